This design comes from an exercise in tuning for small area, a short achievable clock period and few clock cycles on the open sky130 flow, not from production work. RTL that was checked went through simulation tests only; none was proved equivalent to the original. Runs are listed by start time; runs that overlapped did not see each other's results, and the first one shown may already differ from the original design. Not every run is shown, and edits may drop behaviour that the tests do not exercise. The RTL of runs 3 to 8, 10 and 12 was laid out without a check of its function.

[run.sh]
#!/bin/bash
# synth_recipe.tcl (not shown) runs the flow's synth.tcl, then flattens the netlist and writes it again
# the make line also repeats each setting of config.mk as NAME=value (left out here)
make -C /OpenROAD-flow-scripts/flow DESIGN_CONFIG=/design/flow/config.mk WORK_HOME=/design/flow/orfs CLKGATE_MAP_FILE= SYNTH_SCRIPT=/design/flow/synth_recipe.tcl finish
[config.mk]
export PLATFORM = sky130hd
export DESIGN_NAME = vlq_codec
export DESIGN_NICKNAME = vlq_codec
export VERILOG_FILES = /design/flow/design.v
export SDC_FILE = /design/flow/constraint.sdc
export NUM_CORES = 4
export LEC_CHECK = 0
export CAP_MARGIN = 20
export CORE_MARGIN = 2
export CORE_UTILIZATION = 40
export SLEW_MARGIN = 20
[constraint.sdc]
create_clock -name core_clock -period 8.0 [get_ports {clk}]
set_input_delay 1.6000 -clock core_clock [delete_from_list [all_inputs] [get_ports {clk}]]
set_output_delay 1.6000 -clock core_clock [all_outputs]
set_load 0.01 [all_outputs]
[design.v]
module vlq_codec (
    input  wire         clk,
    input  wire         rst,
    input  wire         req_valid,
    output wire         req_ready,
    input  wire [4:0]   req_op,
    input  wire [127:0] req_value,
    input  wire [127:0] req_acc,
    input  wire [31:0]  req_cap,
    input  wire [31:0]  req_len,
    output wire         rsp_valid,
    output wire [31:0]  rsp_count,
    output wire [127:0] rsp_acc,
    output wire         rsp_term,
    output wire [1:0]   rsp_status,
    output wire         mem_valid,
    output wire         mem_we,
    output wire [31:0]  mem_addr,
    output wire [7:0]   mem_wdata,
    input  wire         mem_ready,
    input  wire [7:0]   mem_rdata
);
    localparam [1:0] F_SIZE = 2'd0, F_ENC = 2'd1, F_DEC = 2'd2;
    localparam [1:0] W_32 = 2'd0, W_64 = 2'd1, W_128 = 2'd2;
    localparam [1:0] ST_OK = 2'd0, ST_NOCAP = 2'd1, ST_INCOMPLETE = 2'd2,
                     ST_ILLEGAL = 2'd3;
    localparam [2:0] S_IDLE  = 3'd0,
                     S_SIZE  = 3'd1,
                     S_CHECK = 3'd2,
                     S_WRITE = 3'd3,
                     S_READ  = 3'd4,
                     S_DONE  = 3'd5;
    reg [2:0]   state;
    reg [1:0]   width_q;
    reg         orient_r_q;      
    reg [1:0]   func_q;
    reg [127:0] value_q;         
    reg [31:0]  cap_q;
    reg [31:0]  len_q;
    reg [127:0] t_q;             
    reg [4:0]   n_q;             
    reg [31:0]  i_q;             
    reg [127:0] acc_q;           
    reg [31:0]  count_q;
    reg         term_q;
    reg [1:0]   status_q;
    wire [1:0] req_width  = req_op[4:3];
    wire       req_orient = req_op[2];
    wire [1:0] req_func   = req_op[1:0];
    wire       req_illegal = (req_width == 2'b11) || (req_func == 2'b11);
    function [127:0] mask_w(input [1:0] w, input [127:0] x);
        case (w)
            W_32:    mask_w = {96'd0, x[31:0]};
            W_64:    mask_w = {64'd0, x[63:0]};
            default: mask_w = x;
        endcase
    endfunction
    function [127:0] left_align(input [1:0] w, input [127:0] x);
        case (w)
            W_32:    left_align = {x[31:0], 96'd0};
            W_64:    left_align = {x[63:0], 64'd0};
            default: left_align = x;
        endcase
    endfunction
    wire [127:0] req_value_w = mask_w(req_width, req_value);
    wire [4:0]   k = n_q - 5'd1 - i_q[4:0];
    wire [132:0] l_ext = {left_align(width_q, value_q), 5'd0};
    wire [6:0]   grp_l = l_ext[126 - 7*k +: 7];
    wire [132:0] r_ext = {5'd0, value_q};
    wire [6:0]   grp_r = r_ext[7*k +: 7];
    wire         last_byte = (i_q[4:0] == n_q - 5'd1);
    wire [7:0]   enc_byte  = {~last_byte, orient_r_q ? grp_r : grp_l};
    reg [127:0] acc_step;
    always @(*) begin
        if (orient_r_q) begin
            acc_step = mask_w(width_q, {acc_q[120:0], mem_rdata[6:0]});
        end else begin
            case (width_q)
                W_32:    acc_step = {96'd0, mem_rdata[6:0], acc_q[31:7]};
                W_64:    acc_step = {64'd0, mem_rdata[6:0], acc_q[63:7]};
                default: acc_step = {mem_rdata[6:0], acc_q[127:7]};
            endcase
        end
    end
    always @(posedge clk) begin
        if (rst) begin
            state <= S_IDLE;
        end else begin
            case (state)
                S_IDLE: begin
                    if (req_valid) begin
                        width_q    <= req_width;
                        orient_r_q <= req_orient;
                        func_q     <= req_func;
                        value_q    <= req_value_w;
                        cap_q      <= req_cap;
                        len_q      <= req_len;
                        i_q        <= 32'd0;
                        n_q        <= 5'd0;
                        t_q        <= req_orient ? req_value_w
                                                 : left_align(req_width, req_value_w);
                        term_q     <= 1'b0;
                        if (req_illegal) begin
                            acc_q    <= req_acc;
                            count_q  <= 32'd0;
                            status_q <= ST_ILLEGAL;
                            state    <= S_DONE;
                        end else begin
                            acc_q <= mask_w(req_width, req_acc);
                            if (req_func == F_DEC)
                                state <= S_READ;
                            else
                                state <= S_SIZE;
                        end
                    end
                end
                S_SIZE: begin
                    if (t_q == 128'd0) begin
                        if (n_q == 5'd0)
                            n_q <= 5'd1;
                        state <= S_CHECK;
                    end else begin
                        t_q <= orient_r_q ? (t_q >> 7) : (t_q << 7);
                        n_q <= n_q + 5'd1;
                    end
                end
                S_CHECK: begin
                    if (func_q == F_SIZE) begin
                        count_q  <= {27'd0, n_q};
                        status_q <= ST_OK;
                        state    <= S_DONE;
                    end else if (cap_q < {27'd0, n_q}) begin
                        count_q  <= 32'd0;
                        status_q <= ST_NOCAP;
                        state    <= S_DONE;
                    end else begin
                        state <= S_WRITE;
                    end
                end
                S_WRITE: begin
                    if (mem_ready) begin
                        i_q <= i_q + 32'd1;
                        if (last_byte) begin
                            count_q  <= {27'd0, n_q};
                            status_q <= ST_OK;
                            state    <= S_DONE;
                        end
                    end
                end
                S_READ: begin
                    if (i_q == len_q) begin
                        count_q  <= i_q;
                        term_q   <= 1'b0;
                        status_q <= ST_INCOMPLETE;
                        state    <= S_DONE;
                    end else if (mem_ready) begin
                        acc_q <= acc_step;
                        i_q   <= i_q + 32'd1;
                        if (!mem_rdata[7]) begin
                            count_q  <= i_q + 32'd1;
                            term_q   <= 1'b1;
                            status_q <= ST_OK;
                            state    <= S_DONE;
                        end
                    end
                end
                S_DONE: begin
                    state <= S_IDLE;
                end
                default: state <= S_IDLE;
            endcase
        end
    end
    assign req_ready  = (state == S_IDLE);
    assign rsp_valid  = (state == S_DONE);
    assign rsp_count  = count_q;
    assign rsp_acc    = acc_q;
    assign rsp_term   = term_q;
    assign rsp_status = status_q;
    assign mem_valid  = (state == S_WRITE) || (state == S_READ && i_q != len_q);
    assign mem_we     = (state == S_WRITE);
    assign mem_addr   = i_q;
    assign mem_wdata  = enc_byte;
endmodule
==> results of run 1 <==
## critical path, cell delays in order (launching register included)
cell,delay [ns]
edfxtp_1,0.38
inv_1,0.09
ha_1,0.34
inv_1,0.08
ha_1,0.29
a21o_1,0.19
a21oi_4,0.20
xnor2_4,0.13
fa_1,0.59
inv_1,0.07
fa_1,0.56
buf_6,0.19
and4bb_1,0.24
and2_1,0.18
and3_2,0.25
a211o_4,0.41
nor2_2,0.16
o21ai_0,0.15
a31oi_1,0.24
a41o_1,0.23
clkdlybuf4s50_1,0.54
## synthesized netlist by cell type, drive strengths merged (39+ instances only)
library cell | number | area (sq um)
edfxtp | 525 | 15800
nand2 | 330 | 1240
mux2i | 321 | 3210
o21ai | 288 | 1440
nor2 | 215 | 817
a21oi | 186 | 931
clkbuf | 135 | 507
buf | 116 | 689
mux4 | 115 | 2590
nand3 | 86 | 430
and2 | 77 | 484
nor3 | 73 | 370
xnor2 | 60 | 552
nor4 | 53 | 359
a211oi | 48 | 360
xor2 | 42 | 394
nor2b | 41 | 264
mux2 | 39 | 439
## state kept, by name, indices dropped and copies added, names as in the netlist, 3 cells and up
name and count:
count_q 32, n_q 5, state 3, acc_q 128
t_q 128, value_q 128, i_q 32, cap_q 32
len_q 32
## worst paths after layout
check             startpoint      endpoint  slack (ns)  cells after the start
setup / recovery      n_q[1]  mem_wdata[4]        0.23                     20
hold / removal      state[1]      state[0]        0.62                      2
setup reg to reg     t_q[60]        t_q[2]        4.20                      7
hold reg to reg     state[1]      state[0]        0.62                      2
## stage by stage
stage	instances	setup WS (ns)	cell area, sq um
floorplan	3133	-0.456	33900
global placement	4637	0.501	40400
detailed placement	4637	0.370	40400
CTS	4742	0.0000409	42400
global route	4752	-0.0280	42500
finish	4755	0.233	42500
## area by class of cell
| class | instances | area [sq um] |
|---|---|---|
| fillers | 7615 | 41100 |
| multi-input cells | 2324 | 17000 |
| flip-flops and latches | 528 | 15800 |
| repair buffers | 628 | 6160 |
| clock buffers | 75 | 1540 |
| well taps | 1134 | 1420 |
| clock inverters | 30 | 439 |
| inverters | 30 | 113 |
| diodes | 6 | 15.0 |
## layout by cell type (no fill, tap or decap), drive strengths merged, types with 8 or more instances in the layout
cell	n
and2	77
edfxtp	525
nor3	73
xor2	42
nand4	33
o21ai	288
o211ai	24
mux4	115
nand2	330
clkinv	17
and3	17
xnor2	60
clkbuf	75
nand3	86
a21o	10
o22ai	21
nor2b	41
mux2i	321
buf	87
nor4	53
mux2	39
a21oi	186
o221ai	8
inv	31
or3	23
nor2	215
a22oi	34
ha	20
nand2b	17
a211oi	48
or2	9
clkdlybuf4s50	535
a221oi	9
bufinv	9
a31oi	23
## kinds of logic after synthesis
| logic type | count (synthesis) | share of synthesized area |
|---|---|---|
| AND/OR/NAND/NOR | 992 | 0.141 |
| buffers and inverters | 281 | 0.0386 |
| AO/OA/AOI/OAI | 729 | 0.129 |
| multiplexers | 475 | 0.184 |
| XOR/XNOR | 102 | 0.0279 |
| adder cells (fa/ha/maj) | 26 | 0.0109 |
| flip-flops | 528 | 0.467 |
## per-layer routing
metal / track usage / vias to the layer above / part of all wire
met5: 0 / - / 0
met2: 0.491 / 1873 / 0.44
met3: 0.0683 / 292 / 0.10
li1: - / 12800 / -
met4: 0.141 / 0 / 0.047
met1: 0.482 / 14700 / 0.41
## timing repair
action / in CTS / in global routing
cloned: 0 / 0
setup buffers: 0 / 7
pin swaps: 1 / 3
setup endpoints to repair: 7 / 6
hold buffers: 0 / 0
resized for setup: 20 / 9
==> run summary, run 1 <==
drt via density 6.25; Final Hold Viols 0; IO Pins 544; DRT Wirelength 150 mm; fin crit period 7.77 ns; clock root cell clkbuf_16; Tightest Pin Transition 1.13 ns; count of cell types in the netlist 95; Hold/Removal Path Class reg -> reg; DIE AREA 87,000 sq um; drt pass-1 iters 6; post-route clock period utilization 0.971; number of synthesized flops with an enable pin 525; WP data required 6.40 ns; H-tree Lvls 2; global-route wire length before repair 210 mm; CTS tree built; largest net degree at the start of global routing 198; CTS Buf Count 59; vias in the first global route 27,600; Most used DFF post-synth edfxtp_1; Core ar. 83,700 sq um; skew final 0.0671 ns; Rel. slew slack 0.242; drt wl/cell 31.6 um; fin. max-slew vios 0; asr flop ratio synth 0; crit path launch type register; Detailed Place HPWL 114 mm; gr ovfl total 0; Final Net Count 3,934; Synth Cell Area 33,900 sq um; FF+latch count, synth 528; IO Port Bufs 543; Fmax achieved 0.129 GHz; Mapped Cells 3,133; hold_ws 0.616 ns; Initial Util 0.405; via count 29,700; Overall Global Routing Usage 0.335; result of the run complete, no violations; Crit. End Element output pin; Site Rows 106; share of cells above drive strength 1 0.108; Die X 295 um; clock slew at reported path FFs 0.07 ns; RePlAce Congestion 0.996; Final setup violation count 0; synthesized area per cell 10.8 sq um; CTS Buffer Depth 3; syn nets 3,496; register area share after synthesis 0.467; Sum Neg Setup Slack 0 ns; clock sink count 528; Synthesis Warnings 1; Max-Cap Viols 0; initial antenna violation count 6; Layout area overhead 25.6%; DIE HEIGHT 295 um; CP max FO 11; CP Class reg -> out; drt drc 0; post-layout util 0.508; Clock Latency Late Sink 0.66 ns; Initial DRC Count 4,734; Critical Path AT 6.17 ns; Routed Antenna Nets 0
Testbench counts, summed over its fixed seeds: cycles 100,890.
Power of run 1 is not shown: the default activity estimate is doubtful for this run.
==> inputs of run 2 (changes only) <==
==> design.v (replaced) <==
module vlq_codec (
    input  wire         clk,
    input  wire         rst,
    input  wire         req_valid,
    output wire         req_ready,
    input  wire [4:0]   req_op,
    input  wire [127:0] req_value,
    input  wire [127:0] req_acc,
    input  wire [31:0]  req_cap,
    input  wire [31:0]  req_len,
    output wire         rsp_valid,
    output wire [31:0]  rsp_count,
    output wire [127:0] rsp_acc,
    output wire         rsp_term,
    output wire [1:0]   rsp_status,
    output wire         mem_valid,
    output wire         mem_we,
    output wire [31:0]  mem_addr,
    output wire [7:0]   mem_wdata,
    input  wire         mem_ready,
    input  wire [7:0]   mem_rdata
);
    localparam [1:0] F_SIZE = 2'd0, F_ENC = 2'd1, F_DEC = 2'd2;
    localparam [1:0] W_32 = 2'd0, W_64 = 2'd1, W_128 = 2'd2;
    localparam [1:0] ST_OK = 2'd0, ST_NOCAP = 2'd1, ST_INCOMPLETE = 2'd2,
                     ST_ILLEGAL = 2'd3;
    localparam [1:0] S_IDLE = 2'd0, S_RSP = 2'd1, S_WRITE = 2'd2, S_READ = 2'd3;
    reg [1:0]   state;
    reg [1:0]   width_q;
    reg         orient_r_q;      
    reg [127:0] x_q;             
    reg [4:0]   n_q;             
    reg [31:0]  c_q;             
    reg [31:0]  len_q;
    reg         term_q;
    reg [1:0]   status_q;
    wire [1:0] req_width  = req_op[4:3];
    wire       req_orient = req_op[2];
    wire [1:0] req_func   = req_op[1:0];
    wire       req_illegal = (req_width == 2'b11) || (req_func == 2'b11);
    wire [127:0] v = (req_width == W_32) ? {96'd0, req_value[31:0]} :
                     (req_width == W_64) ? {64'd0, req_value[63:0]} : req_value;
    wire [132:0] v_ext = {5'd0, v};
    reg  [18:0]  nz_r;
    reg  [18:0]  nz_l32, nz_l64, nz_l128;
    reg  [18:0]  nz;
    integer g;
    always @(*) begin
        for (g = 0; g < 19; g = g + 1)
            nz_r[g] = |v_ext[7*g +: 7];
        nz_l32 = 19'd0; nz_l64 = 19'd0; nz_l128 = 19'd0;
        for (g = 0; g < 4; g = g + 1)  nz_l32[g]  = |req_value[31 - 7*g -: 7];
        nz_l32[4] = |req_value[3:0];
        for (g = 0; g < 9; g = g + 1)  nz_l64[g]  = |req_value[63 - 7*g -: 7];
        nz_l64[9] = |req_value[0:0];
        for (g = 0; g < 18; g = g + 1) nz_l128[g] = |req_value[127 - 7*g -: 7];
        nz_l128[18] = |req_value[1:0];
        if (req_orient)
            nz = nz_r;
        else
            nz = (req_width == W_32) ? nz_l32 : (req_width == W_64) ? nz_l64 : nz_l128;
    end
    reg [4:0] req_n;
    always @(*) begin
        req_n = 5'd1;
        for (g = 1; g < 19; g = g + 1)
            if (nz[g]) req_n = g + 1;
    end
    wire cap_short = (req_cap[31:5] == 27'd0) && (req_cap[4:0] < req_n);
    reg [6:0] grp_l;
    always @(*) begin
        case (width_q)
            W_32:    grp_l = x_q[31:25];
            W_64:    grp_l = x_q[63:57];
            default: grp_l = x_q[127:121];
        endcase
    end
    wire       first_byte = (c_q[4:0] == 5'd0);
    wire       last_write = (c_q[4:0] == n_q - 5'd1);
    wire [7:0] enc_byte   = {~first_byte, orient_r_q ? x_q[6:0] : grp_l};
    wire [6:0] b = (state == S_READ) ? mem_rdata[6:0] : 7'd0;
    wire [127:0] up7 = {x_q[120:0], b};
    reg  [127:0] x_up, x_dn;
    always @(*) begin
        case (width_q)
            W_32:    begin x_up = {96'd0, up7[31:0]}; x_dn = {96'd0, b, x_q[31:7]}; end
            W_64:    begin x_up = {64'd0, up7[63:0]}; x_dn = {64'd0, b, x_q[63:7]}; end
            default: begin x_up = up7;                x_dn = {b, x_q[127:7]};      end
        endcase
    end
    wire shift_up = (state == S_READ) ? orient_r_q : ~orient_r_q;
    wire [31:0] c_inc = c_q + 32'd1;
    wire accept = req_valid && (state == S_IDLE || state == S_RSP);
    always @(posedge clk) begin
        if (rst) begin
            state <= S_IDLE;
        end else if (accept) begin
            width_q    <= req_width;
            orient_r_q <= req_orient;
            len_q      <= req_len;
            n_q        <= req_n;
            term_q     <= 1'b0;
            x_q        <= req_illegal ? req_acc :
                          (req_func == F_ENC) ? v :
                          (req_width == W_32) ? {96'd0, req_acc[31:0]} :
                          (req_width == W_64) ? {64'd0, req_acc[63:0]} : req_acc;
            c_q        <= (req_func == F_SIZE && !req_illegal) ? {27'd0, req_n} : 32'd0;
            if (req_illegal) begin
                status_q <= ST_ILLEGAL;
                state    <= S_RSP;
            end else if (req_func == F_SIZE) begin
                status_q <= ST_OK;
                state    <= S_RSP;
            end else if (req_func == F_ENC) begin
                status_q <= cap_short ? ST_NOCAP : ST_OK;
                state    <= cap_short ? S_RSP : S_WRITE;
            end else begin
                status_q <= ST_INCOMPLETE;
                state    <= (req_len == 32'd0) ? S_RSP : S_READ;
            end
        end else begin
            case (state)
                S_RSP: state <= S_IDLE;
                S_WRITE: if (mem_ready) begin
                    x_q <= shift_up ? x_up : x_dn;
                    c_q <= c_inc;
                    if (last_write) state <= S_RSP;
                end
                S_READ: if (mem_ready) begin
                    x_q <= shift_up ? x_up : x_dn;
                    c_q <= c_inc;
                    if (!mem_rdata[7]) begin
                        term_q   <= 1'b1;
                        status_q <= ST_OK;
                        state    <= S_RSP;
                    end else if (c_inc == len_q) begin
                        state    <= S_RSP;
                    end
                end
                default: ;
            endcase
        end
    end
    assign req_ready  = (state == S_IDLE) || (state == S_RSP);
    assign rsp_valid  = (state == S_RSP);
    assign rsp_count  = c_q;
    assign rsp_acc    = x_q;
    assign rsp_term   = term_q;
    assign rsp_status = status_q;
    assign mem_valid  = state[1];
    assign mem_we     = (state == S_WRITE);
    assign mem_addr   = {c_q[31:5], (state == S_WRITE) ? (n_q - 5'd1 - c_q[4:0]) : c_q[4:0]};
    assign mem_wdata  = enc_byte;
endmodule
==> run summary, run 2 <==
result of the run complete, no violations; Hold Buf Count CTS 0; Synth Cell Area 13,800 sq um; syn nets 1,850; Synthesis Warnings 1; Site Rows 67; CTS Buf Count 27; Fmax achieved 0.174 GHz; drt via density 6.11; Critical Path AT 6.20 ns; Overall Global Routing Usage 0.358; drt drc 0; Most used DFF post-synth edfxtp_1; Tightest Pin Transition 1.28 ns; largest net degree at the start of global routing 161; FF+latch count, synth 205; Reg with most FFs x_q; Die X 190 um; asr flop ratio synth 0; skew final 0.0181 ns; fin crit period 5.76 ns; Fillers 2,924; H-tree Lvls 1; Hold/Removal Path Class reg -> reg; drt pass-1 iters 5; biggest regs x_q x128, c_q x32, len_q x32; CTS tree built; register area share after synthesis 0.446; IO Port Bufs 543; Initial DRC Count 1,494; RePlAce Congestion 0.970; WP data required 8.44 ns; crit path launch type input port; Synth top area share 0.443; register area 6140 sq um; share of cells above drive strength 1 0.0507; vias in the first global route 14,500; synthesized area per cell 9.20 sq um; post-route clock period utilization 0.720; CTS Buffer Depth 3; clock sink count 205; RSZ-0062 raised after global routing false; initial antenna violation count 16; Crit. End Element register; number of synthesized flops with an enable pin 203; via count 14,900; global-route wire length before repair 95.1 mm; fin. max-slew vios 0; count leader, synth nand2_1; CP max FO 24; count of cell types in the netlist 78; Mapped Cells 1,497; Final Hold Viols 0; drt wl/cell 27.6 um; Core ar. 33,700 sq um; Clock Latency Late Sink 0.55 ns; Routed Antenna Nets 0; CTS resizes 0; commonest cells in the netlist 287 x nand2_1, 203 x edfxtp_1, 116 x nor2_1, 113 x a21oi_1, 84 x clkbuf_1; IO Pins 544; Sum Neg Setup Slack 0 ns; clock root cell clkbuf_16; DIE HEIGHT 190 um; gr ovfl total 0; Post-CTS Setup Repair Bufs 0; Layout area overhead 47.0%; Detailed Place HPWL 52.0 mm; top post-synthesis cells by area edfxtp_1 44%, nand2_1 7.8%, a221o_1 5.7%; Initial Util 0.409; most common cell after layout, fill and taps aside clkdlybuf4s50_1; clock slew at reported path FFs 0.06 ns; Final Net Count 2,309; CP Class in -> reg; max reg flops 128; DRT Wirelength 67.2 mm; Rel. slew slack 0.144; Max-Cap Viols 0; most frequent cells in the layout 543 x clkdlybuf4s50_1, 286 x nand2_1, 203 x edfxtp_1, 112 x nor2_1, 112 x a21oi_1; area occupied by multi-input gates 6950 sq um; Final setup violation count 0; area leader, netlist edfxtp_1; DIE AREA 35,900 sq um
==> run 2: changes by cell type in the layout (fill, tap and decap cells not counted), sizes merged, moves of 72 or more <==
cell | previous run | this run
edfxtp | 525 | 203
mux2i | 321 | 25
o21ai | 288 | 34
mux4 | 115 | 0
nor2 | 215 | 116
a221o | 4 | 78
a21oi | 186 | 114
==> run 2: final timing paths <==
kind	startpoint	end	slack, ns	cells after the start
hold reg to reg	state[0]	state[0]	0.57	2
setup / recovery	req_op[2]	state[1]	2.24	15
hold / removal	state[0]	state[0]	0.57	2
setup reg to reg	state[1]	x_q[59]	3.95	8
==> run 2: kinds of logic after synthesis <==
logic type | count (synthesis) | share of synthesized area
AO/OA/AOI/OAI | 394 | 0.202
XOR/XNOR | 64 | 0.0428
adder cells (fa/ha/maj) | 17 | 0.0158
buffers and inverters | 166 | 0.0537
flip-flops | 205 | 0.446
multiplexers | 41 | 0.0313
AND/OR/NAND/NOR | 610 | 0.209
==> run 2: cell type report <==
type | count | area share
clock inverters | 11 | 0.00655
inverters | 34 | 0.00630
flip-flops and latches | 205 | 0.303
well taps | 448 | 0.0277
repair buffers | 562 | 0.276
multi-input cells | 1126 | 0.343
diodes | 15 | 0.00185
clock buffers | 36 | 0.0350
==> run 2: critical path, cell delays in order <==
cell	delay [ns]
clkdlybuf4s50_1	0.95
buf_4	0.45
nor4_1	0.46
a31oi_1	0.12
nor2b_1	0.18
nor2_1	0.07
nor3_1	0.51
o21ai_0	0.32
ha_1	0.37
a21o_1	0.16
a21o_1	0.17
a211oi_1	0.28
o21ai_0	0.12
a21o_1	0.22
a32o_1	0.21
==> run 2: per-layer routing <==
| metal | wire length (um) | share of wire | vias up | global-route usage |
|---|---|---|---|---|
| met5 | 11 | 0.00016 | - | 0 |
| met4 | 3580 | 0.053 | 2 | 0.178 |
| met3 | 7430 | 0.11 | 173 | 0.0957 |
| met2 | 31000 | 0.46 | 950 | 0.579 |
| met1 | 25200 | 0.37 | 7176 | 0.444 |
| li1 | - | - | 6592 | - |
==> run 2: per-stage QoR <==
step                hold WS, ns   util  instances  setup WS (ns)  cell area (sq um)
detailed placement        0.549  0.574       2375           1.73              19400
finish                    0.567  0.601       2437           2.24              20200
CTS                       0.557  0.599       2422           2.31              20200
floorplan                 0.487      -       1497          0.487              13800
global placement          0.542  0.574       2375           1.87              19400
global route              0.584  0.601       2436           1.80              20200
Testbench counts for the RTL of run 2, summed over its fixed seeds: cycles 49,749.
Power of run 2 is not shown: the default activity estimate is doubtful for this run.
==> inputs of run 3 (changes only) <==
--- a/design.v
+++ b/design.v
@@ -32,4 +32,5 @@
     reg [4:0]   n_q;             
     reg [31:0]  c_q;             
+    reg         first_q;         
     reg [31:0]  len_q;
     reg         term_q;
@@ -61,11 +62,20 @@
             nz = (req_width == W_32) ? nz_l32 : (req_width == W_64) ? nz_l64 : nz_l128;
     end
-    reg [4:0] req_n;
+    reg [4:0] req_n, req_m;
+    reg       cap_lt;
     always @(*) begin
         req_n = 5'd1;
-        for (g = 1; g < 19; g = g + 1)
-            if (nz[g]) req_n = g + 1;
+        req_m = 5'd0;
+        cap_lt = 1'b0;
+        for (g = 0; g < 19; g = g + 1) begin
+            if (nz[g] || g == 0) begin
+                req_n = g + 1;
+                req_m = g;
+            end
+            if ((nz[g] || g == 0) && req_cap[4:0] <= g)
+                cap_lt = 1'b1;
+        end
     end
-    wire cap_short = (req_cap[31:5] == 27'd0) && (req_cap[4:0] < req_n);
+    wire cap_short = (req_cap[31:5] == 27'd0) && cap_lt;
     reg [6:0] grp_l;
     always @(*) begin
@@ -76,7 +86,6 @@
         endcase
     end
-    wire       first_byte = (c_q[4:0] == 5'd0);
-    wire       last_write = (c_q[4:0] == n_q - 5'd1);
-    wire [7:0] enc_byte   = {~first_byte, orient_r_q ? x_q[6:0] : grp_l};
+    wire       last_write = (c_q[4:0] == 5'd0);
+    wire [7:0] enc_byte   = {~first_q, orient_r_q ? x_q[6:0] : grp_l};
     wire [6:0] b = (state == S_READ) ? mem_rdata[6:0] : 7'd0;
     wire [127:0] up7 = {x_q[120:0], b};
@@ -105,5 +114,8 @@
                           (req_width == W_32) ? {96'd0, req_acc[31:0]} :
                           (req_width == W_64) ? {64'd0, req_acc[63:0]} : req_acc;
-            c_q        <= (req_func == F_SIZE && !req_illegal) ? {27'd0, req_n} : 32'd0;
+            first_q    <= 1'b1;
+            c_q        <= req_illegal ? 32'd0 :
+                          (req_func == F_SIZE) ? {27'd0, req_n} :
+                          (req_func == F_ENC && !cap_short) ? {27'd0, req_m} : 32'd0;
             if (req_illegal) begin
                 status_q <= ST_ILLEGAL;
@@ -123,7 +135,12 @@
                 S_RSP: state <= S_IDLE;
                 S_WRITE: if (mem_ready) begin
-                    x_q <= shift_up ? x_up : x_dn;
-                    c_q <= c_inc;
-                    if (last_write) state <= S_RSP;
+                    x_q     <= shift_up ? x_up : x_dn;
+                    first_q <= 1'b0;
+                    if (last_write) begin
+                        c_q   <= {27'd0, n_q};
+                        state <= S_RSP;
+                    end else begin
+                        c_q[4:0] <= c_q[4:0] - 5'd1;
+                    end
                 end
                 S_READ: if (mem_ready) begin
@@ -150,5 +167,5 @@
     assign mem_valid  = state[1];
     assign mem_we     = (state == S_WRITE);
-    assign mem_addr   = {c_q[31:5], (state == S_WRITE) ? (n_q - 5'd1 - c_q[4:0]) : c_q[4:0]};
+    assign mem_addr   = c_q;
     assign mem_wdata  = enc_byte;
 endmodule
--- a/config.mk
+++ b/config.mk
@@ -6,6 +6,9 @@
 export NUM_CORES = 4
 export LEC_CHECK = 0
+export ABC_CLOCK_PERIOD_IN_PS = 3000
 export CAP_MARGIN = 20
 export CORE_MARGIN = 2
 export CORE_UTILIZATION = 40
+export SETUP_SLACK_MARGIN = 5
 export SLEW_MARGIN = 20
+export TNS_END_PERCENT = 100
==> run summary, run 3 <==
gr ovfl total 0; CP max FO 2; largest net degree at the start of global routing 68; Buffers & Inverters on Critical Path 2; fin crit period 3.76 ns; Most used DFF post-synth edfxtp_1; CTS Buf Count 25; result of the run complete, no violations; most common cell after layout, fill and taps aside clkdlybuf4s50_1; Mapped Cells 1,472; CP max-delay cell or4_4; DRT Wirelength 73.8 mm; Synth top area share 0.431; drt via density 6.21; area occupied by multi-input gates 8350 sq um; max reg flops 128; number of synthesized flops with an enable pin 204; count leader, synth edfxtp_1; syn nets 1,816; asr flop ratio synth 0; CTS Buffer Depth 3; register area share after synthesis 0.434; vias in the first global route 16,000; Fillers 3,013; most numerous cell on the critical path a21oi_1; RePlAce Congestion 0.958; Clock Latency Late Sink 0.56 ns; FF+latch count, synth 206; Fmax achieved 0.266 GHz; Initial Util 0.403; Site Rows 69; most frequent cells in the layout 251 x clkdlybuf4s50_1, 204 x edfxtp_1, 179 x dlygate4sd2_1, 170 x buf_4, 149 x nand2_1; fin. max-slew vios 0; register area 6170 sq um; clock slew at reported path FFs 0.07 ns; Detailed Place HPWL 51.4 mm; Reg2Reg Launch Point c_q[8]; Hold Buf Count CTS 0; crit path launch type input port; IO Port Bufs 543; drt drc 0; area leader, netlist edfxtp_1; Synth Cell Area 14,200 sq um; Worst R2R Setup Slack 4.37 ns; top post-synthesis cells by area edfxtp_1 43%, mux2i_1 6.6%, a22oi_1 5.2%; Crit. End Element register; hold worst-path end state[1]; skew final 0.0321 ns; H-tree Lvls 1; count of cell types in the netlist 85; r2r worst-path depth 9; Final Net Count 2,480; Initial DRC Count 1,672; synthesized area per cell 9.66 sq um; Synthesis Warnings 1; CP Class in -> reg; via count 16,300; biggest regs x_q x128, c_q x32, len_q x32; Layout area overhead 63.0%; drt pass-1 iters 5; hold path startpoint state[1]; Routed Antenna Nets 0; Reg with most FFs x_q; Overall Global Routing Usage 0.381; slowest stage delay, CP 0.56 ns; Hold/Removal Path Class reg -> reg; share of cells above drive strength 1 0.250; commonest cells in the netlist 204 x edfxtp_1, 155 x nand2_1, 98 x a22oi_1, 94 x mux2i_1, 93 x o22ai_1; DIE AREA 37,100 sq um; global-route wire length before repair 104 mm; Die X 193 um; Sum Neg Setup Slack 0 ns; RSZ-0062 raised after global routing true; Critical Path AT 4.05 ns; worst hold stages 2; Max-Cap Viols 0; post-route clock period utilization 0.470; Tightest Pin Transition 0.972 ns; WP data required 8.29 ns; Final setup violation count 0; Core ar. 35,300 sq um; Critical Path, Cell by Cell buf_6 > or4_4 > o41a_1 > nor3_4 > a21oi_1 > o311ai_1 > o211ai_1 > buf_4 > o31a_1 > o21ai_1 > a21oi_1; drt wl/cell 28.1 um; critical path's top delay family compound AO/OA/AOI/OAI gates; initial antenna violation count 12; clock sink count 206; CTS tree built; IO Pins 544; clock root cell clkbuf_16; FF-to-FF End state[0]; Final Hold Viols 0; Rel. slew slack 0.352; DIE HEIGHT 193 um
[run 3: kinds of logic after synthesis]
kind of cell / Yosys count / share of synthesized area
and+or+nand+nor: 494 / 0.179
AOI/OAI and AO/OA: 423 / 0.202
DFF: 206 / 0.434
buffers and inverters: 167 / 0.0565
muxes: 109 / 0.0783
xor gates and xnor gates: 66 / 0.0438
adders and majority gates: 7 / 0.00616
[run 3: per-stage QoR]
| stage | setup WS, ns | area (sq um) | hold slack (ns) | util | instances |
|---|---|---|---|---|---|
| floorplan | 3.49 | 14500 | 0.549 | - | 1472 |
| CTS | 4.18 | 22500 | 0.539 | 0.638 | 2576 |
| detailed placement | 2.53 | 19800 | 0.601 | 0.562 | 2351 |
| global placement | 2.65 | 19800 | 0.588 | 0.562 | 2351 |
| global route | 4.12 | 23200 | 0.538 | 0.656 | 2623 |
| finish | 4.24 | 23200 | 0.526 | 0.656 | 2625 |
[run 3: worst max-delay path by stage]
stage | slack, ns | cells after the start | start | endpoint
final | 4.24 | 11 | req_value[90] | status_q[0]
after global routing | 4.12 | 11 | req_value[90] | status_q[0]
after CTS | 4.18 | 11 | req_value[90] | state[1]
after detailed placement | 2.53 | 10 | req_op[4] | state[0]
after global placement | 2.65 | 10 | req_op[4] | state[0]
after floorplan | 3.49 | 4 | req_valid | x_q[0]
[run 3: per-layer routing]
layer,GRT usage,vias up,part of all wire
li1,-,7067,-
met1,0.447,7895,0.36
met2,0.664,1085,0.49
met3,0.0740,242,0.094
met4,0.190,0,0.061
met5,0,-,0
[run 3: cell type report]
class / instances / share of cell area
antenna: 11 / 0.00119
clock buffer: 28 / 0.0275
clock inverter: 16 / 0.00686
inverter: 25 / 0.00475
multi-input combinational: 1102 / 0.360
sequential: 206 / 0.266
tap: 461 / 0.0249
timing repair buffer: 776 / 0.308
[run 3: worst register-to-register path, cell delays in order (launching register included)]
cell	delay, ns
edfxtp_1	0.40
nand4_1	0.49
nor4_4	0.60
and2_1	0.42
o221ai_1	0.16
a2111o_1	0.35
nor4_4	0.37
a31oi_1	0.32
a2111oi_4	0.35
a31o_1	0.14
[run 3: timing repair]
| action | 4_1_cts | 5_1_grt |
|---|---|---|
| pin swaps | 57 | 38 |
| setup buffers | 178 | 37 |
| cloned | 3 | 1 |
| gates resized for setup | 657 | 146 |
| endpoints found under the setup margin | 551 | 273 |
Power of run 3 is not shown: the default activity estimate is doubtful for this run.
==> inputs of run 4 (changes only) <==
--- a/config.mk
+++ b/config.mk
@@ -10,5 +10,5 @@
 export CORE_MARGIN = 2
 export CORE_UTILIZATION = 40
-export SETUP_SLACK_MARGIN = 5
+export SETUP_SLACK_MARGIN = 4
 export SLEW_MARGIN = 20
 export TNS_END_PERCENT = 100
==> run summary, run 4 <==
largest net degree at the start of global routing 129; Clock Latency Late Sink 0.56 ns; drt drc 0; Worst Setup EP mem_wdata[0]; initial antenna violation count 9; Mapped Cells 1,472; Synthesis Warnings 1; vias in the first global route 14,900; Core ar. 35,300 sq um; clock root cell clkbuf_16; Die X 193 um; IO Port Bufs 543; result of the run complete, no violations; drt wl/cell 28.2 um; drt pass-1 iters 6; Sum Neg Setup Slack 0 ns; Detailed Place HPWL 51.2 mm; Initial DRC Count 1,489; r2r worst-path depth 9; clock slew at reported path FFs 0.06 ns; hold_ws 0.613 ns; most common cell after layout, fill and taps aside clkdlybuf4s50_1; IO Pins 544; commonest cells in the netlist 204 x edfxtp_1, 155 x nand2_1, 98 x a22oi_1, 94 x mux2i_1, 93 x o22ai_1; top post-synthesis cells by area edfxtp_1 43%, mux2i_1 6.6%, a22oi_1 5.2%; DIE AREA 37,100 sq um; RePlAce Congestion 0.976; syn nets 1,816; post-route clock period utilization 0.496; clock sink count 206; post-place setup slack 2.49 ns; max reg flops 128; synthesized area per cell 9.66 sq um; WP data required 6.40 ns; crit path launch type register; post-layout util 0.598; CP max-delay cell clkdlybuf4s50_1; Site Rows 69; Reg with most FFs x_q; CTS Buffer Depth 3; Critical Path AT 2.37 ns; drt via density 6.26; Initial Util 0.403; Synth top area share 0.431; global-route wire length before repair 97.4 mm; asr flop ratio synth 0; Synth Cell Area 14,200 sq um; FF+latch count, synth 206; Final setup violation count 0; biggest regs x_q x128, c_q x32, len_q x32; CTS tree built; critical path's top delay family buffers and inverters; Most used DFF post-synth edfxtp_1; number of synthesized flops with an enable pin 204; Crit path depth 5; Tightest Pin Transition 1.05 ns; Buffers & Inverters on Critical Path 1; Critical Path, Cell by Cell mux2i_1 > nor2_1 > a21oi_1 > o21ai_0 > clkdlybuf4s50_1; Reg2Reg Launch Point c_q[3]; RSZ-0062 raised after global routing true; gr ovfl total 0; Fmax achieved 0.252 GHz; fin. max-slew vios 0; Max-Cap Viols 0; Routed Antenna Nets 0; H-tree Lvls 1; count of cell types in the netlist 85; final setup margin 4.03 ns; FF-to-FF End state[0]; skew final 0.0244 ns; Overall Global Routing Usage 0.358; share of cells above drive strength 1 0.0913; CTS Buf Count 26; area leader, netlist edfxtp_1; Rel. slew slack 0.297; fin crit period 3.97 ns; most frequent cells in the layout 514 x clkdlybuf4s50_1, 204 x edfxtp_1, 153 x nand2_1, 98 x a22oi_1, 94 x mux2i_1; CP max FO 4; DIE HEIGHT 193 um; critical path launch point x_q[57]; via count 15,100; CP Class reg -> out; Final Net Count 2,278; Final Hold Viols 0; slowest stage delay, CP 0.60 ns; register area share after synthesis 0.434; Hold/Removal Path Class reg -> reg; Worst R2R Setup Slack 4.15 ns; Crit. End Element output pin; DRT Wirelength 68.3 mm; Layout area overhead 48.6%; count leader, synth edfxtp_1
-- run 4: worst min-delay path by stage --
stage                     endpoint  slack [ns]  cells after the start  startpoint
after floorplan           state[0]        0.55                      1    state[0]
after global placement    state[0]        0.59                      1    state[0]
after detailed placement    c_q[3]        0.60                      2      n_q[3]
after CTS                 state[0]        0.62                      1    state[0]
after global routing      state[0]        0.65                      1    state[0]
final                     state[0]        0.61                      1    state[0]
-- run 4: routing by layer --
metal / global-route usage / vias to the layer above / share of wire
li1: - / 6671 / -
met1: 0.434 / 7428 / 0.37
met2: 0.619 / 831 / 0.50
met3: 0.0640 / 194 / 0.078
met4: 0.165 / 6 / 0.053
met5: 0 / - / 0.00069
-- run 4: cell families (layout without fill, tap and decap cells) --
| family | Yosys count | after routing | synth area share |
|---|---|---|---|
| buffers and inverters | 167 | 644 | 0.0565 |
| DFF | 206 | 206 | 0.434 |
| xor gates and xnor gates | 66 | 66 | 0.0438 |
| adders and majority gates | 7 | 7 | 0.00616 |
| and+or+nand+nor | 494 | 495 | 0.179 |
| other | 0 | 7 | 0 |
| AOI/OAI and AO/OA | 423 | 423 | 0.202 |
| muxes | 109 | 109 | 0.0783 |
-- run 4: final cells by class --
type | count | area [sq um]
clock inverter | 12 | 135
sequential | 206 | 6170
fill | 3138 | 14200
multi-input combinational | 1100 | 7700
timing repair buffer | 575 | 5730
tap | 461 | 577
antenna | 7 | 17.5
clock buffer | 32 | 694
inverter | 25 | 108
-- run 4: stage by stage --
step	area, sq um	instances
4_1_cts	20800	2405
2_1_floorplan	14300	1472
3_5_place_dp	19800	2354
3_3_place_gp	19800	2354
6_report	21100	2418
5_1_grt	21100	2415
-- run 4: repair_timing --
item | in CTS | in global routing
setup buffers | 6 | 6
endpoints found under the setup margin | 116 | 13
hold buffers | 0 | 0
gates resized for setup | 45 | 77
cloned | 1 | 0
pin swaps | 12 | 20
Power of run 4 is not shown: the default activity estimate is doubtful for this run.
==> inputs of run 5 (changes only) <==
==> design.v (replaced) <==
module vlq_codec (
    input  wire         clk,
    input  wire         rst,
    input  wire         req_valid,
    output wire         req_ready,
    input  wire [4:0]   req_op,
    input  wire [127:0] req_value,
    input  wire [127:0] req_acc,
    input  wire [31:0]  req_cap,
    input  wire [31:0]  req_len,
    output wire         rsp_valid,
    output wire [31:0]  rsp_count,
    output wire [127:0] rsp_acc,
    output wire         rsp_term,
    output wire [1:0]   rsp_status,
    output wire         mem_valid,
    output wire         mem_we,
    output wire [31:0]  mem_addr,
    output wire [7:0]   mem_wdata,
    input  wire         mem_ready,
    input  wire [7:0]   mem_rdata
);
    localparam [1:0] F_SIZE = 2'd0, F_ENC = 2'd1, F_DEC = 2'd2;
    localparam [1:0] W_32 = 2'd0, W_64 = 2'd1, W_128 = 2'd2;
    localparam [1:0] ST_OK = 2'd0, ST_NOCAP = 2'd1, ST_INCOMPLETE = 2'd2,
                     ST_ILLEGAL = 2'd3;
    reg         wr_q, rd_q, rsp_q, mv_q, rdy_q;
    reg [1:0]   width_q;
    reg         orient_r_q;      
    reg [127:0] x_q;             
    reg [31:0]  c_q;             
    reg [31:0]  rem_q;           
    reg [7:0]   wd_q;            
    reg         term_q;
    reg [1:0]   status_q;
    wire [1:0] req_width  = req_op[4:3];
    wire       req_orient = req_op[2];
    wire [1:0] req_func   = req_op[1:0];
    wire       req_illegal = (req_width == 2'b11) || (req_func == 2'b11);
    reg  [18:0] nz_r32, nz_r64, nz_r128, nz_l32, nz_l64, nz_l128, nz;
    integer g;
    always @(*) begin
        nz_r32 = 19'd0; nz_r64 = 19'd0; nz_r128 = 19'd0;
        nz_l32 = 19'd0; nz_l64 = 19'd0; nz_l128 = 19'd0;
        for (g = 0; g < 18; g = g + 1) nz_r128[g] = |req_value[7*g +: 7];
        nz_r128[18] = |req_value[127:126];
        for (g = 0; g < 9; g = g + 1)  nz_r64[g]  = |req_value[7*g +: 7];
        nz_r64[9] = req_value[63];
        for (g = 0; g < 4; g = g + 1)  nz_r32[g]  = |req_value[7*g +: 7];
        nz_r32[4] = |req_value[31:28];
        for (g = 0; g < 4; g = g + 1)  nz_l32[g]  = |req_value[31 - 7*g -: 7];
        nz_l32[4] = |req_value[3:0];
        for (g = 0; g < 9; g = g + 1)  nz_l64[g]  = |req_value[63 - 7*g -: 7];
        nz_l64[9] = req_value[0];
        for (g = 0; g < 18; g = g + 1) nz_l128[g] = |req_value[127 - 7*g -: 7];
        nz_l128[18] = |req_value[1:0];
        case ({req_width, req_orient})
            3'b001:  nz = nz_r32;
            3'b011:  nz = nz_r64;
            3'b000:  nz = nz_l32;
            3'b010:  nz = nz_l64;
            3'b100:  nz = nz_l128;
            default: nz = nz_r128;
        endcase
    end
    reg [4:0] req_n, req_m;
    reg       cap_lt;
    always @(*) begin
        req_n = 5'd1;
        req_m = 5'd0;
        cap_lt = 1'b0;
        for (g = 0; g < 19; g = g + 1) begin
            if (nz[g] || g == 0) begin
                req_n = g + 1;
                req_m = g;
            end
            if ((nz[g] || g == 0) && req_cap[4:0] <= g)
                cap_lt = 1'b1;
        end
    end
    wire cap_short = (req_cap[31:5] == 27'd0) && cap_lt;
    reg [6:0] grp0;
    always @(*) begin
        if (req_orient)
            grp0 = req_value[6:0];
        else case (req_width)
            W_32:    grp0 = req_value[31:25];
            W_64:    grp0 = req_value[63:57];
            default: grp0 = req_value[127:121];
        endcase
    end
    wire [6:0] b = rd_q ? mem_rdata[6:0] : 7'd0;
    wire [127:0] up7 = {x_q[120:0], b};
    reg  [127:0] x_up, x_dn;
    reg  [6:0]   grp_next;       
    always @(*) begin
        case (width_q)
            W_32:    begin x_up = {96'd0, up7[31:0]}; x_dn = {96'd0, b, x_q[31:7]}; end
            W_64:    begin x_up = {64'd0, up7[63:0]}; x_dn = {64'd0, b, x_q[63:7]}; end
            default: begin x_up = up7;                x_dn = {b, x_q[127:7]};      end
        endcase
        if (orient_r_q)
            grp_next = x_q[13:7];
        else case (width_q)
            W_32:    grp_next = x_q[24:18];
            W_64:    grp_next = x_q[56:50];
            default: grp_next = x_q[120:114];
        endcase
    end
    wire shift_up = rd_q ? orient_r_q : ~orient_r_q;
    wire last_write = (c_q[4:0] == 5'd0);
    wire last_read  = (rem_q == 32'd1);
    wire accept = req_valid && rdy_q;
    wire adv    = mv_q && mem_ready;
    wire fin    = adv && (wr_q ? last_write : (!mem_rdata[7] || last_read));
    always @(posedge clk) begin
        if (rst) begin
            wr_q  <= 1'b0;
            rd_q  <= 1'b0;
            rsp_q <= 1'b0;
            mv_q  <= 1'b0;
            rdy_q <= 1'b1;
        end else if (accept) begin
            wr_q  <= !req_illegal && req_func == F_ENC && !cap_short;
            rd_q  <= !req_illegal && req_func == F_DEC && req_len != 32'd0;
            rsp_q <= req_illegal || req_func == F_SIZE ||
                     (req_func == F_ENC && cap_short) ||
                     (req_func == F_DEC && req_len == 32'd0);
            mv_q  <= !req_illegal && ((req_func == F_ENC && !cap_short) ||
                                      (req_func == F_DEC && req_len != 32'd0));
            rdy_q <= req_illegal || req_func == F_SIZE ||
                     (req_func == F_ENC && cap_short) ||
                     (req_func == F_DEC && req_len == 32'd0);
        end else begin
            if (fin) begin
                wr_q  <= 1'b0;
                rd_q  <= 1'b0;
                mv_q  <= 1'b0;
                rsp_q <= 1'b1;
                rdy_q <= 1'b1;
            end else if (rsp_q) begin
                rsp_q <= 1'b0;
            end
        end
    end
    always @(posedge clk) begin
        if (accept) begin
            width_q    <= req_width;
            orient_r_q <= req_orient;
            rem_q      <= (req_func == F_DEC) ? req_len : {27'd0, req_n};
            wd_q       <= {1'b0, grp0};
            term_q     <= 1'b0;
            x_q        <= req_illegal ? req_acc :
                          (req_func == F_ENC) ? req_value :
                          (req_width == W_32) ? {96'd0, req_acc[31:0]} :
                          (req_width == W_64) ? {64'd0, req_acc[63:0]} : req_acc;
            c_q        <= req_illegal ? 32'd0 :
                          (req_func == F_SIZE) ? {27'd0, req_n} :
                          (req_func == F_ENC && !cap_short) ? {27'd0, req_m} : 32'd0;
            status_q   <= req_illegal ? ST_ILLEGAL :
                          (req_func == F_SIZE) ? ST_OK :
                          (req_func == F_ENC) ? (cap_short ? ST_NOCAP : ST_OK) :
                          ST_INCOMPLETE;
        end else if (adv) begin
            x_q <= shift_up ? x_up : x_dn;
            if (wr_q) begin
                wd_q <= {1'b1, grp_next};
                c_q  <= last_write ? rem_q : {27'd0, c_q[4:0] - 5'd1};
            end else begin
                c_q   <= c_q + 32'd1;
                rem_q <= rem_q - 32'd1;
                if (!mem_rdata[7]) begin
                    term_q   <= 1'b1;
                    status_q <= ST_OK;
                end
            end
        end
    end
    assign req_ready  = rdy_q;
    assign rsp_valid  = rsp_q;
    assign rsp_count  = c_q;
    assign rsp_acc    = x_q;
    assign rsp_term   = term_q;
    assign rsp_status = status_q;
    assign mem_valid  = mv_q;
    assign mem_we     = wr_q;
    assign mem_addr   = c_q;
    assign mem_wdata  = wd_q;
endmodule
--- a/config.mk
+++ b/config.mk
@@ -6,9 +6,8 @@
 export NUM_CORES = 4
 export LEC_CHECK = 0
-export ABC_CLOCK_PERIOD_IN_PS = 3000
 export CAP_MARGIN = 20
 export CORE_MARGIN = 2
 export CORE_UTILIZATION = 40
-export SETUP_SLACK_MARGIN = 4
+export SETUP_SLACK_MARGIN = 5
 export SLEW_MARGIN = 20
 export TNS_END_PERCENT = 100
==> run summary, run 5 <==
result of the run complete, no violations; RePlAce Congestion 1.01; post-route clock period utilization 0.562; drt wl/cell 28.0 um; initial antenna violation count 12; Overall Global Routing Usage 0.404; Synth Cell Area 15,500 sq um; simple-gate area share of the yosys netlist 0.278; main combinational cell family by area after synthesis simple AND/OR/NAND/NOR gates; fin crit period 4.50 ns; Hold/Removal Path Class reg -> reg; commonest cells in the netlist 440 x nand2_1, 233 x a21oi_1, 219 x nor2_1, 204 x edfxtp_1, 121 x clkbuf_1; CTS Buf Count 27; Die X 201 um; most numerous cell on the critical path o41a_1; Fmax achieved 0.222 GHz; critical path launch point req_value[62]; clock root cell clkbuf_16; share of cells above drive strength 1 0.175; vias in the first global route 18,400; hold path startpoint wd_q[7]; drt via density 6.18; Synth top area share 0.395; CTS tree built; gr ovfl total 0; WP data required 8.39 ns; Clock Latency Late Sink 0.57 ns; count of cell types in the netlist 82; Fillers 3,500; max reg flops 128; clock slew at reported path FFs 0.06 ns; register area 6270 sq um; Reg2Reg Launch Point c_q[1]; xor-xnor portion of the synthesized cell area 0.0338; area leader, netlist edfxtp_1; slowest stage delay, CP 0.53 ns; area share of fa/ha/maj cells after synthesis 0.00387; drt pass-1 iters 8; skew final 0.0158 ns; RSZ-0062 raised after global routing true; DIE AREA 40,400 sq um; CP max FO 5; Final Net Count 2,915; Final Hold Viols 0; DIE HEIGHT 201 um; Max-Cap Viols 0; IO Port Bufs 543; CP max-delay cell or4_4; area occupied by multi-input gates 9380 sq um; synthesized area per cell 7.84 sq um; Crit. End Element register; IO Pins 544; Reg with most FFs x_q; Mapped Cells 1,980; syn nets 2,321; Layout area overhead 55.1%; Tightest Pin Transition 0.859 ns; DRT Wirelength 87.6 mm; CTS Buffer Depth 3; Buffers & Inverters on Critical Path 1; Critical Path, Cell by Cell buf_8 > or4_4 > o41a_1 > or3_4 > o41a_1 > a2111o_1 > o41a_1 > or3_4 > o311ai_4; Synthesis Warnings 1; Critical Path AT 4.89 ns; global-route wire length before repair 122 mm; Detailed Place HPWL 60.6 mm; complex-gate fraction of the synthesized area 0.204; Final setup violation count 0; Core ar. 38,500 sq um; Initial Util 0.404; placed cell count 2,889; largest net degree at the start of global routing 91; biggest regs x_q x128, c_q x32, rem_q x32; via count 19,300; CP Class in -> reg; FF+latch count, synth 211; count leader, synth nand2_1; Routed Antenna Nets 0; most common cell after layout, fill and taps aside nand2_1; H-tree Lvls 1; Sum Neg Setup Slack 0 ns; mux cell area share after synthesis 0.0192; asr flop ratio synth 0; register area share after synthesis 0.404; number of synthesized flops with an enable pin 204; clock sink count 211; Rel. slew slack 0.427; drt drc 0; most frequent cells in the layout 428 x nand2_1, 274 x clkdlybuf4s50_1, 223 x a21oi_1, 209 x nor2_1, 204 x edfxtp_1; Most used DFF post-synth edfxtp_1; Site Rows 72; Initial DRC Count 2,176; top post-synthesis cells by area edfxtp_1 39%, nand2_1 11%, a21oi_1 7.5%; Final Non-Filler Cells 3,124; Hold Buf Count CTS 0; fin. max-slew vios 0; critical path's top delay family compound AO/OA/AOI/OAI gates; crit path launch type input port
run 5: changes by cell type after synthesis, moves of 14 or more:
| cell | before | now |
|---|---|---|
| nand2_1 | 155 | 440 |
| a21oi_1 | 64 | 233 |
| nor2_1 | 84 | 219 |
| a22oi_1 | 98 | 0 |
| o21ai_0 | 27 | 117 |
| o22ai_1 | 93 | 4 |
| nor3_1 | 30 | 111 |
| mux2i_1 | 94 | 14 |
| clkbuf_1 | 92 | 121 |
| o221a_2 | 1 | 26 |
| and2_1 | 26 | 9 |
| inv_1 | 23 | 9 |
run 5: worst min-delay path, delay by kind of cell (launching register included):
kind	cells	cell delay, ns
flops	1	0.32
simple gates	1	0.07
compound gates	1	0.04
run 5: layout make-up:
| cell class | instances | area share |
|---|---|---|
| timing repair buffer | 729 | 0.281 |
| clock inverter | 22 | 0.0103 |
| tap | 518 | 0.0269 |
| sequential | 211 | 0.260 |
| clock buffer | 28 | 0.0282 |
| multi-input combinational | 1596 | 0.389 |
| inverter | 9 | 0.00249 |
| antenna | 11 | 0.00114 |
run 5: worst paths after layout:
path             end  slack, ns  cells past startpoint
min          wd_q[7]       0.47                      2
min reg2reg  wd_q[7]       0.47                      2
max           c_q[3]       3.50                      9
max reg2reg   c_q[0]       5.05                     14
run 5: stage by stage:
| stage | hold slack, ns | instance area (sq um) | worst slack (ns) | utilization |
|---|---|---|---|---|
| 2_1_floorplan | 0.505 | 15800 | 3.35 | - |
| 3_3_place_gp | 0.449 | 21100 | 2.24 | 0.549 |
| 3_5_place_dp | 0.459 | 21100 | 2.19 | 0.549 |
| 4_1_cts | 0.468 | 23400 | 3.49 | 0.608 |
| 5_1_grt | 0.526 | 24100 | 3.44 | 0.626 |
| 6_report | 0.469 | 24100 | 3.50 | 0.626 |
run 5: layer usage:
metal	wire length (um)	GRT usage	share of wire	vias to the layer above
li1	-	-	-	8393
met1	31100	0.486	0.35	9160
met2	40400	0.667	0.46	1444
met3	10000	0.0950	0.11	318
met4	6090	0.225	0.070	6
met5	44	0	0.00050	-
run 5: cells by family (layout without fill, tap and decap cells):
kind of cell | count (synthesis) | count (layout)
AO/OA/AOI/OAI | 521 | 523
multiplexers | 28 | 28
adder cells (fa/ha/maj) | 5 | 5
AND/OR/NAND/NOR | 970 | 980
other | 0 | 11
buffers and inverters | 185 | 788
XOR/XNOR | 60 | 60
flip-flops | 211 | 211
run 5: repair_timing:
action / in CTS / in global routing
gates resized for setup: 413 / 124
setup buffers: 123 / 36
pin swaps: 40 / 40
endpoints found under the setup margin: 561 / 246
cloned: 8 / 6
Power of run 5 is not shown: the default activity estimate is doubtful for this run.
==> inputs of run 6 (changes only) <==
==> design.v: back to that of run 3 <==
==> flow/run.sh (new file) <==
#!/bin/bash
# The standard layout, with the port buffers made from the smallest buffer
# cell instead of the one buffer_ports picks by default; the resizer still
# sizes them up where timing or slew calls for it.
set -euo pipefail
export BUFFER_PORTS_ARGS="-buffer_cell sky130_fd_sc_hd__buf_1"
bash standard.sh finish > standard_flow.log 2>&1
==> standard.sh (new file) <==
#!/bin/bash
# synth_recipe.tcl (not shown) runs the flow's synth.tcl, then flattens the netlist and writes it again
# the make line also repeats each setting of config.mk as NAME=value (left out here)
make -C /OpenROAD-flow-scripts/flow DESIGN_CONFIG=/design/flow/config.mk WORK_HOME=/design/flow/orfs CLKGATE_MAP_FILE= SYNTH_SCRIPT=/design/flow/synth_recipe.tcl "${@:-finish}"
--- a/config.mk
+++ b/config.mk
@@ -9,5 +9,5 @@
 export CORE_MARGIN = 2
 export CORE_UTILIZATION = 40
-export SETUP_SLACK_MARGIN = 5
+export SETUP_SLACK_MARGIN = 4
 export SLEW_MARGIN = 20
 export TNS_END_PERCENT = 100
removed: run.sh
==> run summary, run 6 <==
Die X 193 um; IO Port Bufs 543; met2 global-route usage 0.572; Overall Global Routing Usage 0.327; Synth top area share 0.431; Site Rows 69; RePlAce Congestion 0.961; top post-synthesis cells by area edfxtp_1 43%, mux2i_1 6.6%, a22oi_1 5.2%; DIE HEIGHT 193 um; area leader, netlist edfxtp_1; GR Util met1 0.417; Mapped Cells 1,472; Initial DRC Count 1,435; FF+latch count, synth 206; via count 14,800; drt via density 6.14; CP max FO 11; RSZ-0062 raised after global routing false; CTS Buffer Depth 3; clock sink count 206; Final setup violation count 0; Layout area overhead 22.2%; register area share after synthesis 0.434; WP data required 6.40 ns; IO Pins 544; Max-Cap Viols 0; most frequent cells in the layout 541 x buf_1, 204 x edfxtp_1, 154 x nand2_1, 98 x a22oi_1, 94 x mux2i_1; hold_ws 0.612 ns; Synthesis Warnings 1; Hold/Removal Path Class reg -> reg; drt pass-1 iters 5; vias in the first global route 14,000; number of synthesized flops with an enable pin 204; Crit. End Element output pin; result of the run complete, no violations; global-route wire length before repair 90.0 mm; Most used DFF post-synth edfxtp_1; synthesized area per cell 9.66 sq um; DRT Wirelength 63.1 mm; grt met3 use 0.0411; H-tree Lvls 1; Reg with most FFs x_q; Initial Util 0.403; DIE AREA 37,100 sq um; Tightest Pin Transition 1.03 ns; Core ar. 35,300 sq um; Clock Latency Late Sink 0.55 ns; commonest cells in the netlist 204 x edfxtp_1, 155 x nand2_1, 98 x a22oi_1, 94 x mux2i_1, 93 x o22ai_1; max reg flops 128; CP Class reg -> out; Critical Path AT 2.29 ns; Rel. slew slack 0.311; clock root cell clkbuf_16; count of cell types in the netlist 85; asr flop ratio synth 0; Final Non-Filler Cells 2,410; gr ovfl total 0; most common cell after layout, fill and taps aside buf_1; share of cells above drive strength 1 0.0694; final setup margin 4.11 ns; drt drc 0; Sum Neg Setup Slack 0 ns; syn nets 1,816; largest net degree at the start of global routing 121; placed cell count 2,353; Routed Antenna Nets 0; biggest regs x_q x128, c_q x32, len_q x32; count leader, synth edfxtp_1; fin. max-slew vios 0; Detailed Place HPWL 47.8 mm; CTS tree built; GR peak layer met2; Final Hold Viols 0; post-route clock period utilization 0.486; drt wl/cell 26.2 um; fin crit period 3.89 ns; Fmax achieved 0.257 GHz; initial antenna violation count 5; crit path launch type register; CTS Buf Count 26; Final Net Count 2,269; clock slew at reported path FFs 0.07 ns; skew final 0.0200 ns; post-place setup slack 2.88 ns; Synth Cell Area 14,200 sq um
run 6: cell count changes in the layout (fill, tap and decap cells not counted), moves of 140 or more:
cell,delta
buf_4,-140
clkdlybuf4s50_1,-274
buf_1,+541
a21oi_1,-160
dlygate4sd2_1,-199
nand2_1,-274
run 6: metal layers:
metal,wire length (um),share of wire
met1,24700,0.39
met2,31500,0.50
met3,4360,0.069
met4,2550,0.040
met5,30,0.00048
run 6: cell families (layout without fill, tap and decap cells):
kind of cell / count (synthesis) / after routing / share of synthesized area
XOR/XNOR: 66 / 66 / 0.0438
AO/OA/AOI/OAI: 423 / 423 / 0.202
other: 0 / 5 / 0
adder cells (fa/ha/maj): 7 / 7 / 0.00616
flip-flops: 206 / 206 / 0.434
buffers and inverters: 167 / 639 / 0.0565
AND/OR/NAND/NOR: 494 / 494 / 0.179
multiplexers: 109 / 109 / 0.0783
run 6: metrics by stage:
| step | utilization | cell area (sq um) |
|---|---|---|
| after floorplan | - | 14300 |
| after global placement | 0.463 | 16400 |
| after detailed placement | 0.463 | 16400 |
| after CTS | 0.488 | 17200 |
| after global routing | 0.492 | 17400 |
| final | 0.492 | 17400 |
run 6: worst paths after layout:
path / start / endpoint / slack [ns] / cells after the start
max: width_q[0] / mem_wdata[0] / 4.11 / 5
min: n_q[3] / c_q[3] / 0.61 / 2
min reg2reg: n_q[3] / c_q[3] / 0.61 / 2
max reg2reg: state[1] / x_q[38] / 4.25 / 7
run 6: worst max-delay path, stage by stage, from the launching register on:
cell	delay, ns
edfxtp_1	0.70
mux2i_1	0.47
nor2_1	0.09
a21oi_1	0.18
o21ai_0	0.15
buf_1	0.16
run 6: area by class of cell:
type	count	area, sq um
Inverter	25	101
Multi-Input combinational cell	1099	7450
Fill cell	3467	17900
Tap cell	461	577
Timing Repair Buffer	567	2240
Antenna cell	5	12.5
Clock buffer	30	687
Clock inverter	17	138
Sequential cell	206	6170
run 6: repair_timing:
action                     in CTS  in global routing
setup buffers                   1                  4
hold buffers                    0                  0
gates resized for setup         8                 17
setup endpoints to repair       8                  8
pin swaps                       1                  3
Power of run 6 is not shown: the default activity estimate is doubtful for this run.
==> inputs of run 7 (changes only) <==
==> design.v: back to that of run 5 <==
--- a/config.mk
+++ b/config.mk
@@ -9,5 +9,5 @@
 export CORE_MARGIN = 2
 export CORE_UTILIZATION = 40
-export SETUP_SLACK_MARGIN = 4
+export SETUP_SLACK_MARGIN = 5
 export SLEW_MARGIN = 20
 export TNS_END_PERCENT = 100
==> run summary, run 7 <==
result of the run complete, no violations; Initial Util 0.404; syn nets 2,321; Overall Global Routing Usage 0.398; register area share after synthesis 0.404; count leader, synth nand2_1; top routing layer in use met5; initial antenna violation count 14; Reg with most FFs x_q; asr flop ratio synth 0; Synth top area share 0.395; Reg2Reg Launch Point c_q[0]; IO Port Bufs 543; crit path launch type input port; Worst R2R Setup Slack 5.06 ns; FF-to-FF End c_q[0]; H-tree Lvls 1; Detailed Place HPWL 59.7 mm; drt drc 0; commonest cells in the netlist 440 x nand2_1, 233 x a21oi_1, 219 x nor2_1, 204 x edfxtp_1, 121 x clkbuf_1; post-route clock period utilization 0.559; FF+latch count, synth 211; Tightest Pin Transition 1.11 ns; Site Rows 72; vias in the first global route 17,400; global-route wire length before repair 120 mm; post-place setup slack 2.55 ns; Initial DRC Count 2,037; via count 18,500; Routed Antenna Nets 0; Fillers 3,893; Synth Cell Area 15,500 sq um; clock slew at reported path FFs 0.06 ns; Final setup violation count 0; CTS tree built; CTS Buffer Depth 3; DIE AREA 40,400 sq um; Rel. slew slack 0.261; clock sink count 211; DIE HEIGHT 201 um; routed wl met2 39.4 mm; CTS Buf Count 27; most common cell after layout, fill and taps aside buf_1; Mapped Cells 1,980; met3 WL 8.24 mm; register area 6270 sq um; Core ar. 38,500 sq um; IO Pins 544; Die X 201 um; area leader, netlist edfxtp_1; Clock Latency Late Sink 0.55 ns; CP max FO 5; Most used DFF post-synth edfxtp_1; RePlAce Congestion 1.01; area occupied by multi-input gates 9160 sq um; Final Hold Viols 0; r2r worst-path depth 12; top post-synthesis cells by area edfxtp_1 39%, nand2_1 11%, a21oi_1 7.5%; RSZ-0062 raised after global routing true; largest net degree at the start of global routing 95; fin crit period 4.47 ns; DRT Wirelength 84.0 mm; Final Net Count 2,779; final setup margin 3.53 ns; synthesized area per cell 7.84 sq um; biggest regs x_q x128, c_q x32, rem_q x32; fin. max-slew vios 0; clock root cell clkbuf_16; Met1 Routed Length 31.4 mm; gr ovfl total 0; drt via density 6.19; Hold Buf Count CTS 0; Crit. End Element register; Hold/Removal Path Class reg -> reg; max reg flops 128; Synthesis Warnings 1; count of cell types in the netlist 82; drt pass-1 iters 5; skew final 0.0104 ns; Critical Path AT 4.85 ns; drt wl/cell 28.1 um; share of cells above drive strength 1 0.107; WP data required 8.38 ns; CP Class in -> reg; Fmax achieved 0.224 GHz; Worst Setup EP c_q[3]; critical path launch point req_value[90]; Max-Cap Viols 0; Layout area overhead 27.6%; Sum Neg Setup Slack 0 ns; number of synthesized flops with an enable pin 204; most frequent cells in the layout 535 x buf_1, 428 x nand2_1, 222 x a21oi_1, 213 x nor2_1, 204 x edfxtp_1
[run 7: kinds of logic (layout without fill, tap and decap cells)]
logic type	after synthesis	count (layout)	share of synthesized area
AO/OA/AOI/OAI	521	522	0.204
other	0	12	0
XOR/XNOR	60	60	0.0338
adder cells (fa/ha/maj)	5	5	0.00387
AND/OR/NAND/NOR	970	977	0.278
flip-flops	211	211	0.404
buffers and inverters	185	655	0.0581
multiplexers	28	28	0.0192
[run 7: routing by layer]
metal,global-route usage,up-vias
li1,-,8100
met1,0.501,8919
met2,0.664,1259
met3,0.0657,216
met4,0.191,4
met5,0,-
[run 7: what timing repair did]
action | 4_1_cts | 5_1_grt
setup buffers | 23 | 4
gates resized for setup | 96 | 44
cloned | 11 | 0
endpoints found under the setup margin | 227 | 103
pin swaps | 15 | 13
[run 7: cell type report]
type                            count  area share
Multi-Input combinational cell   1592       0.462
Timing Repair inverter              1    0.000442
Clock buffer                       33      0.0352
Sequential cell                   211       0.316
Clock inverter                     16      0.0143
Tap cell                          518      0.0327
Inverter                            9     0.00303
Antenna cell                       12     0.00152
Timing Repair Buffer              596       0.134
[run 7: worst min-delay path by stage]
| stage | start | endpoint | cells after the start |
|---|---|---|---|
| 5_1_grt | term_q | term_q | 2 |
| 4_1_cts | term_q | term_q | 2 |
| 2_1_floorplan | term_q | term_q | 2 |
| 3_3_place_gp | wd_q[7] | wd_q[7] | 2 |
| 6_report | term_q | term_q | 2 |
| 3_5_place_dp | term_q | term_q | 2 |
[run 7: worst max-delay path, stage by stage]
cell and delay, ns:
buf_6 0.09, or4_4 0.56, or4_4 0.48, o211ai_1 0.30
a221oi_2 0.10, or4_4 0.57, o41a_1 0.48, or3_4 0.41
o311ai_4 0.26
[run 7: metrics by stage]
stage / util / instance area, sq um / hold WS (ns) / instances
after CTS: 0.508 / 19500 / 0.508 / 2971
after global placement: 0.461 / 17700 / 0.448 / 2888
after floorplan: - / 15800 / 0.505 / 1980
after global routing: 0.515 / 19800 / 0.526 / 2982
final: 0.515 / 19800 / 0.508 / 2988
after detailed placement: 0.461 / 17700 / 0.493 / 2888
Power of run 7 is not shown: the default activity estimate is doubtful for this run.
==> inputs of run 8 (changes only) <==
--- a/design.v
+++ b/design.v
@@ -25,5 +25,6 @@
     localparam [1:0] ST_OK = 2'd0, ST_NOCAP = 2'd1, ST_INCOMPLETE = 2'd2,
                      ST_ILLEGAL = 2'd3;
-    reg         wr_q, rd_q, rsp_q, mv_q, rdy_q;
+    reg         sz_q, wr_q, rd_q, rsp_q, mv_q, rdy_q;
+    reg         size_q;          
     reg [1:0]   width_q;
     reg         orient_r_q;      
@@ -43,17 +44,17 @@
         nz_r32 = 19'd0; nz_r64 = 19'd0; nz_r128 = 19'd0;
         nz_l32 = 19'd0; nz_l64 = 19'd0; nz_l128 = 19'd0;
-        for (g = 0; g < 18; g = g + 1) nz_r128[g] = |req_value[7*g +: 7];
-        nz_r128[18] = |req_value[127:126];
-        for (g = 0; g < 9; g = g + 1)  nz_r64[g]  = |req_value[7*g +: 7];
-        nz_r64[9] = req_value[63];
-        for (g = 0; g < 4; g = g + 1)  nz_r32[g]  = |req_value[7*g +: 7];
-        nz_r32[4] = |req_value[31:28];
-        for (g = 0; g < 4; g = g + 1)  nz_l32[g]  = |req_value[31 - 7*g -: 7];
-        nz_l32[4] = |req_value[3:0];
-        for (g = 0; g < 9; g = g + 1)  nz_l64[g]  = |req_value[63 - 7*g -: 7];
-        nz_l64[9] = req_value[0];
-        for (g = 0; g < 18; g = g + 1) nz_l128[g] = |req_value[127 - 7*g -: 7];
-        nz_l128[18] = |req_value[1:0];
-        case ({req_width, req_orient})
+        for (g = 0; g < 18; g = g + 1) nz_r128[g] = |x_q[7*g +: 7];
+        nz_r128[18] = |x_q[127:126];
+        for (g = 0; g < 9; g = g + 1)  nz_r64[g]  = |x_q[7*g +: 7];
+        nz_r64[9] = x_q[63];
+        for (g = 0; g < 4; g = g + 1)  nz_r32[g]  = |x_q[7*g +: 7];
+        nz_r32[4] = |x_q[31:28];
+        for (g = 0; g < 4; g = g + 1)  nz_l32[g]  = |x_q[31 - 7*g -: 7];
+        nz_l32[4] = |x_q[3:0];
+        for (g = 0; g < 9; g = g + 1)  nz_l64[g]  = |x_q[63 - 7*g -: 7];
+        nz_l64[9] = x_q[0];
+        for (g = 0; g < 18; g = g + 1) nz_l128[g] = |x_q[127 - 7*g -: 7];
+        nz_l128[18] = |x_q[1:0];
+        case ({width_q, orient_r_q})
             3'b001:  nz = nz_r32;
             3'b011:  nz = nz_r64;
@@ -64,28 +65,28 @@
         endcase
     end
-    reg [4:0] req_n, req_m;
+    reg [4:0] sz_n, sz_m;
     reg       cap_lt;
     always @(*) begin
-        req_n = 5'd1;
-        req_m = 5'd0;
+        sz_n = 5'd1;
+        sz_m = 5'd0;
         cap_lt = 1'b0;
         for (g = 0; g < 19; g = g + 1) begin
             if (nz[g] || g == 0) begin
-                req_n = g + 1;
-                req_m = g;
+                sz_n = g + 1;
+                sz_m = g;
             end
-            if ((nz[g] || g == 0) && req_cap[4:0] <= g)
+            if ((nz[g] || g == 0) && rem_q[4:0] <= g)
                 cap_lt = 1'b1;
         end
     end
-    wire cap_short = (req_cap[31:5] == 27'd0) && cap_lt;
+    wire cap_short = (rem_q[31:5] == 27'd0) && cap_lt;
     reg [6:0] grp0;
     always @(*) begin
-        if (req_orient)
-            grp0 = req_value[6:0];
-        else case (req_width)
-            W_32:    grp0 = req_value[31:25];
-            W_64:    grp0 = req_value[63:57];
-            default: grp0 = req_value[127:121];
+        if (orient_r_q)
+            grp0 = x_q[6:0];
+        else case (width_q)
+            W_32:    grp0 = x_q[31:25];
+            W_64:    grp0 = x_q[63:57];
+            default: grp0 = x_q[127:121];
         endcase
     end
@@ -114,6 +115,8 @@
     wire adv    = mv_q && mem_ready;
     wire fin    = adv && (wr_q ? last_write : (!mem_rdata[7] || last_read));
+    wire enc_go = !size_q && !cap_short;     
     always @(posedge clk) begin
         if (rst) begin
+            sz_q  <= 1'b0;
             wr_q  <= 1'b0;
             rd_q  <= 1'b0;
@@ -122,24 +125,24 @@
             rdy_q <= 1'b1;
         end else if (accept) begin
-            wr_q  <= !req_illegal && req_func == F_ENC && !cap_short;
+            sz_q  <= !req_illegal && !req_func[1];
+            wr_q  <= 1'b0;
             rd_q  <= !req_illegal && req_func == F_DEC && req_len != 32'd0;
-            rsp_q <= req_illegal || req_func == F_SIZE ||
-                     (req_func == F_ENC && cap_short) ||
-                     (req_func == F_DEC && req_len == 32'd0);
-            mv_q  <= !req_illegal && ((req_func == F_ENC && !cap_short) ||
-                                      (req_func == F_DEC && req_len != 32'd0));
-            rdy_q <= req_illegal || req_func == F_SIZE ||
-                     (req_func == F_ENC && cap_short) ||
-                     (req_func == F_DEC && req_len == 32'd0);
-        end else begin
-            if (fin) begin
-                wr_q  <= 1'b0;
-                rd_q  <= 1'b0;
-                mv_q  <= 1'b0;
-                rsp_q <= 1'b1;
-                rdy_q <= 1'b1;
-            end else if (rsp_q) begin
-                rsp_q <= 1'b0;
-            end
+            rsp_q <= req_illegal || (req_func == F_DEC && req_len == 32'd0);
+            mv_q  <= !req_illegal && req_func == F_DEC && req_len != 32'd0;
+            rdy_q <= req_illegal || (req_func == F_DEC && req_len == 32'd0);
+        end else if (sz_q) begin
+            sz_q  <= 1'b0;
+            wr_q  <= enc_go;
+            mv_q  <= enc_go;
+            rsp_q <= !enc_go;
+            rdy_q <= !enc_go;
+        end else if (fin) begin
+            wr_q  <= 1'b0;
+            rd_q  <= 1'b0;
+            mv_q  <= 1'b0;
+            rsp_q <= 1'b1;
+            rdy_q <= 1'b1;
+        end else if (rsp_q) begin
+            rsp_q <= 1'b0;
         end
     end
@@ -148,18 +151,18 @@
             width_q    <= req_width;
             orient_r_q <= req_orient;
-            rem_q      <= (req_func == F_DEC) ? req_len : {27'd0, req_n};
-            wd_q       <= {1'b0, grp0};
+            size_q     <= !req_func[0];
+            rem_q      <= (req_func == F_DEC) ? req_len : req_cap;
             term_q     <= 1'b0;
             x_q        <= req_illegal ? req_acc :
-                          (req_func == F_ENC) ? req_value :
+                          (req_func != F_DEC) ? req_value :
                           (req_width == W_32) ? {96'd0, req_acc[31:0]} :
                           (req_width == W_64) ? {64'd0, req_acc[63:0]} : req_acc;
-            c_q        <= req_illegal ? 32'd0 :
-                          (req_func == F_SIZE) ? {27'd0, req_n} :
-                          (req_func == F_ENC && !cap_short) ? {27'd0, req_m} : 32'd0;
-            status_q   <= req_illegal ? ST_ILLEGAL :
-                          (req_func == F_SIZE) ? ST_OK :
-                          (req_func == F_ENC) ? (cap_short ? ST_NOCAP : ST_OK) :
-                          ST_INCOMPLETE;
+            c_q        <= 32'd0;
+            status_q   <= req_illegal ? ST_ILLEGAL : ST_INCOMPLETE;
+        end else if (sz_q) begin
+            wd_q       <= {1'b0, grp0};
+            rem_q      <= {27'd0, sz_n};
+            c_q        <= size_q ? {27'd0, sz_n} : cap_short ? 32'd0 : {27'd0, sz_m};
+            status_q   <= (!size_q && cap_short) ? ST_NOCAP : ST_OK;
         end else if (adv) begin
             x_q <= shift_up ? x_up : x_dn;
==> run summary, run 8 <==
Fillers 3,653; initial antenna violation count 3; FF+latch count, synth 213; Initial Util 0.406; most numerous cell on the critical path a211o_1; DIE HEIGHT 199 um; H-tree Lvls 1; Detailed Place HPWL 48.1 mm; register area 6010 sq um; Overall Global Routing Usage 0.326; IO Port Bufs 543; CTS Buf Count 26; biggest regs x_q x128, c_q x32, rem_q x32; global-route wire length before repair 96.9 mm; share of cells above drive strength 1 0.125; post-place setup slack 3.94 ns; Synth top area share 0.342; vias in the first global route 15,300; Crit. End Element register; CP max-delay cell edfxtp_1; WP data required 8.43 ns; main combinational cell family by area after synthesis compound AO/OA/AOI/OAI gates; Fmax achieved 0.309 GHz; drt wl/cell 25.3 um; Site Rows 71; crit path launch type register; simple-gate area share of the yosys netlist 0.173; complex-gate fraction of the synthesized area 0.229; Final Hold Viols 0; clock sink count 213; RePlAce Congestion 0.959; post-route clock period utilization 0.405; count of cell types in the netlist 79; commonest cells in the netlist 174 x edfxtp_1, 168 x nand2_1, 154 x mux2i_1, 126 x o22ai_1, 112 x nor2_1; max reg flops 128; result of the run complete, no violations; Core ar. 37,600 sq um; clock root cell clkbuf_16; Hold/Removal Path Class reg -> reg; Buffers & Inverters on Critical Path 1; Rel. slew slack 0.253; area leader, netlist edfxtp_1; Synthesis Warnings 1; syn nets 2,026; skew final 0.0264 ns; Routed Antenna Nets 0; Initial DRC Count 1,625; largest net degree at the start of global routing 147; slowest stage delay, CP 0.58 ns; drt pass-1 iters 6; RSZ-0062 raised after global routing true; xor-xnor portion of the synthesized cell area 0.0247; register area share after synthesis 0.394; synthesized area per cell 9.07 sq um; Final Net Count 2,530; Sum Neg Setup Slack 0 ns; Final setup violation count 0; gr ovfl total 0; final setup margin 4.76 ns; Max-Cap Viols 0; Synth Cell Area 15,300 sq um; top post-synthesis cells by area edfxtp_1 34%, mux2i_1 10%, o22ai_1 5.2%; fin crit period 3.24 ns; drt via density 6.20; CTS tree built; Critical Path AT 3.67 ns; drt drc 0; Most used DFF post-synth edfxtp_1; IO Pins 544; area share of fa/ha/maj cells after synthesis 0.00648; Layout area overhead 29.4%; Clock Latency Late Sink 0.56 ns; most frequent cells in the layout 540 x buf_1, 174 x edfxtp_1, 164 x nand2_1, 154 x mux2i_1, 124 x o22ai_1; asr flop ratio synth 0; CTS Buffer Depth 3; CP max FO 6; mux cell area share after synthesis 0.119; critical path's top delay family simple AND/OR/NAND/NOR gates; via count 16,900; Mapped Cells 1,682; DIE AREA 39,700 sq um; Tightest Pin Transition 1.12 ns; fin. max-slew vios 0; CP Class reg -> reg; Reg with most FFs x_q; Critical Path, Cell by Cell or2_2 > nor4b_1 > a211oi_1 > buf_4 > a211o_1 > or4_4 > a2111oi_4 > nor3_1 > a211o_1; most common cell after layout, fill and taps aside buf_1; area occupied by multi-input gates 9200 sq um; DRT Wirelength 68.9 mm; Die X 199 um; count leader, synth edfxtp_1; number of synthesized flops with an enable pin 174; clock slew at reported path FFs 0.06 ns
## run 8: cell count changes after synthesis, sizes merged, moves of 74 or more
cell	delta
o22ai	+122
nor2	-104
a21oi	-156
mux2i	+140
nand2	-272
a22oi	+74
## run 8: worst register-to-register path, cell delays in order, from the launching register on
cell and delay, ns:
edfxtp_1 0.58, or2_2 0.37, nor4b_1 0.25, a211oi_1 0.13, buf_4 0.17, a211o_1 0.26, or4_4 0.58, a2111oi_4 0.46
nor3_1 0.08, a211o_1 0.23
## run 8: per-stage QoR
| stage | hold slack, ns | cells | instance area, sq um | utilization |
|---|---|---|---|---|
| 3_5_place_dp | 0.467 | 2587 | 17400 | 0.463 |
| 6_report | 0.477 | 2720 | 19700 | 0.525 |
| 2_1_floorplan | 0.505 | 1682 | 15400 | - |
| 5_1_grt | 0.531 | 2718 | 19700 | 0.525 |
| 4_1_cts | 0.482 | 2687 | 19200 | 0.511 |
| 3_3_place_gp | 0.462 | 2587 | 17400 | 0.463 |
## run 8: repair_timing
| action | CTS | global route |
|---|---|---|
| gates cloned | 7 | 3 |
| setup endpoints to repair | 274 | 218 |
| setup buffers | 46 | 26 |
| hold buffers | 0 | 0 |
| gates resized for setup | 81 | 61 |
| pin swaps | 10 | 28 |
## run 8: layout make-up
class	instances	area share
well taps	511	0.0324
inverters	14	0.00291
flip-flops and latches	213	0.304
diodes	4	0.000507
clock buffers	31	0.0355
multi-input cells	1293	0.466
repair buffers	638	0.152
clock inverters	16	0.00634
## run 8: logic make-up (layout without fill, tap and decap cells)
kind of cell / Yosys count / count (layout)
AOI/OAI and AO/OA: 528 / 529
xor gates and xnor gates: 43 / 43
adders and majority gates: 8 / 8
buffers and inverters: 181 / 699
DFF: 213 / 213
muxes: 174 / 174
other: 0 / 4
and+or+nand+nor: 535 / 539
## run 8: worst paths after layout
check,startpoint,to,slack (ns),depth (start not counted)
max,x_q[63],rsp_q,4.76,9
min,term_q,term_q,0.48,2
max reg2reg,x_q[63],rsp_q,4.76,9
min reg2reg,term_q,term_q,0.48,2
## run 8: routing by layer
metal	track usage	wire [um]	share of wire	vias up
met2	0.560	33800	0.49	979
met4	0.147	3400	0.049	2
met3	0.0378	5240	0.076	170
met5	0	13	0.00019	-
li1	-	-	-	7531
met1	0.413	26500	0.38	8177
Power of run 8 is not shown: the default activity estimate is doubtful for this run.
==> inputs of run 9 (changes only) <==
--- a/design.v
+++ b/design.v
@@ -92,13 +92,6 @@
     end
     wire [6:0] b = rd_q ? mem_rdata[6:0] : 7'd0;
-    wire [127:0] up7 = {x_q[120:0], b};
-    reg  [127:0] x_up, x_dn;
     reg  [6:0]   grp_next;       
     always @(*) begin
-        case (width_q)
-            W_32:    begin x_up = {96'd0, up7[31:0]}; x_dn = {96'd0, b, x_q[31:7]}; end
-            W_64:    begin x_up = {64'd0, up7[63:0]}; x_dn = {64'd0, b, x_q[63:7]}; end
-            default: begin x_up = up7;                x_dn = {b, x_q[127:7]};      end
-        endcase
         if (orient_r_q)
             grp_next = x_q[13:7];
@@ -154,8 +147,4 @@
             rem_q      <= (req_func == F_DEC) ? req_len : req_cap;
             term_q     <= 1'b0;
-            x_q        <= req_illegal ? req_acc :
-                          (req_func != F_DEC) ? req_value :
-                          (req_width == W_32) ? {96'd0, req_acc[31:0]} :
-                          (req_width == W_64) ? {64'd0, req_acc[63:0]} : req_acc;
             c_q        <= 32'd0;
             status_q   <= req_illegal ? ST_ILLEGAL : ST_INCOMPLETE;
@@ -166,5 +155,4 @@
             status_q   <= (!size_q && cap_short) ? ST_NOCAP : ST_OK;
         end else if (adv) begin
-            x_q <= shift_up ? x_up : x_dn;
             if (wr_q) begin
                 wd_q <= {1'b1, grp_next};
@@ -180,4 +168,29 @@
         end
     end
+    wire ld_acc  = req_illegal || req_func == F_DEC;
+    wire ld_val  = accept && !ld_acc;
+    wire ld_a0   = accept && ld_acc;                             
+    wire ld_a1   = ld_a0 && (req_illegal || req_width != W_32);   
+    wire ld_a2   = ld_a0 && (req_illegal || req_width[1]);       
+    wire sh      = !accept && adv;
+    wire sh_up   = sh && shift_up;
+    wire sh_dn   = sh && !shift_up;
+    wire w32     = (width_q == W_32);
+    wire w128    = width_q[1];
+    wire hold    = !accept && !adv;
+    wire [127:0] sel_ld_acc = {{64{ld_a2}}, {32{ld_a1}}, {32{ld_a0}}};
+    wire [127:0] sel_up = {{64{sh_up && w128}}, {32{sh_up && !w32}}, {32{sh_up}}};
+    wire [127:0] sel_dn = {7'd0, {57{sh_dn && w128}}, {7{sh_dn && w128}},
+                           {25{sh_dn && !w32}}, {7{sh_dn && !w32}}, {25{sh_dn}}};
+    wire [127:0] sel_b  = {{7{sh_dn && w128}}, 57'd0, {7{sh_dn && !w32 && !w128}},
+                           25'd0, {7{sh_dn && w32}}, 25'd0};
+    always @(posedge clk) begin
+        x_q <= ({128{ld_val}} & req_value)
+             | (sel_ld_acc & req_acc)
+             | (sel_up & {x_q[120:0], b})
+             | (sel_dn & {7'd0, x_q[127:7]})
+             | (sel_b & {b, 57'd0, b, 25'd0, b, 25'd0})
+             | ({128{hold}} & x_q);
+    end
     assign req_ready  = rdy_q;
     assign rsp_valid  = rsp_q;
--- a/config.mk
+++ b/config.mk
@@ -9,5 +9,5 @@
 export CORE_MARGIN = 2
 export CORE_UTILIZATION = 40
-export SETUP_SLACK_MARGIN = 5
+export SETUP_SLACK_MARGIN = 4
 export SLEW_MARGIN = 20
 export TNS_END_PERCENT = 100
==> run summary, run 9 <==
fin. max-slew vios 0; complex-gate fraction of the synthesized area 0.280; result of the run complete, no violations; gr ovfl total 0; IO Pins 544; commonest cells in the netlist 271 x nand2_1, 167 x dfxtp_1, 116 x a222oi_1, 115 x clkbuf_1, 98 x nor2_1; max reg flops 128; area occupied by multi-input gates 7840 sq um; largest net degree at the start of global routing 78; Final Hold Viols 0; skew final 0.0126 ns; drt pass-1 iters 11; Tightest Pin Transition 0.982 ns; DIE AREA 34,600 sq um; most frequent cells in the layout 543 x buf_1, 271 x nand2_1, 167 x dfxtp_1, 116 x a222oi_1, 96 x a22oi_1; mux cell area share after synthesis 0.0492; Mapped Cells 1,626; Reg2Reg Launch Point width_q[1]; Reg with most FFs x_q; RSZ-0062 raised after global routing false; Most used DFF post-synth dfxtp_1; drt wl/cell 25.2 um; drt via density 6.40; r2r worst-path depth 10; via count 16,100; DP Area 15,400 sq um; clock root cell clkbuf_16; top post-synthesis cells by area dfxtp_1 25%, edfxtp_1 10%, a222oi_1 8.8%; synthesized area per cell 8.16 sq um; Site Rows 66; CTS Buffer Depth 3; Hold/Removal Path Class reg -> reg; Initial Util 0.407; area leader, netlist dfxtp_1; CP max FO 46; most common cell after layout, fill and taps aside buf_1; FF+latch count, synth 213; number of synthesized flops with an enable pin 46; Max-Cap Viols 0; Fillers 3,323; Hold Buf Count CTS 0; Layout area overhead 22.8%; Core ar. 32,600 sq um; vias in the first global route 14,800; register area share after synthesis 0.356; count leader, synth nand2_1; Die X 186 um; global-route wire length before repair 90.7 mm; simple-gate area share of the yosys netlist 0.221; Overall Global Routing Usage 0.345; hold_ws 0.474 ns; H-tree Lvls 1; Final Net Count 2,405; IO Port Bufs 543; clock slew at reported path FFs 0.06 ns; clock sink count 213; drt drc 0; DIE HEIGHT 186 um; Critical Path AT 4.28 ns; Synth Cell Area 13,300 sq um; Synthesis Warnings 1; asr flop ratio synth 0; share of cells above drive strength 1 0.0553; CTS Buf Count 25; Detailed Place HPWL 46.9 mm; final instance area 16,300 sq um; xor-xnor portion of the synthesized cell area 0.0271; Worst R2R Setup Slack 4.35 ns; Synth top area share 0.252; DRT Wirelength 63.7 mm; CP Class in -> reg; WP data required 8.47 ns; FF-to-FF End rdy_q; CTS tree built; Routed Antenna Nets 0; syn nets 1,970; crit path launch type input port; hold worst-path end term_q; biggest regs x_q x128, c_q x32, rem_q x32; Rel. slew slack 0.343; register area 4720 sq um; post-route clock period utilization 0.476; Final setup violation count 0; Sum Neg Setup Slack 0 ns; count of cell types in the netlist 73; initial antenna violation count 0; Initial DRC Count 2,198; RePlAce Congestion 0.956; fin crit period 3.81 ns; area share of fa/ha/maj cells after synthesis 0.00661; hold path startpoint term_q; worst hold stages 2; Fmax achieved 0.263 GHz; Clock Latency Late Sink 0.53 ns; main combinational cell family by area after synthesis compound AO/OA/AOI/OAI gates; Crit. End Element register
-- run 9: through the flow --
| stage | util | cells | setup WS (ns) |
|---|---|---|---|
| after global placement | 0.471 | 2473 | 2.95 |
| after CTS | 0.497 | 2518 | 4.02 |
| after detailed placement | 0.471 | 2473 | 2.90 |
| after global routing | 0.499 | 2521 | 4.06 |
| final | 0.499 | 2522 | 4.19 |
| after floorplan | - | 1626 | 4.44 |
-- run 9: logic make-up (layout without fill, tap and decap cells) --
kind of cell             Yosys count  in the layout
AO/OA/AOI/OAI                    500            500
multiplexers                      56             56
flip-flops                       213            213
other                              0              1
AND/OR/NAND/NOR                  630            631
buffers and inverters            179            631
XOR/XNOR                          41             41
adder cells (fa/ha/maj)            7              7
-- run 9: critical path: stages --
cell,delay [ns]
buf_1,0.06
nand2_1,0.05
buf_4,0.29
clkinv_2,0.29
buf_4,0.36
nand2_1,0.25
nor2_4,0.49
buf_4,0.54
a222oi_1,0.20
nand2_1,0.10
-- run 9: timing repair --
item | 4_1_cts | 5_1_grt
pin swaps | 0 | 1
setup buffers | 0 | 1
setup endpoints to repair | 106 | 118
gates resized for setup | 4 | 8
cloned | 0 | 1
-- run 9: worst max-delay path by stage --
stage	slack [ns]	cells past startpoint	start	endpoint
2_1_floorplan	4.44	5	mem_ready	rem_q[0]
3_3_place_gp	2.95	10	req_valid	x_q[52]
3_5_place_dp	2.90	10	req_valid	x_q[60]
4_1_cts	4.02	10	req_valid	x_q[35]
5_1_grt	4.06	10	req_valid	x_q[48]
6_report	4.19	10	req_valid	x_q[125]
-- run 9: routing by layer --
layer  part of all wire  wire length [um]  global-route usage
met5                  0                 0                   0
met3              0.093              5910              0.0571
met4              0.056              3570               0.171
met1               0.37             23700               0.430
met2               0.48             30500               0.577
-- run 9: layout make-up --
class / instances / share of cell area
Sequential cell: 213 / 0.290
Timing Repair Buffer: 569 / 0.140
Clock inverter: 3 / 0.00115
Clock buffer: 42 / 0.0498
Multi-Input combinational cell: 1235 / 0.481
Tap cell: 442 / 0.0340
Antenna cell: 1 / 0.000154
Inverter: 17 / 0.00422
Testbench counts for the RTL of run 9, summed over its fixed seeds: cycles 54,168.
Power of run 9 is not shown: the default activity estimate is doubtful for this run.
==> inputs of run 10 (changes only) <==
--- a/design.v
+++ b/design.v
@@ -40,21 +40,22 @@
     wire       req_illegal = (req_width == 2'b11) || (req_func == 2'b11);
     reg  [18:0] nz_r32, nz_r64, nz_r128, nz_l32, nz_l64, nz_l128, nz;
+    reg  [18:0] nz_q;
     integer g;
     always @(*) begin
         nz_r32 = 19'd0; nz_r64 = 19'd0; nz_r128 = 19'd0;
         nz_l32 = 19'd0; nz_l64 = 19'd0; nz_l128 = 19'd0;
-        for (g = 0; g < 18; g = g + 1) nz_r128[g] = |x_q[7*g +: 7];
-        nz_r128[18] = |x_q[127:126];
-        for (g = 0; g < 9; g = g + 1)  nz_r64[g]  = |x_q[7*g +: 7];
-        nz_r64[9] = x_q[63];
-        for (g = 0; g < 4; g = g + 1)  nz_r32[g]  = |x_q[7*g +: 7];
-        nz_r32[4] = |x_q[31:28];
-        for (g = 0; g < 4; g = g + 1)  nz_l32[g]  = |x_q[31 - 7*g -: 7];
-        nz_l32[4] = |x_q[3:0];
-        for (g = 0; g < 9; g = g + 1)  nz_l64[g]  = |x_q[63 - 7*g -: 7];
-        nz_l64[9] = x_q[0];
-        for (g = 0; g < 18; g = g + 1) nz_l128[g] = |x_q[127 - 7*g -: 7];
-        nz_l128[18] = |x_q[1:0];
-        case ({width_q, orient_r_q})
+        for (g = 0; g < 18; g = g + 1) nz_r128[g] = |req_value[7*g +: 7];
+        nz_r128[18] = |req_value[127:126];
+        for (g = 0; g < 9; g = g + 1)  nz_r64[g]  = |req_value[7*g +: 7];
+        nz_r64[9] = req_value[63];
+        for (g = 0; g < 4; g = g + 1)  nz_r32[g]  = |req_value[7*g +: 7];
+        nz_r32[4] = |req_value[31:28];
+        for (g = 0; g < 4; g = g + 1)  nz_l32[g]  = |req_value[31 - 7*g -: 7];
+        nz_l32[4] = |req_value[3:0];
+        for (g = 0; g < 9; g = g + 1)  nz_l64[g]  = |req_value[63 - 7*g -: 7];
+        nz_l64[9] = req_value[0];
+        for (g = 0; g < 18; g = g + 1) nz_l128[g] = |req_value[127 - 7*g -: 7];
+        nz_l128[18] = |req_value[1:0];
+        case ({req_width, req_orient})
             3'b001:  nz = nz_r32;
             3'b011:  nz = nz_r64;
@@ -72,9 +73,9 @@
         cap_lt = 1'b0;
         for (g = 0; g < 19; g = g + 1) begin
-            if (nz[g] || g == 0) begin
+            if (nz_q[g] || g == 0) begin
                 sz_n = g + 1;
                 sz_m = g;
             end
-            if ((nz[g] || g == 0) && rem_q[4:0] <= g)
+            if ((nz_q[g] || g == 0) && rem_q[4:0] <= g)
                 cap_lt = 1'b1;
         end
@@ -140,6 +141,8 @@
         end
     end
+    always @(posedge clk)
+        nz_q <= nz;
     always @(posedge clk) begin
-        if (accept) begin
+        if (rdy_q) begin
             width_q    <= req_width;
             orient_r_q <= req_orient;
@@ -169,14 +172,14 @@
     end
     wire ld_acc  = req_illegal || req_func == F_DEC;
-    wire ld_val  = accept && !ld_acc;
-    wire ld_a0   = accept && ld_acc;                             
+    wire ld_val  = rdy_q && !ld_acc;
+    wire ld_a0   = rdy_q && ld_acc;                              
     wire ld_a1   = ld_a0 && (req_illegal || req_width != W_32);   
     wire ld_a2   = ld_a0 && (req_illegal || req_width[1]);       
-    wire sh      = !accept && adv;
+    wire sh      = adv;                  
     wire sh_up   = sh && shift_up;
     wire sh_dn   = sh && !shift_up;
     wire w32     = (width_q == W_32);
     wire w128    = width_q[1];
-    wire hold    = !accept && !adv;
+    wire hold    = !rdy_q && !adv;
     wire [127:0] sel_ld_acc = {{64{ld_a2}}, {32{ld_a1}}, {32{ld_a0}}};
     wire [127:0] sel_up = {{64{sh_up && w128}}, {32{sh_up && !w32}}, {32{sh_up}}};
--- a/config.mk
+++ b/config.mk
@@ -9,5 +9,5 @@
 export CORE_MARGIN = 2
 export CORE_UTILIZATION = 40
-export SETUP_SLACK_MARGIN = 4
+export SETUP_SLACK_MARGIN = 5
 export SLEW_MARGIN = 20
 export TNS_END_PERCENT = 100
==> run summary, run 10 <==
CTS tree built; Overall Global Routing Usage 0.360; DRT Wirelength 69.1 mm; crit path launch type register; largest net degree at the start of global routing 73; max reg flops 128; CP Class reg -> out; critical path launch point x_q[31]; Synthesis Warnings 1; Synth Cell Area 13,900 sq um; Buffers & Inverters on Critical Path 1; most frequent cells in the layout 541 x buf_1, 317 x nand2_1, 178 x dfxtp_1, 113 x a222oi_1, 99 x o21ai_0; drt pass-1 iters 9; clock sink count 231; drt wl/cell 26.3 um; count leader, synth nand2_1; syn nets 2,047; Final Non-Filler Cells 2,625; drt via density 6.34; Final setup violation count 0; Synth top area share 0.266; IO Port Bufs 543; biggest regs x_q x128, c_q x32, rem_q x32; via count 16,700; Site Rows 68; Critical Path, Cell by Cell buf_1; Max-Cap Viols 0; drt drc 0; Tightest Pin Transition 1.13 ns; Reg with most FFs x_q; Rel. slew slack 0.245; Crit. End Element output pin; number of synthesized flops with an enable pin 46; r2r worst-path depth 9; Worst R2R Setup Slack 5.19 ns; CP max-delay cell dfxtp_1; commonest cells in the netlist 318 x nand2_1, 185 x dfxtp_1, 113 x a222oi_1, 105 x clkbuf_1, 101 x nor2_1; DIE HEIGHT 191 um; initial antenna violation count 4; routed wl met2 32.3 mm; IO Pins 544; fin. max-slew vios 0; Die X 191 um; Met1 Routed Length 25.8 mm; count of cell types in the netlist 75; skew final 0.0178 ns; WP data required 6.40 ns; Core ar. 34,400 sq um; Final Hold Viols 0; synthesized area per cell 8.18 sq um; Crit path depth 1; CTS Buffer Depth 3; fin crit period 3.00 ns; Fmax achieved 0.333 GHz; CTS Buf Count 28; Most used DFF post-synth dfxtp_1; area leader, netlist dfxtp_1; DIE AREA 36,300 sq um; Final Net Count 2,488; clock slew at reported path FFs 0.06 ns; placed cell count 2,560; clock root cell clkbuf_16; global-route wire length before repair 99.1 mm; Detailed Place HPWL 52.6 mm; Critical Path AT 1.40 ns; Hold Buf Count CTS 0; met3 WL 7.41 mm; RSZ-0062 raised after global routing false; Layout area overhead 23.8%; register area share after synthesis 0.365; gr ovfl total 0; FF+latch count, synth 231; Hold/Removal Path Class reg -> reg; Worst Setup EP rsp_acc[31]; CP max FO 5; top routing layer in use met5; post-route clock period utilization 0.375; slowest stage delay, CP 0.62 ns; Sum Neg Setup Slack 0 ns; Reg2Reg Launch Point rem_q[1]; Clock Latency Late Sink 0.57 ns; Initial Util 0.405; share of cells above drive strength 1 0.0767; top post-synthesis cells by area dfxtp_1 27%, edfxtp_1 9.9%, nand2_1 8.6%; RePlAce Congestion 0.974; most common cell after layout, fill and taps aside buf_1; Initial DRC Count 2,704; Routed Antenna Nets 0; asr flop ratio synth 0; H-tree Lvls 1; FF-to-FF End rem_q[22]; vias in the first global route 15,600; result of the run complete, no violations; critical path's top delay family flip-flops; Mapped Cells 1,703
-- run 10: metrics by stage --
step,setup WS (ns),util,hold WS (ns),cell area [sq um]
finish,5.00,0.502,0.511,17200
detailed placement,3.82,0.466,0.488,16000
CTS,5.01,0.499,0.498,17100
global route,5.00,0.501,0.526,17200
global placement,3.86,0.466,0.483,16000
floorplan,5.00,-,0.505,14000
-- run 10: worst register-to-register path, cell delays in order, from the launching register on --
cell and delay [ns]:
edfxtp_1 0.45, inv_1 0.13, ha_1 0.21, or4b_4 0.51, or3_1 0.48, nor3_4 0.26, nand2_2 0.12, nor4_4 0.16
xnor2_1 0.16, o21ai_2 0.07
-- run 10: kinds of logic after synthesis --
family / share of synthesized area
simple gates: 0.228
compound gates: 0.264
flops: 0.365
buf+inv: 0.0609
mux: 0.0509
xor+xnor: 0.0252
fa+ha+maj: 0.00629
-- run 10: per-layer routing --
metal	track usage	vias up
met3	0.0784	202
met4	0.155	4
met5	0	-
li1	-	7401
met2	0.595	1124
met1	0.452	7919
-- run 10: repair_timing --
action / CTS / global route
gates cloned: 1 / 1
setup endpoints to repair: 108 / 105
pin swaps: 1 / 2
setup buffers: 1 / 5
resized for setup: 17 / 7
-- run 10: cell type report --
class	count	area [sq um]
Fill cell	3504	17100
Multi-Input combinational cell	1286	8090
Sequential cell	231	5090
Timing Repair Buffer	572	2330
Clock buffer	38	832
Tap cell	455	569
Clock inverter	13	225
Inverter	25	93.8
Antenna cell	5	12.5
-- run 10: worst min-delay path by stage --
| stage | slack, ns | end | cells after the start | startpoint |
|---|---|---|---|---|
| after floorplan | 0.50 | term_q | 2 | term_q |
| after global placement | 0.48 | x_q[42] | 2 | x_q[49] |
| after detailed placement | 0.49 | x_q[40] | 2 | x_q[47] |
| after CTS | 0.50 | x_q[40] | 2 | x_q[47] |
| after global routing | 0.53 | x_q[35] | 2 | x_q[42] |
| final | 0.51 | x_q[40] | 2 | x_q[47] |
Power of run 10 is not shown: the default activity estimate is doubtful for this run.
==> inputs of run 11 (changes only) <==
==> design.v: back to that of run 9 <==
==> run summary, run 11 <==
largest net degree at the start of global routing 83; Reg2Reg Launch Point x_q[79]; Synthesis Warnings 1; synthesized area per cell 8.16 sq um; vias in the first global route 15,200; Synth top area share 0.252; Sum Neg Setup Slack 0 ns; RePlAce Congestion 0.947; CP Class reg -> reg; final instance area 17,200 sq um; WP data required 8.44 ns; global-route wire length before repair 93.4 mm; Mapped Cells 1,626; Worst R2R Setup Slack 4.88 ns; Crit. End Element register; critical path launch point x_q[79]; Rel. slew slack 0.265; Layout area overhead 29.8%; H-tree Lvls 1; Final Net Count 2,448; clock sink count 213; clock root cell clkbuf_16; Synth Cell Area 13,300 sq um; fin crit period 3.12 ns; IO Pins 544; max reg flops 128; Final setup violation count 0; biggest regs x_q x128, c_q x32, rem_q x32; register area share after synthesis 0.356; Initial DRC Count 2,229; count leader, synth nand2_1; Clock Latency Late Sink 0.55 ns; clock slew at reported path FFs 0.06 ns; FF+latch count, synth 213; skew final 0.0326 ns; CTS Buffer Depth 3; CTS tree built; mux cell area share after synthesis 0.0492; post-route clock period utilization 0.390; Routed Antenna Nets 0; IO Port Bufs 543; commonest cells in the netlist 271 x nand2_1, 167 x dfxtp_1, 116 x a222oi_1, 115 x clkbuf_1, 98 x nor2_1; Worst Setup EP c_q[0]; main combinational cell family by area after synthesis compound AO/OA/AOI/OAI gates; initial antenna violation count 1; DP Area 15,400 sq um; Hold Buf Count CTS 0; most frequent cells in the layout 541 x buf_1, 266 x nand2_1, 158 x dfxtp_1, 116 x a222oi_1, 96 x a22oi_1; CTS Buf Count 25; hold path startpoint term_q; grt met3 use 0.0560; share of cells above drive strength 1 0.103; gr ovfl total 0; drt drc 0; Critical Path AT 3.57 ns; syn nets 1,970; GR peak layer met2; Final Hold Viols 0; most common cell after layout, fill and taps aside buf_1; fin. max-slew vios 0; drt pass-1 iters 11; result of the run complete, no violations; crit path launch type register; DIE AREA 34,600 sq um; DIE HEIGHT 186 um; Tightest Pin Transition 1.10 ns; Core ar. 32,600 sq um; Die X 186 um; area share of fa/ha/maj cells after synthesis 0.00661; Max-Cap Viols 0; hold_ws 0.471 ns; CP max FO 3; Fmax achieved 0.320 GHz; xor-xnor portion of the synthesized cell area 0.0271; FF-to-FF End c_q[0]; DRT Wirelength 66.1 mm; drt via density 6.46; count of cell types in the netlist 73; drt wl/cell 25.8 um; simple-gate area share of the yosys netlist 0.221; post-layout util 0.528; Most used DFF post-synth dfxtp_1; RSZ-0062 raised after global routing true; Initial Util 0.407; area leader, netlist dfxtp_1; Site Rows 66; GR Util met1 0.436; number of synthesized flops with an enable pin 46; Hold/Removal Path Class reg -> reg; Fillers 3,334; top post-synthesis cells by area dfxtp_1 25%, edfxtp_1 10%, a222oi_1 8.8%; Reg with most FFs x_q; complex-gate fraction of the synthesized area 0.280; Overall Global Routing Usage 0.357; Detailed Place HPWL 46.7 mm; met2 global-route usage 0.609; via count 16,600; r2r worst-path depth 9; asr flop ratio synth 0
-- run 11: cell count changes in the layout (fill, tap and decap cells not counted), sizes merged, moves of 13 or more --
cell	before	now
a21oi	74	87
buf	572	605
dfxtp	185	167
mux2	31	3
mux2i	18	46
nand2	320	272
nor4	27	43
o21ai	106	59
o22ai	8	35
-- run 11: through the flow --
| step | setup slack [ns] | instances |
|---|---|---|
| after floorplan | 4.92 | 1626 |
| after global placement | 3.18 | 2472 |
| after detailed placement | 3.14 | 2472 |
| after CTS | 4.87 | 2550 |
| after global routing | 4.80 | 2562 |
| final | 4.88 | 2564 |
-- run 11: how the worst min path moves through the flow --
| stage | cells past startpoint | end |
|---|---|---|
| floorplan | 2 | term_q |
| global placement | 2 | term_q |
| detailed placement | 2 | term_q |
| CTS | 2 | term_q |
| global route | 2 | term_q |
| finish | 2 | term_q |
-- run 11: cells by family (layout without fill, tap and decap cells) --
group	count (synthesis)	after routing
compound gates	500	500
mux	56	56
xor+xnor	41	41
simple gates	630	633
other cells	0	2
fa+ha+maj	7	7
flops	213	213
buf+inv	179	670
-- run 11: worst max-delay path: stages, from the launching register on --
cell and delay [ns]:
dfxtp_4 0.34, or4_4 0.54, or4_4 0.48, a311oi_4 0.31, nand2_2 0.12, a211oi_2 0.19
a21oi_1 0.09, o31a_1 0.37, or3_1 0.38, a211oi_2 0.19
-- run 11: layer usage --
layer	routed length [um]	part of all wire	vias up
li1	-	-	7287
met1	24300	0.37	7943
met2	32100	0.49	1121
met3	6210	0.094	206
met4	3540	0.054	2
met5	13	0.00020	-
-- run 11: area by class of cell --
class	instances	area, sq um	share of cell area
clock inverter	5	30.0	0.00174
sequential	213	4740	0.275
tap	442	553	0.0321
inverter	17	95.1	0.00552
timing repair buffer	610	2730	0.158
antenna	2	5.00	0.000291
multi-input combinational	1237	8340	0.484
clock buffer	38	724	0.0421
-- run 11: what timing repair did --
action,CTS,global route
gates cloned,5,1
pin swaps,21,14
setup buffers,30,11
gates resized for setup,85,46
setup endpoints to repair,208,124
Testbench counts for the RTL of run 11, summed over its fixed seeds: cycles 54,168.
Power of run 11 is not shown: the default activity estimate is doubtful for this run.
==> inputs of run 12 (changes only) <==
==> design.v: back to that of run 10 <==
--- a/config.mk
+++ b/config.mk
@@ -9,4 +9,6 @@
 export CORE_MARGIN = 2
 export CORE_UTILIZATION = 40
+export CTS_BUF_LIST = sky130_fd_sc_hd__clkbuf_8
+export CTS_CLUSTER_SIZE = 24
 export SETUP_SLACK_MARGIN = 5
 export SLEW_MARGIN = 20
==> run summary, run 12 <==
result of the run complete, no violations; asr flop ratio synth 0; placed cell count 2,560; RSZ-0062 raised after global routing false; WP data required 6.40 ns; Die X 191 um; Overall Global Routing Usage 0.361; most common cell after layout, fill and taps aside buf_1; DP Area 16,000 sq um; Critical Path, Cell by Cell buf_1; number of synthesized flops with an enable pin 46; count of cell types in the netlist 75; Final Non-Filler Cells 2,661; Detailed Place HPWL 52.6 mm; H-tree Lvls 2; Tightest Pin Transition 1.11 ns; Fmax achieved 0.335 GHz; Most used DFF post-synth dfxtp_1; biggest regs x_q x128, c_q x32, rem_q x32; gr ovfl total 0; DIE AREA 36,300 sq um; area leader, netlist dfxtp_1; Fillers 3,539; Sum Neg Setup Slack 0 ns; clock root cell clkbuf_8; critical path's top delay family flip-flops; CP max FO 5; Clock Latency Late Sink 0.57 ns; Final setup violation count 0; Mapped Cells 1,703; clock slew at reported path FFs 0.06 ns; drt wl/cell 26.1 um; share of cells above drive strength 1 0.0869; drt via density 6.30; Rel. slew slack 0.259; RePlAce Congestion 0.974; Reg with most FFs x_q; Layout area overhead 23.3%; synthesized area per cell 8.18 sq um; Initial Util 0.405; slowest stage delay, CP 0.60 ns; final setup margin 5.02 ns; Final Net Count 2,505; IO Port Bufs 543; most frequent cells in the layout 541 x buf_1, 317 x nand2_1, 177 x dfxtp_1, 113 x a222oi_1, 99 x o21ai_0; Hold/Removal Path Class reg -> reg; FF+latch count, synth 231; Max-Cap Viols 0; Hold Buf Count CTS 0; Synthesis Warnings 1; vias in the first global route 15,700; count leader, synth nand2_1; drt pass-1 iters 12; CTS Buf Count 46; DRT Wirelength 69.4 mm; Critical Path AT 1.38 ns; IO Pins 544; drt drc 0; commonest cells in the netlist 318 x nand2_1, 185 x dfxtp_1, 113 x a222oi_1, 105 x clkbuf_1, 101 x nor2_1; largest net degree at the start of global routing 73; register area share after synthesis 0.365; Final Hold Viols 0; initial antenna violation count 6; CTS Buffer Depth 3; Routed Antenna Nets 0; post-place setup slack 3.82 ns; Crit. End Element output pin; CP max-delay cell dfxtp_1; max reg flops 128; Core ar. 34,400 sq um; global-route wire length before repair 99.2 mm; Synth top area share 0.266; post-route clock period utilization 0.373; Synth Cell Area 13,900 sq um; Buffers & Inverters on Critical Path 1; final instance area 17,200 sq um; Initial DRC Count 2,552; top post-synthesis cells by area dfxtp_1 27%, edfxtp_1 9.9%, nand2_1 8.6%; CTS tree built; fin crit period 2.98 ns; skew final 0.0346 ns; crit path launch type register; via count 16,800; clock sink count 231; Site Rows 68; syn nets 2,047; CP Class reg -> out; DIE HEIGHT 191 um; fin. max-slew vios 0
-- run 12: changes by cell type after synthesis, moves of 7 or more --
cell / delta
o31ai_1: +10
a32o_1: -7
nor4_1: -21
a21oi_1: -13
inv_1: +10
dfxtp_1: +18
xnor2_1: -7
mux2_2: +28
o22ai_1: -27
clkbuf_1: -10
o21ai_0: +41
mux2i_1: -28
nand2_1: +47
-- run 12: metal layers --
metal  routed length, um  share of wire  global-route usage  up-vias
met5                  39        0.00056                   0        -
met4                3340          0.048               0.157        6
met3                7800           0.11              0.0986      217
met2               32500           0.47               0.596     1138
met1               25800           0.37               0.440     7975
li1                    -              -                   -     7437
-- run 12: kinds of logic (layout without fill, tap and decap cells) --
group                    after synthesis  after routing  synth area share
XOR/XNOR                              40             40            0.0252
multiplexers                          57             57            0.0509
other                                  0              7                 0
AO/OA/AOI/OAI                        506            507             0.264
adder cells (fa/ha/maj)                7              7           0.00629
AND/OR/NAND/NOR                      674            676             0.228
flip-flops                           231            231             0.365
buffers and inverters                188            681            0.0609
-- run 12: worst min-delay path: stages, from the launching register on --
cell	delay, ns
dfxtp_1	0.34
nand2_1	0.07
nand3_1	0.05
-- run 12: repair_timing --
action	4_1_cts	5_1_grt
pin swaps	1	3
setup buffers	1	4
cloned	1	2
setup endpoints to repair	108	139
resized for setup	17	10
-- run 12: worst paths after layout --
path             from           to  slack [ns]  cells past startpoint
max           x_q[31]  rsp_acc[31]        5.02                      1
min           x_q[47]      x_q[40]        0.51                      2
max reg2reg  rem_q[1]    rem_q[22]        5.20                      9
min reg2reg   x_q[47]      x_q[40]        0.51                      2
-- run 12: cell type report --
| type | count | area [sq um] | share of cell area |
|---|---|---|---|
| timing repair buffer | 570 | 2300 | 0.134 |
| sequential | 231 | 5100 | 0.297 |
| multi-input combinational | 1287 | 8100 | 0.471 |
| clock buffer | 62 | 853 | 0.0497 |
| tap | 455 | 569 | 0.0331 |
| antenna | 7 | 17.5 | 0.00102 |
| clock inverter | 24 | 151 | 0.00881 |
| inverter | 25 | 93.8 | 0.00546 |
-- run 12: per-stage QoR --
stage,util,hold WS (ns)
2_1_floorplan,-,0.505
3_3_place_gp,0.466,0.483
3_5_place_dp,0.466,0.488
4_1_cts,0.497,0.493
5_1_grt,0.499,0.526
6_report,0.500,0.507
Power of run 12 is not shown: the default activity estimate is doubtful for this run.
==> inputs of run 13 (changes only) <==
--- a/design.v
+++ b/design.v
@@ -81,5 +81,5 @@
         end
     end
-    wire cap_short = (rem_q[31:5] == 27'd0) && cap_lt;
+    wire cap_short = rem_q[5] && cap_lt;
     reg [6:0] grp0;
     always @(*) begin
@@ -93,14 +93,4 @@
     end
     wire [6:0] b = rd_q ? mem_rdata[6:0] : 7'd0;
-    reg  [6:0]   grp_next;       
-    always @(*) begin
-        if (orient_r_q)
-            grp_next = x_q[13:7];
-        else case (width_q)
-            W_32:    grp_next = x_q[24:18];
-            W_64:    grp_next = x_q[56:50];
-            default: grp_next = x_q[120:114];
-        endcase
-    end
     wire shift_up = rd_q ? orient_r_q : ~orient_r_q;
     wire last_write = (c_q[4:0] == 5'd0);
@@ -148,5 +138,6 @@
             orient_r_q <= req_orient;
             size_q     <= !req_func[0];
-            rem_q      <= (req_func == F_DEC) ? req_len : req_cap;
+            rem_q      <= (req_func == F_DEC) ? req_len :
+                          {req_len[31:6], req_cap[31:5] == 27'd0, req_cap[4:0]};
             term_q     <= 1'b0;
             c_q        <= 32'd0;
@@ -159,5 +150,5 @@
         end else if (adv) begin
             if (wr_q) begin
-                wd_q <= {1'b1, grp_next};
+                wd_q <= {1'b1, grp0};
                 c_q  <= last_write ? rem_q : {27'd0, c_q[4:0] - 5'd1};
             end else begin
@@ -176,10 +167,10 @@
     wire ld_a1   = ld_a0 && (req_illegal || req_width != W_32);   
     wire ld_a2   = ld_a0 && (req_illegal || req_width[1]);       
-    wire sh      = adv;                  
+    wire sh      = adv || sz_q;          
     wire sh_up   = sh && shift_up;
     wire sh_dn   = sh && !shift_up;
     wire w32     = (width_q == W_32);
     wire w128    = width_q[1];
-    wire hold    = !rdy_q && !adv;
+    wire hold    = !rdy_q && !adv && !sz_q;
     wire [127:0] sel_ld_acc = {{64{ld_a2}}, {32{ld_a1}}, {32{ld_a0}}};
     wire [127:0] sel_up = {{64{sh_up && w128}}, {32{sh_up && !w32}}, {32{sh_up}}};
--- a/config.mk
+++ b/config.mk
@@ -9,6 +9,4 @@
 export CORE_MARGIN = 2
 export CORE_UTILIZATION = 40
-export CTS_BUF_LIST = sky130_fd_sc_hd__clkbuf_8
-export CTS_CLUSTER_SIZE = 24
 export SETUP_SLACK_MARGIN = 5
 export SLEW_MARGIN = 20
==> run summary, run 13 <==
drt pass-1 iters 12; CP max-delay cell dfxtp_1; DP Area 15,200 sq um; Synth top area share 0.283; count of cell types in the netlist 77; RSZ-0062 raised after global routing true; Final Non-Filler Cells 2,493; clock sink count 231; Clock Latency Late Sink 0.55 ns; Hold Buf Count CTS 0; clock slew at reported path FFs 0.06 ns; Routed Antenna Nets 0; max reg flops 128; H-tree Lvls 1; Initial DRC Count 2,302; Rel. slew slack 0.333; slowest stage delay, CP 0.62 ns; drt wl/cell 26.0 um; Worst R2R Setup Slack 5.06 ns; commonest cells in the netlist 251 x nand2_1, 185 x dfxtp_1, 123 x a22oi_1, 121 x a222oi_1, 102 x clkbuf_1; skew final 0.0183 ns; fin. max-slew vios 0; gr ovfl total 0; top post-synthesis cells by area dfxtp_1 28%, edfxtp_1 11%, a222oi_1 9.3%; critical path's top delay family flip-flops; vias in the first global route 14,400; IO Pins 544; DIE HEIGHT 185 um; RePlAce Congestion 0.931; Overall Global Routing Usage 0.351; biggest regs x_q x128, c_q x32, rem_q x32; count leader, synth nand2_1; Critical Path, Cell by Cell buf_1; Site Rows 66; result of the run complete, no violations; crit path launch type register; Sum Neg Setup Slack 0 ns; Detailed Place HPWL 47.2 mm; IO Port Bufs 543; Final Net Count 2,371; Fmax achieved 0.336 GHz; CTS tree built; final instance area 16,600 sq um; CTS Buf Count 28; share of cells above drive strength 1 0.0688; Tightest Pin Transition 1.00 ns; synthesized area per cell 8.42 sq um; clock root cell clkbuf_16; Final setup violation count 0; Reg with most FFs x_q; Critical Path AT 1.38 ns; placed cell count 2,408; Layout area overhead 26.5%; Core ar. 32,400 sq um; Most used DFF post-synth dfxtp_1; Synthesis Warnings 1; via count 16,000; fin crit period 2.98 ns; number of synthesized flops with an enable pin 46; asr flop ratio synth 0; post-route clock period utilization 0.372; FF+latch count, synth 231; area leader, netlist dfxtp_1; most common cell after layout, fill and taps aside buf_1; register area share after synthesis 0.388; Initial Util 0.404; most frequent cells in the layout 540 x buf_1, 250 x nand2_1, 184 x dfxtp_1, 123 x a22oi_1, 121 x a222oi_1; Mapped Cells 1,555; CP max FO 5; Final Hold Viols 0; CP Class reg -> out; initial antenna violation count 1; CTS Buffer Depth 3; Synth Cell Area 13,100 sq um; Die X 185 um; WP data required 6.40 ns; DIE AREA 34,200 sq um; global-route wire length before repair 91.3 mm; drt via density 6.40; Buffers & Inverters on Critical Path 1; drt drc 0; Max-Cap Viols 0; Crit. End Element output pin; syn nets 1,899; DRT Wirelength 64.7 mm; largest net degree at the start of global routing 86; Hold/Removal Path Class reg -> reg
## run 13: logic make-up after synthesis
family | share of synthesized area
compound gates | 0.294
xor+xnor | 0.0294
fa+ha+maj | 0.00745
buf+inv | 0.0602
flops | 0.388
mux | 0.0136
simple gates | 0.207
## run 13: layer usage
metal,vias to the layer above,track usage,share of wire
met2,1159,0.588,0.47
met5,-,0,0
met4,0,0.151,0.052
met1,7593,0.453,0.38
li1,7026,-,-
met3,182,0.0478,0.095
## run 13: repair_timing
action / in CTS / in global routing
pin swaps: 3 / 5
endpoints found under the setup margin: 168 / 120
setup buffers: 8 / 15
resized for setup: 25 / 19
cloned: 5 / 3
## run 13: path summary, 6_finish.rpt
check                           startpoint           to  cells after the start
worst max-delay path               x_q[58]  rsp_acc[58]                      1
worst min-delay path               x_q[56]      x_q[63]                      2
worst min register to register     x_q[56]      x_q[63]                      2
worst max register to register    rem_q[7]    rem_q[31]                      8
## run 13: final cells by class
| type | count | area (sq um) |
|---|---|---|
| clock buffer | 44 | 832 |
| fill | 3222 | 15800 |
| antenna | 2 | 5.00 |
| clock inverter | 8 | 90.1 |
| tap | 442 | 553 |
| multi-input combinational | 1155 | 7390 |
| timing repair buffer | 588 | 2520 |
| inverter | 23 | 86.3 |
| sequential | 231 | 5090 |
## run 13: through the flow
step | hold slack, ns | setup slack, ns | util
after floorplan | 0.505 | 4.89 | -
after global placement | 0.499 | 3.01 | 0.469
after detailed placement | 0.507 | 2.93 | 0.469
after CTS | 0.513 | 4.93 | 0.503
after global routing | 0.549 | 4.96 | 0.512
final | 0.530 | 5.02 | 0.512
Testbench counts for the RTL of run 13, summed over its fixed seeds: cycles 54,168.
Power of run 13 is not shown: the default activity estimate is doubtful for this run.
==> inputs of run 14 (changes only) <==
==> flow/run.sh (replaced) <==
#!/bin/bash
set -euo pipefail
export BUFFER_PORTS_ARGS="-buffer_cell sky130_fd_sc_hd__buf_1"
bash standard.sh SETUP_SLACK_MARGIN=5.6 finish > standard_flow.log 2>&1
==> run summary, run 14 <==
Crit. End Element register; gr ovfl total 0; drt drc 0; WP data required 8.50 ns; count of cell types in the netlist 77; global-route wire length before repair 111 mm; Site Rows 66; Initial DRC Count 2,891; CP max FO 17; IO Port Bufs 543; Reg with most FFs x_q; Tightest Pin Transition 1.08 ns; count leader, synth nand2_1; asr flop ratio synth 0; CTS Buffer Depth 3; critical path's top delay family simple AND/OR/NAND/NOR gates; CP max-delay cell nor2_2; Core ar. 32,400 sq um; Most used DFF post-synth dfxtp_1; max reg flops 128; Routed Antenna Nets 0; Rel. slew slack 0.282; clock root cell clkbuf_16; Overall Global Routing Usage 0.435; via count 18,500; commonest cells in the netlist 251 x nand2_1, 185 x dfxtp_1, 123 x a22oi_1, 121 x a222oi_1, 102 x clkbuf_1; Sum Neg Setup Slack 0 ns; number of synthesized flops with an enable pin 46; vias in the first global route 17,300; H-tree Lvls 1; FF+latch count, synth 231; skew final 0.0331 ns; fin. max-slew vios 0; crit path launch type input port; DIE HEIGHT 185 um; RSZ-0062 raised after global routing true; register area share after synthesis 0.388; area leader, netlist dfxtp_1; Die X 185 um; Critical Path, Cell by Cell buf_12 > and2_4 > buf_12 > buf_6 > nor2_2 > a222oi_1 > nand2_1; Synthesis Warnings 1; result of the run complete, no violations; placed cell count 2,408; most common cell after layout, fill and taps aside buf_1; Final Non-Filler Cells 2,781; top post-synthesis cells by area dfxtp_1 28%, edfxtp_1 11%, a222oi_1 9.3%; Mapped Cells 1,555; clock sink count 231; Final Hold Viols 0; post-route clock period utilization 0.353; hold_ws 0.501 ns; Final setup violation count 0; synthesized area per cell 8.42 sq um; Synth top area share 0.283; Critical Path AT 3.33 ns; slowest stage delay, CP 0.84 ns; clock slew at reported path FFs 0.06 ns; post-layout util 0.701; Hold Buf Count CTS 0; Initial Util 0.404; Max-Cap Viols 0; Final Net Count 2,655; drt pass-1 iters 14; Layout area overhead 73.2%; syn nets 1,899; most numerous cell on the critical path buf_12; fin crit period 2.82 ns; CP Class in -> reg; largest net degree at the start of global routing 51; biggest regs x_q x128, c_q x32, rem_q x32; RePlAce Congestion 0.956; DIE AREA 34,200 sq um; initial antenna violation count 6; Synth Cell Area 13,100 sq um; Clock Latency Late Sink 0.57 ns; share of cells above drive strength 1 0.418; Buffers & Inverters on Critical Path 3; CTS Buf Count 29; most frequent cells in the layout 314 x buf_1, 242 x nand2_1, 235 x buf_6, 234 x buf_4, 125 x dfxtp_4; CTS tree built; Fmax achieved 0.354 GHz; Hold/Removal Path Class reg -> reg; IO Pins 544; drt wl/cell 28.8 um; DRT Wirelength 80.1 mm; drt via density 6.64; Detailed Place HPWL 48.8 mm
run 14: cell types whose count changed in the layout (fill, tap and decap cells not counted), moves of 38 or more:
cell / previous run / this run
dfxtp_2: 1 / 39
a22oi_1: 123 / 69
buf_4: 34 / 234
dfxtp_4: 0 / 125
buf_1: 540 / 314
buf_6: 2 / 235
dfxtp_1: 184 / 21
a22oi_2: 0 / 54
run 14: area by class of cell:
class / instances / area, sq um
fill: 2526 / 9690
multi-input combinational: 1164 / 8460
timing repair buffer: 862 / 7000
sequential: 231 / 5600
clock buffer: 34 / 764
tap: 442 / 553
clock inverter: 19 / 195
inverter: 23 / 86.3
antenna: 6 / 15.0
run 14: kinds of logic after synthesis:
| family | after synthesis | share of synthesized area |
|---|---|---|
| fa+ha+maj | 8 | 0.00745 |
| simple gates | 572 | 0.207 |
| buf+inv | 175 | 0.0602 |
| mux | 17 | 0.0136 |
| xor+xnor | 44 | 0.0294 |
| flops | 231 | 0.388 |
| compound gates | 508 | 0.294 |
run 14: routing by layer:
metal | vias up | routed length (um) | global-route usage
li1 | 7656 | - | -
met1 | 8710 | 27800 | 0.523
met2 | 1668 | 35800 | 0.703
met3 | 440 | 9730 | 0.103
met4 | 4 | 6680 | 0.270
met5 | - | 27 | 0
run 14: path summary, 6_finish.rpt:
check / endpoint / start / slack, ns / cells after the start
setup / recovery: x_q[116] / mem_ready / 5.18 / 7
hold / removal: term_q / term_q / 0.50 / 2
setup reg to reg: rem_q[19] / rem_q[5] / 5.20 / 7
hold reg to reg: term_q / term_q / 0.50 / 2
run 14: metrics by stage:
| step | setup WS, ns | instance area [sq um] |
|---|---|---|
| 4_1_cts | 5.19 | 21800 |
| 2_1_floorplan | 4.90 | 13500 |
| 6_report | 5.18 | 22700 |
| 3_3_place_gp | 3.97 | 15400 |
| 5_1_grt | 5.13 | 22700 |
| 3_5_place_dp | 3.91 | 15400 |
run 14: worst min-delay path, cell delays in order, from the launching register on:
cell and delay [ns]:
dfxtp_2 0.34, a31oi_1 0.04, nor2_1 0.08
run 14: what timing repair did:
item	CTS	global route
setup endpoints to repair	441	398
pin swaps	141	97
setup buffers	235	34
cloned	41	4
gates resized for setup	926	126
Power of run 14 is not shown: the default activity estimate is doubtful for this run.
==> inputs of run 15 (changes only) <==
==> flow/run.sh (replaced) <==
#!/bin/bash
# The standard layout, with the port buffers made from the smallest buffer
# cell instead of the one buffer_ports picks by default; the resizer still
# sizes them up where timing or slew calls for it.
set -euo pipefail
export BUFFER_PORTS_ARGS="-buffer_cell sky130_fd_sc_hd__buf_1"
bash standard.sh finish > standard_flow.log 2>&1
--- a/config.mk
+++ b/config.mk
@@ -8,5 +8,5 @@
 export CAP_MARGIN = 20
 export CORE_MARGIN = 2
-export CORE_UTILIZATION = 40
+export CORE_UTILIZATION = 55
 export SETUP_SLACK_MARGIN = 5
 export SLEW_MARGIN = 20
==> run summary, run 15 <==
Layout area overhead 24.7%; IO Pins 544; Max-Cap Viols 0; slowest stage delay, CP 0.45 ns; Reg with most FFs x_q; largest net degree at the start of global routing 104; Initial Util 0.559; Synth top area share 0.283; Core ar. 23,400 sq um; Critical Path, Cell by Cell buf_1; Crit. End Element output pin; FF-to-FF End rem_q[19]; Worst R2R Setup Slack 5.04 ns; clock root cell clkbuf_16; via count 16,500; r2r worst-path depth 7; drt drc 0; Tightest Pin Transition 1.01 ns; critical path's top delay family buffers and inverters; critical path launch point x_q[51]; Critical Path AT 1.41 ns; Buffers & Inverters on Critical Path 1; Reg2Reg Launch Point rem_q[6]; Clock Latency Late Sink 0.54 ns; crit path launch type register; Synthesis Warnings 1; biggest regs x_q x128, c_q x32, rem_q x32; RSZ-0062 raised after global routing true; top post-synthesis cells by area dfxtp_1 28%, edfxtp_1 11%, a222oi_1 9.3%; Crit path depth 1; max reg flops 128; Overall Global Routing Usage 0.475; area leader, netlist dfxtp_1; hold_ws 0.507 ns; most common cell after layout, fill and taps aside buf_1; RePlAce Congestion 0.987; count of cell types in the netlist 77; gr ovfl total 0; FF+latch count, synth 231; post-route clock period utilization 0.377; Rel. slew slack 0.324; count leader, synth nand2_1; syn nets 1,899; Site Rows 56; share of cells above drive strength 1 0.0660; skew final 0.0127 ns; commonest cells in the netlist 251 x nand2_1, 185 x dfxtp_1, 123 x a22oi_1, 121 x a222oi_1, 102 x clkbuf_1; DRT Wirelength 64.0 mm; initial antenna violation count 1; Worst Setup EP rsp_acc[51]; drt wl/cell 26.9 um; Routed Antenna Nets 0; asr flop ratio synth 0; Synth Cell Area 13,100 sq um; CTS tree built; DIE HEIGHT 158 um; clock slew at reported path FFs 0.06 ns; register area share after synthesis 0.388; vias in the first global route 14,500; fin crit period 3.01 ns; synthesized area per cell 8.42 sq um; DIE AREA 25,100 sq um; H-tree Lvls 1; Final Net Count 2,372; IO Port Bufs 543; Most used DFF post-synth dfxtp_1; CP Class reg -> out; global-route wire length before repair 89.9 mm; most frequent cells in the layout 541 x buf_1, 251 x nand2_1, 183 x dfxtp_1, 123 x a22oi_1, 121 x a222oi_1; CTS Buffer Depth 3; Sum Neg Setup Slack 0 ns; Hold/Removal Path Class reg -> reg; fin. max-slew vios 0; Mapped Cells 1,555; Fmax achieved 0.332 GHz; number of synthesized flops with an enable pin 46; Detailed Place HPWL 46.9 mm; CTS Buf Count 26; CP max FO 4; CP max-delay cell buf_1; Die X 158 um; Initial DRC Count 3,726; result of the run complete, no violations; Hold Buf Count CTS 0; drt pass-1 iters 14; drt via density 6.96; Final Hold Viols 0; clock sink count 231; WP data required 6.40 ns; Final setup violation count 0
==> run 15: through the flow <==
stage	instances	worst slack, ns	cell area, sq um	util
finish	2374	4.99	16300	0.698
CTS	2347	4.96	16100	0.686
global placement	2284	3.32	15000	0.642
detailed placement	2284	3.29	15000	0.642
floorplan	1555	4.89	13200	-
global route	2366	4.98	16300	0.697
==> run 15: metal layers <==
| layer | global-route usage | share of wire | vias to the layer above |
|---|---|---|---|
| met4 | 0.301 | 0.081 | 0 |
| met1 | 0.574 | 0.33 | 7655 |
| met3 | 0.129 | 0.14 | 328 |
| li1 | - | - | 7048 |
| met2 | 0.748 | 0.44 | 1492 |
| met5 | 0.0269 | 0 | - |
==> run 15: worst min-delay path by stage <==
| stage | from | endpoint | depth (start not counted) |
|---|---|---|---|
| after global routing | x_q[56] | x_q[63] | 2 |
| final | term_q | term_q | 2 |
| after CTS | term_q | term_q | 2 |
| after global placement | term_q | term_q | 2 |
| after floorplan | term_q | term_q | 2 |
| after detailed placement | term_q | term_q | 2 |
==> run 15: cell families (layout without fill, tap and decap cells) <==
family	Yosys count	count (layout)	synth area share
flops	231	231	0.388
simple gates	572	576	0.207
other cells	0	9	0
fa+ha+maj	8	8	0.00745
mux	17	17	0.0136
xor+xnor	44	44	0.0294
buf+inv	175	661	0.0602
compound gates	508	509	0.294
==> run 15: repair_timing <==
action,CTS,global route
setup buffers,12,15
endpoints found under the setup margin,142,27
cloned,5,2
pin swaps,5,4
gates resized for setup,28,11
==> run 15: area by class of cell <==
class                      count  area, sq um
multi-input combinational   1154         7370
antenna                        9         22.5
clock buffer                  40          754
tap                          319          399
inverter                      23         86.3
fill                        2058         7070
timing repair buffer         592         2550
sequential                   231         5090
clock inverter                 6         56.3
Power of run 15 is not shown: the default activity estimate is doubtful for this run.
==> inputs of run 16 (changes only) <==
--- a/config.mk
+++ b/config.mk
@@ -8,5 +8,7 @@
 export CAP_MARGIN = 20
 export CORE_MARGIN = 2
-export CORE_UTILIZATION = 55
+export CORE_UTILIZATION = 40
+export CTS_CLUSTER_DIAMETER = 100
+export CTS_CLUSTER_SIZE = 22
 export SETUP_SLACK_MARGIN = 5
 export SLEW_MARGIN = 20
==> run summary, run 16 <==
Site Rows 66; CTS Buf Count 14; vias in the first global route 14,200; CP max FO 74; Clock Latency Late Sink 0.51 ns; Sum Neg Setup Slack 0 ns; skew final 0.0209 ns; count of cell types in the netlist 77; DRT Wirelength 64.2 mm; Synthesis Warnings 1; Fmax achieved 0.335 GHz; GR Util met1 0.449; via count 15,800; Tightest Pin Transition 0.989 ns; fin. max-slew vios 0; area leader, netlist dfxtp_1; Routed Antenna Nets 0; Hold Buf Count CTS 0; Layout area overhead 22.9%; H-tree Lvls 1; CP Class in -> reg; DIE AREA 34,200 sq um; Reg with most FFs x_q; drt drc 0; RSZ-0062 raised after global routing true; met2 global-route usage 0.591; Hold/Removal Path Class reg -> reg; initial antenna violation count 2; Crit. End Element register; CP max-delay cell buf_8; asr flop ratio synth 0; IO Pins 544; drt via density 6.40; FF+latch count, synth 231; Synth top area share 0.283; global-route wire length before repair 90.6 mm; clock root cell clkbuf_16; Final Net Count 2,362; clock sink count 231; post-layout util 0.497; drt wl/cell 26.0 um; slowest stage delay, CP 0.47 ns; number of synthesized flops with an enable pin 46; Rel. slew slack 0.335; final instance area 16,100 sq um; crit path launch type input port; Final Hold Viols 0; fin crit period 2.98 ns; syn nets 1,899; Mapped Cells 1,555; Critical Path, Cell by Cell clkbuf_2 > and2_4 > buf_4 > nor2_4 > buf_8 > a22oi_1 > nand2_1; Detailed Place HPWL 47.2 mm; DIE HEIGHT 185 um; Max-Cap Viols 0; Critical Path AT 3.44 ns; drt pass-1 iters 13; clock slew at reported path FFs 0.09 ns; most frequent cells in the layout 539 x buf_1, 250 x nand2_1, 184 x dfxtp_1, 123 x a22oi_1, 121 x a222oi_1; critical path's top delay family buffers and inverters; DP Area 15,200 sq um; IO Port Bufs 543; Core ar. 32,400 sq um; register area share after synthesis 0.388; max reg flops 128; WP data required 8.45 ns; commonest cells in the netlist 251 x nand2_1, 185 x dfxtp_1, 123 x a22oi_1, 121 x a222oi_1, 102 x clkbuf_1; GR peak layer met2; most common cell after layout, fill and taps aside buf_1; post-route clock period utilization 0.373; Synth Cell Area 13,100 sq um; synthesized area per cell 8.42 sq um; gr ovfl total 0; CTS Buffer Depth 3; RePlAce Congestion 0.931; Buffers & Inverters on Critical Path 3; Die X 185 um; largest net degree at the start of global routing 86; top post-synthesis cells by area dfxtp_1 28%, edfxtp_1 11%, a222oi_1 9.3%; count leader, synth nand2_1; grt met3 use 0.0480; Initial DRC Count 2,493; share of cells above drive strength 1 0.0618; CTS tree built; Overall Global Routing Usage 0.349; Final setup violation count 0; Initial Util 0.404; result of the run complete, no violations; Most used DFF post-synth dfxtp_1; biggest regs x_q x128, c_q x32, rem_q x32
## run 16: cells by family (layout without fill, tap and decap cells)
kind of cell | after synthesis | count (layout) | synth area share
xor gates and xnor gates | 44 | 44 | 0.0294
muxes | 17 | 17 | 0.0136
AOI/OAI and AO/OA | 508 | 510 | 0.294
other | 0 | 3 | 0
DFF | 231 | 231 | 0.388
and+or+nand+nor | 572 | 577 | 0.207
adders and majority gates | 8 | 8 | 0.00745
buffers and inverters | 175 | 637 | 0.0602
## run 16: final cells by class
| class | count | area [sq um] |
|---|---|---|
| fill | 3254 | 16300 |
| multi-input combinational | 1156 | 7430 |
| sequential | 231 | 5090 |
| timing repair buffer | 592 | 2510 |
| tap | 442 | 553 |
| clock buffer | 20 | 404 |
| inverter | 23 | 86.3 |
| clock inverter | 2 | 11.3 |
| antenna | 3 | 7.51 |
## run 16: routing by layer
layer  vias up  part of all wire  wire length, um
li1       7010                 -                -
met1      7482              0.38            24300
met2      1125              0.48            30600
met3       177             0.095             6090
met4         2             0.050             3230
met5         -           0.00020               13
## run 16: path summary, 6_finish.rpt
path / to / start / cells past startpoint / slack (ns)
setup / recovery: x_q[16] / mem_ready / 7 / 5.02
hold / removal: x_q[57] / x_q[50] / 2 / 0.52
setup reg to reg: rem_q[31] / rem_q[7] / 8 / 5.07
hold reg to reg: x_q[57] / x_q[50] / 2 / 0.52
## run 16: through the flow
step	std cells	setup slack [ns]	hold WS (ns)
floorplan	1555	4.89	0.505
global placement	2407	3.01	0.499
detailed placement	2408	2.93	0.507
CTS	2444	4.91	0.521
global route	2466	4.96	0.557
finish	2469	5.02	0.525
## run 16: repair_timing
item	in CTS	in global routing
cloned	5	3
setup buffers	9	19
setup endpoints to repair	170	119
hold endpoints to repair	0	0
pin swaps	4	7
resized for setup	28	23
## run 16: worst min-delay path, cell delays in order (launching register included)
cell     delay [ns]
dfxtp_1        0.35
nand2_1        0.07
nand3_1        0.06
Power of run 16 is not shown: the default activity estimate is doubtful for this run.
==> inputs of run 17 (changes only) <==
--- a/config.mk
+++ b/config.mk
@@ -9,6 +9,6 @@
 export CORE_MARGIN = 2
 export CORE_UTILIZATION = 40
-export CTS_CLUSTER_DIAMETER = 100
-export CTS_CLUSTER_SIZE = 22
+export CTS_CLUSTER_DIAMETER = 120
+export CTS_CLUSTER_SIZE = 30
 export SETUP_SLACK_MARGIN = 5
 export SLEW_MARGIN = 20
==> run summary, run 17 <==
Final Non-Filler Cells 2,467; synthesized area per cell 8.42 sq um; Worst Setup EP x_q[16]; Initial DRC Count 2,419; CP Class in -> reg; crit path launch type input port; count of cell types in the netlist 77; FF+latch count, synth 231; Layout area overhead 22.5%; clock slew at reported path FFs 0.12 ns; CP max FO 74; CTS tree built; max reg flops 128; Max-Cap Viols 0; H-tree Lvls 1; drt wl/cell 26.2 um; Most used DFF post-synth dfxtp_1; Tightest Pin Transition 0.961 ns; Hold/Removal Path Class reg -> reg; Clock Latency Late Sink 0.49 ns; Die X 185 um; Core ar. 32,400 sq um; Routed Antenna Nets 0; CTS Buf Count 11; share of cells above drive strength 1 0.0609; placed cell count 2,408; Overall Global Routing Usage 0.350; critical path launch point mem_ready; CTS Buffer Depth 3; Critical Path, Cell by Cell clkbuf_2 > and2_4 > buf_12 > nor2_4 > buf_8 > a22oi_1 > nand2_1; largest net degree at the start of global routing 86; skew final 0.0113 ns; top routing layer in use met4; vias in the first global route 14,200; Reg2Reg Launch Point rem_q[7]; Rel. slew slack 0.354; initial antenna violation count 1; DRT Wirelength 64.6 mm; drt via density 6.42; most common cell after layout, fill and taps aside buf_1; Met1 Routed Length 24.6 mm; Synth Cell Area 13,100 sq um; Initial Util 0.404; Buffers & Inverters on Critical Path 3; critical path's top delay family buffers and inverters; clock sink count 231; Critical Path AT 3.43 ns; Site Rows 66; Sum Neg Setup Slack 0 ns; Synth top area share 0.283; syn nets 1,899; gr ovfl total 0; FF-to-FF End rem_q[31]; register area share after synthesis 0.388; WP data required 8.44 ns; Final Hold Viols 0; RePlAce Congestion 0.931; IO Pins 544; CP max-delay cell buf_8; number of synthesized flops with an enable pin 46; drt pass-1 iters 14; Final Net Count 2,362; most frequent cells in the layout 540 x buf_1, 250 x nand2_1, 184 x dfxtp_1, 123 x a22oi_1, 121 x a222oi_1; Fillers 3,249; RSZ-0062 raised after global routing true; r2r worst-path depth 8; Worst R2R Setup Slack 5.08 ns; post-route clock period utilization 0.374; fin. max-slew vios 0; Final setup violation count 0; DP Area 15,200 sq um; DIE AREA 34,200 sq um; area leader, netlist dfxtp_1; Crit path depth 7; clock root cell clkbuf_16; asr flop ratio synth 0; met3 WL 5.92 mm; Mapped Cells 1,555; Fmax achieved 0.335 GHz; fin crit period 2.99 ns; DIE HEIGHT 185 um; drt drc 0; global-route wire length before repair 90.8 mm; commonest cells in the netlist 251 x nand2_1, 185 x dfxtp_1, 123 x a22oi_1, 121 x a222oi_1, 102 x clkbuf_1; final instance area 16,000 sq um; result of the run complete, no violations; IO Port Bufs 543; Detailed Place HPWL 47.2 mm; biggest regs x_q x128, c_q x32, rem_q x32; slowest stage delay, CP 0.48 ns; top post-synthesis cells by area dfxtp_1 28%, edfxtp_1 11%, a222oi_1 9.3%; Crit. End Element register; Synthesis Warnings 1; Reg with most FFs x_q; count leader, synth nand2_1; via count 15,800; routed wl met2 31.1 mm
==> run 17: cell counts after synthesis <==
Identical to the previous run, type by type.
==> run 17: per-layer routing <==
layer / global-route usage / vias to the layer above
met5: 0 / -
met4: 0.143 / 0
met3: 0.0427 / 159
met2: 0.590 / 1107
met1: 0.455 / 7576
li1: - / 7001
==> run 17: what timing repair did <==
action	in CTS	in global routing
setup endpoints to repair	170	122
setup buffers	10	21
hold buffers	0	0
pin swaps	4	7
gates resized for setup	28	26
cloned	5	3
==> run 17: area by class of cell <==
| class | instances | area [sq um] | share of cell area |
|---|---|---|---|
| Inverter | 23 | 86.3 | 0.00538 |
| Antenna cell | 4 | 10.0 | 0.000624 |
| Tap cell | 442 | 553 | 0.0345 |
| Clock inverter | 2 | 13.8 | 0.000858 |
| Clock buffer | 14 | 287 | 0.0179 |
| Timing Repair Buffer | 596 | 2580 | 0.161 |
| Multi-Input combinational cell | 1155 | 7420 | 0.463 |
| Sequential cell | 231 | 5090 | 0.317 |
==> run 17: metrics by stage <==
step	setup WS (ns)	hold slack, ns	util
after global placement	3.01	0.499	0.469
after detailed placement	2.93	0.507	0.469
after CTS	4.90	0.525	0.485
after global routing	4.97	0.559	0.495
final	5.01	0.529	0.495
after floorplan	4.89	0.505	-
==> run 17: kinds of logic after synthesis <==
logic type                 after synthesis  synth area share
DFF                                    231             0.388
xor gates and xnor gates                44            0.0294
AOI/OAI and AO/OA                      508             0.294
muxes                                   17            0.0136
and+or+nand+nor                        572             0.207
adders and majority gates                8           0.00745
buffers and inverters                  175            0.0602
==> run 17: worst min-delay path: cells and delay by family (launching register included) <==
kind / cells / cell delay, ns
and+or+nand+nor: 2 / 0.13
DFF: 1 / 0.36
==> run 17: worst min path at each step <==
stage	startpoint	to	slack, ns	depth (start not counted)
5_1_grt	x_q[50]	x_q[57]	0.56	2
3_3_place_gp	term_q	term_q	0.50	2
4_1_cts	x_q[50]	x_q[57]	0.53	2
2_1_floorplan	term_q	term_q	0.50	2
6_report	x_q[50]	x_q[57]	0.53	2
3_5_place_dp	x_q[50]	x_q[57]	0.51	2
Power of run 17 is not shown: the default activity estimate is doubtful for this run.
==> inputs of run 18 (changes only) <==
==> flow/run.sh (replaced) <==
#!/bin/bash
set -euo pipefail
export BUFFER_PORTS_ARGS="-buffer_cell sky130_fd_sc_hd__buf_1"
bash standard.sh SETUP_SLACK_MARGIN=5.3 finish > standard_flow.log 2>&1
--- a/config.mk
+++ b/config.mk
@@ -9,6 +9,6 @@
 export CORE_MARGIN = 2
 export CORE_UTILIZATION = 40
-export CTS_CLUSTER_DIAMETER = 120
-export CTS_CLUSTER_SIZE = 30
+export CTS_CLUSTER_DIAMETER = 100
+export CTS_CLUSTER_SIZE = 22
 export SETUP_SLACK_MARGIN = 5
 export SLEW_MARGIN = 20
==> run summary, run 18 <==
skew final 0.0151 ns; CP max FO 6; hold path startpoint x_q[50]; drt pass-1 iters 14; syn nets 1,899; asr flop ratio synth 0; Hold Buf Count CTS 0; fin. max-slew vios 0; IO Port Bufs 543; Worst R2R Setup Slack 5.12 ns; vias in the first global route 14,800; via count 16,600; gr ovfl total 0; Routed Antenna Nets 0; CP Class reg -> reg; Crit. End Element register; IO Pins 544; most common cell after layout, fill and taps aside buf_1; FF-to-FF End rem_q[19]; area leader, netlist dfxtp_1; Reg2Reg Launch Point rem_q[2]; CTS tree built; clock sink count 231; Mapped Cells 1,555; Fillers 3,084; area occupied by multi-input gates 7960 sq um; Hold/Removal Path Class reg -> reg; main combinational cell family by area after synthesis compound AO/OA/AOI/OAI gates; count of cell types in the netlist 77; Initial Util 0.404; RSZ-0062 raised after global routing true; synthesized area per cell 8.42 sq um; Detailed Place HPWL 47.5 mm; Core ar. 32,400 sq um; Die X 185 um; Overall Global Routing Usage 0.372; Final Hold Viols 0; Reg with most FFs x_q; register area share after synthesis 0.388; global-route wire length before repair 96.0 mm; Clock Latency Late Sink 0.51 ns; drt via density 6.56; Fmax achieved 0.347 GHz; FF+latch count, synth 231; Final Net Count 2,429; mux cell area share after synthesis 0.0136; area share of fa/ha/maj cells after synthesis 0.00745; complex-gate fraction of the synthesized area 0.294; Most used DFF post-synth dfxtp_1; Final setup violation count 0; register area 5410 sq um; initial antenna violation count 1; hold worst-path end x_q[57]; Tightest Pin Transition 1.05 ns; r2r worst-path depth 7; Synth Cell Area 13,100 sq um; top post-synthesis cells by area dfxtp_1 28%, edfxtp_1 11%, a222oi_1 9.3%; Synth top area share 0.283; DIE HEIGHT 185 um; xor-xnor portion of the synthesized cell area 0.0294; DRT Wirelength 69.1 mm; drt drc 0; RePlAce Congestion 0.976; clock slew at reported path FFs 0.10 ns; Sum Neg Setup Slack 0 ns; largest net degree at the start of global routing 103; CTS Buffer Depth 3; Layout area overhead 38.6%; most frequent cells in the layout 428 x buf_1, 247 x nand2_1, 121 x a222oi_1, 98 x dfxtp_2, 88 x nor2_1; WP data required 8.23 ns; commonest cells in the netlist 251 x nand2_1, 185 x dfxtp_1, 123 x a22oi_1, 121 x a222oi_1, 102 x clkbuf_1; fin crit period 2.88 ns; CTS Buf Count 14; Rel. slew slack 0.302; crit path launch type register; result of the run complete, no violations; Synthesis Warnings 1; clock root cell clkbuf_16; count leader, synth nand2_1; worst hold stages 2; post-route clock period utilization 0.360; share of cells above drive strength 1 0.260; number of synthesized flops with an enable pin 46; Site Rows 66; drt wl/cell 27.2 um; simple-gate area share of the yosys netlist 0.207; Max-Cap Viols 0; H-tree Lvls 1; DIE AREA 34,200 sq um; Initial DRC Count 2,803; max reg flops 128; Critical Path AT 3.11 ns; biggest regs x_q x128, c_q x32, rem_q x32
[run 18: cell counts after synthesis]
No cell type changed its count.
[run 18: cell families after synthesis]
| kind of cell | count (synthesis) |
|---|---|
| AND/OR/NAND/NOR | 572 |
| AO/OA/AOI/OAI | 508 |
| flip-flops | 231 |
| buffers and inverters | 175 |
| XOR/XNOR | 44 |
| multiplexers | 17 |
| adder cells (fa/ha/maj) | 8 |
[run 18: stage by stage]
step           setup slack [ns]  hold WS, ns  cell area, sq um  utilization  cells
3_5_place_dp               3.35        0.515             15300        0.471   2407
2_1_floorplan              4.90        0.505             13400            -   1555
6_report                   5.12        0.494             18100        0.561   2536
3_3_place_gp               3.37        0.504             15300        0.471   2407
5_1_grt                    5.03        0.527             18100        0.560   2533
4_1_cts                    5.09        0.491             17100        0.527   2501
[run 18: how the worst max path moves through the flow]
stage | startpoint | endpoint | slack (ns) | cells past startpoint
floorplan | req_value[18] | nz_q[2] | 4.90 | 6
global placement | req_op[4] | x_q[121] | 3.37 | 7
detailed placement | req_op[4] | x_q[125] | 3.35 | 7
CTS | rem_q[7] | rem_q[19] | 5.09 | 7
global route | rem_q[7] | rem_q[26] | 5.03 | 9
finish | rem_q[2] | rem_q[19] | 5.12 | 7
[run 18: critical path, cell delays in order, from the launching register on]
cell and delay, ns:
edfxtp_1 0.48, nor2_1 0.30, and4_1 0.51, nand2_2 0.12
or4_4 0.44, or4b_4 0.53, xor2_1 0.17, o21ai_2 0.06
[run 18: final cells by class]
type                       count  area share
tap                          442      0.0305
clock inverter                 1    0.000345
multi-input combinational   1157       0.439
clock buffer                  21      0.0236
inverter                      23     0.00476
sequential                   231       0.298
timing repair buffer         658       0.204
antenna                        3    0.000414
[run 18: repair_timing]
action / 4_1_cts / 5_1_grt
setup buffers: 56 / 24
setup endpoints to repair: 379 / 238
resized for setup: 281 / 226
gates cloned: 16 / 7
pin swaps: 25 / 104
[run 18: layer usage]
metal / up-vias / global-route usage / part of all wire
li1: 7145 / - / -
met1: 7997 / 0.481 / 0.37
met2: 1273 / 0.618 / 0.47
met3: 219 / 0.0611 / 0.11
met4: 0 / 0.152 / 0.051
met5: - / 0 / 0
Power of run 18 is not shown: the default activity estimate is doubtful for this run.
==> inputs of run 19 (changes only) <==
--- a/design.v
+++ b/design.v
@@ -138,6 +138,4 @@
             orient_r_q <= req_orient;
             size_q     <= !req_func[0];
-            rem_q      <= (req_func == F_DEC) ? req_len :
-                          {req_len[31:6], req_cap[31:5] == 27'd0, req_cap[4:0]};
             term_q     <= 1'b0;
             c_q        <= 32'd0;
@@ -145,5 +143,4 @@
         end else if (sz_q) begin
             wd_q       <= {1'b0, grp0};
-            rem_q      <= {27'd0, sz_n};
             c_q        <= size_q ? {27'd0, sz_n} : cap_short ? 32'd0 : {27'd0, sz_m};
             status_q   <= (!size_q && cap_short) ? ST_NOCAP : ST_OK;
@@ -154,5 +151,4 @@
             end else begin
                 c_q   <= c_q + 32'd1;
-                rem_q <= rem_q - 32'd1;
                 if (!mem_rdata[7]) begin
                     term_q   <= 1'b1;
@@ -161,4 +157,17 @@
             end
         end
+    end
+    wire        rem_ld   = rdy_q;
+    wire        rem_sz   = sz_q;
+    wire        rem_dec  = rd_q && mem_ready;
+    wire        rem_hold = !rdy_q && !sz_q && !rem_dec;
+    wire [31:0] rem_new  = (req_func == F_DEC) ? req_len :
+                           {req_len[31:6], req_cap[31:5] == 27'd0, req_cap[4:0]};
+    wire [31:0] rem_m1   = rem_q - 32'd1;
+    always @(posedge clk) begin
+        rem_q <= ({32{rem_ld}} & rem_new)
+               | ({32{rem_sz}} & {27'd0, sz_n})
+               | ({32{rem_dec}} & rem_m1)
+               | ({32{rem_hold}} & rem_q);
     end
     wire ld_acc  = req_illegal || req_func == F_DEC;
==> flow/run.sh (replaced) <==
#!/bin/bash
# The standard layout, with the port buffers made from the smallest buffer
# cell instead of the one buffer_ports picks by default; the resizer still
# sizes them up where timing or slew calls for it.
set -euo pipefail
export BUFFER_PORTS_ARGS="-buffer_cell sky130_fd_sc_hd__buf_1"
bash standard.sh finish > standard_flow.log 2>&1
==> run summary, run 19 <==
asr flop ratio synth 0; Hold/Removal Path Class reg -> reg; critical path launch point rdy_q; initial antenna violation count 2; drt pass-1 iters 15; Sum Neg Setup Slack 0 ns; WP data required 6.40 ns; register area share after synthesis 0.368; global-route wire length before repair 95.4 mm; Final Net Count 2,371; post-route clock period utilization 0.370; Critical Path AT 1.36 ns; Reg2Reg Launch Point c_q[6]; Initial Util 0.408; count leader, synth nand2_1; Hold Buf Count CTS 0; commonest cells in the netlist 256 x nand2_1, 217 x dfxtp_1, 126 x a22oi_1, 124 x a222oi_1, 111 x clkbuf_1; hold path startpoint term_q; drt via density 6.70; clock sink count 231; area leader, netlist dfxtp_1; Final setup violation count 0; Reg with most FFs x_q; Rel. slew slack 0.284; fin. max-slew vios 0; Die X 184 um; Synth top area share 0.335; fin crit period 2.96 ns; Site Rows 65; largest net degree at the start of global routing 74; share of cells above drive strength 1 0.0448; Core ar. 31,700 sq um; top post-synthesis cells by area dfxtp_1 34%, a222oi_1 9.6%, nand2_1 7.4%; Fmax achieved 0.338 GHz; RSZ-0062 raised after global routing false; clock slew at reported path FFs 0.10 ns; CTS tree built; count of cell types in the netlist 73; syn nets 1,939; DIE HEIGHT 184 um; via count 16,300; FF+latch count, synth 231; most common cell after layout, fill and taps aside buf_1; Clock Latency Late Sink 0.51 ns; H-tree Lvls 1; RePlAce Congestion 0.976; Synth Cell Area 13,000 sq um; Worst R2R Setup Slack 5.18 ns; Max-Cap Viols 0; max reg flops 128; CTS Buf Count 14; DIE AREA 33,800 sq um; Final Hold Viols 0; synthesized area per cell 8.12 sq um; Tightest Pin Transition 1.06 ns; final setup margin 5.04 ns; Layout area overhead 21.0%; vias in the first global route 14,700; Routed Antenna Nets 0; Synthesis Warnings 1; post-place setup slack 3.20 ns; crit path launch type register; CTS Buffer Depth 3; biggest regs x_q x128, c_q x32, rem_q x32; Detailed Place HPWL 49.5 mm; most frequent cells in the layout 541 x buf_1, 255 x nand2_1, 215 x dfxtp_1, 125 x a22oi_1, 124 x a222oi_1; CP max FO 50; DRT Wirelength 67.0 mm; number of synthesized flops with an enable pin 14; IO Pins 544; Mapped Cells 1,595; result of the run complete, no violations; Initial DRC Count 2,590; IO Port Bufs 543; Overall Global Routing Usage 0.371; gr ovfl total 0; drt drc 0; drt wl/cell 27.5 um; clock root cell clkbuf_16; CP Class reg -> out; skew final 0.0218 ns; Crit. End Element output pin; Most used DFF post-synth dfxtp_1
run 19: worst max-delay path, cell delays in order, from the launching register on:
cell	delay [ns]
dfxtp_2	0.35
buf_8	0.31
buf_1	0.19
run 19: final timing paths:
check,endpoint,cells past startpoint
hold / removal,term_q,2
setup reg to reg,c_q[31],6
setup / recovery,req_ready,2
hold reg to reg,term_q,2
run 19: logic make-up after synthesis:
family | count (synthesis) | share of synthesized area
xor gates and xnor gates | 13 | 0.00879
adders and majority gates | 7 | 0.00676
AOI/OAI and AO/OA | 552 | 0.327
muxes | 9 | 0.00705
buffers and inverters | 184 | 0.0640
and+or+nand+nor | 599 | 0.219
DFF | 231 | 0.368
run 19: final cells by class:
class	instances	area, sq um
Clock inverter	2	13.8
Tap cell	402	503
Fill cell	3287	16000
Timing Repair Buffer	572	2420
Inverter	26	105
Antenna cell	3	7.51
Sequential cell	231	4770
Clock buffer	18	387
Multi-Input combinational cell	1182	7470
run 19: metal layers:
metal  track usage  share of wire  wire, um  vias to the layer above
li1              -              -         -                     7152
met1         0.497           0.40     26700                     7883
met2         0.616           0.47     31300                     1132
met3        0.0511          0.095      6380                      163
met4         0.117          0.039      2610                        0
met5             0              0         0                        -
run 19: metrics by stage:
step,instance area [sq um],hold WS (ns),cells,utilization
2_1_floorplan,13100,0.454,1595,-
3_3_place_gp,14900,0.450,2399,0.471
3_5_place_dp,14900,0.461,2399,0.471
4_1_cts,15500,0.480,2424,0.489
5_1_grt,15700,0.518,2435,0.494
6_report,15700,0.471,2436,0.494
run 19: timing repair:
item                       CTS  global route
gates resized for setup     32            20
setup endpoints to repair  152           120
setup buffers                2             6
pin swaps                    2             7
gates cloned                 3             3
Testbench counts for the RTL of run 19, summed over its fixed seeds: cycles 54,168.
Power of run 19 is not shown: the default activity estimate is doubtful for this run.
==> inputs of run 20 (changes only) <==
--- a/design.v
+++ b/design.v
@@ -139,16 +139,12 @@
             size_q     <= !req_func[0];
             term_q     <= 1'b0;
-            c_q        <= 32'd0;
             status_q   <= req_illegal ? ST_ILLEGAL : ST_INCOMPLETE;
         end else if (sz_q) begin
             wd_q       <= {1'b0, grp0};
-            c_q        <= size_q ? {27'd0, sz_n} : cap_short ? 32'd0 : {27'd0, sz_m};
             status_q   <= (!size_q && cap_short) ? ST_NOCAP : ST_OK;
         end else if (adv) begin
             if (wr_q) begin
                 wd_q <= {1'b1, grp0};
-                c_q  <= last_write ? rem_q : {27'd0, c_q[4:0] - 5'd1};
             end else begin
-                c_q   <= c_q + 32'd1;
                 if (!mem_rdata[7]) begin
                     term_q   <= 1'b1;
@@ -157,4 +153,15 @@
             end
         end
+    end
+    wire       c_wr   = wr_q && mem_ready;
+    wire       c_rd   = rd_q && mem_ready;
+    wire       c_hold = !rdy_q && !sz_q && !c_wr && !c_rd;
+    wire [4:0] c_szv  = size_q ? sz_n : cap_short ? 5'd0 : sz_m;
+    wire [4:0] c_wrv  = last_write ? rem_q[4:0] : c_q[4:0] - 5'd1;
+    always @(posedge clk) begin
+        c_q <= ({32{sz_q}} & {27'd0, c_szv})
+             | ({32{c_wr}} & {27'd0, c_wrv})
+             | ({32{c_rd}} & (c_q + 32'd1))
+             | ({32{c_hold}} & c_q);
     end
     wire        rem_ld   = rdy_q;
==> run summary, run 20 <==
placed cell count 2,328; Die X 181 um; asr flop ratio synth 0; drt via density 6.51; result of the run complete, no violations; Hold Buf Count CTS 0; register area share after synthesis 0.380; gr ovfl total 0; vias in the first global route 14,100; Layout area overhead 21.1%; area share of fa/ha/maj cells after synthesis 0.00699; drt drc 0; FF-to-FF End c_q[3]; main combinational cell family by area after synthesis compound AO/OA/AOI/OAI gates; CP max-delay cell dfxtp_1; commonest cells in the netlist 245 x nand2_1, 217 x dfxtp_1, 127 x a22oi_1, 121 x a222oi_1, 109 x clkbuf_1; initial antenna violation count 5; Hold/Removal Path Class reg -> reg; Sum Neg Setup Slack 0 ns; syn nets 1,867; hold worst-path end rem_q[9]; FF+latch count, synth 231; CTS Buffer Depth 3; Tightest Pin Transition 0.907 ns; Critical Path AT 1.38 ns; RSZ-0062 raised after global routing true; Fmax achieved 0.336 GHz; hold path startpoint rem_q[9]; mux cell area share after synthesis 0.0110; Worst R2R Setup Slack 5.17 ns; CP max FO 5; xor-xnor portion of the synthesized cell area 0.00769; count of cell types in the netlist 73; Site Rows 64; post-route clock period utilization 0.372; skew final 0.0384 ns; Buffers & Inverters on Critical Path 1; clock sink count 231; most common cell after layout, fill and taps aside buf_1; most frequent cells in the layout 542 x buf_1, 244 x nand2_1, 215 x dfxtp_1, 127 x a22oi_1, 121 x a222oi_1; Clock Latency Late Sink 0.52 ns; clock slew at reported path FFs 0.10 ns; Mapped Cells 1,523; worst hold stages 2; WP data required 6.40 ns; register area 4770 sq um; Critical Path, Cell by Cell buf_1; drt wl/cell 25.7 um; synthesized area per cell 8.23 sq um; Initial Util 0.407; count leader, synth nand2_1; fin. max-slew vios 0; Routed Antenna Nets 0; IO Port Bufs 543; post-place setup slack 3.92 ns; area leader, netlist dfxtp_1; Core ar. 30,700 sq um; share of cells above drive strength 1 0.0474; fin crit period 2.98 ns; Synth Cell Area 12,500 sq um; DIE HEIGHT 181 um; Fillers 3,122; drt pass-1 iters 11; slowest stage delay, CP 0.63 ns; Final Non-Filler Cells 2,360; Crit. End Element output pin; Final Hold Viols 0; crit path launch type register; Crit path depth 1; critical path's top delay family flip-flops; Most used DFF post-synth dfxtp_1; via count 15,400; H-tree Lvls 1; global-route wire length before repair 88.0 mm; DRT Wirelength 60.7 mm; Final setup violation count 0; max reg flops 128; CTS tree built; Reg with most FFs x_q; DIE AREA 32,800 sq um; simple-gate area share of the yosys netlist 0.208; largest net degree at the start of global routing 72; Detailed Place HPWL 45.0 mm; top post-synthesis cells by area dfxtp_1 35%, a222oi_1 9.7%, a22oi_1 7.6%; Rel. slew slack 0.393; Synth top area share 0.347; CTS Buf Count 14; Final Net Count 2,302; area occupied by multi-input gates 7030 sq um; biggest regs x_q x128, c_q x32, rem_q x32; number of synthesized flops with an enable pin 14; Initial DRC Count 2,189; complex-gate fraction of the synthesized area 0.322; Max-Cap Viols 0; Overall Global Routing Usage 0.345; r2r worst-path depth 9; Reg2Reg Launch Point rem_q[1]; RePlAce Congestion 0.997; IO Pins 544; CP Class reg -> out; clock root cell clkbuf_16; Synthesis Warnings 1; final setup margin 5.02 ns
run 20: cell types whose count changed in the layout (fill, tap and decap cells not counted), moves of 6 or more:
cell | previous run | this run
or3_1 | 20 | 6
a221o_1 | 17 | 5
nand2_1 | 255 | 244
nand2b_1 | 11 | 0
o21ai_0 | 82 | 92
or4_1 | 20 | 10
a21o_1 | 11 | 3
nor3_1 | 48 | 54
o31ai_1 | 4 | 10
run 20: kinds of logic after synthesis:
family / count (synthesis)
AOI/OAI and AO/OA: 536
xor gates and xnor gates: 11
adders and majority gates: 7
buffers and inverters: 175
DFF: 231
muxes: 13
and+or+nand+nor: 550
run 20: metal layers:
layer  global-route usage  wire length, um  up-vias
met2                0.589            28900      958
met5                    0               53        -
met3               0.0643             5100      186
met4                0.170             3410        8
met1                0.416            23200     7355
li1                     -                -     6868
run 20: cell type report:
type / count / share of cell area
Timing Repair Buffer: 574 / 0.158
Tap cell: 396 / 0.0327
Multi-Input combinational cell: 1117 / 0.464
Inverter: 20 / 0.00520
Clock inverter: 2 / 0.00181
Clock buffer: 19 / 0.0243
Sequential cell: 231 / 0.314
Antenna cell: 1 / 0.000165
run 20: worst max-delay path by stage:
stage	endpoint	slack, ns	from
3_3_place_gp	x_q[72]	3.99	req_op[3]
4_1_cts	rsp_acc[27]	5.01	x_q[27]
3_5_place_dp	x_q[72]	3.92	req_op[3]
2_1_floorplan	x_q[59]	4.97	mem_ready
5_1_grt	c_q[3]	4.99	rem_q[1]
6_report	rsp_acc[62]	5.02	x_q[62]
run 20: tightest hold or removal path, stage by stage (launching register included):
cell	delay (ns)
dfxtp_1	0.35
nand2_1	0.06
nand2_1	0.04
run 20: through the flow:
step / util / hold WS (ns) / area [sq um]
detailed placement: 0.473 / 0.474 / 14500
floorplan: - / 0.445 / 12600
finish: 0.493 / 0.481 / 15200
CTS: 0.487 / 0.488 / 15000
global placement: 0.473 / 0.462 / 14500
global route: 0.493 / 0.517 / 15200
run 20: timing repair:
| item | in CTS | in global routing |
|---|---|---|
| pin swaps | 1 | 4 |
| setup buffers | 1 | 6 |
| resized for setup | 10 | 14 |
| gates cloned | 0 | 3 |
| endpoints found under the setup margin | 94 | 104 |
Testbench counts for the RTL of run 20, summed over its fixed seeds: cycles 54,168.
Power of run 20 is not shown: the default activity estimate is doubtful for this run.
==> inputs of run 21 (changes only) <==
--- a/config.mk
+++ b/config.mk
@@ -9,6 +9,6 @@
 export CORE_MARGIN = 2
 export CORE_UTILIZATION = 40
-export CTS_CLUSTER_DIAMETER = 100
-export CTS_CLUSTER_SIZE = 22
+export CTS_CLUSTER_DIAMETER = 110
+export CTS_CLUSTER_SIZE = 26
 export SETUP_SLACK_MARGIN = 5
 export SLEW_MARGIN = 20
==> run summary, run 21 <==
skew final 0.0222 ns; Routed Antenna Nets 0; synthesized area per cell 8.23 sq um; r2r worst-path depth 9; Initial DRC Count 2,173; Reg with most FFs x_q; Fmax achieved 0.336 GHz; RePlAce Congestion 0.997; Core ar. 30,700 sq um; DIE HEIGHT 181 um; biggest regs x_q x128, c_q x32, rem_q x32; clock sink count 231; crit path launch type register; CP Class reg -> out; fin crit period 2.98 ns; Reg2Reg Launch Point rem_q[1]; DIE AREA 32,800 sq um; largest net degree at the start of global routing 72; Detailed Place HPWL 45.0 mm; Critical Path, Cell by Cell buf_1; IO Port Bufs 543; Synthesis Warnings 1; Synth top area share 0.347; Final Hold Viols 0; drt pass-1 iters 10; vias in the first global route 14,000; Final Non-Filler Cells 2,357; Layout area overhead 20.8%; H-tree Lvls 1; syn nets 1,867; Sum Neg Setup Slack 0 ns; CTS Buf Count 12; register area share after synthesis 0.380; Crit. End Element output pin; most frequent cells in the layout 542 x buf_1, 244 x nand2_1, 215 x dfxtp_1, 127 x a22oi_1, 121 x a222oi_1; post-layout util 0.492; Hold/Removal Path Class reg -> reg; post-route clock period utilization 0.373; IO Pins 544; top post-synthesis cells by area dfxtp_1 35%, a222oi_1 9.7%, a22oi_1 7.6%; drt drc 0; most common cell after layout, fill and taps aside buf_1; CTS tree built; CP max FO 5; Critical Path AT 1.38 ns; count leader, synth nand2_1; FF+latch count, synth 231; clock root cell clkbuf_16; initial antenna violation count 4; Fillers 3,128; Most used DFF post-synth dfxtp_1; commonest cells in the netlist 245 x nand2_1, 217 x dfxtp_1, 127 x a22oi_1, 121 x a222oi_1, 109 x clkbuf_1; count of cell types in the netlist 73; clock slew at reported path FFs 0.11 ns; Site Rows 64; gr ovfl total 0; Initial Util 0.407; global-route wire length before repair 87.7 mm; via count 15,300; Mapped Cells 1,523; Synth Cell Area 12,500 sq um; RSZ-0062 raised after global routing false; Tightest Pin Transition 0.920 ns; DRT Wirelength 60.6 mm; Worst R2R Setup Slack 5.38 ns; result of the run complete, no violations; register area 4770 sq um; Max-Cap Viols 0; slowest stage delay, CP 0.69 ns; FF-to-FF End c_q[3]; Die X 181 um; Rel. slew slack 0.385; final setup margin 5.02 ns; asr flop ratio synth 0; number of synthesized flops with an enable pin 14; hold path startpoint rem_q[9]; Clock Latency Late Sink 0.50 ns; Final setup violation count 0; drt via density 6.49; Buffers & Inverters on Critical Path 1; critical path's top delay family flip-flops; Hold Buf Count CTS 0; area occupied by multi-input gates 7030 sq um; CP max-delay cell dfxtp_1; worst hold stages 2; Final Net Count 2,300; Overall Global Routing Usage 0.343; hold worst-path end rem_q[9]; fin. max-slew vios 0; CTS Buffer Depth 3; placed cell count 2,328; max reg flops 128; post-place setup slack 3.92 ns; share of cells above drive strength 1 0.0464; area leader, netlist dfxtp_1; WP data required 6.40 ns; drt wl/cell 25.7 um
## run 21: cell counts after synthesis
No cell type changed its count.
## run 21: timing repair
item,CTS,global route
setup buffers,1,6
gates resized for setup,10,15
cloned,0,3
setup endpoints to repair,99,103
pin swaps,1,4
## run 21: layout make-up
type,instances,share of cell area
clock buffers,18,0.0234
diodes,1,0.000165
inverters,20,0.00521
repair buffers,574,0.159
well taps,396,0.0327
multi-input cells,1117,0.465
flip-flops and latches,231,0.315
## run 21: cell families after synthesis
kind of cell	share of synthesized area
buffers and inverters	0.0633
xor gates and xnor gates	0.00769
DFF	0.380
adders and majority gates	0.00699
AOI/OAI and AO/OA	0.322
muxes	0.0110
and+or+nand+nor	0.208
## run 21: metrics by stage
| stage | hold slack [ns] | instance area [sq um] |
|---|---|---|
| 2_1_floorplan | 0.445 | 12600 |
| 3_3_place_gp | 0.462 | 14500 |
| 3_5_place_dp | 0.474 | 14500 |
| 4_1_cts | 0.490 | 14900 |
| 5_1_grt | 0.519 | 15100 |
| 6_report | 0.489 | 15100 |
## run 21: worst max-delay path by stage
stage,start,endpoint,cells past startpoint
floorplan,mem_ready,x_q[59],10
global placement,req_op[3],x_q[72],9
detailed placement,req_op[3],x_q[72],9
CTS,req_op[4],x_q[72],10
global route,req_op[4],x_q[117],11
finish,x_q[27],rsp_acc[27],1
## run 21: routing by layer
layer | wire [um] | vias up | global-route usage | share of wire
met5 | 33 | - | 0 | 0.00054
met4 | 3180 | 6 | 0.162 | 0.053
met3 | 5410 | 170 | 0.0623 | 0.089
met2 | 28800 | 927 | 0.585 | 0.48
li1 | - | 6851 | - | -
met1 | 23100 | 7335 | 0.421 | 0.38
Power of run 21 is not shown: the default activity estimate is doubtful for this run.

## re-timing with driven ports
In the flow no input, the clock included, has a driving cell. The finished layouts below were timed again as built, in two steps. Step 1 assumes that a clkbuf_16 drives the clock port and a buf_2 every other input. Step 2 times the ports against the registers' clock, not the clock port: input delays grow and output delays shrink by t, the midpoint of the rising clock arrivals with the driver on. Slacks: ideal / step 1 / step 2; pairs: ideal / step 1.
run	t, ns	slack for setup (ns)	latest minus earliest clock arrival (ns)	worst slew at a driven data input, ns
run 1	0.691	0.233 / 0.168 / 0.859	0.069 / 0.070	0.17
run 2	0.593	2.242 / 2.258 / 1.665	0.019 / 0.019	0.13
run 3	0.599	4.240 / 4.247 / 3.648	0.032 / 0.032	0.13
run 4	0.601	4.034 / 3.974 / 3.511	0.031 / 0.030	0.10
run 5	0.630	3.504 / 3.524 / 2.894	0.018 / 0.018	0.17
run 6	0.593	4.110 / 4.055 / 3.621	0.025 / 0.024	0.10
run 7	0.605	3.531 / 3.558 / 2.953	0.012 / 0.012	0.15
run 8	0.605	4.762 / 4.762 / 4.438	0.028 / 0.027	0.09
run 9	0.579	4.192 / 4.188 / 3.609	0.013 / 0.012	0.13
run 10	0.615	5.000 / 4.947 / 4.437	0.020 / 0.021	0.11
run 11	0.597	4.877 / 4.877 / 4.462	0.033 / 0.033	0.10
run 12	0.607	5.016 / 4.967 / 4.498	0.045 / 0.044	0.12
run 13	0.599	5.021 / 4.967 / 4.456	0.023 / 0.023	0.10
run 14	0.612	5.178 / 5.181 / 4.569	0.036 / 0.036	0.13
run 15	0.584	4.985 / 4.932 / 4.405	0.016 / 0.016	0.16
run 16	0.550	5.015 / 4.969 / 4.488	0.025 / 0.026	0.11
run 17	0.548	5.012 / 4.972 / 4.491	0.014 / 0.014	0.10
run 18	0.557	5.116 / 5.099 / 4.542	0.017 / 0.017	0.13
run 19	0.556	5.038 / 4.984 / 4.494	0.022 / 0.023	0.10
run 20	0.562	5.023 / 4.966 / 4.527	0.039 / 0.039	0.11
run 21	0.543	5.019 / 4.964 / 4.502	0.022 / 0.022	0.11
After both steps setup and hold are still met in every run listed. The setup slack of run 5, which loses most, moves by +0.020 ns with the drivers and by -0.610 ns with both steps.
